This is an optimization exercise on Yosys and OpenROAD, whose aim is small area and few clock cycles, not a production implementation.
At most, simulation tests tie the RTL to the original design; equivalence was not proved.
The runs stand in the order in which they began. Some may have run side by side, so a run need not build on the results above it, and the first need not be the original design.
The series may have gaps, and a smaller design here may also do less where the tests do not look.
The RTL of runs 7, 9 and 10 was laid out without a check of its function.
The clock input has no modelled driver; a real chip could not lean on it and would need a root buffer or a full tree.
Power figures rest on the tool's default switching activity, not on a simulated workload.

<file path="flow/design.v">
localparam [3:0] OP_APPLY   = 4'h1;
localparam [3:0] OP_CHAN    = 4'h2;
localparam [3:0] OP_PWM     = 4'h3;
localparam [3:0] OP_START   = 4'h4;
localparam [3:0] OP_STARTM  = 4'h5;
localparam [3:0] OP_STOP    = 4'h6;
localparam [3:0] OP_GETCNT  = 4'h7;
localparam [3:0] OP_RSTCNT  = 4'h8;
localparam [3:0] OP_SETPER  = 4'h9;
localparam [3:0] OP_SETDUTY = 4'hA;
localparam [3:0] OP_GETCC   = 4'hB;
localparam [1:0] K_LD  = 2'd0;
localparam [1:0] K_STF = 2'd1;
localparam [1:0] K_ST  = 2'd2;
localparam [1:0] K_SLM = 2'd3;
localparam [2:0] R_TCTL = 3'd0;
localparam [2:0] R_TAR  = 3'd1;
localparam [2:0] R_CCR0 = 3'd3;
localparam [3:0] FS_STOP    = 4'd0;
localparam [3:0] FS_CLR     = 4'd1;
localparam [3:0] FS_NOIFG   = 4'd2;
localparam [3:0] FS_CLK     = 4'd3;
localparam [3:0] FS_IE      = 4'd4;
localparam [3:0] FS_MODE_UP = 4'd5;
localparam [3:0] FS_MODE_LM = 4'd6;
localparam [3:0] FS_MODE_MC = 4'd7;
localparam [3:0] FS_COMPARE = 4'd8;
localparam [3:0] FS_NOCAPT  = 4'd9;
localparam [3:0] FS_OUTMOD  = 4'd10;
localparam [3:0] FS_CCIE    = 4'd11;
localparam [3:0] FS_NOFLAGS = 4'd12;
localparam [1:0] ST_OK      = 2'd0;
localparam [1:0] ST_NOCFG   = 2'd1;
localparam [1:0] ST_BADCH   = 2'd2;
localparam [1:0] ST_ILLEGAL = 2'd3;
module tacws_codec (
    input  wire [15:0] w,        
    input  wire [3:0]  fs,       
    input  wire [1:0]  ssel,     
    input  wire [1:0]  div,      
    input  wire [1:0]  mc,       
    input  wire        tie,      
    input  wire [1:0]  lm,       
    input  wire [2:0]  outmod,   
    input  wire        cie,      
    output wire [15:0] y
);
localparam [3:0] OP_APPLY   = 4'h1;
localparam [3:0] OP_CHAN    = 4'h2;
localparam [3:0] OP_PWM     = 4'h3;
localparam [3:0] OP_START   = 4'h4;
localparam [3:0] OP_STARTM  = 4'h5;
localparam [3:0] OP_STOP    = 4'h6;
localparam [3:0] OP_GETCNT  = 4'h7;
localparam [3:0] OP_RSTCNT  = 4'h8;
localparam [3:0] OP_SETPER  = 4'h9;
localparam [3:0] OP_SETDUTY = 4'hA;
localparam [3:0] OP_GETCC   = 4'hB;
localparam [1:0] K_LD  = 2'd0;
localparam [1:0] K_STF = 2'd1;
localparam [1:0] K_ST  = 2'd2;
localparam [1:0] K_SLM = 2'd3;
localparam [2:0] R_TCTL = 3'd0;
localparam [2:0] R_TAR  = 3'd1;
localparam [2:0] R_CCR0 = 3'd3;
localparam [3:0] FS_STOP    = 4'd0;
localparam [3:0] FS_CLR     = 4'd1;
localparam [3:0] FS_NOIFG   = 4'd2;
localparam [3:0] FS_CLK     = 4'd3;
localparam [3:0] FS_IE      = 4'd4;
localparam [3:0] FS_MODE_UP = 4'd5;
localparam [3:0] FS_MODE_LM = 4'd6;
localparam [3:0] FS_MODE_MC = 4'd7;
localparam [3:0] FS_COMPARE = 4'd8;
localparam [3:0] FS_NOCAPT  = 4'd9;
localparam [3:0] FS_OUTMOD  = 4'd10;
localparam [3:0] FS_CCIE    = 4'd11;
localparam [3:0] FS_NOFLAGS = 4'd12;
localparam [1:0] ST_OK      = 2'd0;
localparam [1:0] ST_NOCFG   = 2'd1;
localparam [1:0] ST_BADCH   = 2'd2;
localparam [1:0] ST_ILLEGAL = 2'd3;
    reg [15:0] mask;    
    reg [15:0] val;     
    always @(*) begin
        mask = 16'h0000;
        val  = 16'h0000;
        case (fs)
            FS_STOP:    begin mask = 16'h0030; val = 16'h0000; end
            FS_CLR:     begin mask = 16'h0004; val = 16'h0004; end
            FS_NOIFG:   begin mask = 16'h0001; val = 16'h0000; end
            FS_CLK:     begin mask = 16'h03F0; val = {6'b0, ssel, div, mc, 4'b0}; end
            FS_IE:      begin mask = 16'h0002; val = {14'b0, tie, 1'b0}; end
            FS_MODE_UP: begin mask = 16'h0030; val = 16'h0010; end
            FS_MODE_LM: begin mask = 16'h0030; val = {10'b0, lm, 4'b0}; end
            FS_MODE_MC: begin mask = 16'h0030; val = {10'b0, mc, 4'b0}; end
            FS_COMPARE: begin mask = 16'h0100; val = 16'h0000; end
            FS_NOCAPT:  begin mask = 16'hFC00; val = 16'h0000; end
            FS_OUTMOD:  begin mask = 16'h00E0; val = {8'b0, outmod, 5'b0}; end
            FS_CCIE:    begin mask = 16'h0010; val = {11'b0, cie, 4'b0}; end
            FS_NOFLAGS: begin mask = 16'h0003; val = 16'h0000; end
            default:    begin mask = 16'h0000; val = 16'h0000; end
        endcase
    end
    assign y = (w & ~mask) | val;
endmodule
module tacws_uprog (
    input  wire [3:0] op,
    input  wire       p,        
    input  wire [1:0] ch,
    input  wire [3:0] spc,
    output reg  [1:0] kind,     
    output reg  [2:0] regid,    
    output reg  [3:0] fs,       
    output reg        src,      
    output reg  [3:0] len       
);
localparam [3:0] OP_APPLY   = 4'h1;
localparam [3:0] OP_CHAN    = 4'h2;
localparam [3:0] OP_PWM     = 4'h3;
localparam [3:0] OP_START   = 4'h4;
localparam [3:0] OP_STARTM  = 4'h5;
localparam [3:0] OP_STOP    = 4'h6;
localparam [3:0] OP_GETCNT  = 4'h7;
localparam [3:0] OP_RSTCNT  = 4'h8;
localparam [3:0] OP_SETPER  = 4'h9;
localparam [3:0] OP_SETDUTY = 4'hA;
localparam [3:0] OP_GETCC   = 4'hB;
localparam [1:0] K_LD  = 2'd0;
localparam [1:0] K_STF = 2'd1;
localparam [1:0] K_ST  = 2'd2;
localparam [1:0] K_SLM = 2'd3;
localparam [2:0] R_TCTL = 3'd0;
localparam [2:0] R_TAR  = 3'd1;
localparam [2:0] R_CCR0 = 3'd3;
localparam [3:0] FS_STOP    = 4'd0;
localparam [3:0] FS_CLR     = 4'd1;
localparam [3:0] FS_NOIFG   = 4'd2;
localparam [3:0] FS_CLK     = 4'd3;
localparam [3:0] FS_IE      = 4'd4;
localparam [3:0] FS_MODE_UP = 4'd5;
localparam [3:0] FS_MODE_LM = 4'd6;
localparam [3:0] FS_MODE_MC = 4'd7;
localparam [3:0] FS_COMPARE = 4'd8;
localparam [3:0] FS_NOCAPT  = 4'd9;
localparam [3:0] FS_OUTMOD  = 4'd10;
localparam [3:0] FS_CCIE    = 4'd11;
localparam [3:0] FS_NOFLAGS = 4'd12;
localparam [1:0] ST_OK      = 2'd0;
localparam [1:0] ST_NOCFG   = 2'd1;
localparam [1:0] ST_BADCH   = 2'd2;
localparam [1:0] ST_ILLEGAL = 2'd3;
    wire [2:0] cctl_n = {ch, 1'b0} + 3'd2;
    wire [2:0] ccr_n  = {ch, 1'b0} + 3'd3;
    wire       ch_ok  = (ch != 2'd3);
    reg [3:0] cs;
    always @(*) begin
        kind  = K_LD;
        regid = R_TCTL;
        fs    = FS_STOP;
        src   = 1'b0;
        len   = 4'd0;
        cs    = 4'd0;
        case (op)
            OP_APPLY: begin
                len = 4'd12;
                case (spc)
                    4'd0:  begin kind = K_LD;  regid = R_TCTL; end
                    4'd1:  begin kind = K_STF; regid = R_TCTL; fs = FS_STOP;  end
                    4'd2:  begin kind = K_LD;  regid = R_TCTL; end
                    4'd3:  begin kind = K_STF; regid = R_TCTL; fs = FS_CLR;   end
                    4'd4:  begin kind = K_LD;  regid = R_TCTL; end
                    4'd5:  begin kind = K_STF; regid = R_TCTL; fs = FS_NOIFG; end
                    4'd6:  begin kind = K_LD;  regid = R_TCTL; end
                    4'd7:  begin kind = K_STF; regid = R_TCTL; fs = FS_CLK;   end
                    4'd8:  begin kind = K_LD;  regid = R_TCTL; end
                    4'd9:  begin kind = K_STF; regid = R_TCTL; fs = FS_IE;    end
                    4'd10: begin kind = K_ST;  regid = R_CCR0; src = 1'b0; end
                    default: begin kind = K_SLM; src = 1'b0; end
                endcase
            end
            OP_CHAN, OP_PWM: begin
                if (op == OP_CHAN) begin
                    len = ch_ok ? 4'd11 : 4'd0;
                    cs  = spc;
                end else begin
                    len = ch_ok ? 4'd15 : 4'd4;
                    cs  = spc - 4'd1;
                end
                if (op == OP_PWM && spc == 4'd0) begin
                    kind = K_ST; regid = R_CCR0; src = 1'b0;
                end else if (op == OP_PWM && (ch_ok ? spc >= 4'd12 : spc >= 4'd1)) begin
                    case (ch_ok ? spc - 4'd12 : spc - 4'd1)
                        4'd0:    begin kind = K_LD;  regid = R_TCTL; end
                        4'd1:    begin kind = K_STF; regid = R_TCTL; fs = FS_MODE_UP; end
                        default: begin kind = K_SLM; src = 1'b1; end
                    endcase
                end else begin
                    case (cs)
                        4'd0:  begin kind = K_LD;  regid = cctl_n; end
                        4'd1:  begin kind = K_STF; regid = cctl_n; fs = FS_COMPARE; end
                        4'd2:  begin kind = K_LD;  regid = cctl_n; end
                        4'd3:  begin kind = K_STF; regid = cctl_n; fs = FS_NOCAPT;  end
                        4'd4:  begin kind = K_LD;  regid = cctl_n; end
                        4'd5:  begin kind = K_STF; regid = cctl_n; fs = FS_OUTMOD;  end
                        4'd6:  begin kind = K_LD;  regid = cctl_n; end
                        4'd7:  begin kind = K_STF; regid = cctl_n; fs = FS_CCIE;    end
                        4'd8:  begin kind = K_LD;  regid = cctl_n; end
                        4'd9:  begin kind = K_STF; regid = cctl_n; fs = FS_NOFLAGS; end
                        default: begin
                            kind = K_ST; regid = ccr_n; src = (op == OP_PWM);
                        end
                    endcase
                end
            end
            OP_START: begin
                len = 4'd2;
                kind = K_LD; regid = R_TCTL;
                if (spc == 4'd1) begin kind = K_STF; fs = FS_MODE_LM; end
            end
            OP_STARTM: begin
                len = 4'd3;
                case (spc)
                    4'd0:    begin kind = K_SLM; src = 1'b0; end
                    4'd1:    begin kind = K_LD;  regid = R_TCTL; end
                    default: begin kind = K_STF; regid = R_TCTL; fs = FS_MODE_MC; end
                endcase
            end
            OP_STOP: begin
                len = 4'd2;
                kind = K_LD; regid = R_TCTL;
                if (spc == 4'd1) begin kind = K_STF; fs = FS_STOP; end
            end
            OP_GETCNT: begin
                len = 4'd1;
                kind = K_LD; regid = R_TAR;
            end
            OP_RSTCNT: begin
                len = 4'd4;
                case (spc)
                    4'd0:    begin kind = K_LD;  regid = R_TCTL; end
                    4'd1:    begin kind = K_STF; regid = R_TCTL; fs = FS_CLR; end
                    4'd2:    begin kind = K_LD;  regid = R_TCTL; end
                    default: begin kind = K_STF; regid = R_TCTL; fs = FS_NOIFG; end
                endcase
            end
            OP_SETPER: begin
                len = 4'd1;
                kind = K_ST; regid = R_CCR0; src = 1'b0;
            end
            OP_SETDUTY: begin
                len = ch_ok ? 4'd1 : 4'd0;
                kind = K_ST; regid = ccr_n; src = 1'b0;
            end
            OP_GETCC: begin
                len = ch_ok ? 4'd1 : 4'd0;
                kind = K_LD; regid = ccr_n;
            end
            default: len = 4'd0;
        endcase
        if ((op == OP_APPLY || op == OP_CHAN || op == OP_PWM) && !p)
            len = 4'd0;
    end
endmodule
module tacws (
    input  wire        clk,
    input  wire        rst,           
    input  wire        cmd_valid,
    output wire        cmd_ready,
    input  wire [47:0] cmd_word,
    output reg         rsp_valid,
    output reg  [1:0]  rsp_status,
    output reg  [15:0] rsp_data,
    output wire        bus_valid,
    output wire        bus_we,
    output wire [2:0]  bus_addr,
    output wire [15:0] bus_wdata,
    input  wire        bus_ready,
    input  wire [15:0] bus_rdata
);
localparam [3:0] OP_APPLY   = 4'h1;
localparam [3:0] OP_CHAN    = 4'h2;
localparam [3:0] OP_PWM     = 4'h3;
localparam [3:0] OP_START   = 4'h4;
localparam [3:0] OP_STARTM  = 4'h5;
localparam [3:0] OP_STOP    = 4'h6;
localparam [3:0] OP_GETCNT  = 4'h7;
localparam [3:0] OP_RSTCNT  = 4'h8;
localparam [3:0] OP_SETPER  = 4'h9;
localparam [3:0] OP_SETDUTY = 4'hA;
localparam [3:0] OP_GETCC   = 4'hB;
localparam [1:0] K_LD  = 2'd0;
localparam [1:0] K_STF = 2'd1;
localparam [1:0] K_ST  = 2'd2;
localparam [1:0] K_SLM = 2'd3;
localparam [2:0] R_TCTL = 3'd0;
localparam [2:0] R_TAR  = 3'd1;
localparam [2:0] R_CCR0 = 3'd3;
localparam [3:0] FS_STOP    = 4'd0;
localparam [3:0] FS_CLR     = 4'd1;
localparam [3:0] FS_NOIFG   = 4'd2;
localparam [3:0] FS_CLK     = 4'd3;
localparam [3:0] FS_IE      = 4'd4;
localparam [3:0] FS_MODE_UP = 4'd5;
localparam [3:0] FS_MODE_LM = 4'd6;
localparam [3:0] FS_MODE_MC = 4'd7;
localparam [3:0] FS_COMPARE = 4'd8;
localparam [3:0] FS_NOCAPT  = 4'd9;
localparam [3:0] FS_OUTMOD  = 4'd10;
localparam [3:0] FS_CCIE    = 4'd11;
localparam [3:0] FS_NOFLAGS = 4'd12;
localparam [1:0] ST_OK      = 2'd0;
localparam [1:0] ST_NOCFG   = 2'd1;
localparam [1:0] ST_BADCH   = 2'd2;
localparam [1:0] ST_ILLEGAL = 2'd3;
    reg        busy;      
    reg [3:0]  spc;       
    reg [47:0] cur;       
    reg [15:0] tmp;       
    reg [1:0]  lm;        
    wire [3:0]  c_op     = cur[47:44];
    wire        c_p      = cur[43];
    wire [1:0]  c_ch     = cur[42:41];
    wire [1:0]  c_ssel   = cur[42:41];
    wire [1:0]  c_div    = cur[40:39];
    wire [2:0]  c_outmod = cur[40:38];
    wire [1:0]  c_mc     = cur[38:37];
    wire        c_cie    = cur[37];
    wire        c_tie    = cur[36];
    wire [15:0] c_data0  = cur[31:16];
    wire [15:0] c_data1  = cur[15:0];
    wire [3:0] n_op = cmd_word[47:44];
    wire       n_p  = cmd_word[43];
    wire [1:0] n_ch = cmd_word[42:41];
    wire [3:0] n_len;
    tacws_uprog u_plan (
        .op(n_op), .p(n_p), .ch(n_ch), .spc(4'd0),
        .kind(), .regid(), .fs(), .src(), .len(n_len)
    );
    reg [1:0] n_status;
    always @(*) begin
        if (n_op == 4'h0 || n_op >= 4'hC)
            n_status = ST_ILLEGAL;
        else if ((n_op == OP_APPLY || n_op == OP_CHAN || n_op == OP_PWM) && !n_p)
            n_status = ST_NOCFG;
        else if ((n_op == OP_CHAN || n_op == OP_PWM || n_op == OP_SETDUTY || n_op == OP_GETCC)
                 && n_ch == 2'd3)
            n_status = ST_BADCH;
        else
            n_status = ST_OK;
    end
    wire [1:0] u_kind;
    wire [2:0] u_reg;
    wire [3:0] u_fs;
    wire       u_src;
    wire [3:0] u_len;
    tacws_uprog u_prog (
        .op(c_op), .p(c_p), .ch(c_ch), .spc(spc),
        .kind(u_kind), .regid(u_reg), .fs(u_fs), .src(u_src), .len(u_len)
    );
    wire [15:0] stf_value;
    tacws_codec u_codec (
        .w(tmp), .fs(u_fs),
        .ssel(c_ssel), .div(c_div), .mc(c_mc), .tie(c_tie), .lm(lm),
        .outmod(c_outmod), .cie(c_cie & (c_op == OP_CHAN)),
        .y(stf_value)
    );
    wire is_bus = busy && (u_kind != K_SLM);
    assign bus_valid = is_bus;
    assign bus_we    = (u_kind != K_LD);
    assign bus_addr  = u_reg;
    assign bus_wdata = (u_kind == K_STF) ? stf_value :
                       (u_src ? c_data1 : c_data0);
    wire step = busy && ((u_kind == K_SLM) || bus_ready);
    wire last = (spc == u_len - 4'd1);
    wire c_getter = (c_op == OP_GETCNT) || (c_op == OP_GETCC);
    assign cmd_ready = !busy;
    reg [1:0] c_status;
    always @(posedge clk) begin
        if (rst) begin
            busy       <= 1'b0;
            spc        <= 4'd0;
            lm         <= 2'd0;
            rsp_valid  <= 1'b0;
            rsp_status <= ST_OK;
            rsp_data   <= 16'h0000;
        end else if (!busy) begin
            if (cmd_valid) begin
                cur      <= cmd_word;
                c_status <= n_status;
                if (n_len == 4'd0) begin
                    rsp_valid  <= 1'b1;
                    rsp_status <= n_status;
                    rsp_data   <= 16'h0000;
                end else begin
                    rsp_valid <= 1'b0;
                    busy      <= 1'b1;
                    spc       <= 4'd0;
                end
            end
        end else if (step) begin
            if (u_kind == K_LD)
                tmp <= bus_rdata;
            if (u_kind == K_SLM)
                lm <= u_src ? 2'd1 : c_mc;
            spc <= spc + 4'd1;
            if (last) begin
                busy       <= 1'b0;
                rsp_valid  <= 1'b1;
                rsp_status <= c_status;
                rsp_data   <= c_getter ? bus_rdata : 16'h0000;
            end
        end
    end
endmodule
</file>
<file path="flow/run.sh">
#!/bin/bash
# synth_recipe.tcl (not shown) runs the flow's synth.tcl, then flattens the netlist and writes it again
# the make line also repeats each setting of config.mk as NAME=value (left out here)
make -C /OpenROAD-flow-scripts/flow DESIGN_CONFIG=/design/flow/config.mk WORK_HOME=/design/flow/orfs CLKGATE_MAP_FILE= SYNTH_SCRIPT=/design/flow/synth_recipe.tcl finish
</file>
<file path="flow/config.mk">
export PLATFORM = sky130hd
export DESIGN_NAME = tacws
export DESIGN_NICKNAME = tacws
export VERILOG_FILES = /design/flow/design.v
export SDC_FILE = /design/flow/constraint.sdc
export NUM_CORES = 4
export LEC_CHECK = 0
export CAP_MARGIN = 20
export CORE_MARGIN = 2
export CORE_UTILIZATION = 40
export SLEW_MARGIN = 20
</file>
<file path="flow/constraint.sdc">
create_clock -name core_clock -period 6.0 [get_ports {clk}]
set_input_delay 1.2000 -clock core_clock [delete_from_list [all_inputs] [get_ports {clk}]]
set_output_delay 1.2000 -clock core_clock [all_outputs]
set_load 0.01 [all_outputs]
</file>
==> impl_results.md, run 1 <==
* FFs w/ async S/R, synth at 0%
* ANT nets after route at 0
* Synth warnings at 3
* Worst Hold Class: flip-flop to flip-flop
* Setup_tns at 0 ns
* Syn Nets at 571
* #FFs+latches synth at 94
* I/O Buffers at 104
* Max-Slew Margin vs Limit at 50.48%
* Max Slew Vio Count at 0
* Top_reg_cell synth: edfxtp_1
* Largest net degree at the start of global routing at 47
* Worst-path maximum fanout at 12
* Fraction of layout cells with a size suffix above 1 at a little under a tenth
* Final HPWL DP at between 10 and 15 mm
* Die ar. at 0.01328 mm^2
* Final WL at 14.29 mm
* Simple-gate share of the synthesized area at between 10% and 20%
* Crit path launch type: flip-flop
* Layout area overhead at 32.16%
* # rows at 40
* Syn Area/Cell at 10.02 um^2
* Remaining global-route overflow at 0
* Endpoints failing setup at 0
* Main combinational cell family by area after synthesis: simple AND/OR/NAND/NOR gates
* Vias post-DR at 4279
* # diodes at 0
* Clk slew on worst S/H paths at 0.07 ns
* Worst skew pair latency at 0.35 ns
* Post-synthesis instance total at approximately 490
* First-iteration detailed-routing DRC count at between 200 and 300
* Multiplexer area fraction after synthesis at between 5 and 6%
* Top cell type's share of synthesized area at 37.62%
* CTS Root Cell: clkbuf_16
* Synth cell types at 66
* First-pass GRT wire length at 22.26 mm
* CTS tree: done
* Cells along the critical path: inv_1 -> ha_1 -> and3b_1 -> a221oi_1 -> nor3_1 -> a31oi_1 -> nand2_1 -> or4_1 -> a41oi_1 -> a32oi_1 -> clkdlybuf4s50_1
* Vias in the first global route at 4137
* Post-synth EDFFs at 62
* CP Class: flip-flop to output port
* Routability cong. at 0.8633
* Data required time of the critical path at 4.80 ns
* Post-CTS resize count at 0
* Adder-cell share of the synthesized area at 2.276%
* Worst-Margin Slew at approximately 0.73 ns
* CP max stage delay at 0.58 ns
* XOR/XNOR Fraction of Synth Area at 1.239%
* Worst Clk Skew at 0.009505 ns
* Initial Util at 41.03%
* MaxCap Viol Count at 0
* DRC viols at 0
* Top post-synthesis cells by count: edfxtp_1, nand2_1, o21ai_0
* # clock sinks at between 90 and 100
* Power per cell area at 229.7 mW/mm^2
* Buffers and inverters on the worst path at 2
* FMAX at ~180 MHz
* Fillcell total at 1077
* Register Area at roughly 0.0025 mm^2
* Initial antenna violation count at 0
* Tmin final at 5.418 ns
* Tot Pwr at 1502 uW
* Most numerous cell in the Yosys netlist: edfxtp_1
* Hold buffer count at CTS at 0
* CP max-delay cell: dfxtp_1
* Crit path DAT at about 4.2 ns
* Outcome: finished clean
* Overall routing resource usage at 21.86%
* Post-CTS setup buffer count at 0
* Core area at 0.01206 mm^2
* Pre-Repair DR Iteration Count at 5
* Peak VDD IR at 0.1312 mV
* Vias per cell at approximately 5.5
* Critical Path End Type: output port
* RSZ-0062 raised after global routing: false
* Hold Slack at 0.4613 ns
* Final Cycle Share at around nine tenths
* H-tree depth at 3
* Seq/Total Area, Yosys at about 51%
* Area taken by multi-input logic gates at 0.002286 mm^2
* Max clock buf depth at 2
* Post-synthesis compound-gate area fraction at 17.90%
* Die height at 115.2 um
* Cell taking the most area after synthesis: edfxtp_1
* Synth area leaders: edfxtp_1, dfxtp_1, mux2i_1, o21ai_0, nand2_1
* CTS Buf Count at 9
* Mapped cell area at ~0.0049 mm^2
* DR WL/cell at 18.51 um
* Crit path max-delay family: simple AND/OR/NAND/NOR gates
* Die X at 115.2 um
* Leakage at 0.002349 uW
* Final #Nets at 676
* Hold Fails Final Rpt at 0
* Ports at 109
-- sequential cells by signal (all words and copies together), names as in the netlist, named ones only --
signal / flops
rsp_status: 2
tmp: 16
lm: 2
cur: 44
c_status: 2
rsp_data: 16
busy: 1
spc: 4
rsp_valid: 1
-- cell families after synthesis --
kind of cell | after synthesis
AO/OA/AOI/OAI | 131
buffers and inverters | 47
flip-flops | 94
adder cells (fa/ha/maj) | 9
AND/OR/NAND/NOR | 179
multiplexers | 27
XOR/XNOR | 7
-- worst reg2reg max path, cell delays in order (launching register included) --
cell,delay [ns]
edfxtp_1,0.62
or4b_1,0.74
mux2i_1,0.19
o22a_2,0.25
o221ai_2,0.37
o31a_1,0.40
o31ai_1,0.18
or4_1,0.55
nor3_2,0.14
-- layout make-up --
class	count	area share, %
clock buffer	10	3.501
clock inverter	6	1.052
inverter	20	1.148
multi-input combinational	353	34.95
sequential	94	38.26
tap	168	3.214
timing repair buffer	121	17.87
-- per-layer routing --
| metal | part of all wire (%) | up-vias | wire length (um) | GRT usage [%] |
|---|---|---|---|---|
| met5 | 0 | - | 0 | 0 |
| met4 | 1.9 | 0 | 274 | 7.470 |
| met3 | 6.7 | 20 | 962 | 5.377 |
| met2 | 45 | 156 | 6488 | 33.33 |
| met1 | 46 | 2031 | 6562 | 30.48 |
| li1 | - | 2072 | - | - |
-- path summary, 6_finish.rpt --
check	startpoint	cells after the start	to	slack [ns]
setup reg to reg	cur[47]	8	flip-flop	2.50
hold / removal	rsp_data[11]	2	rsp_data[11]	0.46
setup / recovery	spc[3]	11	bus_wdata[4]	0.58
hold reg to reg	rsp_data[11]	2	rsp_data[11]	0.46
-- power by group --
group          internal, uW  total (uW)  switching [uW]  leakage (uW)
Sequential              713         724            11.3      0.000832
Clock                   326         582             255      0.000143
Combinational          97.8         197            98.8       0.00137
Total                  1140        1500             365       0.00235
-- layout by cell type, fill, tap and decap left out, types with 3 or more instances in the layout --
cell type        count
clkdlybuf4s50_1    104
edfxtp_1            62
nand2_1             46
o21ai_0             37
dfxtp_1             32
a21oi_1             27
nor2_1              26
nand3_1             26
mux2i_1             21
inv_1               18
nor3_1              17
buf_4               17
ha_1                 9
clkbuf_16            9
or3_1                7
a31oi_1              7
xnor2_1              7
nor2b_1              6
nand2b_1             6
nand4_1              6
o2bb2ai_1            6
mux2_2               6
and2_1               5
o22ai_1              5
nor4_1               5
or4_1                4
nor3b_1              4
a41oi_1              4
o21a_1               4
and3b_1              3
a21bo_2              3
and3_1               3
a21boi_0             3
nand4b_1             3
o31ai_1              3
a211oi_1             3
o31a_1               3
-- through the flow --
step / std cells / utilization, % / setup WS (ns) / instance area [um^2]
final: 772 / 54.22 / 0.5820 / 6540
after global routing: 772 / 54.22 / 0.2339 / 6540
after floorplan: 494 / - / 1.704 / 4949
after global placement: 756 / 51.75 / 1.051 / 6242
after CTS: 772 / 54.22 / 0.6157 / 6540
after detailed placement: 756 / 51.75 / 1.033 / 6242
Testbench counts, summed over its fixed seeds: cycles 23,104.
==> run 2: changes to the inputs <==
==> flow/design.v (replaced) <==
module tacws (
    input  wire        clk,
    input  wire        rst,           
    input  wire        cmd_valid,
    output wire        cmd_ready,
    input  wire [47:0] cmd_word,
    output wire        rsp_valid,
    output wire [1:0]  rsp_status,
    output wire [15:0] rsp_data,
    output wire        bus_valid,
    output wire        bus_we,
    output wire [2:0]  bus_addr,
    output wire [15:0] bus_wdata,
    input  wire        bus_ready,
    input  wire [15:0] bus_rdata
);
    reg        busy;
    reg [3:0]  k;         
    reg        line;      
    reg        s;         
    reg        p;         
    reg        ie;        
    reg [1:0]  ch;        
    reg [2:0]  om;        
    reg [1:0]  lm;        
    reg [15:0] tmp;       
    reg [15:0] dat;       
    wire [3:0] n_op = cmd_word[47:44];
    wire       n_p  = cmd_word[43];
    wire [1:0] n_ch = cmd_word[42:41];
    wire o_apply  = (n_op == 4'h1);
    wire o_chan   = (n_op == 4'h2);
    wire o_pwm    = (n_op == 4'h3);
    wire o_startm = (n_op == 4'h5);
    wire o_stop   = (n_op == 4'h6);
    wire o_getcnt = (n_op == 4'h7);
    wire o_rstcnt = (n_op == 4'h8);
    wire o_setper = (n_op == 4'h9);
    wire o_setdut = (n_op == 4'hA);
    wire o_getcc  = (n_op == 4'hB);
    wire n_illegal = (n_op == 4'h0) || (n_op >= 4'hC);
    wire n_nocfg   = (o_apply || o_chan || o_pwm) && !n_p;
    wire n_badch   = (o_chan || o_pwm || o_setdut || o_getcc) && (n_ch == 2'd3);
    wire [1:0] n_status = n_illegal ? 2'd3 : n_nocfg ? 2'd1 : n_badch ? 2'd2 : 2'd0;
    wire n_none    = n_illegal || n_nocfg || (n_badch && !o_pwm);
    wire n_line = o_chan || o_setdut || o_getcc;
    wire [3:0] n_k = (o_getcnt || o_getcc)           ? 4'd11 :
                     (o_setper || o_setdut || o_pwm) ? 4'd10 :
                     o_rstcnt                        ? 4'd2  : 4'd0;
    wire n_ie = o_apply ? cmd_word[36] : o_chan ? cmd_word[37] : o_stop;
    wire k10  = k[3] & k[1] & ~k[0];
    wire k11  = k[3] & k[1] & k[0];
    wire ld   = ~bus_we;
    wire last = k11 | (k10 & ~p) | (~line & s & ~k[3] & ~k[1] & k[0]);
    wire ch_ok = (ch != 2'd3);
    wire t0 = ~line & (k == 4'd0);
    wire t2 = ~line & (k == 4'd2);
    wire t4 = ~line & (k == 4'd4);
    wire t6 = ~line & (k == 4'd6);
    wire t8 = ~line & (k == 4'd8);
    wire c0 =  line & (k == 4'd0);
    wire c2 =  line & (k == 4'd2);
    wire c4 =  line & (k == 4'd4);
    wire c6 =  line & (k == 4'd6);
    wire c8 =  line & (k == 4'd8);
    wire [1:0] mv = lm & {2{s & ~ie}};
    reg [15:0] u;
    always @(*) begin
        u = bus_rdata;
        if (t4 | c8)  u[0] = 1'b0;
        if (t8)       u[1] = ie;
        if (c8)       u[1] = 1'b0;
        if (t2)       u[2] = 1'b1;
        if (t0)       u[5:4] = mv;
        if (t6)       u[5:4] = lm;
        if (c6)       u[4] = ie;
        if (c4)       u[5] = om[0];
        if (t6 | c4)  u[7:6] = om[2:1];
        if (t6)       u[9:8] = ch;
        if (c0)       u[8] = 1'b0;
        if (c2)       u[15:10] = 6'b0;
    end
    assign cmd_ready  = ~busy;
    assign rsp_valid  = ~busy & ~k[3];
    assign rsp_status = k[1:0];
    assign rsp_data   = tmp & {16{k[2]}};
    assign bus_valid  = busy;
    assign bus_we     = k[0] ^ (k[3] & k[1]);
    assign bus_addr   = {line ? ch + 2'd1 : {1'b0, k10}, k[3] & k[1]};
    assign bus_wdata  = k[0] ? tmp : dat;
    wire accept = ~busy & cmd_valid;
    wire step   = busy & bus_ready;
    always @(posedge clk) begin
        if (accept) begin
            line <= n_line;
            s    <= ~o_apply;
            p    <= o_pwm;
            ie   <= n_ie;
            ch   <= n_ch;
            om   <= cmd_word[40:38];
            dat  <= cmd_word[31:16];
            tmp  <= cmd_word[15:0];
        end else if (step) begin
            if (ld)
                tmp <= u;
            if (k10 & p) begin
                dat  <= tmp;
                line <= ~line & ch_ok;
            end
        end
    end
    always @(posedge clk) begin
        if (rst) begin
            busy <= 1'b0;
            k[3] <= 1'b1;
            lm   <= 2'd0;
        end else if (accept) begin
            if (n_none) begin
                k <= {2'b00, n_status};
            end else begin
                busy <= 1'b1;
                k    <= n_k;
            end
            if ((o_apply && n_p) || o_startm)
                lm <= cmd_word[38:37];
            if (o_pwm && n_p)
                lm <= 2'd1;
        end else if (step) begin
            if (last) begin
                busy <= 1'b0;
                k    <= {1'b0, k11, p & ~ch_ok, 1'b0};
            end else if (k10 & p) begin
                k <= 4'd0;
            end else begin
                k <= k + 4'd1;
            end
        end
    end
endmodule
==> impl_results.md, run 2 <==
* Worst-path maximum fanout at 23 (+11)
* Die ar. at 0.007820 mm^2 (-41%)
* Hold buffer count at CTS at 0 (unchanged)
* Vias in the first global route at 2177 (-47%)
* Mapped cell area at 0.002851 mm^2 (-42%)
* Top_reg_cell synth: edfxtp_1
* Top post-synthesis cells by count: nand2_1, edfxtp_1, and2_1
* DRC viols at 0 (unchanged)
* Remaining global-route overflow at 0 (unchanged)
* Placed Instance Area at 0.003938 mm^2 (-37%)
* # rows at 30 (-25%)
* FMAX at 256.2 MHz (+39%)
* CP max-delay cell: edfxtp_1
* Post-route insts no fill at 482 (-38%)
* Die height at 88.43 um (-23%)
* Die X at 88.43 um (-23%)
* Final WL at 7.493 mm (-48%)
* First-iteration detailed-routing DRC count at 112 (-56%)
* Crit path DAT at 2.70 ns (-1.52 ns)
* Largest net degree at the start of global routing at 34 (-28%)
* Worst Clk Skew at 0.002475 ns (-0.007030 ns)
* Final #Nets at 459 (-32%)
* Max-Slew Margin vs Limit at 28.67% (-22 points)
* Critical Path End Type: output port
* FFs w/ async S/R, synth at 0% (unchanged)
* Most frequent cells in the layout: clkdlybuf4s50_1, nand2_1, edfxtp_1
* Worst-Margin Slew at 1.070 ns (+0.3363 ns)
* H-tree depth at 2 (-1)
* Ports at 109 (unchanged)
* CTS Buf Count at 5 (-4)
* Post-CTS resize count at 0 (unchanged)
* RSZ-0062 raised after global routing: false
* Cell taking the most area after synthesis: edfxtp_1
* # diodes at 0 (unchanged)
* Post-synthesis instance total at 291 (-41%)
* Worst Hold Class: flip-flop to flip-flop
* #FFs+latches synth at 48 (-49%)
* Peak VDD IR at 0.1057 mV (-19%)
* Final Cycle Share at 65.07% (-25 points)
* Setup_tns at 0 ns (unchanged)
* Worst Reg-to-Reg Cells at 4 (-4)
* Outcome: finished clean
* Initial Util at 41.74% (+0.71 points)
* Top Registers: dat (16), tmp (16), k (4)
* Data required time of the critical path at 4.80 ns (about the same)
* Vias per cell at 4.996 (-9.9%)
* Post-synth EDFFs at 44 (-29%)
* Syn Nets at 365 (-36%)
* Core area at 0.006832 mm^2 (-43%)
* Overall routing resource usage at 19.17% (-2.7 points)
* Most numerous cell in the Yosys netlist: nand2_1
* Layout area overhead at 40.90%
* CP Class: flip-flop to output port
* CP max stage delay at 1.06 ns (+0.48 ns)
* Cells along the critical path: inv_1 -> ha_1 -> nor2_1 -> a21oi_1 -> clkdlybuf4s50_1
* # clock sinks at 48 (-49%)
* DR WL/cell at 15.55 um (-16%)
* Max clock buf depth at 2 (unchanged)
* Pre-Repair DR Iteration Count at 4 (-1)
* Finished Cell Area at 0.004018 mm^2 (-39%)
* Fraction of layout cells with a size suffix above 1 at 7.254% (-1.9 points)
* Clk slew on worst S/H paths at 0.08 ns (about the same)
* Endpoints failing setup at 0 (unchanged)
* Vias post-DR at 2408 (-44%)
* Hold Fails Final Rpt at 0 (unchanged)
* MaxCap Viol Count at 0 (unchanged)
* Top cell type's share of synthesized area at 46.34% (+8.7 points)
* Reg2Reg Setup Slack at 3.19 ns (+0.69 ns)
* Synth warnings at 1 (-2)
* Seq/Total Area, Yosys at 49.14% (-1.4 points)
* ANT nets after route at 0 (unchanged)
* CTS Root Cell: clkbuf_8
* Tmin final at 3.904 ns (-1.514 ns)
* Routability cong. at 0.7896 (-8.5%)
* Post-CTS setup buffer count at 0 (unchanged)
* Synth cell types at 39 (-41%)
* Final HPWL DP at 5.346 mm (-48%)
* R2r startpoint: k[0]
* Hold_sp: lm[1]
* I/O Buffers at 104 (unchanged)
* Syn Area/Cell at 9.799 um^2 (-2.2%)
* Initial antenna violation count at 0 (unchanged)
* Leakage at 0.001494 uW (-36%)
* Hold depth at 2 (unchanged)
* Worst skew pair latency at 0.30 ns (-0.05 ns)
* Leading cell type in the layout, fill and taps excluded: clkdlybuf4s50_1
* Reg-to-reg endpoint: tmp[12]
* Crit path launch type: flip-flop
* Hold endpoint: lm[1]
* Dpl cells at 474 (-37%)
* Max Slew Vio Count at 0 (unchanged)
* First-pass GRT wire length at 11.27 mm (-49%)
* CTS tree: done
* Synth area leaders: edfxtp_1, nand2_1, mux2_2, and2_1, dfxtp_1
* Power per cell area at 224.3 mW/mm^2 (-2.4%)
[run 2: cell types whose count changed after synthesis, moves of 13 or more]
cell / change
nand3_1: -24
dfxtp_1: -28
edfxtp_1: -18
nand2_1: +17
mux2i_1: -16
and2_1: +15
nor3_1: -14
nor2_1: -13
clkbuf_1: -14
o21ai_0: -21
[run 2: stage by stage]
step	hold WS (ns)	total power [uW]	utilization, %	setup WS [ns]
6_report	0.5091	901.1	58.81	2.096
5_1_grt	0.5252	953.0	58.81	1.922
4_1_cts	0.5069	912.5	58.81	2.047
3_5_place_dp	0.4912	725.2	57.64	2.396
3_3_place_gp	0.4882	721.9	57.64	2.436
2_1_floorplan	0.4480	581.1	-	3.014
[run 2: kinds of logic after synthesis]
family | synth area share (%)
AND/OR/NAND/NOR | 22.07
AO/OA/AOI/OAI | 12.86
flip-flops | 49.14
buffers and inverters | 4.212
multiplexers | 8.469
adder cells (fa/ha/maj) | 2.633
XOR/XNOR | 0.6144
[run 2: final cells by class]
type | count | area (um^2)
multi-input combinational | 217 | 1338
clock inverter | 1 | 3.754
sequential | 48 | 1401
timing repair buffer | 105 | 1049
tap | 96 | 120.1
fill | 652 | 2814
inverter | 8 | 30.03
clock buffer | 7 | 76.32
[run 2: where the power goes]
part | total (uW) | internal [uW] | switching [uW]
clock | 186 | 81.4 | 105
combinational | 269 | 153 | 117
sequential | 446 | 413 | 32.2
total | 901 | 647 | 254
[run 2: critical path: cells and delay by family (launching register included)]
family,cells,cell delay [ns]
DFF,1,1.06
and+or+nand+nor,1,0.17
AOI/OAI and AO/OA,1,0.07
buffers and inverters,2,0.74
adders and majority gates,1,0.36
[run 2: how the worst max path moves through the flow]
| stage | depth (start not counted) | end | start | slack, ns |
|---|---|---|---|---|
| 4_1_cts | 5 | bus_addr[1] | k[0] | 2.05 |
| 3_3_place_gp | 5 | bus_addr[1] | k[0] | 2.44 |
| 3_5_place_dp | 5 | bus_addr[1] | k[0] | 2.40 |
| 6_report | 5 | bus_addr[1] | k[0] | 2.10 |
| 5_1_grt | 5 | bus_addr[1] | k[0] | 1.92 |
| 2_1_floorplan | 2 | dat[0] | bus_ready | 3.01 |
[run 2: metal layers]
layer  GRT usage, %  vias up  routed length, um
met5              0        -                  0
met4          5.372        0                 80
met3          3.825        7                401
met2          32.26       71               3679
met1          25.27     1115               3330
li1               -     1215                  -
Testbench counts for the RTL of run 2, summed over its fixed seeds: cycles 22,002.
==> run 3: changes to the inputs <==
--- a/flow/design.v
+++ b/flow/design.v
@@ -23,8 +23,8 @@
     reg [1:0]  ch;        
     reg [2:0]  om;        
     reg [1:0]  lm;        
-    reg [15:0] tmp;       
-    reg [15:0] dat;       
+    reg [15:0] a;         
+    reg [15:0] b;         
     wire [3:0] n_op = cmd_word[47:44];
     wire       n_p  = cmd_word[43];
     wire [1:0] n_ch = cmd_word[42:41];
@@ -48,6 +48,7 @@
                      (o_setper || o_setdut || o_pwm) ? 4'd10 :
                      o_rstcnt                        ? 4'd2  : 4'd0;
     wire n_ie = o_apply ? cmd_word[36] : o_chan ? cmd_word[37] : o_stop;
+    wire k9   = k[3] & ~k[1] & k[0];
     wire k10  = k[3] & k[1] & ~k[0];
     wire k11  = k[3] & k[1] & k[0];
     wire ld   = ~bus_we;
@@ -83,11 +84,11 @@
     assign cmd_ready  = ~busy;
     assign rsp_valid  = ~busy & ~k[3];
     assign rsp_status = k[1:0];
-    assign rsp_data   = tmp & {16{k[2]}};
+    assign rsp_data   = a;
     assign bus_valid  = busy;
     assign bus_we     = k[0] ^ (k[3] & k[1]);
     assign bus_addr   = {line ? ch + 2'd1 : {1'b0, k10}, k[3] & k[1]};
-    assign bus_wdata  = k[0] ? tmp : dat;
+    assign bus_wdata  = a;
     wire accept = ~busy & cmd_valid;
     wire step   = busy & bus_ready;
     always @(posedge clk) begin
@@ -98,15 +99,17 @@
             ie   <= n_ie;
             ch   <= n_ch;
             om   <= cmd_word[40:38];
-            dat  <= cmd_word[31:16];
-            tmp  <= cmd_word[15:0];
+            b    <= o_pwm ? cmd_word[15:0] : cmd_word[31:16];
+            a    <= n_none ? 16'h0000 : cmd_word[31:16];
         end else if (step) begin
             if (ld)
-                tmp <= u;
-            if (k10 & p) begin
-                dat  <= tmp;
+                a <= u;
+            else if (k9)
+                a <= b;
+            else if (last)
+                a <= 16'h0000;
+            if (k10 & p)
                 line <= ~line & ch_ok;
-            end
         end
     end
     always @(posedge clk) begin
@@ -128,7 +131,7 @@
         end else if (step) begin
             if (last) begin
                 busy <= 1'b0;
-                k    <= {1'b0, k11, p & ~ch_ok, 1'b0};
+                k    <= {2'b00, p & ~ch_ok, 1'b0};
             end else if (k10 & p) begin
                 k <= 4'd0;
             end else begin
==> flow/flow/run.sh (new file) <==
#!/bin/bash
# Standard ORFS layout, with plain buf_1 cells as the port buffers.
set -u
export BUFFER_PORTS_ARGS="-buffer_cell sky130_fd_sc_hd__buf_1"
bash standard.sh "BUFFER_PORTS_ARGS=-buffer_cell sky130_fd_sc_hd__buf_1" finish > standard_flow.log 2>&1
==> flow/standard.sh (new file) <==
#!/bin/bash
# synth_recipe.tcl (not shown) runs the flow's synth.tcl, then flattens the netlist and writes it again
# the make line also repeats each setting of config.mk as NAME=value (left out here)
make -C /OpenROAD-flow-scripts/flow DESIGN_CONFIG=/design/flow/config.mk WORK_HOME=/design/flow/orfs CLKGATE_MAP_FILE= SYNTH_SCRIPT=/design/flow/synth_recipe.tcl "${@:-finish}"
--- a/flow/config.mk
+++ b/flow/config.mk
@@ -8,4 +8,5 @@
 export CAP_MARGIN = 20
 export CORE_MARGIN = 2
 export CORE_UTILIZATION = 40
+export CTS_BUF_LIST = sky130_fd_sc_hd__clkbuf_8
 export SLEW_MARGIN = 20
removed: flow/run.sh
==> impl_results.md, run 3 <==
* Fillcell total at 679 (+4.1%)
* Final WL at 6.752 mm (-9.9%)
* ANT nets after route at 0 (unchanged)
* Hold endpoint: lm[1]
* Buffers and inverters on the worst path at 3 (+1)
* Leading cell type in the layout, fill and taps excluded: buf_1
* CP max stage delay at 0.55 ns (-0.51 ns)
* Worst-Margin Slew at 1.022 ns (-0.04730 ns)
* Final #Nets at 420 (-8.5%)
* Worst Hold Class: flip-flop to flip-flop
* Peak VDD IR at 0.09447 mV (-11%)
* # clock sinks at 48 (unchanged)
* Cells along the critical path: inv_1 -> nor2_1 -> ha_1 -> inv_1 -> buf_1
* #FFs+latches synth at 48 (unchanged)
* Crit path launch type: flip-flop
* Post-CTS setup buffer count at 0 (unchanged)
* Layout area overhead at 13.11%
* Syn Nets at 339 (-7.1%)
* Hold depth at 2 (unchanged)
* I/O Buffers at 104 (unchanged)
* Initial Util at 41.87% (+0.13 points)
* Hold Fails Final Rpt at 0 (unchanged)
* FFs w/ async S/R, synth at 0% (unchanged)
* Ports at 109 (unchanged)
* Switch share at 31.00% (+2.9 points)
* Routability cong. at 0.8326 (+5.4%)
* Fraction of layout cells with a size suffix above 1 at 12.14% (+4.9 points)
* Post-synthesis instance total at 265 (-8.9%)
* FMAX at 308.2 MHz (+20%)
* # diodes at 0 (unchanged)
* Top post-synthesis cells by count: edfxtp_1, buf_4, nand2_1, o21ai_0, mux2_2
* Pre-Repair DR Iteration Count at 4 (unchanged)
* Mapped cell area at 0.002892 mm^2 (+1.4%)
* MaxCap Viol Count at 0 (unchanged)
* RSZ-0062 raised after global routing: false
* First-iteration detailed-routing DRC count at 132 (+18%)
* Internal power at 565.0 uW (-13%)
* First-pass GRT wire length at 10.33 mm (-8.4%)
* CTS Root Cell: clkbuf_8
* Crit path DAT at 2.04 ns (-0.66 ns)
* Most frequent CP cell: inv_1
* Reg2Reg Setup Slack at 3.32 ns (+0.13 ns)
* Initial antenna violation count at 0 (unchanged)
* Combinational Power Share at 25.3% (-4.6 points)
* CP Class: flip-flop to output port
* DRC viols at 0 (unchanged)
* Post-synth EDFFs at 44 (unchanged)
* Die X at 89.02 um (+0.67%)
* Worst-path maximum fanout at 11 (-52%)
* Critical Path End Type: output port
* Finished Cell Area at 0.003271 mm^2 (-19%)
* H-tree depth at 2 (unchanged)
* Reg-to-reg endpoint: a[2]
* DR WL/cell at 15.28 um (-1.7%)
* Sequential share of power at 53.1% (+3.6 points)
* Placed Instance Area at 0.003193 mm^2 (-19%)
* Post-CTS resize count at 0 (unchanged)
* Die ar. at 0.007925 mm^2 (+1.3%)
* Syn Area/Cell at 10.91 um^2 (+11%)
* R2r startpoint: k[3]
* Most numerous cell in the Yosys netlist: edfxtp_1
* Vias post-DR at 2290 (-4.9%)
* Data required time of the critical path at 4.80 ns (about the same)
* Power per cell area at 250.4 mW/mm^2 (+12%)
* CTS tree: done
* Setup_tns at 0 ns (unchanged)
* CTS Buf Count at 5 (unchanged)
* Overall routing resource usage at 17.03% (-2.1 points)
* Tmin final at 3.244 ns (-0.6595 ns)
* Top Registers: a (16), b (16), k (4)
* Hold_sp: lm[1]
* Top_reg_cell synth: edfxtp_1
* Max-Slew Margin vs Limit at 31.83% (+3.2 points)
* Crit path max-delay family: buffers and inverters
* Leakage at 0.001093 uW (-27%)
* Max Slew Vio Count at 0 (unchanged)
* Switching power at 253.9 uW (about the same)
* Worst skew pair latency at 0.29 ns (about the same)
* Endpoints failing setup at 0 (unchanged)
* Hold buffer count at CTS at 0 (unchanged)
* Part of the power in the clock network at 21.6% (+0.9 points)
* Synth area leaders: edfxtp_1, mux2_2, buf_4, o21ai_0, a21oi_1
* Final HPWL DP at 4.937 mm (-7.6%)
* Cell taking the most area after synthesis: edfxtp_1
* Outcome: finished clean
* Core area at 0.006907 mm^2 (+1.1%)
* Synth warnings at 1 (unchanged)
* Top cell type's share of synthesized area at 45.69% (-0.64 points)
* Largest net degree at the start of global routing at 51 (+50%)
* Die height at 89.02 um (+0.67%)
* # rows at 30 (unchanged)
* CP max-delay cell: dfxtp_1
* Final Cycle Share at 54.07% (-11 points)
* Worst Reg-to-Reg Cells at 5 (+1)
* Max clock buf depth at 2 (unchanged)
* Synth cell types at 55 (+41%)
* Vias per cell at 5.181 (+3.7%)
* Remaining global-route overflow at 0 (unchanged)
* Seq/Total Area, Yosys at 48.46% (-0.68 points)
* Clk slew on worst S/H paths at 0.08 ns (about the same)
* Vias in the first global route at 2153 (-1.1%)
* Most frequent cells in the layout: buf_1, edfxtp_1, nand2_1, o21ai_0, mux2_2
* Worst Clk Skew at 0.004322 ns (+0.001847 ns)
-- run 3: cell types whose count changed after synthesis, moves of 6 or more --
cell      before  now
nand2b_1       7    1
nand2_1       63   20
clkbuf_1       9    2
a22o_1         6    0
a22oi_1        0    8
and2_1        20    1
buf_4          2   20
-- run 3: power by group through the flow --
stage / logic, uW / clock network, uW / registers (uW)
after floorplan: 155 / 0 / 444
after global placement: 207 / 0 / 441
after detailed placement: 209 / 0 / 443
after CTS: 210 / 182 / 435
after global routing: 234 / 190 / 441
final: 207 / 177 / 435
-- run 3: layer usage --
| layer | global-route usage, % | wire length (um) | part of all wire (%) | up-vias |
|---|---|---|---|---|
| met5 | 0 | 0 | 0 | - |
| met1 | 22.48 | 3067 | 45 | 1080 |
| met2 | 28.90 | 3325 | 49 | 76 |
| li1 | - | - | - | 1132 |
| met3 | 3.232 | 311 | 4.6 | 2 |
| met4 | 4.478 | 47 | 0.70 | 0 |
-- run 3: cell type report --
| cell class | instances | area, um^2 | share of cell area, % |
|---|---|---|---|
| Tap cell | 96 | 120.1 | 3.673 |
| Inverter | 15 | 58.81 | 1.798 |
| Clock inverter | 2 | 8.758 | 0.2678 |
| Clock buffer | 5 | 68.82 | 2.104 |
| Multi-Input combinational cell | 172 | 1222 | 37.38 |
| Sequential cell | 48 | 1401 | 42.85 |
| Timing Repair Buffer | 104 | 390.4 | 11.94 |
-- run 3: cells by family (layout without fill, tap and decap cells) --
logic type,count (synthesis),in the layout,synth area share (%)
buffers and inverters,45,126,9.520
xor gates and xnor gates,3,3,0.9089
adders and majority gates,6,6,2.596
and+or+nand+nor,70,70,14.11
AOI/OAI and AO/OA,70,70,15.67
DFF,48,48,48.46
muxes,23,23,8.741
-- run 3: through the flow --
stage / power (uW) / utilization [%] / setup slack (ns) / std cells / hold slack, ns
after global routing: 865.8 / 47.36 / 2.585 / 442 / 0.4955
after global placement: 647.9 / 46.23 / 2.528 / 435 / 0.4490
after floorplan: 599.6 / - / 3.252 / 265 / 0.4258
final: 818.8 / 47.36 / 2.756 / 442 / 0.4670
after detailed placement: 651.5 / 46.23 / 2.518 / 435 / 0.4581
after CTS: 826.4 / 47.36 / 2.734 / 442 / 0.4677
-- run 3: worst register-to-register path, cell delays in order, from the launching register on --
cell and delay, ns:
dfxtp_1 0.55, inv_1 0.15, nor2_1 0.21, ha_1 0.34
inv_1 0.23, a41oi_2 0.82
-- run 3: worst max path at each step --
stage	startpoint	end	slack (ns)	depth (start not counted)
floorplan	cmd_valid	a[0]	3.25	4
global placement	cmd_valid	a[11]	2.53	5
detailed placement	cmd_valid	a[13]	2.52	5
CTS	k[3]	bus_we	2.73	5
global route	k[3]	bus_we	2.59	5
finish	k[3]	bus_we	2.76	5
Testbench counts for the RTL of run 3, summed over its fixed seeds: cycles 22,002.
==> run 4: changes to the inputs <==
--- a/flow/design.v
+++ b/flow/design.v
@@ -23,8 +23,8 @@
     reg [1:0]  ch;        
     reg [2:0]  om;        
     reg [1:0]  lm;        
-    reg [15:0] a;         
-    reg [15:0] b;         
+    reg [15:0] tmp;       
+    reg [15:0] dat;       
     wire [3:0] n_op = cmd_word[47:44];
     wire       n_p  = cmd_word[43];
     wire [1:0] n_ch = cmd_word[42:41];
@@ -48,7 +48,6 @@
                      (o_setper || o_setdut || o_pwm) ? 4'd10 :
                      o_rstcnt                        ? 4'd2  : 4'd0;
     wire n_ie = o_apply ? cmd_word[36] : o_chan ? cmd_word[37] : o_stop;
-    wire k9   = k[3] & ~k[1] & k[0];
     wire k10  = k[3] & k[1] & ~k[0];
     wire k11  = k[3] & k[1] & k[0];
     wire ld   = ~bus_we;
@@ -84,11 +83,11 @@
     assign cmd_ready  = ~busy;
     assign rsp_valid  = ~busy & ~k[3];
     assign rsp_status = k[1:0];
-    assign rsp_data   = a;
+    assign rsp_data   = tmp & {16{k[2]}};
     assign bus_valid  = busy;
     assign bus_we     = k[0] ^ (k[3] & k[1]);
     assign bus_addr   = {line ? ch + 2'd1 : {1'b0, k10}, k[3] & k[1]};
-    assign bus_wdata  = a;
+    assign bus_wdata  = k[0] ? tmp : dat;
     wire accept = ~busy & cmd_valid;
     wire step   = busy & bus_ready;
     always @(posedge clk) begin
@@ -99,17 +98,15 @@
             ie   <= n_ie;
             ch   <= n_ch;
             om   <= cmd_word[40:38];
-            b    <= o_pwm ? cmd_word[15:0] : cmd_word[31:16];
-            a    <= n_none ? 16'h0000 : cmd_word[31:16];
+            dat  <= cmd_word[31:16];
+            tmp  <= cmd_word[15:0];
         end else if (step) begin
             if (ld)
-                a <= u;
-            else if (k9)
-                a <= b;
-            else if (last)
-                a <= 16'h0000;
-            if (k10 & p)
+                tmp <= u;
+            if (k10 & p) begin
+                dat  <= tmp;
                 line <= ~line & ch_ok;
+            end
         end
     end
     always @(posedge clk) begin
@@ -131,7 +128,7 @@
         end else if (step) begin
             if (last) begin
                 busy <= 1'b0;
-                k    <= {2'b00, p & ~ch_ok, 1'b0};
+                k    <= {1'b0, k11, p & ~ch_ok, 1'b0};
             end else if (k10 & p) begin
                 k <= 4'd0;
             end else begin
==> flow/flow/run.sh (replaced) <==
#!/bin/bash
# ORFS layout through standard.sh, with two changes:
#  - the ABC mapping script leaves out ABC's buffering and upsizing (the
#    design has timing slack to spare), so the mapping is smaller;
#  - the port buffers are plain buf_1 cells.
set -u
W=$(pwd)
rm -rf "$W/scripts_copy"
cp -r "$FLOW_HOME/scripts" "$W/scripts_copy"
cp "$W/flow/abc_map.script" "$W/scripts_copy/abc_speed.script"
export BUFFER_PORTS_ARGS="-buffer_cell sky130_fd_sc_hd__buf_1"
bash standard.sh "SCRIPTS_DIR=$W/scripts_copy" \
  "BUFFER_PORTS_ARGS=-buffer_cell sky130_fd_sc_hd__buf_1" finish > standard_flow.log 2>&1
==> flow/flow/abc_map.script (new file) <==
&get -n
&st
&dch
&nf -R 1000
&st
&syn2
&if -g -K 6
&synch2
&nf -R 1000
&st
&syn2
&if -g -K 6
&synch2
&nf -R 1000
&st
&syn2
&if -g -K 6
&synch2
&nf -R 1000
&st
&syn2
&if -g -K 6
&synch2
&nf -R 1000
&st
&syn2
&if -g -K 6
&synch2
&nf -R 1000
&put
topo
stime -c
dnsize -c
==> impl_results.md, run 4 <==
* Worst Reg-to-Reg Cells at 4 (-1)
* Die X at 86.69 um (-2.6%)
* Vias post-DR at 2422 (+5.8%)
* Max clock buf depth at 2 (unchanged)
* Post-route insts no fill at 475 (+7.5%)
* DRC viols at 0 (unchanged)
* Finished Cell Area at 0.003317 mm^2 (+1.4%)
* Post-CTS resize count at 0 (unchanged)
* # diodes at 0 (unchanged)
* Seq/Total Area, Yosys at 51.24% (+2.8 points)
* Syn Nets at 357 (+5.3%)
* Worst-Margin Slew at 1.049 ns (+0.02645 ns)
* Layout area overhead at 21.27%
* Vias per cell at 5.099 (-1.6%)
* Clk slew on worst S/H paths at 0.08 ns (about the same)
* Synth area leaders: edfxtp_1, nand2_1, mux2_1, and2_0, a21oi_1
* # rows at 30 (unchanged)
* DR WL/cell at 14.32 um (-6.3%)
* Initial antenna violation count at 0 (unchanged)
* Dpl cells at 467 (+7.4%)
* Outcome: finished clean
* Synth warnings at 1 (unchanged)
* FFs w/ async S/R, synth at 0% (unchanged)
* FMAX at 278.2 MHz (-9.7%)
* Post-synthesis instance total at 283 (+6.8%)
* XOR/XNOR Fraction of Synth Area at 0.6404% (-0.27 points)
* Data required time of the critical path at 4.80 ns (about the same)
* Routability cong. at 0.7674 (-7.8%)
* CTS tree: done
* Initial Util at 40.71% (-1.2 points)
* # clock sinks at 48 (unchanged)
* Hold buffer count at CTS at 0 (unchanged)
* Overall routing resource usage at 18.07% (+1.0 points)
* Hold Fails Final Rpt at 0 (unchanged)
* Final Cycle Share at 59.91% (+5.8 points)
* Hold depth at 2 (unchanged)
* Power per cell area at 241.7 mW/mm^2 (-3.4%)
* Multiplexer area fraction after synthesis at 8.463% (-0.28 points)
* Reg2Reg Setup Slack at 3.01 ns (-0.31 ns)
* Max Slew Vio Count at 0 (unchanged)
* CTS Buf Count at 5 (unchanged)
* Worst skew pair latency at 0.30 ns (about the same)
* Largest net degree at the start of global routing at 33 (-35%)
* Endpoints failing setup at 0 (unchanged)
* First-pass GRT wire length at 10.52 mm (+1.9%)
* Cell taking the most area after synthesis: edfxtp_1
* Peak VDD IR at 0.07201 mV (-24%)
* Final HPWL DP at 4.767 mm (-3.4%)
* Tmin final at 3.594 ns (+0.3499 ns)
* Main combinational cell family by area after synthesis: simple AND/OR/NAND/NOR gates
* #FFs+latches synth at 48 (unchanged)
* Worst Clk Skew at 0.006219 ns (+0.001897 ns)
* Setup_tns at 0 ns (unchanged)
* Hold endpoint: busy
* Worst-path maximum fanout at 23 (+12)
* Crit path DAT at 2.39 ns (+0.35 ns)
* Simple-gate share of the synthesized area at 23.38% (+9.3 points)
* Most frequent cells in the layout: buf_1, nand2_1, edfxtp_1
* Pre-Repair DR Iteration Count at 4 (unchanged)
* Leakage at 0.001185 uW (+8.4%)
* Post-synthesis compound-gate area fraction at 11.89% (-3.8 points)
* Top Registers: dat (16), tmp (16), k (4)
* Final #Nets at 468 (+11%)
* RSZ-0062 raised after global routing: false
* Synth cell types at 33 (-40%)
* Most numerous cell in the Yosys netlist: nand2_1
* Syn Area/Cell at 9.665 um^2 (-11%)
* Max-Slew Margin vs Limit at 30.07% (-1.8 points)
* ANT nets after route at 0 (unchanged)
* Final WL at 6.800 mm (+0.71%)
* Ports at 109 (unchanged)
* Top cell type's share of synthesized area at 48.31% (+2.6 points)
* Critical Path End Type: output port
* Vias in the first global route at 2170 (+0.79%)
* Hold_sp: busy
* CP Class: flip-flop to output port
* Remaining global-route overflow at 0 (unchanged)
* Leading cell type in the layout, fill and taps excluded: buf_1
* Top_reg_cell synth: edfxtp_1
* Crit path launch type: flip-flop
* Die ar. at 0.007515 mm^2 (-5.2%)
* Post-synth EDFFs at 44 (unchanged)
* R2r startpoint: k[0]
* Placed Instance Area at 0.003233 mm^2 (+1.3%)
* First-iteration detailed-routing DRC count at 81 (-39%)
* Die height at 86.69 um (-2.6%)
* Reg-to-reg endpoint: tmp[4]
* MaxCap Viol Count at 0 (unchanged)
* Top post-synthesis cells by count: nand2_1, edfxtp_1, a21oi_1, and2_0, nor2_1
* Core area at 0.006719 mm^2 (-2.7%)
* Fraction of layout cells with a size suffix above 1 at 2.532% (-9.6 points)
* H-tree depth at 2 (unchanged)
* I/O Buffers at 104 (unchanged)
* Post-CTS setup buffer count at 0 (unchanged)
* Adder-cell share of the synthesized area at 2.745% (+0.15 points)
* Worst Hold Class: flip-flop to flip-flop
* Mapped cell area at 0.002735 mm^2 (-5.4%)
* CTS Root Cell: clkbuf_8
[run 4: report_power, final]
part / switching (uW) / internal (uW) / total (uW)
Combinational: 107 / 69.6 / 177
Clock: 109 / 79.3 / 188
Sequential: 28.0 / 409 / 437
Total: 244 / 558 / 802
[run 4: cell families (layout without fill, tap and decap cells)]
kind of cell / after synthesis / after routing
and+or+nand+nor: 141 / 141
AOI/OAI and AO/OA: 55 / 55
DFF: 48 / 48
muxes: 21 / 21
buffers and inverters: 10 / 122
adders and majority gates: 6 / 6
xor gates and xnor gates: 2 / 2
[run 4: worst max path at each step]
stage	startpoint	end	depth (start not counted)
floorplan	cmd_valid	tmp[4]	5
global placement	cmd_valid	tmp[4]	8
detailed placement	cmd_valid	tmp[4]	8
CTS	k[0]	bus_addr[1]	5
global route	k[0]	bus_addr[1]	5
finish	k[0]	bus_addr[1]	5
[run 4: cell type report]
class	instances	area, um^2
fill	661	3402
sequential	48	1401
multi-input combinational	225	1296
timing repair buffer	106	405.4
tap	80	100.1
clock buffer	5	68.82
inverter	8	30.03
clock inverter	3	15.01
[run 4: per-stage QoR]
step           setup slack [ns]  total power [uW]  util, %  hold WS [ns]
2_1_floorplan             2.193             548.6        -        0.4765
3_3_place_gp              2.248             620.7    48.12        0.5018
3_5_place_dp              2.239             624.3    48.12        0.5117
4_1_cts                   2.379             813.6    49.37        0.5234
5_1_grt                   2.243             850.4    49.37        0.5659
6_report                  2.406             801.8    49.37        0.5168
[run 4: critical path: stages (launching register included)]
cell,delay (ns)
edfxtp_1,1.05
clkinv_1,0.35
ha_1,0.37
nor2_1,0.11
a21oi_1,0.05
buf_1,0.16
[run 4: per-layer routing]
metal / vias up / GRT usage, % / part of all wire, %
met1: 1107 / 24.59 / 47
met4: 0 / 4.261 / 1.0
li1: 1232 / - / -
met2: 77 / 29.72 / 46
met3: 6 / 3.714 / 5.7
met5: - / 0 / 0
Testbench counts for the RTL of run 4, summed over its fixed seeds: cycles 22,002.
==> run 5: changes to the inputs <==
--- a/flow/design.v
+++ b/flow/design.v
@@ -23,8 +23,8 @@
     reg [1:0]  ch;        
     reg [2:0]  om;        
     reg [1:0]  lm;        
-    reg [15:0] tmp;       
-    reg [15:0] dat;       
+    reg [15:0] a;         
+    reg [15:0] b;         
     wire [3:0] n_op = cmd_word[47:44];
     wire       n_p  = cmd_word[43];
     wire [1:0] n_ch = cmd_word[42:41];
@@ -48,6 +48,7 @@
                      (o_setper || o_setdut || o_pwm) ? 4'd10 :
                      o_rstcnt                        ? 4'd2  : 4'd0;
     wire n_ie = o_apply ? cmd_word[36] : o_chan ? cmd_word[37] : o_stop;
+    wire k9   = k[3] & ~k[1] & k[0];
     wire k10  = k[3] & k[1] & ~k[0];
     wire k11  = k[3] & k[1] & k[0];
     wire ld   = ~bus_we;
@@ -83,11 +84,11 @@
     assign cmd_ready  = ~busy;
     assign rsp_valid  = ~busy & ~k[3];
     assign rsp_status = k[1:0];
-    assign rsp_data   = tmp & {16{k[2]}};
+    assign rsp_data   = a;
     assign bus_valid  = busy;
     assign bus_we     = k[0] ^ (k[3] & k[1]);
     assign bus_addr   = {line ? ch + 2'd1 : {1'b0, k10}, k[3] & k[1]};
-    assign bus_wdata  = k[0] ? tmp : dat;
+    assign bus_wdata  = a;
     wire accept = ~busy & cmd_valid;
     wire step   = busy & bus_ready;
     always @(posedge clk) begin
@@ -98,15 +99,17 @@
             ie   <= n_ie;
             ch   <= n_ch;
             om   <= cmd_word[40:38];
-            dat  <= cmd_word[31:16];
-            tmp  <= cmd_word[15:0];
+            b    <= o_pwm ? cmd_word[15:0] : cmd_word[31:16];
+            a    <= n_none ? 16'h0000 : cmd_word[31:16];
         end else if (step) begin
             if (ld)
-                tmp <= u;
-            if (k10 & p) begin
-                dat  <= tmp;
+                a <= u;
+            else if (k9)
+                a <= b;
+            else if (last)
+                a <= 16'h0000;
+            if (k10 & p)
                 line <= ~line & ch_ok;
-            end
         end
     end
     always @(posedge clk) begin
@@ -128,7 +131,7 @@
         end else if (step) begin
             if (last) begin
                 busy <= 1'b0;
-                k    <= {1'b0, k11, p & ~ch_ok, 1'b0};
+                k    <= {2'b00, p & ~ch_ok, 1'b0};
             end else if (k10 & p) begin
                 k <= 4'd0;
             end else begin
==> impl_results.md, run 5 <==
* Synth area leaders: edfxtp_1, mux2_1, buf_4, o21ai_0, nand2_1
* Die ar. at 0.007407 mm^2 (-1.4%)
* Remaining global-route overflow at 0 (unchanged)
* RSZ-0062 raised after global routing: false
* Syn Area/Cell at 10.73 um^2 (+11%)
* Critical Path End Type: output port
* Max-Slew Margin vs Limit at 29.12% (-0.95 points)
* Die height at 86.07 um (-0.72%)
* Overall routing resource usage at 18.04% (-0.034 points)
* Endpoints failing setup at 0 (unchanged)
* DRC viols at 0 (unchanged)
* Crit path launch type: flip-flop
* Fillcell total at 650 (-1.7%)
* Final WL at 6.775 mm (-0.37%)
* Tmin final at 3.363 ns (-0.2314 ns)
* Seq/Total Area, Yosys at 52.02% (+0.79 points)
* Largest net degree at the start of global routing at 48 (+45%)
* Final #Nets at 421 (-10%)
* Routability cong. at 0.7621 (-0.69%)
* Leading cell type in the layout, fill and taps excluded: buf_1
* Synth cell types at 37 (+12%)
* Post-synth EDFFs at 44 (unchanged)
* Initial Util at 41.94% (+1.2 points)
* Worst skew pair latency at 0.31 ns (about the same)
* Outcome: finished clean
* Final Cycle Share at 56.05% (-3.9 points)
* R2r startpoint: k[1]
* MaxCap Viol Count at 0 (unchanged)
* Post-synthesis instance total at 251 (-11%)
* Worst Clk Skew at 0.005745 ns (-0.0004742 ns)
* # clock sinks at 48 (unchanged)
* Fraction of layout cells with a size suffix above 1 at 3.448% (+0.92 points)
* Power per cell area at 270.2 mW/mm^2 (+12%)
* Worst Setup SP: k[1]
* Top_reg_cell synth: edfxtp_1
* Peak VDD IR at 0.1398 mV (+94%)
* Worst-Margin Slew at 1.063 ns (+0.01420 ns)
* Ports at 109 (unchanged)
* First-pass GRT wire length at 10.25 mm (-2.6%)
* Post-CTS resize count at 0 (unchanged)
* CTS Root Cell: clkbuf_8
* Hold depth at 2 (unchanged)
* # diodes at 0 (unchanged)
* FMAX at 297.4 MHz (+6.9%)
* Most numerous cell in the Yosys netlist: edfxtp_1
* Hold Fails Final Rpt at 0 (unchanged)
* Max clock buf depth at 2 (unchanged)
* Worst Reg-to-Reg Cells at 4 (unchanged)
* Layout area overhead at 18.72%
* Leakage at 0.001048 uW (-12%)
* ANT nets after route at 0 (unchanged)
* Top post-synthesis cells by count: edfxtp_1, nand2_1, nor2_1
* Vias in the first global route at 2056 (-5.3%)
* FFs w/ async S/R, synth at 0% (unchanged)
* Hold_sp: lm[1]
* Top cell type's share of synthesized area at 49.05% (+0.74 points)
* Core area at 0.006422 mm^2 (-4.4%)
* Mapped cell area at 0.002694 mm^2 (-1.5%)
* Initial antenna violation count at 0 (unchanged)
* #FFs+latches synth at 48 (unchanged)
* Data required time of the critical path at 4.80 ns (about the same)
* Clk slew on worst S/H paths at 0.08 ns (about the same)
* Most frequent cells in the layout: buf_1, edfxtp_1, nand2_1
* Final HPWL DP at 4.763 mm (about the same)
* Crit path DAT at 2.16 ns (-0.23 ns)
* Pre-Repair DR Iteration Count at 4 (unchanged)
* Post-CTS setup buffer count at 0 (unchanged)
* Cell taking the most area after synthesis: edfxtp_1
* Max Slew Vio Count at 0 (unchanged)
* Die X at 86.07 um (-0.72%)
* Tot Pwr at 864.2 uW (+7.8%)
* Setup_tns at 0 ns (unchanged)
* H-tree depth at 2 (unchanged)
* Worst Hold Class: flip-flop to flip-flop
* Top Registers: a (16), b (16), k (4)
* Worst-path maximum fanout at 10 (-57%)
* Register Area at 0.001401 mm^2 (unchanged)
* I/O Buffers at 104 (unchanged)
* DR WL/cell at 15.94 um (+11%)
* CP Class: flip-flop to output port
* Syn Nets at 325 (-9.0%)
* Hold buffer count at CTS at 0 (unchanged)
* Area taken by multi-input logic gates at 0.001151 mm^2 (-11%)
* # rows at 29 (-3.3%)
* Vias per cell at 5.369 (+5.3%)
* First-iteration detailed-routing DRC count at 155 (+91%)
* CTS Buf Count at 5 (unchanged)
* Synth warnings at 1 (unchanged)
* CTS tree: done
* Vias post-DR at 2282 (-5.8%)
## run 5: worst paths after layout
kind | to | slack [ns]
hold reg to reg | lm[1] | 0.50
setup / recovery | bus_we | 2.64
hold / removal | lm[1] | 0.50
setup reg to reg | a[5] | 3.08
## run 5: power breakdown
group / internal, uW / switching (uW) / total (uW) / leakage [uW]
sequential: 413 / 22.2 / 435 / 0.000459
combinational: 70.0 / 128 / 198 / 0.000535
clock: 122 / 110 / 232 / 0.0000532
total: 604 / 260 / 864 / 0.00105
## run 5: cell type report
class,count,area share [%]
Timing Repair Buffer,107,12.91
Sequential cell,48,43.82
Tap cell,77,3.013
Multi-Input combinational cell,177,35.99
Clock inverter,3,1.174
Inverter,8,0.9390
Clock buffer,5,2.152
## run 5: cell families after synthesis
logic type      after synthesis  share of synthesized area [%]
mux                          22                          9.057
xor+xnor                      3                         0.9756
fa+ha+maj                     6                          2.787
compound gates               63                          14.68
flops                        48                          52.02
simple gates                 83                          14.35
buf+inv                      26                          6.131
## run 5: metal layers
metal | share of wire (%) | GRT usage [%]
met5 | 0 | 0
met4 | 1.2 | 5.628
met3 | 6.2 | 3.272
met2 | 47 | 29.18
met1 | 46 | 24.60
## run 5: through the flow
step / setup WS [ns] / instance area [um^2] / hold WS, ns / util (%) / cells
after global placement: 2.652 / 3085 / 0.4605 / 48.04 / 417
final: 2.637 / 3198 / 0.4991 / 49.80 / 425
after CTS: 2.646 / 3192 / 0.4849 / 49.70 / 425
after detailed placement: 2.561 / 3085 / 0.4732 / 48.04 / 417
after global routing: 2.535 / 3198 / 0.4963 / 49.80 / 425
after floorplan: 2.473 / 2694 / 0.4223 / - / 251
## run 5: worst max-delay path, stage by stage, from the launching register on
cell and delay, ns:
edfxtp_1 0.50, and2_0 0.26, ha_1 0.56, clkinv_1 0.33, buf_1 0.21
Testbench counts for the RTL of run 5, summed over its fixed seeds: cycles 22,002.
==> run 6: changes to the inputs <==
==> flow/flow/run.sh (replaced) <==
#!/bin/bash
# ORFS layout through standard.sh, with these changes:
#  - the ABC mapping script leaves out ABC's buffering and upsizing (the
#    design has timing slack to spare), so the mapping is smaller;
#  - the port buffers are plain buf_1 cells;
#  - clock tree synthesis inserts no dummy loads.
set -u
W=$(pwd)
rm -rf "$W/scripts_copy"
cp -r "$FLOW_HOME/scripts" "$W/scripts_copy"
cp "$W/flow/abc_map.script" "$W/scripts_copy/abc_speed.script"
CTS="-sink_clustering_enable -repair_clock_nets -dont_use_dummy_load -buf_list sky130_fd_sc_hd__clkbuf_8"
export BUFFER_PORTS_ARGS="-buffer_cell sky130_fd_sc_hd__buf_1"
export CTS_ARGS="$CTS"
bash standard.sh "SCRIPTS_DIR=$W/scripts_copy" "CTS_ARGS=$CTS" \
  "BUFFER_PORTS_ARGS=-buffer_cell sky130_fd_sc_hd__buf_1" finish > standard_flow.log 2>&1
--- a/flow/config.mk
+++ b/flow/config.mk
@@ -8,5 +8,4 @@
 export CAP_MARGIN = 20
 export CORE_MARGIN = 2
 export CORE_UTILIZATION = 40
-export CTS_BUF_LIST = sky130_fd_sc_hd__clkbuf_8
 export SLEW_MARGIN = 20
==> impl_results.md, run 6 <==
* # diodes at 0 (unchanged)
* Worst Clk Skew at 0.01283 ns (+0.007084 ns)
* Met3 Track Usage GR at 3.272% (unchanged)
* Vias per cell at 5.346 (-0.44%)
* First-pass GRT wire length at 10.20 mm (-0.47%)
* Post-CTS resize count at 0 (unchanged)
* RSZ-0062 raised after global routing: false
* Final WL at 6.707 mm (-1.0%)
* M1 GR Usage at 24.85% (+0.24 points)
* Initial antenna violation count at 0 (unchanged)
* Reg2Reg Setup Slack at 3.11 ns (+0.03 ns)
* Cell taking the most area after synthesis: edfxtp_1
* Endpoints failing setup at 0 (unchanged)
* Power per cell area at 255.8 mW/mm^2 (-5.3%)
* CP Class: flip-flop to output port
* Placed Instance Area at 0.003085 mm^2 (unchanged)
* Fillcell total at 648 (-0.31%)
* Crit path launch type: flip-flop
* Max Slew Vio Count at 0 (unchanged)
* Die height at 86.07 um (unchanged)
* Synth warnings at 1 (unchanged)
* # rows at 29 (unchanged)
* Clk slew on worst S/H paths at 0.07 ns (about the same)
* Synth area leaders: edfxtp_1, mux2_1, buf_4, o21ai_0, nand2_1
* Worst skew pair latency at 0.30 ns (about the same)
* Post-CTS setup buffer count at 0 (unchanged)
* Mapped cell area at 0.002694 mm^2 (unchanged)
* Switch share at 30.96% (+0.88 points)
* Outcome: finished clean
* Top post-synthesis cells by count: edfxtp_1, nand2_1, nor2_1
* Top Registers: a (16), b (16), k (4)
* Top_reg_cell synth: edfxtp_1
* Setup_tns at 0 ns (unchanged)
* Tmin final at 3.328 ns (-0.03503 ns)
* DR WL/cell at 15.89 um (-0.30%)
* Max clock buf depth at 2 (unchanged)
* Hold Slack at 0.4868 ns (-0.01225 ns)
* Syn Nets at 325 (unchanged)
* MaxCap Viol Count at 0 (unchanged)
* CTS tree: done
* Leakage at 0.001030 uW (-1.6%)
* #FFs+latches synth at 48 (unchanged)
* Finished Cell Area at 0.003161 mm^2 (-1.2%)
* FMAX at 300.5 MHz (+1.1%)
* Largest net degree at the start of global routing at 48 (unchanged)
* Grt peak-use layer: met2
* H-tree depth at 2 (unchanged)
* Ports at 109 (unchanged)
* Final WS setup at 2.672 ns (+0.03503 ns)
* Leading cell type in the layout, fill and taps excluded: buf_1
* Core area at 0.006422 mm^2 (unchanged)
* Peak VDD IR at 0.1374 mV (-1.7%)
* Top cell type's share of synthesized area at 49.05% (unchanged)
* Pre-Repair DR Iteration Count at 4 (unchanged)
* FFs w/ async S/R, synth at 0% (unchanged)
* Syn Area/Cell at 10.73 um^2 (unchanged)
* Hold Fails Final Rpt at 0 (unchanged)
* Pre-CTS worst setup slack at 2.561 ns (unchanged)
* Synth cell types at 37 (unchanged)
* Switching power at 250.2 uW (-3.7%)
* Post-synthesis instance total at 251 (unchanged)
* CTS Root Cell: clkbuf_8
* Remaining global-route overflow at 0 (unchanged)
* Internal power at 558.1 uW (-7.6%)
* Worst Hold Class: flip-flop to flip-flop
* Die X at 86.07 um (unchanged)
* Final HPWL DP at 4.763 mm (unchanged)
* Initial Util at 41.94% (unchanged)
* Die ar. at 0.007407 mm^2 (unchanged)
* # clock sinks at 48 (unchanged)
* Part of the power in the clock network at 21.7% (-5.1 points)
* CP max stage delay at 0.54 ns (-0.02 ns)
* Seq/Total Area, Yosys at 52.02% (unchanged)
* Cells along the critical path: and2_0 -> ha_1 -> clkinv_1 -> buf_1
* Met2 Use GR at 28.61% (-0.56 points)
* Worst-path maximum fanout at 10 (unchanged)
* Most frequent cells in the layout: buf_1, edfxtp_1, nand2_1
* Critical Path End Type: output port
* Combinational Power Share at 24.4% (+1.5 points)
* Routability cong. at 0.7621 (unchanged)
* DRC viols at 0 (unchanged)
* Layout area overhead at 17.32%
* Vias in the first global route at 2046 (-0.49%)
* CP max-delay cell: ha_1
* I/O Buffers at 104 (unchanged)
* Fraction of layout cells with a size suffix above 1 at 3.188% (-0.26 points)
* Max-Slew Margin vs Limit at 29.32% (+0.20 points)
* Most numerous cell in the Yosys netlist: edfxtp_1
* Tot Pwr at 808.4 uW (-6.5%)
* Data required time of the critical path at 4.80 ns (about the same)
* Sequential share of power at 53.8% (+3.5 points)
* Hold buffer count at CTS at 0 (unchanged)
* Post-synth EDFFs at 44 (unchanged)
* CTS Buf Count at 5 (unchanged)
* ANT nets after route at 0 (unchanged)
* Worst-Margin Slew at 1.060 ns (-0.002965 ns)
* Final #Nets at 421 (unchanged)
* First-iteration detailed-routing DRC count at 112 (-28%)
* Overall routing resource usage at 17.96% (-0.081 points)
* Vias post-DR at 2256 (-1.1%)
* Final Cycle Share at 55.46% (-0.58 points)
* Crit path DAT at 2.13 ns (-0.03 ns)
==> run 6: cell count changes in the layout (fill, tap and decap cells not counted) <==
| cell | change |
|---|---|
| bufinv_16 | -1 |
| clkinv_1 | -2 |
==> run 6: kinds of logic (layout without fill, tap and decap cells) <==
logic type | after synthesis | in the layout | share of synthesized area [%]
multiplexers | 22 | 22 | 9.057
buffers and inverters | 26 | 120 | 6.131
XOR/XNOR | 3 | 3 | 0.9756
flip-flops | 48 | 48 | 52.02
AO/OA/AOI/OAI | 63 | 63 | 14.68
AND/OR/NAND/NOR | 83 | 83 | 14.35
adder cells (fa/ha/maj) | 6 | 6 | 2.787
==> run 6: area by class of cell <==
type / instances / area [um^2] / share of cell area [%]
multi-input cells: 177 / 1151 / 36.42
flip-flops and latches: 48 / 1401 / 44.34
clock buffers: 5 / 68.82 / 2.177
well taps: 77 / 96.34 / 3.048
inverters: 8 / 30.03 / 0.9501
repair buffers: 107 / 412.9 / 13.06
==> run 6: worst max-delay path, delay by kind of cell (launching register included) <==
kind          cells  cell delay [ns]
buf+inv           2             0.54
simple gates      1             0.26
flops             1             0.50
fa+ha+maj         1             0.54
==> run 6: power by group through the flow <==
stage	Sequential, uW	Clock [uW]	Combinational, uW
floorplan	449	0	130
global placement	442	0	195
detailed placement	443	0	197
CTS	435	178	198
global route	440	190	222
finish	435	176	198
==> run 6: worst paths after layout <==
kind	start	to	depth (start not counted)
min	lm[1]	lm[1]	2
max	k[1]	bus_we	4
min reg2reg	lm[1]	lm[1]	2
max reg2reg	k[1]	a[10]	4
==> run 6: metal layers <==
| metal | up-vias | part of all wire, % |
|---|---|---|
| met3 | 8 | 5.8 |
| met5 | - | 0 |
| met4 | 0 | 1.3 |
| li1 | 1116 | - |
| met2 | 81 | 47 |
| met1 | 1051 | 46 |
==> run 6: metrics by stage <==
step           util (%)  std cells
6_report          49.21        422
5_1_grt           49.21        422
4_1_cts           49.11        422
3_5_place_dp      48.04        417
3_3_place_gp      48.04        417
2_1_floorplan         -        251
==> run 7: changes to the inputs <==
--- a/flow/design.v
+++ b/flow/design.v
@@ -92,7 +92,7 @@
     wire accept = ~busy & cmd_valid;
     wire step   = busy & bus_ready;
     always @(posedge clk) begin
-        if (accept) begin
+        if (~busy) begin
             line <= n_line;
             s    <= ~o_apply;
             p    <= o_pwm;
@@ -100,17 +100,19 @@
             ch   <= n_ch;
             om   <= cmd_word[40:38];
             b    <= o_pwm ? cmd_word[15:0] : cmd_word[31:16];
-            a    <= n_none ? 16'h0000 : cmd_word[31:16];
-        end else if (step) begin
-            if (ld)
-                a <= u;
-            else if (k9)
-                a <= b;
-            else if (last)
-                a <= 16'h0000;
-            if (k10 & p)
-                line <= ~line & ch_ok;
+        end else if (step & k10 & p) begin
+            line <= ~line & ch_ok;
         end
+    end
+    always @(posedge clk) begin
+        if (accept)
+            a <= n_none ? 16'h0000 : cmd_word[31:16];
+        else if (busy & ld)
+            a <= u;
+        else if (step & k9)
+            a <= b;
+        else if (step & last)
+            a <= 16'h0000;
     end
     always @(posedge clk) begin
         if (rst) begin
==> impl_results.md, run 7 <==
* Outcome: finished clean
* Data required time of the critical path at 6.06 ns (+1.26 ns)
* Worst-Margin Slew at 1.014 ns (-0.04623 ns)
* Fraction of layout cells with a size suffix above 1 at 3.030% (-0.16 points)
* Seq/Total Area, Yosys at 53.11% (+1.1 points)
* Peak VDD IR at 0.1058 mV (-23%)
* Remaining global-route overflow at 0 (unchanged)
* Pre-Repair DR Iteration Count at 4 (unchanged)
* DR WL/cell at 16.06 um (+1.1%)
* Hold Fails Final Rpt at 0 (unchanged)
* Final WS setup at 2.657 ns (-0.01463 ns)
* Top post-synthesis cells by count: edfxtp_1, nor2_1, buf_4, nand2_1
* Worst Setup SP: cmd_word[47]
* Top Registers: a (16), b (16), k (4)
* Max-Slew Margin vs Limit at 32.40% (+3.1 points)
* Hold Slack at 0.4762 ns (-0.01062 ns)
* Synth area leaders: edfxtp_1, mux2_1, buf_4, a21oi_1, nor2_1
* Clk slew on worst S/H paths at 0.09 ns (+0.02 ns)
* Vias per cell at 5.371 (+0.47%)
* RSZ-0062 raised after global routing: false
* Overall routing resource usage at 18.24% (+0.28 points)
* Worst skew pair latency at 0.30 ns (about the same)
* Dpl cells at 402 (-3.6%)
* Routability cong. at 0.8210 (+7.7%)
* I/O Buffers at 104 (unchanged)
* CP Capture Point: a[13]
* Cell taking the most area after synthesis: edfxtp_1
* Leading cell type in the layout, fill and taps excluded: buf_1
* Initial antenna violation count at 0 (unchanged)
* Power per cell area at 256.0 mW/mm^2 (about the same)
* Synth warnings at 1 (unchanged)
* # clock sinks at 48 (unchanged)
* Hold buffer count at CTS at 0 (unchanged)
* DRC viols at 0 (unchanged)
* Synth cell types at 32 (-14%)
* Critical Path End Type: flip-flop
* Initial Util at 41.56% (-0.39 points)
* Vias in the first global route at 2114 (+3.3%)
* Post-synth EDFFs at 44 (unchanged)
* Pre-CTS worst setup slack at 2.299 ns (-0.2620 ns)
* Largest net degree at the start of global routing at 22 (-54%)
* Crit path DAT at 3.40 ns (+1.27 ns)
* Final #Nets at 406 (-3.6%)
* Layout area overhead at 17.40% (about the same)
* Die ar. at 0.007262 mm^2 (-2.0%)
* Post-CTS setup buffer count at 0 (unchanged)
* Die X at 85.22 um (-0.98%)
* Syn Nets at 311 (-4.3%)
* Worst-path maximum fanout at 16 (+6)
* #FFs+latches synth at 48 (unchanged)
* Most frequent cells in the layout: buf_1, edfxtp_1, nor2_1
* H-tree depth at 2 (unchanged)
* CTS Root Cell: clkbuf_8
* Syn Area/Cell at 11.13 um^2 (+3.7%)
* Die height at 85.22 um (-0.98%)
* FMAX at 299.2 MHz (-0.44%)
* R2r startpoint: k[3]
* Max clock buf depth at 2 (unchanged)
* Top cell type's share of synthesized area at 50.07% (+1.0 points)
* Core area at 0.006350 mm^2 (-1.1%)
* Worst Hold Class: flip-flop to flip-flop
* Crit path launch type: primary input
* Post-synthesis instance total at 237 (-5.6%)
* Top_reg_cell synth: edfxtp_1
* First-iteration detailed-routing DRC count at 170 (+52%)
* WL met3 at 377 um (-2.6%)
* Final HPWL DP at 4.951 mm (+4.0%)
* Reg2Reg Setup Slack at 3.22 ns (+0.11 ns)
* Wire length on met2 at 3.120 mm (-1.1%)
* Endpoints failing setup at 0 (unchanged)
* # diodes at 0 (unchanged)
* Final Cycle Share at 55.71% (+0.24 points)
* CTS Buf Count at 5 (unchanged)
* MaxCap Viol Count at 0 (unchanged)
* Leakage at 0.001035 uW (+0.47%)
* Final WL at 6.538 mm (-2.5%)
* Mapped cell area at 0.002639 mm^2 (-2.0%)
* Worst Reg-to-Reg Cells at 6 (+2)
* FFs w/ async S/R, synth at 0% (unchanged)
* Post-route insts no fill at 407 (-3.6%)
* First-pass GRT wire length at 10.36 mm (+1.5%)
* CTS tree: done
* Met1 wire length at 2.961 mm (-3.8%)
* Worst Clk Skew at 0.01874 ns (+0.005913 ns)
* ANT nets after route at 0 (unchanged)
* # rows at 29 (unchanged)
* Tmin final at 3.343 ns (+0.01463 ns)
* Uppermost routed layer: met4
* Hold_sp: lm[1]
* Ports at 109 (unchanged)
* Max Slew Vio Count at 0 (unchanged)
* Post-CTS resize count at 0 (unchanged)
* CP Class: primary input to flip-flop
* Most numerous cell in the Yosys netlist: edfxtp_1
* Vias post-DR at 2186 (-3.1%)
* Reg-to-reg endpoint: a[0]
* Setup_tns at 0 ns (unchanged)
run 7: per-stage QoR:
step                      power (uW)  utilization (%)  instance area (um^2)
after global placement         622.6            47.61                  3023
after CTS                      797.4            48.79                  3098
after detailed placement       627.0            47.70                  3029
final                          792.9            48.79                  3098
after floorplan                568.2                -                  2639
after global routing           833.1            48.79                  3098
run 7: logic make-up (layout without fill, tap and decap cells):
kind of cell	Yosys count	after routing	synth area share, %
muxes	21	21	8.724
and+or+nand+nor	70	70	12.33
AOI/OAI and AO/OA	54	54	14.46
adders and majority gates	6	6	2.845
xor gates and xnor gates	3	3	0.9959
DFF	48	48	53.11
buffers and inverters	35	128	7.539
run 7: worst min path at each step:
stage | end | slack (ns) | depth (start not counted)
2_1_floorplan | lm[1] | 0.43 | 2
3_3_place_gp | lm[1] | 0.46 | 2
3_5_place_dp | lm[1] | 0.46 | 2
4_1_cts | lm[1] | 0.47 | 2
5_1_grt | lm[1] | 0.51 | 2
6_report | lm[1] | 0.48 | 2
run 7: layout make-up:
| cell class | instances | area (um^2) |
|---|---|---|
| fill | 622 | 3252 |
| sequential | 48 | 1401 |
| multi-input combinational | 154 | 1062 |
| timing repair buffer | 106 | 405.4 |
| tap | 77 | 96.34 |
| clock buffer | 5 | 68.82 |
| inverter | 17 | 63.81 |
run 7: layer usage:
layer | GRT usage [%] | vias up
met5 | 0 | -
met4 | 4.762 | 0
met3 | 3.599 | 8
met2 | 30.04 | 83
met1 | 24.75 | 1021
li1 | - | 1074
run 7: critical path, stage by stage:
cell,delay [ns]
buf_1,0.25
nor2b_1,0.14
nor3b_1,0.29
nand3_1,0.18
nor2b_1,0.19
and2_0,0.51
a222oi_1,0.51
clkinv_1,0.11
run 7: power by group:
part | internal [uW] | total [uW] | switching (uW)
clock network | 75.4 | 175 | 99.7
registers | 414 | 441 | 27.0
logic | 64.7 | 177 | 112
total | 554 | 793 | 239
==> run 8: changes to the inputs <==
--- a/flow/design.v
+++ b/flow/design.v
@@ -92,7 +92,7 @@
     wire accept = ~busy & cmd_valid;
     wire step   = busy & bus_ready;
     always @(posedge clk) begin
-        if (~busy) begin
+        if (accept) begin
             line <= n_line;
             s    <= ~o_apply;
             p    <= o_pwm;
@@ -100,19 +100,17 @@
             ch   <= n_ch;
             om   <= cmd_word[40:38];
             b    <= o_pwm ? cmd_word[15:0] : cmd_word[31:16];
-        end else if (step & k10 & p) begin
-            line <= ~line & ch_ok;
+            a    <= n_none ? 16'h0000 : cmd_word[31:16];
+        end else if (step) begin
+            if (ld)
+                a <= u;
+            else if (k9)
+                a <= b;
+            else if (last)
+                a <= 16'h0000;
+            if (k10 & p)
+                line <= ~line & ch_ok;
         end
-    end
-    always @(posedge clk) begin
-        if (accept)
-            a <= n_none ? 16'h0000 : cmd_word[31:16];
-        else if (busy & ld)
-            a <= u;
-        else if (step & k9)
-            a <= b;
-        else if (step & last)
-            a <= 16'h0000;
     end
     always @(posedge clk) begin
         if (rst) begin
--- a/flow/flow/run.sh
+++ b/flow/flow/run.sh
@@ -9,7 +9,7 @@
 rm -rf "$W/scripts_copy"
 cp -r "$FLOW_HOME/scripts" "$W/scripts_copy"
 cp "$W/flow/abc_map.script" "$W/scripts_copy/abc_speed.script"
-CTS="-sink_clustering_enable -repair_clock_nets -dont_use_dummy_load -buf_list sky130_fd_sc_hd__clkbuf_8"
+CTS="-sink_clustering_enable -repair_clock_nets -dont_use_dummy_load -buf_list sky130_fd_sc_hd__clkbuf_16 -sink_clustering_size 50 -sink_clustering_max_diameter 500"
 export BUFFER_PORTS_ARGS="-buffer_cell sky130_fd_sc_hd__buf_1"
 export CTS_ARGS="$CTS"
 bash standard.sh "SCRIPTS_DIR=$W/scripts_copy" "CTS_ARGS=$CTS" \
==> impl_results.md, run 8 <==
* Outcome: finished clean
* Internal power at 630.7 uW (+14%)
* Vias per cell at 5.377 (+0.11%)
* Clk slew on worst S/H paths at 0.05 ns (-0.04 ns)
* Reg-to-reg endpoint: a[5]
* Max-Slew Margin vs Limit at 29.27% (-3.1 points)
* Setup_tns at 0 ns (unchanged)
* CTS Root Cell: clkbuf_16
* First-pass GRT wire length at 10.19 mm (-1.6%)
* Post-synthesis instance total at 251 (+5.9%)
* Hold_sp: lm[1]
* Worst Clk Skew at 0.01034 ns (-0.008404 ns)
* Hold depth at 2 (unchanged)
* Core area at 0.006422 mm^2 (+1.1%)
* Worst skew pair latency at 0.28 ns (-0.02 ns)
* Switching power at 256.0 uW (+7.3%)
* Initial Util at 41.94% (+0.39 points)
* M1 GR Usage at 25.09% (+0.34 points)
* Syn Area/Cell at 10.73 um^2 (-3.6%)
* Seq/Total Area, Yosys at 52.02% (-1.1 points)
* CTS Buf Count at 5 (unchanged)
* Final HPWL DP at 4.763 mm (-3.8%)
* Leakage at 0.001056 uW (+2.0%)
* First-iteration detailed-routing DRC count at 165 (-2.9%)
* Synth cell types at 37 (+16%)
* Final #Nets at 421 (+3.7%)
* Switch share at 28.87% (-1.2 points)
* # clock sinks at 48 (unchanged)
* Most frequent cells in the layout: buf_1, edfxtp_1, nand2_1
* Grt peak-use layer: met2
* Area taken by multi-input logic gates at 0.001151 mm^2 (+8.4%)
* Vias in the first global route at 2040 (-3.5%)
* Peak VDD IR at 0.1409 mV (+33%)
* Reg2Reg Setup Slack at 3.12 ns (-0.10 ns)
* Fillcell total at 643 (+3.4%)
* I/O Buffers at 104 (unchanged)
* Max Slew Vio Count at 0 (unchanged)
* Endpoints failing setup at 0 (unchanged)
* Synth warnings at 1 (unchanged)
* Top Registers: a (16), b (16), k (4)
* Hold Fails Final Rpt at 0 (unchanged)
* H-tree depth at 2 (unchanged)
* Top_reg_cell synth: edfxtp_1
* CP Class: flip-flop to output port
* Critical Path End Type: output port
* Final WL at 6.638 mm (+1.5%)
* Power per cell area at 275.6 mW/mm^2 (+7.7%)
* DRC viols at 0 (unchanged)
* Final Cycle Share at 55.01% (-0.70 points)
* Die ar. at 0.007407 mm^2 (+2.0%)
* Mapped cell area at 0.002694 mm^2 (+2.1%)
* Die X at 86.07 um (+0.99%)
* Routability cong. at 0.7621 (-7.2%)
* CTS tree: done
* Met2 Use GR at 28.54% (-1.5 points)
* #FFs+latches synth at 48 (unchanged)
* Data required time of the critical path at 4.80 ns (-1.26 ns)
* Pre-Repair DR Iteration Count at 4 (unchanged)
* Worst Reg-to-Reg Cells at 4 (-2)
* Worst Hold Class: flip-flop to flip-flop
* Leading cell type in the layout, fill and taps excluded: buf_1
* Final WS setup at 2.699 ns (+0.04192 ns)
* Met3 Track Usage GR at 3.272% (-0.33 points)
* Register Area at 0.001401 mm^2 (unchanged)
* Crit path launch type: flip-flop
* Initial antenna violation count at 0 (unchanged)
* Top cell type's share of synthesized area at 49.05% (-1.0 points)
* ANT nets after route at 0 (unchanged)
* Ports at 109 (unchanged)
* Fraction of layout cells with a size suffix above 1 at 3.188% (+0.16 points)
* Cell taking the most area after synthesis: edfxtp_1
* MaxCap Viol Count at 0 (unchanged)
* Hold endpoint: lm[1]
* Post-synth EDFFs at 44 (unchanged)
* FMAX at 303.0 MHz (+1.3%)
* Synth area leaders: edfxtp_1, mux2_1, buf_4, o21ai_0, nand2_1
* Die height at 86.07 um (+0.99%)
* Overall routing resource usage at 17.78% (-0.47 points)
* Part of the power in the clock network at 28.7% (+6.6 points)
* Hold buffer count at CTS at 0 (unchanged)
* Top post-synthesis cells by count: edfxtp_1, nand2_1, nor2_1
* Remaining global-route overflow at 0 (unchanged)
* Worst-path maximum fanout at 10 (-6)
* Sequential share of power at 49.1% (-6.5 points)
* DR WL/cell at 15.73 um (-2.1%)
* # diodes at 0 (unchanged)
* Syn Nets at 325 (+4.5%)
* Layout area overhead at 19.41%
* Largest net degree at the start of global routing at 48 (+120%)
* R2r startpoint: k[1]
* Crit path DAT at 2.10 ns (-1.30 ns)
* Worst-Margin Slew at 1.061 ns (+0.04699 ns)
* # rows at 29 (unchanged)
* Combinational Power Share at 22.2% (about the same)
* Vias post-DR at 2269 (+3.8%)
* Post-CTS resize count at 0 (unchanged)
* Pre-CTS worst setup slack at 2.561 ns (+0.2620 ns)
* Tmin final at 3.301 ns (-0.04192 ns)
* Most numerous cell in the Yosys netlist: edfxtp_1
* Post-CTS setup buffer count at 0 (unchanged)
* FFs w/ async S/R, synth at 0% (unchanged)
* RSZ-0062 raised after global routing: false
* Max clock buf depth at 2 (unchanged)
run 8: how the worst max path moves through the flow:
stage                            start  endpoint  slack (ns)  cells past startpoint
after floorplan              cmd_valid      a[0]        2.47                      4
after global placement    cmd_word[44]     a[10]        2.65                      7
after detailed placement  cmd_word[44]     a[11]        2.56                      7
after CTS                         k[1]    bus_we        2.68                      4
after global routing              k[1]    bus_we        2.55                      4
final                             k[1]    bus_we        2.70                      4
run 8: power by group through the flow:
stage          Combinational [uW]  Sequential (uW)  Clock [uW]
2_1_floorplan                 130              449           0
5_1_grt                       222              441         272
3_3_place_gp                  195              442           0
4_1_cts                       198              436         259
6_report                      197              436         254
3_5_place_dp                  197              443           0
run 8: routing by layer:
layer / share of wire, % / routed length (um)
met5: 0 / 0
met4: 0.35 / 23
met3: 7.2 / 476
met2: 49 / 3226
met1: 44 / 2912
run 8: per-stage QoR:
step,utilization (%),cell area [um^2],power (uW),hold slack [ns],instances
detailed placement,48.04,3085,640.5,0.4732,417
floorplan,-,2694,578.8,0.4223,251
finish,50.09,3217,886.7,0.4835,422
CTS,49.99,3211,893.4,0.4805,422
global route,50.09,3217,934.5,0.4914,422
global placement,48.04,3085,637.1,0.4605,417
run 8: cell type report:
type / count / area share, %
multi-input cells: 177 / 35.78
clock buffers: 5 / 3.890
flip-flops and latches: 48 / 43.56
well taps: 77 / 2.995
inverters: 8 / 0.9335
repair buffers: 107 / 12.84
run 8: logic make-up after synthesis:
family / synth area share [%]
AOI/OAI and AO/OA: 14.68
buffers and inverters: 6.131
DFF: 52.02
adders and majority gates: 2.787
and+or+nand+nor: 14.35
muxes: 9.057
xor gates and xnor gates: 0.9756
run 8: critical path: stages (launching register included):
cell and delay (ns):
edfxtp_1 0.49, and2_0 0.26, ha_1 0.54, clkinv_1 0.33
buf_1 0.21
Testbench counts for the RTL of run 8, summed over its fixed seeds: cycles 22,002.
==> run 9: changes to the inputs <==
--- a/flow/design.v
+++ b/flow/design.v
@@ -92,7 +92,7 @@
     wire accept = ~busy & cmd_valid;
     wire step   = busy & bus_ready;
     always @(posedge clk) begin
-        if (accept) begin
+        if (~busy) begin
             line <= n_line;
             s    <= ~o_apply;
             p    <= o_pwm;
@@ -100,17 +100,19 @@
             ch   <= n_ch;
             om   <= cmd_word[40:38];
             b    <= o_pwm ? cmd_word[15:0] : cmd_word[31:16];
-            a    <= n_none ? 16'h0000 : cmd_word[31:16];
-        end else if (step) begin
-            if (ld)
-                a <= u;
-            else if (k9)
-                a <= b;
-            else if (last)
-                a <= 16'h0000;
-            if (k10 & p)
-                line <= ~line & ch_ok;
+        end else if (step & k10 & p) begin
+            line <= ~line & ch_ok;
         end
+    end
+    always @(posedge clk) begin
+        if (accept)
+            a <= n_none ? 16'h0000 : cmd_word[31:16];
+        else if (busy & ld)
+            a <= u;
+        else if (step & k9)
+            a <= b;
+        else if (step & last)
+            a <= 16'h0000;
     end
     always @(posedge clk) begin
         if (rst) begin
==> flow/flow/run.sh (replaced) <==
#!/bin/bash
# ORFS layout through standard.sh, with these changes:
#  - the ABC mapping script leaves out ABC's buffering and upsizing (the
#    design has timing slack to spare), so the mapping is smaller;
#  - the port buffers are plain buf_1 cells;
set -u
W=$(pwd)
rm -rf "$W/scripts_copy"
cp -r "$FLOW_HOME/scripts" "$W/scripts_copy"
cp "$W/flow/abc_map.script" "$W/scripts_copy/abc_speed.script"
CTS="-sink_clustering_enable -repair_clock_nets -dont_use_dummy_load -buf_list sky130_fd_sc_hd__clkbuf_8"
export BUFFER_PORTS_ARGS="-buffer_cell sky130_fd_sc_hd__buf_1"
export CTS_ARGS="$CTS"
export POST_CTS_TCL="$W/flow/post_cts.tcl"
bash standard.sh "SCRIPTS_DIR=$W/scripts_copy" "CTS_ARGS=$CTS" "POST_CTS_TCL=$W/flow/post_cts.tcl" \
  "BUFFER_PORTS_ARGS=-buffer_cell sky130_fd_sc_hd__buf_1" finish > standard_flow.log 2>&1
==> flow/flow/post_cts.tcl (new file) <==
set block [ord::get_db_block]
set db [ord::get_db]
set clknet [$block findNet clk]
set roots {}
foreach it [$clknet getITerms] {
  set inst [$it getInst]
  if {[string match "sky130_fd_sc_hd__clkbuf*" [[$inst getMaster] getName]]} { lappend roots $inst }
}
if {[llength $roots] == 1} {
  set root [lindex $roots 0]
  set rootnet [[$root findITerm X] getNet]
  set leaves {}
  foreach it [$rootnet getITerms] {
    if {[$it getInst] ne $root} { lappend leaves $it }
  }
  if {[llength $leaves] <= 4} {
    foreach it $leaves {
      $it disconnect
      $it connect $clknet
    }
    odb::dbInst_destroy $root
    odb::dbNet_destroy $rootnet
    foreach it $leaves {
      [$it getInst] swapMaster [$db findMaster sky130_fd_sc_hd__buf_6]
    }
    puts "post_cts: removed the root clock buffer; clk drives [llength $leaves] buf_6 leaves"
  } else {
    puts "post_cts: root drives [llength $leaves] pins; tree kept"
  }
} else {
  puts "post_cts: [llength $roots] buffers on clk; tree kept"
}
==> impl_results.md, run 9 <==
* Syn Area/Cell at 11.13 um^2 (+3.7%)
* Worst Clk Skew at 0.01933 ns (+0.008995 ns)
* Leakage at 0.001024 uW (-3.1%)
* Worst skew pair latency at 0.13 ns (-0.15 ns)
* Most numerous cell in the Yosys netlist: edfxtp_1
* #FFs+latches synth at 48 (unchanged)
* DR WL/cell at 16.07 um (+2.2%)
* # diodes at 0 (unchanged)
* Worst Hold Class: flip-flop to flip-flop
* Final Cycle Share at 58.37% (+3.4 points)
* MaxCap Viol Count at 0 (unchanged)
* Top_reg_cell synth: edfxtp_1
* Setup_tns at 0 ns (unchanged)
* FMAX at 285.5 MHz (-5.8%)
* Post-synthesis instance total at 237 (-5.6%)
* Max Slew Vio Count at 0 (unchanged)
* Synth warnings at 1 (unchanged)
* Mapped cell area at 0.002639 mm^2 (-2.0%)
* ANT nets after route at 0 (unchanged)
* Initial antenna violation count at 0 (unchanged)
* Top cell type's share of synthesized area at 50.07% (+1.0 points)
* Synth area leaders: edfxtp_1, mux2_1, buf_4, a21oi_1, nor2_1
* Vias in the first global route at 2102 (+3.0%)
* Final HPWL DP at 4.951 mm (+4.0%)
* Clk slew on worst S/H paths at 0.10 ns (+0.05 ns)
* Remaining global-route overflow at 0 (unchanged)
* First-iteration detailed-routing DRC count at 151 (-8.5%)
* Final WS setup at 2.498 ns (-0.2016 ns)
* Syn Nets at 311 (-4.3%)
* RSZ-0062 raised after global routing: false
* Post-synth EDFFs at 44 (unchanged)
* CP Class: primary input to flip-flop
* Largest net degree at the start of global routing at 22 (-54%)
* # rows at 29 (unchanged)
* Power per cell area at 245.6 mW/mm^2 (-11%)
* Core area at 0.006350 mm^2 (-1.1%)
* Vias post-DR at 2173 (-4.2%)
* Routability cong. at 0.8210 (+7.7%)
* Overall routing resource usage at 17.93% (+0.16 points)
* Data required time of the critical path at 5.88 ns (+1.08 ns)
* Cell taking the most area after synthesis: edfxtp_1
* Layout area overhead at 16.50%
* Top Registers: a (16), b (16), k (4)
* Leading cell type in the layout, fill and taps excluded: buf_1
* Worst-path maximum fanout at 16 (+6)
* Peak VDD IR at 0.1009 mV (-28%)
* First-pass GRT wire length at 10.30 mm (+1.1%)
* Pre-CTS worst setup slack at 2.299 ns (-0.2620 ns)
* Most frequent cells in the layout: buf_1, edfxtp_1, nor2_1
* Crit path DAT at 3.38 ns (+1.28 ns)
* Worst-Margin Slew at 1.018 ns (-0.04293 ns)
* Top post-synthesis cells by count: edfxtp_1, nor2_1, buf_4, nand2_1
* Pre-Repair DR Iteration Count at 4 (unchanged)
* Initial Util at 41.56% (-0.39 points)
* Final WL at 6.525 mm (-1.7%)
* Outcome: finished clean
* Seq/Total Area, Yosys at 53.11% (+1.1 points)
* Final #Nets at 405 (-3.8%)
* I/O Buffers at 104 (unchanged)
* Crit path launch type: primary input
* DRC viols at 0 (unchanged)
* # clock sinks at 48 (unchanged)
* Max-Slew Margin vs Limit at 32.13% (+2.9 points)
* Critical Path End Type: flip-flop
* FFs w/ async S/R, synth at 0% (unchanged)
* Fraction of layout cells with a size suffix above 1 at 2.736% (-0.45 points)
* Tmin final at 3.502 ns (+0.2016 ns)
* Synth cell types at 32 (-14%)
* Die ar. at 0.007262 mm^2 (-2.0%)
* Ports at 109 (unchanged)
* Hold Fails Final Rpt at 0 (unchanged)
* Vias per cell at 5.352 (-0.46%)
* Die height at 85.22 um (-0.98%)
* Die X at 85.22 um (-0.98%)
* Endpoints failing setup at 0 (unchanged)
-- run 9: layout make-up --
cell class,instances,area (um^2)
Timing Repair Buffer,106,405.4
Inverter,17,63.81
Multi-Input combinational cell,154,1062
Clock buffer,4,45.04
Tap cell,77,96.34
Sequential cell,48,1401
Fill cell,624,3276
-- run 9: report_power, final --
| group | switching (uW) | internal (uW) | total [uW] |
|---|---|---|---|
| registers | 27.0 | 415 | 442 |
| clock network | 83.2 | 53.4 | 137 |
| logic | 112 | 64.7 | 177 |
| total | 222 | 533 | 755 |
-- run 9: final timing paths --
kind,start,to,slack (ns),cells past startpoint
max,cmd_word[47],a[13],2.50,8
min reg2reg,lm[1],lm[1],0.48,2
min,lm[1],lm[1],0.48,2
max reg2reg,k[3],a[0],3.21,6
-- run 9: logic make-up (layout without fill, tap and decap cells) --
kind of cell / count (synthesis) / count (layout) / synth area share (%)
muxes: 21 / 21 / 8.724
adders and majority gates: 6 / 6 / 2.845
buffers and inverters: 35 / 127 / 7.539
AOI/OAI and AO/OA: 54 / 54 / 14.46
DFF: 48 / 48 / 53.11
and+or+nand+nor: 70 / 70 / 12.33
xor gates and xnor gates: 3 / 3 / 0.9959
-- run 9: worst max-delay path, stage by stage --
cell,delay (ns)
buf_1,0.25
nor2b_1,0.14
nor3b_1,0.29
nand3_1,0.18
nor2b_1,0.19
and2_0,0.51
a222oi_1,0.51
clkinv_1,0.11
-- run 9: routing by layer --
metal  routed length, um  GRT usage, %  up-vias  share of wire (%)
met5                   0             0        -                  0
met4                  60         3.896        0               0.92
met3                 326         2.724        4                5.0
met2                3117         30.04       81                 48
met1                3021         24.75     1016                 46
li1                    -             -     1072                  -
-- run 9: per-stage QoR --
step	total power (uW)	cell area, um^2	cells	hold WS [ns]	util [%]
6_report	755.0	3074	406	0.4769	48.41
5_1_grt	791.3	3074	406	0.5128	48.41
3_5_place_dp	627.0	3029	402	0.4634	47.70
3_3_place_gp	622.6	3023	402	0.4606	47.61
2_1_floorplan	568.2	2639	237	0.4252	-
==> run 10: changes to the inputs <==
==> flow/flow/run.sh (replaced) <==
#!/bin/bash
# ORFS layout through standard.sh, with these changes:
#  - the ABC mapping script leaves out ABC's buffering and upsizing (the
#    design has timing slack to spare), so the mapping is smaller;
#  - the port buffers are plain buf_1 cells;
#  - clock tree synthesis inserts no dummy loads.
set -u
W=$(pwd)
rm -rf "$W/scripts_copy"
cp -r "$FLOW_HOME/scripts" "$W/scripts_copy"
cp "$W/flow/abc_map.script" "$W/scripts_copy/abc_speed.script"
CTS="-sink_clustering_enable -repair_clock_nets -dont_use_dummy_load -buf_list sky130_fd_sc_hd__clkbuf_8"
export BUFFER_PORTS_ARGS="-buffer_cell sky130_fd_sc_hd__buf_1"
export CTS_ARGS="$CTS"
bash standard.sh "SCRIPTS_DIR=$W/scripts_copy" "CTS_ARGS=$CTS" \
  "BUFFER_PORTS_ARGS=-buffer_cell sky130_fd_sc_hd__buf_1" finish > standard_flow.log 2>&1
--- a/flow/config.mk
+++ b/flow/config.mk
@@ -5,7 +5,7 @@
 export SDC_FILE = /design/flow/constraint.sdc
 export NUM_CORES = 4
 export LEC_CHECK = 0
-export CAP_MARGIN = 20
+export CAP_MARGIN = 0
 export CORE_MARGIN = 2
 export CORE_UTILIZATION = 40
-export SLEW_MARGIN = 20
+export SLEW_MARGIN = 0
removed: flow/flow/post_cts.tcl
==> impl_results.md, run 10 <==
* H-tree depth at 2
* RSZ-0062 raised after global routing: false
* Synth area leaders: edfxtp_1, mux2_1, buf_4, a21oi_1, nor2_1
* Seq/Total Area, Yosys at 53.11% (unchanged)
* Reg2Reg Setup Slack at 3.18 ns (-0.03 ns)
* Setup_tns at 0 ns (unchanged)
* Vias post-DR at 2168 (-0.23%)
* Clk slew on worst S/H paths at 0.09 ns (about the same)
* FMAX at 299.1 MHz (+4.8%)
* Most numerous cell in the Yosys netlist: edfxtp_1
* Final WL at 6.493 mm (-0.49%)
* Critical Path End Type: flip-flop
* Cell taking the most area after synthesis: edfxtp_1
* Top_reg_cell synth: edfxtp_1
* Ports at 109 (unchanged)
* Synth cell types at 32 (unchanged)
* Area taken by multi-input logic gates at 0.001056 mm^2 (-0.59%)
* Layout area overhead at 17.16%
* First-pass GRT wire length at 10.40 mm (+0.94%)
* Hold_sp: lm[1]
* Top post-synthesis cells by count: edfxtp_1, nor2_1, buf_4, nand2_1
* # clock sinks at 48 (unchanged)
* Hold Fails Final Rpt at 0 (unchanged)
* Main combinational cell family by area after synthesis: compound AO/OA/AOI/OAI gates
* Vias per cell at 5.327 (-0.48%)
* Post-CTS setup buffer count at 0
* Outcome: finished clean
* Crit path DAT at 3.39 ns (about the same)
* Tot Pwr at 791.3 uW (+4.8%)
* FFs w/ async S/R, synth at 0% (unchanged)
* CP Class: primary input to flip-flop
* Endpoints failing setup at 0 (unchanged)
* Pre-CTS worst setup slack at 2.284 ns (-0.01538 ns)
* Crit path launch type: primary input
* DR WL/cell at 15.95 um (-0.73%)
* Simple-gate share of the synthesized area at 12.33% (unchanged)
* Final #Nets at 406 (+0.25%)
* Vias in the first global route at 2136 (+1.6%)
* Data required time of the critical path at 6.05 ns (+0.17 ns)
* Mapped cell area at 0.002639 mm^2 (unchanged)
* Top Registers: a (16), b (16), k (4)
* Worst-path maximum fanout at 16 (unchanged)
* Max Slew Vio Count at 0 (unchanged)
* # rows at 29 (unchanged)
* Peak VDD IR at 0.1025 mV (+1.6%)
* Worst Reg-to-Reg Cells at 5 (-1)
* Largest net degree at the start of global routing at 22 (unchanged)
* First-iteration detailed-routing DRC count at 180 (+19%)
* ANT nets after route at 0 (unchanged)
* Max clock buf depth at 2
* Leakage at 0.001029 uW (+0.55%)
* Fraction of layout cells with a size suffix above 1 at 3.030% (+0.29 points)
* # diodes at 0 (unchanged)
* Hold depth at 2 (unchanged)
* Register Area at 0.001401 mm^2 (unchanged)
* Remaining global-route overflow at 0 (unchanged)
* XOR/XNOR Fraction of Synth Area at 0.9957% (unchanged)
* Leading cell type in the layout, fill and taps excluded: buf_1
* Post-synthesis compound-gate area fraction at 14.46% (unchanged)
* Initial antenna violation count at 0 (unchanged)
* Worst skew pair latency at 0.30 ns (+0.17 ns)
* CTS Root Cell: clkbuf_8
* Post-CTS resize count at 0
* #FFs+latches synth at 48 (unchanged)
* Synth warnings at 1 (unchanged)
* Post-synthesis instance total at 237 (unchanged)
* Final Cycle Share at 55.72% (-2.7 points)
* Core area at 0.006350 mm^2 (unchanged)
* Overall routing resource usage at 18.26% (+0.32 points)
* Final HPWL DP at 4.943 mm (-0.16%)
* Hold buffer count at CTS at 0
* Power per cell area at 256.0 mW/mm^2 (+4.2%)
* Routability cong. at 0.8210 (unchanged)
* Syn Nets at 311 (unchanged)
* Adder-cell share of the synthesized area at 2.845% (unchanged)
* CTS tree: done
* Fillcell total at 619 (-0.80%)
* Tmin final at 3.343 ns (-0.1592 ns)
* Top cell type's share of synthesized area at 50.07% (unchanged)
* Worst Setup SP: cmd_word[47]
* Worst Hold Class: flip-flop to flip-flop
* I/O Buffers at 104 (unchanged)
* Worst Clk Skew at 0.01800 ns (-0.001331 ns)
* CTS Buf Count at 5
* MaxCap Viol Count at 0 (unchanged)
* Initial Util at 41.56% (unchanged)
* Post-synth EDFFs at 44 (unchanged)
* Die X at 85.22 um (unchanged)
* Reg-to-reg endpoint: a[7]
* Final WS setup at 2.657 ns (+0.1592 ns)
* R2r startpoint: busy
* Hold endpoint: lm[1]
* Die height at 85.22 um (unchanged)
* Syn Area/Cell at 11.13 um^2 (unchanged)
* Max-Slew Margin vs Limit at 23.85% (-8.3 points)
* Multiplexer area fraction after synthesis at 8.725% (unchanged)
* Most frequent cells in the layout: buf_1, edfxtp_1, nor2_1
* Die ar. at 0.007262 mm^2 (unchanged)
* DRC viols at 0 (unchanged)
* Worst-Margin Slew at 1.136 ns (+0.1180 ns)
* Pre-Repair DR Iteration Count at 4 (unchanged)
-- run 10: kinds of logic (layout without fill, tap and decap cells) --
kind of cell             count (synthesis)  after routing
AO/OA/AOI/OAI                           54             54
XOR/XNOR                                 3              3
adder cells (fa/ha/maj)                  6              6
buffers and inverters                   35            128
flip-flops                              48             48
multiplexers                            21             21
AND/OR/NAND/NOR                         70             70
-- run 10: layer usage --
layer | vias to the layer above | GRT usage (%) | wire (um)
met4 | 0 | 5.051 | 29
met2 | 78 | 29.62 | 3149
li1 | 1070 | - | -
met5 | - | 0 | 0
met1 | 1018 | 24.98 | 2946
met3 | 2 | 3.696 | 367
-- run 10: worst max-delay path by stage --
stage / end / slack [ns]
after detailed placement: a[13] / 2.28
after global placement: a[14] / 2.36
final: a[12] / 2.66
after floorplan: b[0] / 2.85
after CTS: a[13] / 2.60
after global routing: a[12] / 2.47
-- run 10: critical path, cell delays in order --
cell	delay, ns
buf_1	0.25
nor2b_1	0.14
nor3b_1	0.30
nand3_1	0.18
nor2b_1	0.19
and2_0	0.50
a222oi_1	0.51
clkinv_1	0.11
-- run 10: cell type report --
class                      instances  area share, %
tap                               77          3.116
inverter                          17          2.064
clock buffer                       5          2.226
multi-input combinational        154          34.16
timing repair buffer             106          13.11
sequential                        48          45.33
-- run 10: report_power, final --
part           switching (uW)  internal [uW]  leakage [uW]  total, uW
Combinational             111           64.6      0.000508        176
Clock                    99.2           75.4     0.0000359        175
Sequential               26.8            414      0.000485        441
Total                     237            554       0.00103        791
-- run 10: per-stage QoR --
step                cells  instance area [um^2]  hold WS [ns]  utilization (%)
floorplan             237                  2639        0.4252                -
global placement      402                  3023        0.4606            47.61
detailed placement    402                  3023        0.4667            47.61
CTS                   407                  3092        0.4778            48.69
global route          407                  3092        0.5240            48.69
finish                407                  3092        0.4770            48.69
==> run 11: changes to the inputs <==
--- a/flow/design.v
+++ b/flow/design.v
@@ -64,22 +64,27 @@
     wire c4 =  line & (k == 4'd4);
     wire c6 =  line & (k == 4'd6);
     wire c8 =  line & (k == 4'd8);
-    wire [1:0] mv = lm & {2{s & ~ie}};
-    reg [15:0] u;
+    wire [1:0] mv = lm & {2{s & ~ie}};     
+    reg [15:0] keep, val;
     always @(*) begin
-        u = bus_rdata;
-        if (t4 | c8)  u[0] = 1'b0;
-        if (t8)       u[1] = ie;
-        if (c8)       u[1] = 1'b0;
-        if (t2)       u[2] = 1'b1;
-        if (t0)       u[5:4] = mv;
-        if (t6)       u[5:4] = lm;
-        if (c6)       u[4] = ie;
-        if (c4)       u[5] = om[0];
-        if (t6 | c4)  u[7:6] = om[2:1];
-        if (t6)       u[9:8] = ch;
-        if (c0)       u[8] = 1'b0;
-        if (c2)       u[15:10] = 6'b0;
+        keep = 16'hFFFF;
+        val  = 16'h0000;
+        if (t4 | c8)  keep[0] = 1'b0;
+        if (t8 | c8)  keep[1] = 1'b0;
+        if (t8)       val[1]  = ie;
+        if (t2)       begin keep[2] = 1'b0; val[2] = 1'b1; end
+        if (t0 | t6 | c6) keep[4] = 1'b0;
+        if (t0)       val[4] = mv[0];
+        if (t6)       val[4] = lm[0];
+        if (c6)       val[4] = ie;
+        if (t0 | t6 | c4) keep[5] = 1'b0;
+        if (t0)       val[5] = mv[1];
+        if (t6)       val[5] = lm[1];
+        if (c4)       val[5] = om[0];
+        if (t6 | c4)  begin keep[7:6] = 2'b00; val[7:6] = om[2:1]; end
+        if (t6 | c0)  keep[8] = 1'b0;
+        if (t6)       begin keep[9] = 1'b0; val[9:8] = ch; end
+        if (c2)       keep[15:10] = 6'b0;
     end
     assign cmd_ready  = ~busy;
     assign rsp_valid  = ~busy & ~k[3];
@@ -91,6 +96,10 @@
     assign bus_wdata  = a;
     wire accept = ~busy & cmd_valid;
     wire step   = busy & bus_ready;
+    always @(posedge clk)
+        b <= ({16{~busy & o_pwm}} & cmd_word[15:0])
+           | ({16{~busy & ~o_pwm}} & cmd_word[31:16])
+           | ({16{busy}} & b);
     always @(posedge clk) begin
         if (~busy) begin
             line <= n_line;
@@ -99,21 +108,19 @@
             ie   <= n_ie;
             ch   <= n_ch;
             om   <= cmd_word[40:38];
-            b    <= o_pwm ? cmd_word[15:0] : cmd_word[31:16];
         end else if (step & k10 & p) begin
             line <= ~line & ch_ok;
         end
     end
-    always @(posedge clk) begin
-        if (accept)
-            a <= n_none ? 16'h0000 : cmd_word[31:16];
-        else if (busy & ld)
-            a <= u;
-        else if (step & k9)
-            a <= b;
-        else if (step & last)
-            a <= 16'h0000;
-    end
+    wire sel_cmd = accept & ~n_none;
+    wire sel_u   = busy & ld;
+    wire sel_b   = step & k9;
+    wire a_hold  = ~(accept | sel_u | sel_b | (step & last));
+    always @(posedge clk)
+        a <= ({16{sel_cmd}} & cmd_word[31:16])
+           | ({16{sel_u}} & ((bus_rdata & keep) | val))
+           | ({16{sel_b}} & b)
+           | ({16{a_hold}} & a);
     always @(posedge clk) begin
         if (rst) begin
             busy <= 1'b0;
==> flow/flow/run.sh (replaced) <==
#!/bin/bash
# ORFS layout through standard.sh, with these changes:
#  - the ABC mapping script leaves out ABC's buffering and upsizing (the
#    design has timing slack to spare), so the mapping is smaller;
#  - the port buffers are plain buf_1 cells;
set -u
W=$(pwd)
rm -rf "$W/scripts_copy"
cp -r "$FLOW_HOME/scripts" "$W/scripts_copy"
cp "$W/flow/abc_map.script" "$W/scripts_copy/abc_speed.script"
CTS="-sink_clustering_enable -repair_clock_nets -dont_use_dummy_load -buf_list sky130_fd_sc_hd__clkbuf_8"
export BUFFER_PORTS_ARGS="-buffer_cell sky130_fd_sc_hd__buf_1"
export CTS_ARGS="$CTS"
export POST_CTS_TCL="$W/flow/post_cts.tcl"
bash standard.sh "SCRIPTS_DIR=$W/scripts_copy" "CTS_ARGS=$CTS" "POST_CTS_TCL=$W/flow/post_cts.tcl" \
  "BUFFER_PORTS_ARGS=-buffer_cell sky130_fd_sc_hd__buf_1" finish > standard_flow.log 2>&1
==> flow/flow/post_cts.tcl (new file) <==
set block [ord::get_db_block]
set db [ord::get_db]
set clknet [$block findNet clk]
set roots {}
foreach it [$clknet getITerms] {
  set inst [$it getInst]
  if {[string match "sky130_fd_sc_hd__clkbuf*" [[$inst getMaster] getName]]} { lappend roots $inst }
}
if {[llength $roots] == 1} {
  set root [lindex $roots 0]
  set rootnet [[$root findITerm X] getNet]
  set leaves {}
  foreach it [$rootnet getITerms] {
    if {[$it getInst] ne $root} { lappend leaves $it }
  }
  if {[llength $leaves] <= 4} {
    foreach it $leaves {
      $it disconnect
      $it connect $clknet
    }
    odb::dbInst_destroy $root
    odb::dbNet_destroy $rootnet
    foreach it $leaves {
      [$it getInst] swapMaster [$db findMaster sky130_fd_sc_hd__buf_6]
    }
    puts "post_cts: removed the root clock buffer; clk drives [llength $leaves] buf_6 leaves"
  } else {
    puts "post_cts: root drives [llength $leaves] pins; tree kept"
  }
} else {
  puts "post_cts: [llength $roots] buffers on clk; tree kept"
}
==> impl_results.md, run 11 <==
* Outcome: finished clean
* Post-route insts no fill at 454 (+12%)
* Max Slew Vio Count at 0 (unchanged)
* Hold Slack at 0.4662 ns (-0.01084 ns)
* Die ar. at 0.006964 mm^2 (-4.1%)
* Setup_tns at 0 ns (unchanged)
* Synth area leaders: dfxtp_1, edfxtp_1, nand2_1, mux2i_1, buf_4
* Routability cong. at 0.7939 (-3.3%)
* Simple-gate share of the synthesized area at 19.23% (+6.9 points)
* # clock sinks at 48 (unchanged)
* Data required time of the critical path at 4.80 ns (-1.25 ns)
* Adder-cell share of the synthesized area at 2.973% (+0.13 points)
* Core area at 0.006026 mm^2 (-5.1%)
* Max-Slew Margin vs Limit at 33.43% (+9.6 points)
* Final Util at 49.11% (+0.42 points)
* Initial antenna violation count at 0 (unchanged)
* Leading cell type in the layout, fill and taps excluded: buf_1
* #FFs+latches synth at 48 (unchanged)
* Synth warnings at 1 (unchanged)
* Worst Hold Class: flip-flop to flip-flop
* Multiplexer area fraction after synthesis at 8.771% (+0.047 points)
* CP Class: flip-flop to output port
* Worst Reg-to-Reg Cells at 6 (+1)
* Cells along the critical path: clkinv_1 -> buf_1
* FFs w/ async S/R, synth at 0% (unchanged)
* Largest net degree at the start of global routing at 27 (+23%)
* DRC viols at 0 (unchanged)
* Vias in the first global route at 2224 (+4.1%)
* XOR/XNOR Fraction of Synth Area at 0.6938% (-0.30 points)
* R2r startpoint: busy
* Final HPWL DP at 4.924 mm (-0.40%)
* Crit path max-delay family: buffers and inverters
* Final WL at 6.701 mm (+3.2%)
* Fillcell total at 636 (+2.7%)
* FMAX at 329.5 MHz (+10%)
* RSZ-0062 raised after global routing: false
* Dpl cells at 450 (+12%)
* Top post-synthesis cells by count: nand2_1, dfxtp_1, o21ai_0
* CP max stage delay at 0.82 ns (+0.31 ns)
* Vias post-DR at 2387 (+10%)
* Met1 wire length at 3.069 mm (+4.2%)
* Peak VDD IR at 0.1150 mV (+12%)
* Hold_sp: b[3]
* Initial Util at 41.90% (+0.35 points)
* Post-synthesis instance total at 285 (+20%)
* Die X at 83.45 um (-2.1%)
* Ports at 109 (unchanged)
* Top_reg_cell synth: dfxtp_1
* Layout area overhead at 17.20% (about the same)
* Worst-path maximum fanout at 26 (+10)
* Leakage at 0.001042 uW (+1.2%)
* First-pass GRT wire length at 11.13 mm (+7.0%)
* ANT nets after route at 0 (unchanged)
* Uppermost routed layer: met3
* WL met3 at 412 um (+12%)
* Cell taking the most area after synthesis: dfxtp_1
* Die height at 83.45 um (-2.1%)
* Most frequent cells in the layout: buf_1, nand2_1, dfxtp_1
* Pre-Repair DR Iteration Count at 5 (+1)
* Post-synth EDFFs at 12 (-73%)
* Placed Instance Area at 0.002914 mm^2 (-3.6%)
* MaxCap Viol Count at 0 (unchanged)
* Finished Cell Area at 0.002959 mm^2 (-4.3%)
* Final Cycle Share at 50.58% (-5.1 points)
* Buffers and inverters on the worst path at 2 (unchanged)
* Reg-to-reg endpoint: a[10]
* # rows at 28 (-3.4%)
* Syn Nets at 359 (+15%)
* Vias per cell at 5.258 (-1.3%)
* Wire length on met2 at 3.220 mm (+2.3%)
* Synth cell types at 38 (+19%)
* Hold endpoint: b[3]
* Remaining global-route overflow at 0 (unchanged)
* Fraction of layout cells with a size suffix above 1 at 2.639% (-0.39 points)
* Hold Fails Final Rpt at 0 (unchanged)
* Main combinational cell family by area after synthesis: compound AO/OA/AOI/OAI gates
* Worst-Margin Slew at 0.9979 ns (-0.1381 ns)
* CP max-delay cell: dfxtp_1
* Critical Path End Type: output port
* Crit path launch type: flip-flop
* Syn Area/Cell at 8.859 um^2 (-20%)
* Seq/Total Area, Yosys at 42.81% (-10 points)
* Overall routing resource usage at 19.50% (+1.2 points)
* I/O Buffers at 104 (unchanged)
* Most numerous cell in the Yosys netlist: nand2_1
* Worst Clk Skew at 0.01303 ns (-0.004967 ns)
* Mapped cell area at 0.002525 mm^2 (-4.3%)
* Reg2Reg Setup Slack at 3.16 ns (-0.02 ns)
* Tmin final at 3.035 ns (-0.3079 ns)
* Hold depth at 2 (unchanged)
* Worst skew pair latency at 0.12 ns (-0.18 ns)
* # diodes at 0 (unchanged)
* Crit path DAT at 1.84 ns (-1.55 ns)
* Clk slew on worst S/H paths at 0.08 ns (about the same)
* First-iteration detailed-routing DRC count at 143 (-21%)
* DR WL/cell at 14.76 um (-7.5%)
* Post-synthesis compound-gate area fraction at 19.28% (+4.8 points)
* Final #Nets at 455 (+12%)
* Top cell type's share of synthesized area at 28.54% (-22 points)
* Endpoints failing setup at 0 (unchanged)
* Top Registers: a (16), b (16), k (4)
* Power per cell area at 260.2 mW/mm^2 (+1.7%)
[run 11: cell types whose count changed after synthesis, moves of 3 or more]
cell	before	now
mux2_1	16	1
clkinv_1	17	6
nor2b_1	5	8
o21ai_0	7	26
mux2i_1	5	21
nor2_1	22	16
edfxtp_1	44	12
dfxtp_1	4	36
nand2_1	18	58
[run 11: cell type report]
cell class | count | area [um^2] | area share [%]
inverter | 6 | 22.52 | 0.7611
sequential | 48 | 1081 | 36.53
clock buffer | 4 | 45.04 | 1.522
timing repair buffer | 108 | 420.4 | 14.21
multi-input combinational | 213 | 1296 | 43.81
tap | 75 | 93.84 | 3.171
[run 11: layer usage]
metal,global-route usage (%),vias up
met2,31.82,77
met3,3.561,0
met1,27.25,1088
met5,0,-
li1,-,1222
met4,3.812,0
[run 11: logic make-up after synthesis]
| logic type | Yosys count |
|---|---|
| AO/OA/AOI/OAI | 74 |
| XOR/XNOR | 2 |
| adder cells (fa/ha/maj) | 6 |
| buffers and inverters | 24 |
| flip-flops | 48 |
| multiplexers | 22 |
| AND/OR/NAND/NOR | 109 |
[run 11: worst min-delay path: stages (launching register included)]
cell     delay (ns)
dfxtp_1        0.34
nand2_1        0.05
o21ai_0        0.05
[run 11: worst max path at each step]
stage	from	end	slack (ns)	cells after the start
final	busy	cmd_ready	2.96	2
after detailed placement	cmd_word[47]	a[6]	2.89	9
after global placement	cmd_word[47]	a[7]	2.91	9
after floorplan	cmd_word[44]	lm[0]	2.21	6
after global routing	busy	cmd_ready	2.79	2
[run 11: where the power goes]
group          switching [uW]  total, uW  internal, uW
logic                     125        210          84.7
clock network            79.2        132          53.2
registers                44.5        428           383
total                     249        770           521
[run 11: through the flow]
stage | power, uW | worst slack, ns
finish | 769.9 | 2.965
global route | 824.7 | 2.788
detailed placement | 645.9 | 2.893
global placement | 641.4 | 2.908
floorplan | 581.7 | 2.210
Testbench counts for the RTL of run 11, summed over its fixed seeds: cycles 22,002.
==> run 12: changes to the inputs <==
--- a/flow/flow/run.sh
+++ b/flow/flow/run.sh
@@ -1,7 +1,8 @@
 #!/bin/bash
 # ORFS layout through standard.sh, with these changes:
-#  - the ABC mapping script leaves out ABC's buffering and upsizing (the
-#    design has timing slack to spare), so the mapping is smaller;
+#  - the ABC mapping script (abc_map.script) maps for area: two rounds of
+#    choice-based mapping after fraig/scorr/dc2, and none of ABC's
+#    buffering or upsizing (the design has timing slack to spare);
 #  - the port buffers are plain buf_1 cells;
 set -u
 W=$(pwd)
==> flow/flow/abc_map.script (replaced) <==
strash
&get -n
&fraig -x
&put
scorr
dc2
strash
&get -n
&dch -f
&nf -R 1000
&put
strash
&get -n
&dch -f
&nf -R 1000
&put
topo
stime -c
dnsize -c
==> impl_results.md, run 12 <==
* Hold Slack at 0.4513 ns (-0.01486 ns)
* Hold depth at 2 (unchanged)
* Largest net degree at the start of global routing at 27 (unchanged)
* First-iteration detailed-routing DRC count at 226 (+58%)
* Initial Util at 40.68% (-1.2 points)
* Buffers and inverters on the worst path at 0 (-2)
* # clock sinks at 48 (unchanged)
* Endpoints failing setup at 0 (unchanged)
* Hold_sp: a[1]
* Post-synth EDFFs at 12 (unchanged)
* Vias per cell at 5.407 (+2.8%)
* Max-Slew Margin vs Limit at 17.32% (-16 points)
* Seq/Total Area, Yosys at 45.69% (+2.9 points)
* Post-synthesis instance total at 265 (-7.0%)
* Cells along the critical path: and2_0 -> ha_1 -> nor2b_1 -> a211oi_1 -> o21ai_0 -> nor3_2 -> a222oi_1 -> o21ai_0
* Remaining global-route overflow at 0 (unchanged)
* Critical Path End Type: flip-flop
* Hold endpoint: a[1]
* Tmin final at 3.095 ns (+0.06001 ns)
* Initial antenna violation count at 0 (unchanged)
* Top post-synthesis cells by count: nand2_1, dfxtp_1, a222oi_1
* DR WL/cell at 14.87 um (+0.77%)
* Overall routing resource usage at 19.77% (+0.27 points)
* Final #Nets at 436 (-4.2%)
* Top cell type's share of synthesized area at 30.46% (+1.9 points)
* Final Cycle Share at 51.58% (+1.0 points)
* Final HPWL DP at 4.674 mm (-5.1%)
* FMAX at 323.1 MHz (-1.9%)
* Leakage at 0.001002 uW (-3.8%)
* RSZ-0062 raised after global routing: false
* Worst-Margin Slew at 1.234 ns (+0.2356 ns)
* Max Slew Vio Count at 0 (unchanged)
* Leading cell type in the layout, fill and taps excluded: buf_1
* Setup_tns at 0 ns (unchanged)
* Worst Hold Class: flip-flop to flip-flop
* ANT nets after route at 0 (unchanged)
* Worst Clk Skew at 0.01398 ns (+0.0009484 ns)
* Syn Nets at 339 (-5.6%)
* Die height at 80.91 um (-3.0%)
* Hold Fails Final Rpt at 0 (unchanged)
* Reg-to-reg endpoint: a[6]
* Ports at 109 (unchanged)
* Fraction of layout cells with a size suffix above 1 at 3.611% (+0.97 points)
* Data required time of the critical path at 6.05 ns (+1.25 ns)
* Mapped cell area at 0.002366 mm^2 (-6.3%)
* # rows at 28 (unchanged)
* Synth cell types at 28 (-26%)
* Power per cell area at 280.6 mW/mm^2 (+7.8%)
* MaxCap Viol Count at 0 (unchanged)
* Vias in the first global route at 2125 (-4.5%)
* CP Class: flip-flop to flip-flop
* R2r startpoint: k[1]
* Crit path launch type: flip-flop
* Final WL at 6.470 mm (-3.4%)
* CP max stage delay at 0.96 ns (+0.14 ns)
* Crit path DAT at 3.15 ns (+1.31 ns)
* Top Registers: a (16), b (16), k (4)
* Die ar. at 0.006546 mm^2 (-6.0%)
* Synth area leaders: dfxtp_1, edfxtp_1, a222oi_1, nand2_1, buf_4
* Most frequent CP cell: o21ai_0
* Worst-path maximum fanout at 16 (-38%)
* Most numerous cell in the Yosys netlist: nand2_1
* Vias post-DR at 2352 (-1.5%)
* # diodes at 0 (unchanged)
* I/O Buffers at 104 (unchanged)
* Most frequent cells in the layout: buf_1, nand2_1, dfxtp_1
* First-pass GRT wire length at 9.963 mm (-10%)
* DRC viols at 0 (unchanged)
* Worst skew pair latency at 0.12 ns (about the same)
* Reg2Reg Setup Slack at 2.90 ns (-0.26 ns)
* Crit path max-delay family: simple AND/OR/NAND/NOR gates
* FFs w/ async S/R, synth at 0% (unchanged)
* Layout area overhead at 19.14%
* Top_reg_cell synth: dfxtp_1
* Outcome: finished clean
* #FFs+latches synth at 48 (unchanged)
* Cell taking the most area after synthesis: dfxtp_1
* Syn Area/Cell at 8.928 um^2 (+0.78%)
* CP max-delay cell: nor3_2
* Worst Reg-to-Reg Cells at 8 (+2)
* Synth warnings at 1 (unchanged)
* Peak VDD IR at 0.1078 mV (-6.2%)
* Routability cong. at 0.8034 (+1.2%)
* Pre-Repair DR Iteration Count at 6 (+1)
* Clk slew on worst S/H paths at 0.09 ns (about the same)
* Die X at 80.91 um (-3.0%)
* Core area at 0.005816 mm^2 (-3.5%)
==> run 12: changes by cell type in the layout (fill, tap and decap cells not counted), sizes merged, moves of 3 or more <==
cell	previous run	this run
nor2b	8	5
a221o	5	0
nor2	16	23
a222oi	9	31
clkinv	6	24
o21ai	26	18
a21oi	17	11
nand2	58	41
mux2i	21	0
==> run 12: routing by layer <==
layer | GRT usage (%) | share of wire, % | vias up
li1 | - | - | 1182
met1 | 24.71 | 43 | 1055
met2 | 34.55 | 47 | 107
met3 | 3.889 | 8.9 | 8
met4 | 5.593 | 1.1 | 0
met5 | 0 | 0 | -
==> run 12: where the power goes <==
group	switching, uW	internal (uW)
clock	80.6	53.3
combinational	143	87.1
sequential	39.7	387
==> run 12: metrics by stage <==
step | cell area, um^2 | power (uW) | setup slack, ns | instances | util, %
finish | 2819 | 791.0 | 2.905 | 435 | 48.47
global route | 2819 | 852.2 | 2.590 | 435 | 48.47
detailed placement | 2774 | 666.1 | 2.860 | 431 | 47.70
global placement | 2774 | 663.8 | 2.874 | 431 | 47.70
floorplan | 2366 | 599.4 | 2.826 | 265 | -
==> run 12: cell families (layout without fill, tap and decap cells) <==
logic type | count (synthesis) | count (layout) | share of synthesized area, %
XOR/XNOR | 3 | 3 | 1.111
AO/OA/AOI/OAI | 74 | 74 | 23.53
flip-flops | 48 | 48 | 45.69
buffers and inverters | 42 | 137 | 9.519
adder cells (fa/ha/maj) | 6 | 6 | 3.173
AND/OR/NAND/NOR | 92 | 92 | 16.98
==> run 12: layout make-up <==
type                       instances  area, um^2
multi-input combinational        175        1081
sequential                        48        1081
tap                               75       93.84
fill                             587        2997
clock buffer                       4       45.04
inverter                          24       90.09
timing repair buffer             109       427.9
==> run 12: worst max-delay path by stage <==
stage / startpoint / endpoint / slack [ns] / cells past startpoint
global placement: k[1] / a[6] / 2.87 / 8
detailed placement: cmd_valid / a[6] / 2.86 / 6
global route: k[1] / a[7] / 2.59 / 8
finish: k[1] / a[6] / 2.90 / 8
floorplan: bus_ready / a[2] / 2.83 / 5
==> run 12: worst register-to-register path, stage by stage, from the launching register on <==
cell and delay, ns:
edfxtp_1 0.51, and2_0 0.26, ha_1 0.25, nor2b_1 0.14, a211oi_1 0.40, o21ai_0 0.18, nor3_2 0.96, a222oi_1 0.21
o21ai_0 0.14
==> run 13: changes to the inputs <==
--- a/flow/config.mk
+++ b/flow/config.mk
@@ -7,5 +7,5 @@
 export LEC_CHECK = 0
 export CAP_MARGIN = 0
 export CORE_MARGIN = 2
-export CORE_UTILIZATION = 40
+export CORE_UTILIZATION = 60
 export SLEW_MARGIN = 0
==> impl_results.md, run 13 <==
* Fraction of layout cells with a size suffix above 1 at 3.343% (-0.27 points)
* # rows at 22 (-21%)
* Post-synthesis instance total at 265 (unchanged)
* Tot Pwr at 785.2 uW (-0.74%)
* Most numerous cell in the Yosys netlist: nand2_1
* Syn Nets at 339 (unchanged)
* Setup_tns at 0 ns (unchanged)
* ANT nets after route at 0 (unchanged)
* Final #Nets at 435 (-0.23%)
* Die height at 66.80 um (-17%)
* Vias in the first global route at 1977 (-7.0%)
* Crit path launch type: flip-flop
* Initial Util at 63.67% (+23 points)
* CP Class: flip-flop to flip-flop
* Most frequent cells in the layout: buf_1, nand2_1, dfxtp_1
* Vias per cell at 5.971 (+10%)
* Endpoints failing setup at 0 (unchanged)
* Top post-synthesis cells by count: nand2_1, dfxtp_1, a222oi_1
* Initial antenna violation count at 0 (unchanged)
* Syn Area/Cell at 8.928 um^2 (unchanged)
* Top cell type's share of synthesized area at 30.46% (unchanged)
* Crit path DAT at 3.76 ns (+0.61 ns)
* Die X at 66.80 um (-17%)
* MaxCap Viol Count at 0 (unchanged)
* Hold Slack at 0.4476 ns (-0.003755 ns)
* #FFs+latches synth at 48 (unchanged)
* Routability cong. at 0.8663 (+7.8%)
* Worst Hold Class: flip-flop to flip-flop
* Worst Clk Skew at 0.02225 ns (+0.008263 ns)
* Power per cell area at 282.7 mW/mm^2 (+0.73%)
* Final WL at 6.048 mm (-6.5%)
* FMAX at 268.7 MHz (-17%)
* Final Cycle Share at 62.03% (+10 points)
* Worst-Margin Slew at 1.162 ns (-0.07160 ns)
* Critical Path End Type: flip-flop
* Ports at 109 (unchanged)
* Peak VDD IR at 0.2344 mV (+120%)
* Outcome: finished clean
* # clock sinks at 48 (unchanged)
* Layout area overhead at 17.40%
* Seq/Total Area, Yosys at 45.69% (unchanged)
* Synth warnings at 1 (unchanged)
* Final HPWL DP at 4.436 mm (-5.1%)
* Clk slew on worst S/H paths at 0.09 ns (about the same)
* Overall routing resource usage at 27.65% (+7.9 points)
* DRC viols at 0 (unchanged)
* FFs w/ async S/R, synth at 0% (unchanged)
* Max-Slew Margin vs Limit at 22.12% (+4.8 points)
* RSZ-0062 raised after global routing: false
* Synth area leaders: dfxtp_1, edfxtp_1, a222oi_1, nand2_1, buf_4
* Max Slew Vio Count at 0 (unchanged)
* Cell taking the most area after synthesis: dfxtp_1
* Largest net degree at the start of global routing at 28 (+3.7%)
* First-iteration detailed-routing DRC count at 332 (+47%)
* Hold Fails Final Rpt at 0 (unchanged)
* Top Registers: a (16), b (16), k (4)
* Leading cell type in the layout, fill and taps excluded: buf_1
* Top_reg_cell synth: dfxtp_1
* Vias post-DR at 2430 (+3.3%)
* Leakage at 0.0009971 uW (-0.52%)
* Synth cell types at 28 (unchanged)
* First-pass GRT wire length at 9.183 mm (-7.8%)
* I/O Buffers at 104 (unchanged)
* Core area at 0.003716 mm^2 (-36%)
* # diodes at 0 (unchanged)
* Mapped cell area at 0.002366 mm^2 (unchanged)
* Die ar. at 0.004462 mm^2 (-32%)
* Remaining global-route overflow at 0 (unchanged)
* Tmin final at 3.722 ns (+0.6264 ns)
* DR WL/cell at 14.86 um (about the same)
* Post-synth EDFFs at 12 (unchanged)
* Data required time of the critical path at 6.04 ns (about the same)
* Pre-Repair DR Iteration Count at 6 (unchanged)
* Worst-path maximum fanout at 27 (+11)
* Worst skew pair latency at 0.12 ns (about the same)
run 13: cell count changes in the layout (fill, tap and decap cells not counted), sizes merged:
cell and change:
buf -1
run 13: metrics by stage:
| step | std cells | util [%] | instance area (um^2) | setup slack [ns] |
|---|---|---|---|---|
| 2_1_floorplan | 265 | - | 2366 | 2.826 |
| 3_3_place_gp | 403 | 73.54 | 2733 | 2.446 |
| 3_5_place_dp | 403 | 73.54 | 2733 | 2.364 |
| 5_1_grt | 407 | 74.75 | 2778 | 1.985 |
| 6_report | 407 | 74.75 | 2778 | 2.278 |
run 13: power by group:
part / total [uW] / switching (uW) / internal (uW)
logic: 223 / 137 / 86.5
clock network: 128 / 75.3 / 53.2
registers: 434 / 45.9 / 388
total: 785 / 258 / 527
run 13: worst max-delay path, cell delays in order, from the launching register on:
cell	delay [ns]
dfxtp_1	1.03
clkinv_1	0.69
nand2_1	0.48
o21ai_0	0.18
nor3_2	0.90
a222oi_1	0.22
nand2_1	0.14
run 13: kinds of logic after synthesis:
group / after synthesis / share of synthesized area, %
DFF: 48 / 45.69
and+or+nand+nor: 92 / 16.98
buffers and inverters: 42 / 9.519
xor gates and xnor gates: 3 / 1.111
adders and majority gates: 6 / 3.173
AOI/OAI and AO/OA: 74 / 23.53
run 13: per-layer routing:
metal / GRT usage, % / vias up / share of wire (%)
li1: - / 1183 / -
met1: 36.44 / 1116 / 40
met2: 45.88 / 126 / 49
met3: 5.912 / 5 / 11
met4: 7.653 / 0 / 0.93
met5: 0 / - / 0
run 13: final timing paths:
kind / depth (start not counted) / slack [ns] / startpoint / to
max: 6 / 2.28 / busy / a[8]
min: 2 / 0.45 / a[13] / a[13]
min reg2reg: 2 / 0.45 / a[13] / a[13]
max reg2reg: 6 / 2.28 / busy / a[8]
run 13: area by class of cell:
| cell class | instances | area (um^2) |
|---|---|---|
| Inverter | 24 | 90.09 |
| Fill cell | 325 | 938.4 |
| Clock buffer | 4 | 45.04 |
| Sequential cell | 48 | 1081 |
| Timing Repair Buffer | 108 | 420.4 |
| Tap cell | 48 | 60.06 |
| Multi-Input combinational cell | 175 | 1081 |
==> run 14: changes to the inputs <==
--- a/flow/config.mk
+++ b/flow/config.mk
@@ -7,5 +7,5 @@
 export LEC_CHECK = 0
 export CAP_MARGIN = 0
 export CORE_MARGIN = 2
-export CORE_UTILIZATION = 60
+export CORE_UTILIZATION = 75
 export SLEW_MARGIN = 0
==> impl_results.md, run 14 <==
* Hold Fails Final Rpt at 0 (unchanged)
* Worst Reg-to-Reg Cells at 8 (+2)
* Crit path launch type: primary input
* Top post-synthesis cells by count: nand2_1, dfxtp_1, a222oi_1
* Final #Nets at 434 (-0.23%)
* Core area at 0.003028 mm^2 (-19%)
* Worst Clk Skew at 0.01255 ns (-0.009701 ns)
* Mapped cell area at 0.002366 mm^2 (unchanged)
* CP max stage delay at 0.97 ns (-0.06 ns)
* Tot Pwr at 810.9 uW (+3.3%)
* Syn Nets at 339 (unchanged)
* Die X at 60.17 um (-9.9%)
* Cells along the critical path: buf_1 -> nand3_1 -> nor3_2 -> nor3_2 -> a222oi_1 -> o21ai_0
* Vias per cell at 6.565 (+10%)
* Cell taking the most area after synthesis: dfxtp_1
* Top cell type's share of synthesized area at 30.46% (unchanged)
* Worst Hold Class: flip-flop to flip-flop
* Synth warnings at 1 (unchanged)
* Layout area overhead at 16.87%
* DRC viols at 0 (unchanged)
* FFs w/ async S/R, synth at 0% (unchanged)
* Reg-to-reg endpoint: a[5]
* CP Class: primary input to flip-flop
* Max-Slew Margin vs Limit at 13.93% (-8.2 points)
* Post-route insts no fill at 402 (-1.2%)
* Overall routing resource usage at 39.09% (+11 points)
* Data required time of the critical path at 5.98 ns (-0.06 ns)
* Syn Area/Cell at 8.928 um^2 (unchanged)
* Largest net degree at the start of global routing at 28 (unchanged)
* Routability cong. at 0.8801 (+1.6%)
* CP max-delay cell: nor3_2
* # diodes at 0 (unchanged)
* MaxCap Viol Count at 0 (unchanged)
* Max Slew Vio Count at 0 (unchanged)
* FMAX at 280.6 MHz (+4.4%)
* Leading cell type in the layout, fill and taps excluded: buf_1
* Synth area leaders: dfxtp_1, edfxtp_1, a222oi_1, nand2_1, buf_4
* Hold endpoint: a[11]
* First-pass GRT wire length at 10.39 mm (+13%)
* #FFs+latches synth at 48 (unchanged)
* Top_reg_cell synth: dfxtp_1
* Top Registers: a (16), b (16), k (4)
* Die height at 60.17 um (-9.9%)
* Endpoints failing setup at 0 (unchanged)
* Most frequent CP cell: nor3_2
* Reg2Reg Setup Slack at 2.64 ns (+0.36 ns)
* Die ar. at 0.003620 mm^2 (-19%)
* Fillcell total at 135 (-58%)
* Vias in the first global route at 2259 (+14%)
* Ports at 109 (unchanged)
* Pre-Repair DR Iteration Count at 11 (+5)
* Peak VDD IR at 0.2016 mV (-14%)
* Worst skew pair latency at 0.12 ns (about the same)
* Final Cycle Share at 59.40% (-2.6 points)
* Post-synthesis instance total at 265 (unchanged)
* Hold Slack at 0.4558 ns (+0.008196 ns)
* Power per cell area at 293.2 mW/mm^2 (+3.7%)
* RSZ-0062 raised after global routing: false
* Final HPWL DP at 4.687 mm (+5.7%)
* Crit path DAT at 3.54 ns (-0.22 ns)
* Seq/Total Area, Yosys at 45.69% (unchanged)
* Worst-path maximum fanout at 17 (-37%)
* I/O Buffers at 104 (unchanged)
* Initial Util at 78.14% (+14 points)
* Worst-Margin Slew at 1.286 ns (+0.1244 ns)
* ANT nets after route at 0 (unchanged)
* First-iteration detailed-routing DRC count at 429 (+29%)
* Dpl cells at 398 (-1.2%)
* Critical Path End Type: flip-flop
* Vias post-DR at 2639 (+8.6%)
* Final WL at 7.168 mm (+19%)
* Most numerous cell in the Yosys netlist: nand2_1
* # rows at 20 (-9.1%)
* Fraction of layout cells with a size suffix above 1 at 3.073% (-0.27 points)
* DR WL/cell at 17.83 um (+20%)
* Clk slew on worst S/H paths at 0.09 ns (about the same)
* Post-synth EDFFs at 12 (unchanged)
* Initial antenna violation count at 0 (unchanged)
* Tmin final at 3.564 ns (-0.1577 ns)
* Synth cell types at 28 (unchanged)
* R2r startpoint: k[1]
* Hold_sp: a[11]
* Hold depth at 2 (unchanged)
* Remaining global-route overflow at 0 (unchanged)
* Most frequent cells in the layout: buf_1, nand2_1, dfxtp_1
* Outcome: finished clean
* Leakage at 0.0009924 uW (-0.47%)
* Setup_tns at 0 ns (unchanged)
* # clock sinks at 48 (unchanged)
-- run 14: cell type report --
| class | count | area [um^2] | share of cell area (%) |
|---|---|---|---|
| Tap cell | 44 | 55.05 | 1.991 |
| Multi-Input combinational cell | 175 | 1081 | 39.10 |
| Clock buffer | 4 | 45.04 | 1.629 |
| Timing Repair Buffer | 107 | 412.9 | 14.93 |
| Sequential cell | 48 | 1081 | 39.10 |
| Inverter | 24 | 90.09 | 3.258 |
-- run 14: kinds of logic (layout without fill, tap and decap cells) --
group | count (synthesis) | in the layout | synth area share (%)
adder cells (fa/ha/maj) | 6 | 6 | 3.173
AO/OA/AOI/OAI | 74 | 74 | 23.53
AND/OR/NAND/NOR | 92 | 92 | 16.98
XOR/XNOR | 3 | 3 | 1.111
buffers and inverters | 42 | 135 | 9.519
flip-flops | 48 | 48 | 45.69
-- run 14: report_power, final --
group          internal [uW]  total (uW)  switching, uW
Clock                   53.4         136           82.6
Sequential               387         430           42.2
Combinational           86.5         245            159
Total                    527         811            284
-- run 14: worst max-delay path: cells and delay by family --
family | cells | cell delay [ns]
AND/OR/NAND/NOR | 3 | 1.56
AO/OA/AOI/OAI | 2 | 0.66
buffers and inverters | 1 | 0.12
-- run 14: per-layer routing --
layer / routed length (um) / GRT usage, % / vias up
met5: 0 / 0 / -
met2: 3385 / 65.84 / 248
li1: - / - / 1174
met1: 2458 / 47.65 / 1173
met3: 967 / 8.009 / 44
met4: 357 / 18.10 / 0
-- run 14: through the flow --
stage	setup WS, ns	util, %	instance area [um^2]
after detailed placement	2.524	89.83	2720
after global placement	2.629	89.83	2720
final	2.436	91.32	2765
after global routing	2.436	91.32	2765
after floorplan	2.826	-	2366
-- run 14: worst max-delay path by stage --
stage | startpoint | to | slack (ns)
5_1_grt | bus_ready | a[9] | 2.44
2_1_floorplan | bus_ready | a[2] | 2.83
3_5_place_dp | bus_ready | a[6] | 2.52
6_report | bus_ready | a[5] | 2.44
3_3_place_gp | bus_ready | a[6] | 2.63
==> run 15: changes to the inputs <==
--- a/flow/design.v
+++ b/flow/design.v
@@ -32,10 +32,6 @@
     wire o_chan   = (n_op == 4'h2);
     wire o_pwm    = (n_op == 4'h3);
     wire o_startm = (n_op == 4'h5);
-    wire o_stop   = (n_op == 4'h6);
-    wire o_getcnt = (n_op == 4'h7);
-    wire o_rstcnt = (n_op == 4'h8);
-    wire o_setper = (n_op == 4'h9);
     wire o_setdut = (n_op == 4'hA);
     wire o_getcc  = (n_op == 4'hB);
     wire n_illegal = (n_op == 4'h0) || (n_op >= 4'hC);
@@ -43,27 +39,29 @@
     wire n_badch   = (o_chan || o_pwm || o_setdut || o_getcc) && (n_ch == 2'd3);
     wire [1:0] n_status = n_illegal ? 2'd3 : n_nocfg ? 2'd1 : n_badch ? 2'd2 : 2'd0;
     wire n_none    = n_illegal || n_nocfg || (n_badch && !o_pwm);
-    wire n_line = o_chan || o_setdut || o_getcc;
-    wire [3:0] n_k = (o_getcnt || o_getcc)           ? 4'd11 :
-                     (o_setper || o_setdut || o_pwm) ? 4'd10 :
-                     o_rstcnt                        ? 4'd2  : 4'd0;
-    wire n_ie = o_apply ? cmd_word[36] : o_chan ? cmd_word[37] : o_stop;
+    wire n_line = n_op[1] & (n_op[3] | (~n_op[2] & ~n_op[0]));
+    wire [3:0] n_k = {(n_op[3] & (n_op[1] | n_op[0])) | (n_op[1] & n_op[0]),
+                      1'b0,
+                      n_op[3] | (n_op[1] & n_op[0]),
+                      n_op[1] & n_op[0] & (n_op[3] | n_op[2])};
+    wire n_ie = n_op[2] ? n_op[1] : n_op[0] ? (~n_op[1] & cmd_word[36]) : cmd_word[37];
+    wire b_lo = n_op[1] & n_op[0];
     wire k9   = k[3] & ~k[1] & k[0];
     wire k10  = k[3] & k[1] & ~k[0];
     wire k11  = k[3] & k[1] & k[0];
     wire ld   = ~bus_we;
     wire last = k11 | (k10 & ~p) | (~line & s & ~k[3] & ~k[1] & k[0]);
     wire ch_ok = (ch != 2'd3);
-    wire t0 = ~line & (k == 4'd0);
-    wire t2 = ~line & (k == 4'd2);
-    wire t4 = ~line & (k == 4'd4);
-    wire t6 = ~line & (k == 4'd6);
-    wire t8 = ~line & (k == 4'd8);
-    wire c0 =  line & (k == 4'd0);
-    wire c2 =  line & (k == 4'd2);
-    wire c4 =  line & (k == 4'd4);
-    wire c6 =  line & (k == 4'd6);
-    wire c8 =  line & (k == 4'd8);
+    wire t0 = ~line & ~k[3] & ~k[2] & ~k[1];
+    wire t2 = ~line & ~k[3] & ~k[2] &  k[1];
+    wire t4 = ~line & ~k[3] &  k[2] & ~k[1];
+    wire t6 = ~line & ~k[3] &  k[2] &  k[1];
+    wire t8 = ~line &  k[3] & ~k[1];
+    wire c0 =  line & ~k[3] & ~k[2] & ~k[1];
+    wire c2 =  line & ~k[3] & ~k[2] &  k[1];
+    wire c4 =  line & ~k[3] &  k[2] & ~k[1];
+    wire c6 =  line & ~k[3] &  k[2] &  k[1];
+    wire c8 =  line &  k[3] & ~k[1];
     wire [1:0] mv = lm & {2{s & ~ie}};     
     reg [15:0] keep, val;
     always @(*) begin
@@ -97,13 +95,13 @@
     wire accept = ~busy & cmd_valid;
     wire step   = busy & bus_ready;
     always @(posedge clk)
-        b <= ({16{~busy & o_pwm}} & cmd_word[15:0])
-           | ({16{~busy & ~o_pwm}} & cmd_word[31:16])
+        b <= ({16{~busy & b_lo}} & cmd_word[15:0])
+           | ({16{~busy & ~b_lo}} & cmd_word[31:16])
            | ({16{busy}} & b);
     always @(posedge clk) begin
         if (~busy) begin
             line <= n_line;
-            s    <= ~o_apply;
+            s    <= |n_op[3:1];       
             p    <= o_pwm;
             ie   <= n_ie;
             ch   <= n_ch;
--- a/flow/config.mk
+++ b/flow/config.mk
@@ -7,5 +7,5 @@
 export LEC_CHECK = 0
 export CAP_MARGIN = 0
 export CORE_MARGIN = 2
-export CORE_UTILIZATION = 75
+export CORE_UTILIZATION = 40
 export SLEW_MARGIN = 0
==> impl_results.md, run 15 <==
* Outcome: finished clean
* Endpoints failing setup at 0 (unchanged)
* Worst skew pair latency at 0.12 ns (about the same)
* Cell taking the most area after synthesis: dfxtp_1
* Buffers and inverters on the worst path at 2 (+1)
* Setup_tns at 0 ns (unchanged)
* Crit path max-delay family: simple AND/OR/NAND/NOR gates
* Ports at 109 (unchanged)
* Reg2Reg Setup Slack at 3.35 ns (+0.71 ns)
* Tmin final at 2.831 ns (-0.7331 ns)
* I/O Buffers at 104 (unchanged)
* Die ar. at 0.006454 mm^2 (+78%)
* Hold_sp: b[12]
* Routability cong. at 0.8063 (-8.4%)
* Power per cell area at 279.2 mW/mm^2 (-4.8%)
* Most frequent CP cell: o21ai_0
* RSZ-0062 raised after global routing: false
* # rows at 27 (+35%)
* # clock sinks at 48 (unchanged)
* Worst Clk Skew at 0.01764 ns (+0.005092 ns)
* Levels on crit path at 9 (+3)
* Worst Hold Class: flip-flop to flip-flop
* Clk slew on worst S/H paths at 0.09 ns (about the same)
* Multiplexer area fraction after synthesis at 0% (unchanged)
* Crit path DAT at 2.87 ns (-0.67 ns)
* Final Cycle Share at 47.18% (-12 points)
* First-pass GRT wire length at 9.577 mm (-7.8%)
* Vias in the first global route at 2020 (-11%)
* Part of the power in the clock network at 17.1% (+0.3 points)
* Leakage at 0.001015 uW (+2.2%)
* Internal power at 524.4 uW (-0.55%)
* CP Class: primary input to flip-flop
* R2r startpoint: k[1]
* Combinational Power Share at 28.3% (-1.9 points)
* Final #Nets at 426 (-1.8%)
* Vias per cell at 5.512 (-16%)
* Worst Reg-to-Reg Cells at 8 (unchanged)
* Most frequent cells in the layout: buf_1, nand2_1, dfxtp_1
* Critical Path End Type: flip-flop
* Remaining global-route overflow at 0 (unchanged)
* Sequential share of power at 54.6% (+1.6 points)
* Top post-synthesis cells by count: nand2_1, dfxtp_1, a222oi_1
* Synth cell types at 33 (+18%)
* Cells along the critical path: buf_1 -> nand2_1 -> nor3_1 -> nor2_1 -> nor3_2 -> buf_4 -> o21ai_0 -> o22a_1 -> o21ai_0
* Post-synthesis instance total at 256 (-3.4%)
* Top cell type's share of synthesized area at 30.92% (+0.46 points)
* Hold endpoint: a[12]
* Reg-to-reg endpoint: a[5]
* Initial antenna violation count at 0 (unchanged)
* Final WL at 6.422 mm (-10%)
* Hold depth at 2 (unchanged)
* Peak VDD IR at 0.1256 mV (-38%)
* Core area at 0.005574 mm^2 (+84%)
* Vias post-DR at 2337 (-11%)
* FMAX at 353.3 MHz (+26%)
* Switching power at 252.6 uW (-11%)
* Die height at 80.34 um (+34%)
* Largest net degree at the start of global routing at 27 (-3.6%)
* Worst-Margin Slew at 0.6485 ns (-0.6378 ns)
* Fraction of layout cells with a size suffix above 1 at 3.693% (+0.62 points)
* Simple-gate share of the synthesized area at 17.44% (+0.47 points)
* Fillcell total at 574 (+330%)
* Layout area overhead at 19.38%
* CP max stage delay at 0.27 ns (-0.70 ns)
* Max-Slew Margin vs Limit at 56.61% (+43 points)
* MaxCap Viol Count at 0 (unchanged)
* Syn Area/Cell at 9.105 um^2 (+2.0%)
* Crit path launch type: primary input
* CP max-delay cell: nor3_1
* Worst-path maximum fanout at 18 (+1)
* Final HPWL DP at 4.702 mm (+0.31%)
* Adder-cell share of the synthesized area at 2.147% (-1.0 points)
* Post-synth EDFFs at 12 (unchanged)
* Synth warnings at 1 (unchanged)
* Die X at 80.34 um (+34%)
* Post-synthesis compound-gate area fraction at 23.94% (+0.41 points)
* Tot Pwr at 777.0 uW (-4.2%)
* Data required time of the critical path at 6.04 ns (+0.06 ns)
* Syn Nets at 328 (-3.2%)
* Overall routing resource usage at 19.14% (-20 points)
* Seq/Total Area, Yosys at 46.38% (+0.69 points)
* Pre-Repair DR Iteration Count at 7 (-4)
* First-iteration detailed-routing DRC count at 187 (-56%)
* Top Registers: a (16), b (16), k (4)
* Mapped cell area at 0.002331 mm^2 (-1.5%)
* Initial Util at 41.82% (-36 points)
* ANT nets after route at 0 (unchanged)
* #FFs+latches synth at 48 (unchanged)
* Main combinational cell family by area after synthesis: compound AO/OA/AOI/OAI gates
* # diodes at 0 (unchanged)
* Top_reg_cell synth: dfxtp_1
* Max Slew Vio Count at 0 (unchanged)
* DR WL/cell at 15.15 um (-15%)
* Switch share at 32.51% (-2.5 points)
* Most numerous cell in the Yosys netlist: nand2_1
* DRC viols at 0 (unchanged)
* FFs w/ async S/R, synth at 0% (unchanged)
* Hold Fails Final Rpt at 0 (unchanged)
* XOR/XNOR Fraction of Synth Area at 0.7515% (-0.36 points)
* Synth area leaders: dfxtp_1, edfxtp_1, a222oi_1, nand2_1, buf_4
* Leading cell type in the layout, fill and taps excluded: buf_1
* Worst Setup SP: cmd_word[45]
==> run 15: cell types whose count changed after synthesis, sizes merged, moves of 2 or more <==
cell,previous run,this run
nor3,4,10
a31oi,4,0
nand4,3,0
nand3,9,4
a22oi,0,2
o211ai,2,4
a211oi,3,1
ha,6,4
nor2b,5,3
nor2,23,21
nor3b,0,2
clkinv,24,22
nand2,41,38
o22ai,2,0
==> run 15: worst max path at each step <==
stage | to | slack (ns)
final | k[3] | 3.17
after global routing | k[3] | 2.93
after detailed placement | k[3] | 3.03
after floorplan | a[5] | 2.71
after global placement | k[3] | 3.04
==> run 15: layout make-up <==
class / count / area, um^2 / area share [%]
flip-flops and latches: 48 / 1081 / 38.85
inverters: 22 / 82.58 / 2.968
clock buffers: 4 / 45.04 / 1.619
well taps: 72 / 90.09 / 3.237
repair buffers: 110 / 435.4 / 15.65
multi-input cells: 168 / 1049 / 37.68
==> run 15: worst min-delay path, stage by stage (launching register included) <==
cell     delay (ns)
dfxtp_1        0.32
nand2_1        0.05
nand2_1        0.04
==> run 15: routing by layer <==
| metal | vias to the layer above | wire length [um] | track usage, % |
|---|---|---|---|
| li1 | 1162 | - | - |
| met1 | 1065 | 2928 | 25.39 |
| met2 | 106 | 2973 | 32.50 |
| met3 | 4 | 475 | 3.708 |
| met4 | 0 | 46 | 3.729 |
| met5 | - | 0 | 0 |
==> run 15: cell families after synthesis <==
| kind of cell | after synthesis |
|---|---|
| AOI/OAI and AO/OA | 72 |
| xor gates and xnor gates | 2 |
| adders and majority gates | 4 |
| buffers and inverters | 40 |
| DFF | 48 |
| and+or+nand+nor | 90 |
==> run 15: power by group through the flow <==
stage	logic, uW	clock network, uW	registers [uW]
2_1_floorplan	147	0	438
3_3_place_gp	220	0	429
3_5_place_dp	221	0	431
5_1_grt	249	145	431
6_report	220	133	424
==> run 15: per-stage QoR <==
stage               hold WS (ns)  cell area [um^2]  setup slack, ns  utilization, %  instances
floorplan                 0.4152              2331            2.712               -        256
global placement          0.4345              2738            3.037           49.11        420
detailed placement        0.4347              2738            3.030           49.11        420
global route              0.4664              2783            2.933           49.92        424
finish                    0.4465              2783            3.169           49.92        424
Testbench counts for the RTL of run 15, summed over its fixed seeds: cycles 22,002.
==> run 16: changes to the inputs <==
--- a/flow/config.mk
+++ b/flow/config.mk
@@ -8,4 +8,5 @@
 export CAP_MARGIN = 0
 export CORE_MARGIN = 2
 export CORE_UTILIZATION = 40
+export PLACE_DENSITY = 0.8
 export SLEW_MARGIN = 0
==> impl_results.md, run 16 <==
* Fraction of layout cells with a size suffix above 1 at 3.693% (unchanged)
* MaxCap Viol Count at 0 (unchanged)
* DRC viols at 0 (unchanged)
* I/O Buffers at 104 (unchanged)
* Worst skew pair latency at 0.12 ns (about the same)
* # diodes at 0 (unchanged)
* Crit path DAT at 2.99 ns (+0.12 ns)
* R2r startpoint: k[1]
* # clock sinks at 48 (unchanged)
* Final Util at 49.92% (unchanged)
* RSZ-0062 raised after global routing: false
* Power per cell area at 279.6 mW/mm^2 (+0.11%)
* CP Class: primary input to flip-flop
* Fillcell total at 557 (-3.0%)
* Max Slew Vio Count at 0 (unchanged)
* Endpoints failing setup at 0 (unchanged)
* FFs w/ async S/R, synth at 0% (unchanged)
* Worst Setup SP: cmd_word[45]
* Largest net degree at the start of global routing at 27 (unchanged)
* Worst Hold Class: flip-flop to flip-flop
* Initial antenna violation count at 0 (unchanged)
* Initial Util at 41.82% (unchanged)
* #FFs+latches synth at 48 (unchanged)
* Synth area leaders: dfxtp_1, edfxtp_1, a222oi_1, nand2_1, buf_4
* Top cell type's share of synthesized area at 30.92% (unchanged)
* Final HPWL DP at 5.009 mm (+6.5%)
* CP max-delay cell: nor3_1
* Routability cong. at 0.8649 (+7.3%)
* Final #Nets at 426 (unchanged)
* Tmin final at 2.949 ns (+0.1182 ns)
* Critical Path End Type: flip-flop
* Remaining global-route overflow at 0 (unchanged)
* Worst-path maximum fanout at 18 (unchanged)
* Setup_tns at 0 ns (unchanged)
* Top_reg_cell synth: dfxtp_1
* Pre-Repair DR Iteration Count at 9 (+2)
* Vias per cell at 5.672 (+2.9%)
* Buffers and inverters on the worst path at 2 (unchanged)
* Synth cell types at 33 (unchanged)
* Layout area overhead at 19.38% (unchanged)
* Data required time of the critical path at 6.04 ns (about the same)
* Overall routing resource usage at 20.34% (+1.2 points)
* Vias in the first global route at 2181 (+8.0%)
* Crit path max-delay family: simple AND/OR/NAND/NOR gates
* Crit path launch type: primary input
* First-pass GRT wire length at 10.12 mm (+5.7%)
* CP max stage delay at 0.33 ns (+0.06 ns)
* Post-synth EDFFs at 12 (unchanged)
* Core area at 0.005574 mm^2 (unchanged)
* Worst Clk Skew at 0.01087 ns (-0.006770 ns)
* Hold_sp: b[12]
* # rows at 27 (unchanged)
* Seq/Total Area, Yosys at 46.38% (unchanged)
* Die X at 80.34 um (unchanged)
* Syn Nets at 328 (unchanged)
* Top post-synthesis cells by count: nand2_1, dfxtp_1, a222oi_1
* Mapped cell area at 0.002331 mm^2 (unchanged)
* Worst-Margin Slew at 0.8338 ns (+0.1853 ns)
* Hold Fails Final Rpt at 0 (unchanged)
* Leading cell type in the layout, fill and taps excluded: buf_1
* Peak VDD IR at 0.1146 mV (-8.8%)
* Cells along the critical path: buf_1 -> nand2_1 -> nor3_1 -> nor2_1 -> nor3_2 -> buf_4 -> o21ai_0 -> o22a_1 -> o21ai_0
* Leakage at 0.001015 uW (unchanged)
* Hold Slack at 0.4427 ns (-0.003720 ns)
* Cell taking the most area after synthesis: dfxtp_1
* Final WL at 6.633 mm (+3.3%)
* First-iteration detailed-routing DRC count at 170 (-9.1%)
* Syn Area/Cell at 9.105 um^2 (unchanged)
* Final Cycle Share at 49.15% (+2.0 points)
* FMAX at 339.1 MHz (-4.0%)
* Die ar. at 0.006454 mm^2 (unchanged)
* Most frequent cells in the layout: buf_1, nand2_1, dfxtp_1
* Clk slew on worst S/H paths at 0.08 ns (about the same)
* Top Registers: a (16), b (16), k (4)
* Pre-CTS worst setup slack at 2.979 ns (-0.05133 ns)
* Synth warnings at 1 (unchanged)
* Post-synthesis instance total at 256 (unchanged)
* Outcome: finished clean
* Die height at 80.34 um (unchanged)
* Most frequent CP cell: o21ai_0
* Vias post-DR at 2405 (+2.9%)
* Final WS setup at 3.051 ns (-0.1182 ns)
* ANT nets after route at 0 (unchanged)
* DR WL/cell at 15.64 um (+3.3%)
* Ports at 109 (unchanged)
* Most numerous cell in the Yosys netlist: nand2_1
* Max-Slew Margin vs Limit at 43.95% (-13 points)
[run 16: cell counts after synthesis]
No cell type changed its count.
[run 16: final timing paths]
path / to / slack (ns) / depth (start not counted)
worst max-delay path: k[3] / 3.05 / 9
worst min-delay path: a[12] / 0.44 / 2
worst max register to register: a[2] / 3.14 / 9
worst min register to register: a[12] / 0.44 / 2
[run 16: layer usage]
| layer | track usage [%] | up-vias | part of all wire, % |
|---|---|---|---|
| met4 | 6.271 | 0 | 1.3 |
| li1 | - | 1159 | - |
| met2 | 36.92 | 116 | 49 |
| met1 | 24.30 | 1122 | 42 |
| met3 | 3.483 | 8 | 7.8 |
| met5 | 0 | - | 0 |
[run 16: cell type report]
cell class	instances	area, um^2	share of cell area [%]
Inverter	22	82.58	2.968
Sequential cell	48	1081	38.85
Multi-Input combinational cell	168	1049	37.68
Clock buffer	4	45.04	1.619
Tap cell	72	90.09	3.237
Timing Repair Buffer	110	435.4	15.65
[run 16: kinds of logic after synthesis]
group,count (synthesis),share of synthesized area [%]
and+or+nand+nor,90,17.45
AOI/OAI and AO/OA,72,23.94
DFF,48,46.38
buffers and inverters,40,9.340
adders and majority gates,4,2.147
xor gates and xnor gates,2,0.7516
[run 16: worst min-delay path, cell delays in order, from the launching register on]
cell and delay (ns):
dfxtp_1 0.32, nand2_1 0.05, nand2_1 0.04
[run 16: power breakdown]
group | internal (uW) | switching, uW | total (uW)
clock | 53.2 | 76.9 | 130
combinational | 85.8 | 136 | 222
sequential | 386 | 40.2 | 426
total | 525 | 253 | 778
[run 16: through the flow]
| stage | power, uW | instances | area (um^2) |
|---|---|---|---|
| final | 777.9 | 424 | 2783 |
| after global routing | 828.4 | 424 | 2783 |
| after detailed placement | 655.4 | 420 | 2738 |
| after global placement | 646.5 | 420 | 2738 |
| after floorplan | 584.8 | 256 | 2331 |
==> run 17: changes to the inputs <==
--- a/flow/config.mk
+++ b/flow/config.mk
@@ -7,6 +7,5 @@
 export LEC_CHECK = 0
 export CAP_MARGIN = 0
 export CORE_MARGIN = 2
-export CORE_UTILIZATION = 40
-export PLACE_DENSITY = 0.8
+export CORE_UTILIZATION = 55
 export SLEW_MARGIN = 0
==> impl_results.md, run 17 <==
* DRC viols at 0 (unchanged)
* Outcome: finished clean
* Synth cell types at 33 (unchanged)
* Crit path launch type: primary input
* Worst Hold Class: flip-flop to flip-flop
* Placed Instance Area at 0.002710 mm^2 (-1.0%)
* Post-synthesis instance total at 256 (unchanged)
* Hold Slack at 0.4419 ns (-0.0008810 ns)
* Final Cycle Share at 47.21% (-1.9 points)
* Tmin final at 2.833 ns (-0.1162 ns)
* Vias per cell at 5.948 (+4.9%)
* Overall routing resource usage at 25.92% (+5.6 points)
* Clk slew on worst S/H paths at 0.09 ns (about the same)
* Pre-Repair DR Iteration Count at 6 (-3)
* Syn Nets at 328 (unchanged)
* Leading cell type in the layout, fill and taps excluded: buf_1
* Ports at 109 (unchanged)
* Max-Slew Margin vs Limit at 50.66% (+6.7 points)
* Vias in the first global route at 2145 (-1.7%)
* R2r startpoint: k[1]
* Seq/Total Area, Yosys at 46.38% (unchanged)
* Routability cong. at 0.9111 (+5.3%)
* FMAX at 353.0 MHz (+4.1%)
* Final HPWL DP at 4.614 mm (-7.9%)
* Syn Area/Cell at 9.105 um^2 (unchanged)
* Wire length on met2 at 2.935 mm (-8.9%)
* Remaining global-route overflow at 0 (unchanged)
* Top Registers: a (16), b (16), k (4)
* Peak VDD IR at 0.1472 mV (+28%)
* Post-synth EDFFs at 12 (unchanged)
* Initial Util at 57.86% (+16 points)
* Vias post-DR at 2391 (-0.58%)
* Leakage at 0.001015 uW (unchanged)
* Critical Path End Type: flip-flop
* Largest net degree at the start of global routing at 27 (unchanged)
* Tot Pwr at 776.1 uW (-0.23%)
* CP max-delay cell: or4_1
* Worst-path maximum fanout at 17 (-1)
* Reg-to-reg endpoint: a[5]
* First-iteration detailed-routing DRC count at 225 (+32%)
* FFs w/ async S/R, synth at 0% (unchanged)
* Finished Cell Area at 0.002755 mm^2 (-0.99%)
* ANT nets after route at 0 (unchanged)
* Cells along the critical path: buf_1 -> nor2_1 -> or4_1 -> nand2_1 -> nor3_2 -> buf_4 -> a222oi_1 -> nand2_1
* DR WL/cell at 15.64 um (about the same)
* Most numerous cell in the Yosys netlist: nand2_1
* #FFs+latches synth at 48 (unchanged)
* Most frequent CP cell: nand2_1
* Initial antenna violation count at 0 (unchanged)
* Top post-synthesis cells by count: nand2_1, dfxtp_1, a222oi_1
* Met1 wire length at 2.635 mm (-5.9%)
* Uppermost routed layer: met4
* Worst Reg-to-Reg Cells at 8 (-1)
* Data required time of the critical path at 6.01 ns (-0.03 ns)
* Die height at 69.10 um (-14%)
* Setup_tns at 0 ns (unchanged)
* Final WL at 6.287 mm (-5.2%)
* Reg2Reg Setup Slack at 3.30 ns (+0.16 ns)
* Synth warnings at 1 (unchanged)
* Die ar. at 0.004775 mm^2 (-26%)
* RSZ-0062 raised after global routing: false
* Hold Fails Final Rpt at 0 (unchanged)
* Mapped cell area at 0.002331 mm^2 (unchanged)
* Most frequent cells in the layout: buf_1, nand2_1, dfxtp_1
* Hold_sp: b[12]
* # clock sinks at 48 (unchanged)
* Top_reg_cell synth: dfxtp_1
* Top cell type's share of synthesized area at 30.92% (unchanged)
* Max Slew Vio Count at 0 (unchanged)
* # diodes at 0 (unchanged)
* Layout area overhead at 18.20%
* I/O Buffers at 104 (unchanged)
* Crit path DAT at 2.84 ns (-0.15 ns)
* Power per cell area at 281.7 mW/mm^2 (+0.77%)
* Final #Nets at 426 (unchanged)
* MaxCap Viol Count at 0 (unchanged)
* CP Class: primary input to flip-flop
* Endpoints failing setup at 0 (unchanged)
* # rows at 23 (-15%)
* Hold endpoint: a[12]
* Worst skew pair latency at 0.12 ns (about the same)
* CP max stage delay at 0.43 ns (+0.10 ns)
* Die X at 69.10 um (-14%)
* First-pass GRT wire length at 10.11 mm (-0.14%)
* Worst Clk Skew at 0.01888 ns (+0.008012 ns)
* Worst-Margin Slew at 0.7374 ns (-0.09640 ns)
* Synth area leaders: dfxtp_1, edfxtp_1, a222oi_1, nand2_1, buf_4
* Core area at 0.004029 mm^2 (-28%)
* WL met3 at 651 um (+25%)
* Cell taking the most area after synthesis: dfxtp_1
* Fraction of layout cells with a size suffix above 1 at 3.693% (unchanged)
* Hold depth at 2 (unchanged)
-- run 17: worst max-delay path: cells and delay by family --
kind            cells  cell delay (ns)
simple gates        5             0.82
compound gates      1             0.35
buf+inv             2             0.46
-- run 17: layout make-up --
type	count	area (um^2)
clock buffer	4	45.04
fill	389	1274
inverter	22	82.58
multi-input combinational	168	1049
sequential	48	1081
tap	50	62.56
timing repair buffer	110	435.4
-- run 17: routing by layer --
metal | vias up | GRT usage [%]
li1 | 1158 | -
met1 | 1096 | 36.24
met2 | 129 | 41.03
met3 | 8 | 5.848
met4 | 0 | 6.100
met5 | - | 0
-- run 17: power by group --
group          total [uW]  internal, uW  switching, uW
Clock                 132          53.3           79.0
Combinational         220          85.7            134
Sequential            424           385           38.3
Total                 776           524            252
-- run 17: how the worst max path moves through the flow --
stage,from,slack (ns),to,cells past startpoint
after floorplan,bus_ready,2.71,a[5],5
after global placement,cmd_word[45],3.08,a[13],8
after detailed placement,cmd_word[45],3.04,a[10],8
after global routing,cmd_word[45],2.98,a[5],8
final,cmd_word[45],3.17,a[13],8
-- run 17: cells by family after synthesis --
kind of cell | after synthesis | synth area share, %
AOI/OAI and AO/OA | 72 | 23.94
xor gates and xnor gates | 2 | 0.7516
adders and majority gates | 4 | 2.147
buffers and inverters | 40 | 9.340
DFF | 48 | 46.38
and+or+nand+nor | 90 | 17.45
-- run 17: through the flow --
stage / utilization (%) / setup slack, ns / std cells
floorplan: - / 2.712 / 256
finish: 68.39 / 3.167 / 402
global route: 68.39 / 2.978 / 402
detailed placement: 67.27 / 3.036 / 398
global placement: 67.27 / 3.079 / 398
==> run 18: changes to the inputs <==
--- a/flow/flow/run.sh
+++ b/flow/flow/run.sh
@@ -13,5 +13,7 @@
 export BUFFER_PORTS_ARGS="-buffer_cell sky130_fd_sc_hd__buf_1"
 export CTS_ARGS="$CTS"
 export POST_CTS_TCL="$W/flow/post_cts.tcl"
+export PRE_GLOBAL_PLACE_TCL="$W/flow/pre_gpl.tcl"
 bash standard.sh "SCRIPTS_DIR=$W/scripts_copy" "CTS_ARGS=$CTS" "POST_CTS_TCL=$W/flow/post_cts.tcl" \
+  "PRE_GLOBAL_PLACE_TCL=$W/flow/pre_gpl.tcl" \
   "BUFFER_PORTS_ARGS=-buffer_cell sky130_fd_sc_hd__buf_1" finish > standard_flow.log 2>&1
==> flow/flow/pre_gpl.tcl (new file) <==
# Runs before global placement (PRE_GLOBAL_PLACE_TCL). Global placement is
# not timing driven here, so the synthesis buffers that the timing-driven
# mode would remove are removed here instead.
remove_buffers
--- a/flow/config.mk
+++ b/flow/config.mk
@@ -7,5 +7,6 @@
 export LEC_CHECK = 0
 export CAP_MARGIN = 0
 export CORE_MARGIN = 2
-export CORE_UTILIZATION = 55
+export CORE_UTILIZATION = 40
+export GPL_TIMING_DRIVEN = 0
 export SLEW_MARGIN = 0
==> impl_results.md, run 18 <==
* Outcome: finished clean
* Finished Cell Area at 0.002779 mm^2 (+0.86%)
* Area taken by multi-input logic gates at 0.001049 mm^2 (unchanged)
* Die ar. at 0.006454 mm^2 (+35%)
* Vias post-DR at 2379 (-0.50%)
* Pre-Repair DR Iteration Count at 6 (unchanged)
* Peak VDD IR at 0.09061 mV (-38%)
* Top Registers: a (16), b (16), k (4)
* Remaining global-route overflow at 0 (unchanged)
* Top_reg_cell synth: dfxtp_1
* CP max-delay cell: nor3_2
* # rows at 27 (+17%)
* FFs w/ async S/R, synth at 0% (unchanged)
* Syn Area/Cell at 9.105 um^2 (unchanged)
* Vias in the first global route at 2040 (-4.9%)
* Max Slew Vio Count at 0 (unchanged)
* Internal power at 524.9 uW (about the same)
* Core area at 0.005574 mm^2 (+38%)
* # diodes at 0 (unchanged)
* Top cell type's share of synthesized area at 30.92% (unchanged)
* Worst Clk Skew at 0.02385 ns (+0.004966 ns)
* Vias per cell at 5.637 (-5.2%)
* Die X at 80.34 um (+16%)
* Switching power at 252.8 uW (+0.43%)
* Fillcell total at 583 (+50%)
* Buffers and inverters on the worst path at 1 (-1)
* Part of the power in the clock network at 16.9% (about the same)
* Seq/Total Area, Yosys at 46.38% (unchanged)
* Crit path DAT at 3.46 ns (+0.62 ns)
* Worst-path maximum fanout at 11 (-6)
* Initial antenna violation count at 0 (unchanged)
* Syn Nets at 328 (unchanged)
* Setup_tns at 0 ns (unchanged)
* Synth warnings at 1 (unchanged)
* Initial Util at 41.82% (-16 points)
* #FFs+latches synth at 48 (unchanged)
* Endpoints failing setup at 0 (unchanged)
* RSZ-0062 raised after global routing: false
* Crit path max-delay family: simple AND/OR/NAND/NOR gates
* Final WL at 6.541 mm (+4.0%)
* CP Class: primary input to flip-flop
* Largest net degree at the start of global routing at 28 (+3.7%)
* ANT nets after route at 0 (unchanged)
* Power per cell area at 279.9 mW/mm^2 (-0.66%)
* MaxCap Viol Count at 0 (unchanged)
* Cell taking the most area after synthesis: dfxtp_1
* Leading cell type in the layout, fill and taps excluded: buf_1
* Post-synth EDFFs at 12 (unchanged)
* First-pass GRT wire length at 9.867 mm (-2.4%)
* Most numerous cell in the Yosys netlist: nand2_1
* CP max stage delay at 0.72 ns (+0.29 ns)
* Post-synthesis instance total at 256 (unchanged)
* Crit path launch type: primary input
* Combinational Power Share at 27.9% (-0.5 points)
* Most frequent cells in the layout: buf_1, nand2_1, dfxtp_1
* Worst skew pair latency at 0.12 ns (about the same)
* Synth cell types at 33 (unchanged)
* Fraction of layout cells with a size suffix above 1 at 3.143% (-0.55 points)
* Mapped cell area at 0.002331 mm^2 (unchanged)
* Layout area overhead at 19.22%
* Max-Slew Margin vs Limit at 5.358% (-45 points)
* Cells along the critical path: buf_1 -> nand2_1 -> nor3_1 -> nor2_1 -> nor3_2 -> o21ai_0 -> o22a_1 -> o21ai_0
* I/O Buffers at 104 (unchanged)
* Ports at 109 (unchanged)
* FMAX at 292.2 MHz (-17%)
* Final HPWL DP at 4.801 mm (+4.0%)
* Most frequent CP cell: o21ai_0
* Top post-synthesis cells by count: nand2_1, dfxtp_1, a222oi_1
* Synth area leaders: dfxtp_1, edfxtp_1, a222oi_1, nand2_1, buf_4
* Die height at 80.34 um (+16%)
* Register Area at 0.001081 mm^2 (unchanged)
* Final #Nets at 424 (-0.47%)
* Worst-Margin Slew at 1.414 ns (+0.6770 ns)
* Tmin final at 3.422 ns (+0.5896 ns)
* Final Cycle Share at 57.04% (+9.8 points)
* Critical Path End Type: flip-flop
* Routability cong. at 0.8493 (-6.8%)
* Clk slew on worst S/H paths at 0.10 ns (about the same)
* Worst Hold Class: flip-flop to flip-flop
* Leakage at 0.001007 uW (-0.72%)
* Overall routing resource usage at 19.98% (-5.9 points)
* Placed Instance Area at 0.002734 mm^2 (+0.88%)
* # clock sinks at 48 (unchanged)
* DRC viols at 0 (unchanged)
* Switch share at 32.51% (+0.074 points)
* Hold Fails Final Rpt at 0 (unchanged)
* Sequential share of power at 55.2% (+0.6 points)
* DR WL/cell at 15.50 um (-0.89%)
* First-iteration detailed-routing DRC count at 278 (+24%)
* Data required time of the critical path at 6.03 ns (+0.02 ns)
==> run 18: cell counts after synthesis <==
No cell type changed its count.
==> run 18: area by class of cell <==
class / instances / area share (%)
Tap cell: 72 / 3.242
Timing Repair Buffer: 108 / 15.53
Sequential cell: 48 / 38.90
Inverter: 22 / 2.972
Multi-Input combinational cell: 168 / 37.73
Clock buffer: 4 / 1.621
==> run 18: routing by layer <==
metal / vias up / GRT usage, % / wire, um
met4: 0 / 5.763 / 66
met2: 112 / 32.67 / 2927
met5: - / 0 / 0
li1: 1154 / - / -
met1: 1104 / 26.83 / 2974
met3: 9 / 3.820 / 572
==> run 18: final timing paths <==
check	slack [ns]	from	end	depth (start not counted)
max	2.58	cmd_word[45]	k[3]	8
min	0.45	b[10]	a[10]	2
max reg2reg	2.58	busy	a[5]	7
min reg2reg	0.45	b[10]	a[10]	2
==> run 18: worst register-to-register path, delay by kind of cell (launching register included) <==
family                 cells  cell delay [ns]
and+or+nand+nor            2             0.85
AOI/OAI and AO/OA          2             0.39
buffers and inverters      3             1.04
DFF                        1             1.04
==> run 18: power by group through the flow <==
stage                     Clock (uW)  Combinational, uW  Sequential (uW)
final                            132                217              429
after global routing             151                246              436
after detailed placement           0                217              436
after global placement             0                210              434
after floorplan                    0                147              438
==> run 18: stage by stage <==
| stage | total power [uW] | worst slack, ns | hold slack (ns) | instances | utilization (%) |
|---|---|---|---|---|---|
| after detailed placement | 653.3 | 2.488 | 0.4388 | 418 | 49.05 |
| after floorplan | 584.8 | 2.712 | 0.4152 | 256 | - |
| final | 777.7 | 2.578 | 0.4502 | 422 | 49.85 |
| after global placement | 643.7 | 0.9025 | 0.4362 | 414 | 48.01 |
| after global routing | 833.1 | 2.287 | 0.4846 | 422 | 49.85 |
==> run 18: logic make-up after synthesis <==
family	synth area share, %
AOI/OAI and AO/OA	23.94
xor gates and xnor gates	0.7516
adders and majority gates	2.147
buffers and inverters	9.340
DFF	46.38
and+or+nand+nor	17.45

[separate check: timing with driven ports]
No port has a modelled driver above. Below, the same layouts with a new extraction and two added sets of constraints. Step 1 (the two cells are an assumption about what drives the block):
set clk [get_ports {clk}]
set_driving_cell -lib_cell sky130_fd_sc_hd__clkbuf_16 $clk
set_driving_cell -lib_cell sky130_fd_sc_hd__buf_2 [delete_from_list [all_inputs] $clk]
Step 2 adds t to the input delays and takes it off the output delays; t is the mean of the earliest and latest rising clock arrival at the registers after step 1. Input paths then give back, and output paths get back, about the clock's delay inside the block. Three values: no drivers, after step 1, after step 2; two values: the first two.
| run | shift t [ns] | setup WS [ns] | hold WS [ns] | worst setup path at the end | slew at the worst register clock pin (ns) |
|---|---|---|---|---|---|
| run 1 | 0.382 | 0.582 / 0.547 / 0.929 | 0.461 / 0.461 / 0.461 | register to output | 0.07 / 0.07 |
| run 2 | 0.330 | 2.096 / 2.066 / 2.395 | 0.509 / 0.509 / 0.509 | register to output | 0.08 / 0.08 |
| run 3 | 0.322 | 2.756 / 2.724 / 2.573 | 0.467 / 0.467 / 0.467 | input to register | 0.08 / 0.08 |
| run 4 | 0.328 | 2.406 / 2.377 / 2.287 | 0.517 / 0.517 / 0.517 | input to register | 0.09 / 0.09 |
| run 5 | 0.336 | 2.637 / 2.606 / 2.783 | 0.499 / 0.499 / 0.499 | input to register | 0.09 / 0.09 |
| run 6 | 0.327 | 2.672 / 2.641 / 2.776 | 0.487 / 0.487 / 0.487 | input to register | 0.09 / 0.09 |
| run 7 | 0.323 | 2.657 / 2.663 / 2.340 | 0.476 / 0.476 / 0.476 | input to register | 0.09 / 0.09 |
| run 8 | 0.309 | 2.699 / 2.668 / 2.794 | 0.484 / 0.484 / 0.484 | input to register | 0.06 / 0.06 |
| run 9 | 0.174 | 2.498 / 2.532 / 2.358 | 0.477 / 0.477 / 0.477 | input to register | 0.10 / 0.10 |
| run 10 | 0.318 | 2.657 / 2.661 / 2.344 | 0.477 / 0.477 / 0.477 | input to register | 0.09 / 0.09 |
| run 11 | 0.174 | 2.965 / 2.907 / 2.836 | 0.466 / 0.466 / 0.466 | input to register | 0.09 / 0.09 |
| run 12 | 0.168 | 2.905 / 2.905 / 2.885 | 0.451 / 0.451 / 0.451 | input to register | 0.09 / 0.09 |
| run 13 | 0.167 | 2.278 / 2.278 / 2.278 | 0.448 / 0.448 / 0.448 | register to register | 0.09 / 0.09 |
| run 14 | 0.172 | 2.436 / 2.469 / 2.297 | 0.456 / 0.456 / 0.456 | input to register | 0.09 / 0.09 |
| run 15 | 0.170 | 3.169 / 3.203 / 3.033 | 0.446 / 0.446 / 0.446 | input to register | 0.09 / 0.09 |
| run 16 | 0.168 | 3.051 / 3.085 / 2.917 | 0.443 / 0.443 / 0.443 | input to register | 0.09 / 0.09 |
| run 17 | 0.170 | 3.167 / 3.131 / 3.031 | 0.442 / 0.442 / 0.442 | input to register | 0.09 / 0.09 |
| run 18 | 0.170 | 2.578 / 2.582 / 2.442 | 0.450 / 0.450 / 0.450 | input to register | 0.10 / 0.10 |
After both steps setup and hold are still met in every run listed. For run 7, which loses most, drivers alone change the setup slack by +0.006 ns; drivers and shift together by -0.317 ns.
